Context: an optimization exercise on an open-source flow, tuned for small area. The choices shown serve that exercise and are no tape-out recipe. RTL that was checked went through simulation tests only; none was proved equivalent to the original. Runs are listed by start time; runs that overlapped did not see each other's results, and the first one shown may already differ from the original design. The series may have gaps, and a smaller design here may also do less where the tests do not look. Only the layout flow was run in runs 3, 4 and 11; the RTL was not checked for function there. Power figures rest on the tool's default switching activity, not on a simulated workload.

===== run.sh =====
#!/bin/bash
# synth_recipe.tcl (not shown) runs the flow's synth.tcl, then flattens the netlist and writes it again
# the make line also repeats each setting of config.mk as NAME=value (left out here)
make -C /OpenROAD-flow-scripts/flow DESIGN_CONFIG=/design/flow/config.mk WORK_HOME=/design/flow/orfs CLKGATE_MAP_FILE= SYNTH_SCRIPT=/design/flow/synth_recipe.tcl finish

===== config.mk =====
export PLATFORM = sky130hd
export DESIGN_NAME = anna_cpu
export DESIGN_NICKNAME = anna_cpu
export VERILOG_FILES = /design/flow/design.v
export SDC_FILE = /design/flow/constraint.sdc
export NUM_CORES = 4
export LEC_CHECK = 0
export CAP_MARGIN = 20
export CORE_MARGIN = 2
export CORE_UTILIZATION = 40
export SLEW_MARGIN = 20

===== constraint.sdc =====
create_clock -name core_clock -period 10.0 [get_ports {clk}]
set_input_delay 2.0000 -clock core_clock [delete_from_list [all_inputs] [get_ports {clk}]]
set_output_delay 2.0000 -clock core_clock [all_outputs]
set_load 0.01 [all_outputs]

===== design.v =====
module anna_cpu (
    input  wire        clk,
    input  wire        rst,           
    input  wire        run_start,
    input  wire [15:0] run_budget,
    output reg         done,
    output reg  [1:0]  stop_reason,   
    output reg  [1:0]  fault_code,    
    output reg  [1:0]  status,        
    output reg  [15:0] pc,
    output reg  [31:0] cycles,
    output reg         mem_req,
    output reg         mem_we,
    output reg  [15:0] mem_addr,
    output reg  [15:0] mem_wdata,
    input  wire        mem_gnt,
    input  wire [15:0] mem_rdata,
    input  wire        in_valid,
    input  wire [15:0] in_data,
    output reg         in_pop,
    output reg         out_valid,
    output reg  [1:0]  out_kind,      
    output reg  [15:0] out_data
);
    localparam [1:0] ST_HALTED = 2'd0, ST_RUNNING = 2'd1, ST_PAUSED = 2'd2;
    localparam [1:0] SR_HALTED = 2'd0, SR_CYCLES = 2'd1, SR_FAULT = 2'd2;
    localparam [1:0] F_INPUT = 2'd1, F_OPCODE = 2'd2, F_DIVZERO = 2'd3;
    localparam [3:0] S_IDLE    = 4'd0,
                     S_FETCH   = 4'd1,
                     S_LATCH   = 4'd2,
                     S_EXEC    = 4'd3,
                     S_LOAD    = 4'd4,
                     S_LOADW   = 4'd5,
                     S_STORE   = 4'd6,
                     S_STR     = 4'd7,
                     S_STRW    = 4'd8,
                     S_DIV     = 4'd9,
                     S_DIVEND  = 4'd10;
    localparam [3:0] OP_MATH = 4'd0,  OP_JALR = 4'd1,  OP_IN  = 4'd2,  OP_ADDI = 4'd3,
                     OP_SHF  = 4'd4,  OP_LW   = 4'd5,  OP_SW  = 4'd6,  OP_LLI  = 4'd7,
                     OP_LUI  = 4'd8,  OP_BEQ  = 4'd9,  OP_BNE = 4'd10, OP_BGT  = 4'd11,
                     OP_BGE  = 4'd12, OP_BLT  = 4'd13, OP_BLE = 4'd14, OP_OUT  = 4'd15;
    reg [3:0]  state;
    reg [15:0] ir;
    reg [15:0] budget;
    reg [15:0] regs [1:7];
    reg [4:0]  div_cnt;
    reg [15:0] div_q;        
    reg [15:0] div_r;        
    reg [15:0] div_d;        
    reg        div_qneg;
    reg        div_rneg;
    reg [15:0] str_ptr;
    wire [3:0] opcode  = ir[15:12];
    wire [2:0] rd      = ir[11:9];
    wire [2:0] rs1     = ir[8:6];
    wire [2:0] rs2     = ir[5:3];
    wire [2:0] subfunc = ir[2:0];
    wire [15:0] imm6   = {{10{ir[5]}}, ir[5:0]};
    wire [15:0] imm8   = {{8{ir[7]}}, ir[7:0]};
    wire [15:0] xrd  = (rd  == 3'd0) ? 16'd0 : regs[rd];
    wire [15:0] xrs1 = (rs1 == 3'd0) ? 16'd0 : regs[rs1];
    wire [15:0] xrs2 = (rs2 == 3'd0) ? 16'd0 : regs[rs2];
    wire [15:0] pc_next = pc + 16'd1;
    wire [15:0] eff_addr = xrs1 + imm6;
    wire is_sentinel = (ir == 16'hF000);
    wire is_invalid  = (opcode == OP_OUT) && (subfunc > 3'd2);
    wire is_divmod   = (opcode == OP_MATH) && (subfunc == 3'd6 || subfunc == 3'd7);
    wire signed [5:0] shamt = ir[5:0];
    wire [5:0] shamt_neg = 6'd0 - ir[5:0];
    reg  [15:0] shf_result;
    always @(*) begin
        if (shamt > 0)
            shf_result = (shamt >= 16) ? 16'd0 : (xrs1 << shamt[3:0]);
        else
            shf_result = (shamt_neg >= 16) ? 16'd0 : (xrs1 >> shamt_neg[3:0]);
    end
    wire [15:0] mul_result = xrs1 * xrs2;
    reg br_taken;
    always @(*) begin
        case (opcode)
            OP_BEQ:  br_taken = (xrd == 16'd0);
            OP_BNE:  br_taken = (xrd != 16'd0);
            OP_BGT:  br_taken = !xrd[15] && (xrd != 16'd0);
            OP_BGE:  br_taken = !xrd[15];
            OP_BLT:  br_taken = xrd[15];
            OP_BLE:  br_taken = xrd[15] || (xrd == 16'd0);
            default: br_taken = 1'b0;
        endcase
    end
    reg        wr_en;
    reg [2:0]  wr_idx;
    reg [15:0] wr_val;
    reg [15:0] next_pc;
    always @(*) begin
        wr_en   = 1'b0;
        wr_idx  = rd;
        wr_val  = 16'd0;
        next_pc = pc_next;
        case (opcode)
            OP_MATH: begin
                wr_en = 1'b1;
                case (subfunc)
                    3'd0: wr_val = xrs1 + xrs2;
                    3'd1: wr_val = xrs1 - xrs2;
                    3'd2: wr_val = xrs1 & xrs2;
                    3'd3: wr_val = xrs1 | xrs2;
                    3'd4: wr_val = ~xrs1;
                    3'd5: wr_val = mul_result;
                    default: wr_en = 1'b0;    
                endcase
            end
            OP_JALR: begin
                wr_en   = 1'b1;
                wr_idx  = rs1;
                wr_val  = pc_next;
                next_pc = xrd;
            end
            OP_IN: begin
                wr_en  = 1'b1;
                wr_val = in_data;
            end
            OP_ADDI: begin
                wr_en  = 1'b1;
                wr_val = xrs1 + imm6;
            end
            OP_SHF: begin
                wr_en  = 1'b1;
                wr_val = shf_result;
            end
            OP_LLI: begin
                wr_en  = 1'b1;
                wr_val = imm8;
            end
            OP_LUI: begin
                wr_en  = 1'b1;
                wr_val = {ir[7:0], xrd[7:0]};
            end
            OP_BEQ, OP_BNE, OP_BGT, OP_BGE, OP_BLT, OP_BLE: begin
                if (br_taken)
                    next_pc = pc_next + imm8;
            end
            OP_OUT: begin
                if (rd == 3'd0)
                    next_pc = pc;
            end
            default: ;
        endcase
    end
    task commit(input [15:0] npc, input halt);
        begin
            pc     <= npc;
            cycles <= cycles + 32'd1;
            budget <= budget - 16'd1;
            if (halt) begin
                finish(SR_HALTED, ST_HALTED, 2'd0);
            end else if (budget == 16'd1) begin
                finish(SR_CYCLES, ST_PAUSED, 2'd0);
            end else begin
                mem_req  <= 1'b1;
                mem_we   <= 1'b0;
                mem_addr <= npc;
                state    <= S_FETCH;
            end
        end
    endtask
    task finish(input [1:0] reason, input [1:0] new_status, input [1:0] code);
        begin
            done        <= 1'b1;
            stop_reason <= reason;
            status      <= new_status;
            fault_code  <= code;
            state       <= S_IDLE;
        end
    endtask
    task reg_write(input [2:0] idx, input [15:0] val);
        begin
            if (idx != 3'd0)
                regs[idx] <= val;
        end
    endtask
    integer i;
    always @(posedge clk) begin
        if (rst) begin
            state       <= S_IDLE;
            pc          <= 16'd0;
            cycles      <= 32'd0;
            status      <= ST_HALTED;
            done        <= 1'b0;
            stop_reason <= SR_HALTED;
            fault_code  <= 2'd0;
            budget      <= 16'd0;
            ir          <= 16'd0;
            mem_req     <= 1'b0;
            mem_we      <= 1'b0;
            mem_addr    <= 16'd0;
            mem_wdata   <= 16'd0;
            in_pop      <= 1'b0;
            out_valid   <= 1'b0;
            out_kind    <= 2'd0;
            out_data    <= 16'd0;
            str_ptr     <= 16'd0;
            div_cnt     <= 5'd0;
            div_q       <= 16'd0;
            div_r       <= 16'd0;
            div_d       <= 16'd0;
            div_qneg    <= 1'b0;
            div_rneg    <= 1'b0;
            for (i = 1; i < 8; i = i + 1)
                regs[i] <= 16'd0;
        end else begin
            done      <= 1'b0;
            in_pop    <= 1'b0;
            out_valid <= 1'b0;
            case (state)
                S_IDLE: begin
                    if (run_start) begin
                        budget <= run_budget;
                        if (run_budget == 16'd0) begin
                            finish(SR_CYCLES, ST_PAUSED, 2'd0);
                        end else begin
                            mem_req  <= 1'b1;
                            mem_we   <= 1'b0;
                            mem_addr <= pc;
                            state    <= S_FETCH;
                        end
                    end
                end
                S_FETCH: begin
                    if (mem_gnt) begin
                        mem_req <= 1'b0;
                        state   <= S_LATCH;
                    end
                end
                S_LATCH: begin
                    ir     <= mem_rdata;
                    status <= ST_RUNNING;
                    state  <= S_EXEC;
                end
                S_EXEC: begin
                    if (is_invalid) begin
                        finish(SR_FAULT, ST_RUNNING, F_OPCODE);
                    end else if (is_sentinel) begin
                        finish(SR_HALTED, ST_HALTED, 2'd0);
                    end else begin
                        case (opcode)
                            OP_MATH: begin
                                if (is_divmod) begin
                                    if (xrs2 == 16'd0) begin
                                        finish(SR_FAULT, ST_RUNNING, F_DIVZERO);
                                    end else begin
                                        div_cnt  <= 5'd16;
                                        div_q    <= xrs1[15] ? (16'd0 - xrs1) : xrs1;
                                        div_d    <= xrs2[15] ? (16'd0 - xrs2) : xrs2;
                                        div_r    <= 16'd0;
                                        div_qneg <= xrs1[15] ^ xrs2[15];
                                        div_rneg <= xrs1[15];
                                        state    <= S_DIV;
                                    end
                                end else begin
                                    reg_write(wr_idx, wr_val);
                                    commit(next_pc, 1'b0);
                                end
                            end
                            OP_IN: begin
                                if (!in_valid) begin
                                    finish(SR_FAULT, ST_RUNNING, F_INPUT);
                                end else begin
                                    in_pop <= 1'b1;
                                    reg_write(wr_idx, wr_val);
                                    commit(next_pc, 1'b0);
                                end
                            end
                            OP_LW: begin
                                mem_req  <= 1'b1;
                                mem_we   <= 1'b0;
                                mem_addr <= eff_addr;
                                state    <= S_LOAD;
                            end
                            OP_SW: begin
                                mem_req   <= 1'b1;
                                mem_we    <= 1'b1;
                                mem_addr  <= eff_addr;
                                mem_wdata <= xrd;
                                state     <= S_STORE;
                            end
                            OP_OUT: begin
                                if (rd == 3'd0) begin
                                    status <= ST_HALTED;
                                    commit(next_pc, 1'b1);
                                end else if (subfunc == 3'd1) begin
                                    str_ptr  <= xrd;
                                    mem_req  <= 1'b1;
                                    mem_we   <= 1'b0;
                                    mem_addr <= xrd;
                                    state    <= S_STR;
                                end else begin
                                    out_valid <= 1'b1;
                                    out_kind  <= (subfunc == 3'd2) ? 2'd1 : 2'd0;
                                    out_data  <= xrd;
                                    commit(next_pc, 1'b0);
                                end
                            end
                            default: begin
                                if (wr_en)
                                    reg_write(wr_idx, wr_val);
                                commit(next_pc, 1'b0);
                            end
                        endcase
                    end
                end
                S_LOAD: begin
                    if (mem_gnt) begin
                        mem_req <= 1'b0;
                        state   <= S_LOADW;
                    end
                end
                S_LOADW: begin
                    reg_write(rd, mem_rdata);
                    commit(pc_next, 1'b0);
                end
                S_STORE: begin
                    if (mem_gnt) begin
                        mem_req <= 1'b0;
                        mem_we  <= 1'b0;
                        commit(pc_next, 1'b0);
                    end
                end
                S_STR: begin
                    if (mem_gnt) begin
                        mem_req <= 1'b0;
                        state   <= S_STRW;
                    end
                end
                S_STRW: begin
                    out_valid <= 1'b1;
                    if (mem_rdata == 16'd0) begin
                        out_kind <= 2'd3;
                        out_data <= 16'd0;
                        commit(pc_next, 1'b0);
                    end else begin
                        out_kind <= 2'd2;
                        out_data <= mem_rdata;
                        str_ptr  <= str_ptr + 16'd1;
                        mem_req  <= 1'b1;
                        mem_addr <= str_ptr + 16'd1;
                        state    <= S_STR;
                    end
                end
                S_DIV: begin
                    if (div_cnt == 5'd0) begin
                        state <= S_DIVEND;
                    end else begin
                        if ({div_r[14:0], div_q[15]} >= div_d) begin
                            div_r <= {div_r[14:0], div_q[15]} - div_d;
                            div_q <= {div_q[14:0], 1'b1};
                        end else begin
                            div_r <= {div_r[14:0], div_q[15]};
                            div_q <= {div_q[14:0], 1'b0};
                        end
                        div_cnt <= div_cnt - 5'd1;
                    end
                end
                S_DIVEND: begin
                    if (subfunc == 3'd6)
                        reg_write(rd, div_qneg ? (16'd0 - div_q) : div_q);
                    else
                        reg_write(rd, div_rneg ? (16'd0 - div_r) : div_r);
                    commit(pc_next, 1'b0);
                end
                default: state <= S_IDLE;
            endcase
        end
    end
endmodule

==> results.txt, run 1 <==
- Clock-pin slew on the worst setup and hold paths: 60 ps
- Clock tree sinks: 353
- EDFF count, synth: 128
- Initial core utilization: 40.49%
- Die Area: 80,800 um2
- Wirelength, routed: 126,700 um
- Yosys warns: 1
- Post-route cell area: 35,380 um2
- Mean post-synth cell area: 8.362 um2
- Die extent in y: 284.2 um
- Root Buffer: clkbuf_16
- Setup TNS: 0 ps
- Initial antenna violation count: 1
- Layout cell share with drive strength beyond 1: about a tenth
- RePlAce Congestion: 1.016
- Simple-gate share of the synthesized area: between 10% and 20%
- Vias: slightly above 30,000
- Type of element launching the critical path: flip-flop
- Antenna Nets Post-Route: 0
- Worst EP arrival: 8820 ps
- Setup Fix Bufs, Post-CTS: 0
- Hold worst-path end: div_d[15]$_SDFFE_PP0P_
- Critical Path Sink Type: flip-flop
- Seq cells post-synth: 353
- Dpl cell area: 33,980 um2
- Synth area leaders: dfxtp_1 14%, edfxtp_1 12%, mux4_2 8.2%
- Worst r2r path cells: 24
- Crit Reg-Reg Endpoint: regs[5][10]$_SDFFCE_PN0P_
- Most frequent cells after synthesis: 550 x nor2_1, 389 x nand2_1, 227 x a21oi_1
- Area Growth Syn to Fin: 12.63%
- PwrDens: 259.3 nW/um2
- Library cells used by synthesis: around 110
- Hold_ws: 456.1 ps
- Tot GR Track Use: 30.50%
- Hold buffers post-CTS: 0
- Worst hold path class: flip-flop to flip-flop
- Core ar.: 77,590 um2
- Drt wl/cell: 25.90 um
- # IOs: 162
- Post-cts resize count: 0
- Flop pwr share: 20.2%
- Comb power frac: 62.6%
- Final hold vios: 0
- Clk buf depth: 3
- Max_slew headroom: 11.45%
- CTS tree: built
- Cells after Synth: 3,757
- Post-synthesis compound-gate area fraction: 19.52%
- R2R Setup Slk: 1490 ps
- Ys flop type: dfxtp_1
- Lkg Pwr: 0.01334 uW
- Mux share of post-synthesis cell area: 11.27%
- Period utilization: 85.11%
- Later-pin clock latency in the skew report: approximately 600 ps
- XOR/XNOR Fraction of Synth Area: under 10%
- Critical Path RT: a little over 10,000 ps
- Buffers on Ports: 161
- Setup CP Type: flip-flop to flip-flop
- RSZ-0062 raised after global routing: no
- Final nets: around 4,000
- First-pass iteration count of the detailed router: 9
- Crit Path Max Fanout: 20
- Final count of pins violating max slew: 0
- Outcome: finished clean
- Finished Layout Cells: 4,891
- Post-synthesis adder-cell area fraction: about a tenth
- Largest family of logic cells by synthesized area: compound AO/OA/AOI/OAI gates
- First-pass GRT wire length: 188,000 um
- Cell Rows: 102
- Dpl cells: 4,816
- Leading area contributor after synthesis: dfxtp_1
- Max frequency: around 0.12 GHz
- Number of setup violations in the final report: 0
- Num CTS Buffers: 41
- Clk_skew: 23.88 ps
- Largest net degree at the start of global routing: 68
- Starting DRT DRC Count: roughly 4,600
- Async set or reset register ratio after synthesis: 0%
- Cell area after synthesis: 31,420 um2
- Hold path cells: 2
- Least-Margin Pin Slew: 1291 ps
- Area share of the largest cell type after synthesis: 14.34%
- Net Sw Power: 4781 uW
- Vias in the first global route: 28,682
- Vias per inst: approximately 6.3
- Hold_sp: div_d[15]$_SDFFE_PP0P_
- Clk network pwr share: 17.2%
- ANT cells: 0
- Post-DP HPWL: 93,980 um
- H-tree levels: 2
- Die width: between 200 and 300 um
- Top-count cell post-synth: nor2_1
- Post-synthesis sequential area ratio: 26.57%
- Sw frac: a little over half
- P_int: 4394 uW
- Gr ovfl total: 0
- Maximum vdd drop: 0.0002703 V
- DR DRC count: 0
- Max-cap violations: 0
- Crit path time final: about 8500 ps
-- how the worst max path moves through the flow --
| stage | endpoint | depth (start not counted) | slack (ps) | start |
|---|---|---|---|---|
| finish | regs[5][10]$_SDFFCE_PN0P_ | 24 | 1490 | flip-flop |
| global route | regs[5][10]$_SDFFCE_PN0P_ | 24 | 1090 | flip-flop |
| CTS | regs[6][13]$_SDFFCE_PN0P_ | 24 | 1630 | flip-flop |
| detailed placement | regs[7][12]$_SDFFCE_PN0P_ | 22 | 1660 | flip-flop |
| global placement | regs[3][15]$_SDFFCE_PN0P_ | 24 | 1690 | flip-flop |
| floorplan | regs[0][15]$_DFFE_PP_ | 28 | 2780 | ir[5]$_SDFFE_PP0P_ |
-- power by group through the flow --
stage / registers [uW] / clock network (uW) / logic (uW)
floorplan: 1800 / 0 / 3520
global placement: 1870 / 0 / 5440
detailed placement: 1880 / 0 / 5450
CTS: 1850 / 1580 / 5480
global route: 1870 / 1640 / 5990
finish: 1860 / 1570 / 5740
-- worst max-delay path, cell delays in order (launching register included) --
cell and delay [ps]:
dfxtp_2 750, mux4_2 580, mux2i_1 270, or2_2 530
clkinv_1 530, nand2_1 230, fa_1 460, fa_1 560
inv_1 50, ha_1 200, fa_1 480, ha_1 290
inv_1 50, fa_1 530, inv_1 40, ha_1 260
inv_1 60, o21ai_0 260, nand2_1 120, xnor2_1 150
a221oi_1 270, o21ai_0 360, a22o_1 370, o32ai_2 690
nor2_1 120
-- routing by layer --
metal	track usage [%]	part of all wire, %	wire (um)
met1	43.16	42	52840
met5	0	0.062	78
met3	8.178	12	15390
met2	43.99	42	52720
met4	11.93	4.5	5658
-- cell type report --
type,count,area [um2]
flip-flops and latches,353,8353
clock buffers,56,1175
well taps,1040,1301
fillers,7742,42210
multi-input cells,2943,21140
clock inverters,17,201.4
repair buffers,265,2401
inverters,217,814.5
-- cell families (layout without fill, tap and decap cells) --
logic type      after synthesis  count (layout)
flops                       353             353
other cells                   1              16
fa+ha+maj                   217             217
simple gates               1374            1374
compound gates              922             922
buf+inv                     476             555
xor+xnor                    207             207
mux                         207             207
-- sequential cells by signal, summed over array words and instances, names as in the netlist, 5 cells and up, named ones only --
register and cells:
budget 16, mem_wdata 16, str_ptr 16, div_cnt 5
mem_addr 16, pc 16, div_d 16, div_r 16
out_data 16, ir 16, div_q 16, regs 128
cycles 32
-- metrics by stage --
stage / total power, uW / util, % / setup WS (ps)
floorplan: 5314 / - / 2784
global placement: 7317 / 43.78 / 1692
detailed placement: 7331 / 43.79 / 1658
CTS: 8908 / 45.56 / 1629
global route: 9505 / 45.60 / 1088
finish: 9175 / 45.60 / 1489
-- placed cells by master (no fill, tap or decap), types with 84 or more instances in the layout --
cell type,synthesis,routed
a21oi_1,227,226
buf_4,15,103
clkdlybuf4s50_1,0,160
dfxtp_1,225,221
edfxtp_1,128,128
fa_1,84,84
ha_1,133,133
inv_1,210,210
mux4_2,114,114
nand2_1,389,389
nor2_1,550,544
nor3_1,98,92
o21ai_0,205,205
xnor2_1,122,122
==> run 2: changes to the inputs <==
==> design.v (replaced) <==
module anna_cpu (
    input  wire        clk,
    input  wire        rst,           
    input  wire        run_start,
    input  wire [15:0] run_budget,
    output reg         done,
    output reg  [1:0]  stop_reason,   
    output reg  [1:0]  fault_code,    
    output reg  [1:0]  status,        
    output wire [15:0] pc,
    output wire [31:0] cycles,
    output wire        mem_req,
    output wire        mem_we,
    output wire [15:0] mem_addr,
    output wire [15:0] mem_wdata,
    input  wire        mem_gnt,
    input  wire [15:0] mem_rdata,
    input  wire        in_valid,
    input  wire [15:0] in_data,
    output wire        in_pop,
    output wire        out_valid,
    output wire [1:0]  out_kind,      
    output wire [15:0] out_data
);
    localparam [1:0] ST_HALTED = 2'd0, ST_RUNNING = 2'd1, ST_PAUSED = 2'd2;
    localparam [1:0] SR_HALTED = 2'd0, SR_CYCLES = 2'd1, SR_FAULT = 2'd2;
    localparam [1:0] F_INPUT = 2'd1, F_OPCODE = 2'd2, F_DIVZERO = 2'd3;
    localparam [3:0] S_IDLE   = 4'd0,
                     S_START  = 4'd1,
                     S_FETCH  = 4'd2,
                     S_DATA   = 4'd3,
                     S_DEC    = 4'd4,
                     S_ALIGN  = 4'd5,
                     S_PASS   = 4'd6,
                     S_MEM    = 4'd7,
                     S_LDATA  = 4'd8,
                     S_OUT    = 4'd9,
                     S_SREQ   = 4'd10,
                     S_SDATA  = 4'd11,
                     S_SEMIT  = 4'd12,
                     S_COMMIT = 4'd13;
    reg [3:0]   st;
    reg [3:0]   ph;           
    reg [3:0]   pn;           
    reg         clr;          
    reg [111:0] rf;           
    reg [15:0]  t, u;         
    reg [15:0]  a;            
    reg [15:0]  b;            
    reg [15:0]  ir;
    reg [31:0]  cyc;
    reg [15:0]  g;            
    reg [1:0]   cs;           
    reg ca, cp, c2, c3, cc, gb, seen;
    reg qz, qsg, psg;         
    reg dr, dr1, bd1, bd2, pd;
    reg nh, nl, qh, ql;       
    reg rsel, rneg;
    assign pc        = a;
    assign mem_addr  = a;
    assign mem_wdata = b;
    assign out_data  = b;
    assign cycles    = cyc;
    wire [3:0] op  = ir[15:12];
    wire [2:0] rd  = ir[11:9];
    wire [2:0] rs1 = ir[8:6];
    wire [2:0] rs2 = ir[5:3];
    wire [2:0] fn  = ir[2:0];
    wire c_math  = (op == 4'd0);
    wire c_mul   = c_math && (fn == 3'd5);
    wire c_div   = c_math && (fn[2:1] == 2'b11);
    wire c_alu   = c_math && !c_mul && !c_div;
    wire c_jalr  = (op == 4'd1);
    wire c_in    = (op == 4'd2);
    wire c_addi  = (op == 4'd3);
    wire c_shf   = (op == 4'd4);
    wire c_lw    = (op == 4'd5);
    wire c_sw    = (op == 4'd6);
    wire c_lli   = (op == 4'd7);
    wire c_lui   = (op == 4'd8);
    wire c_br    = (op >= 4'd9) && (op <= 4'd14);
    wire c_o     = (op == 4'd15);
    wire c_inval = c_o && (fn > 3'd2);
    wire c_sent  = (ir == 16'hF000);
    wire c_halt  = c_o && (rd == 3'd0);
    wire c_outs  = c_o && (rd != 3'd0) && (fn == 3'd1);
    wire c_out   = c_o && (rd != 3'd0) && (fn != 3'd1);
    wire c_one   = c_alu || c_addi || c_lli || c_lui || c_in || c_jalr;
    wire [7:0] tap;
    assign tap[0] = 1'b0;
    genvar gi;
    generate
        for (gi = 1; gi < 8; gi = gi + 1) begin : g_tap
            assign tap[gi] = rf[16*(gi-1)];
        end
    endgenerate
    wire [2:0] qi = c_math ? rs2 : rd;
    wire p = tap[rs1];
    wire q = tap[qi];
    wire bz = (b == 16'd0);
    wire gz = (g == 16'd0);
    wire first = (ph == 4'd0);
    wire lastb = (ph == 4'd15);
    wire pa    = (st == S_PASS) && !clr;
    wire is6   = c_addi || c_lw || c_sw;
    wire irlo  = ir[ph[2:0]];
    wire immhi = ph[3] || (is6 && ph[2] && ph[1]);
    wire imm   = immhi ? (is6 ? ir[5] : ir[7]) : irlo;
    wire asub = c_math && (fn == 3'd1);
    wire ay   = c_math ? (q ^ asub) : imm;
    wire acin = first ? asub : ca;
    wire asum = p ^ ay ^ acin;
    wire acy  = (p & ay) | (p & acin) | (ay & acin);
    reg br_taken;
    always @(*) begin
        case (op)
            4'd9:    br_taken = qz;
            4'd10:   br_taken = !qz;
            4'd11:   br_taken = !qsg && !qz;
            4'd12:   br_taken = !qsg;
            4'd13:   br_taken = qsg;
            4'd14:   br_taken = qsg || qz;
            default: br_taken = 1'b0;
        endcase
    end
    wire use_t = c_lw || c_sw || (c_outs && bz);
    wire px    = use_t ? t[0] : a[0];
    wire py    = c_br && br_taken && imm;
    wire pcin  = first ? 1'b1 : cp;
    wire psum  = px ^ py ^ pcin;
    wire pcy   = (px & py) | (px & pcin) | (py & pcin);
    wire [5:0] sn   = ir[5:0];
    wire       spos = !sn[5] && (sn != 6'd0);
    wire       sneg = sn[5];
    wire [5:0] sm   = 6'd0 - sn;
    wire [3:0] slim = spos ? sn[3:0] : sm[3:0];
    wire       sbig = spos ? sn[4] : (sm[5] | sm[4]);
    wire       sless = sbig || (ph < slim);
    wire mx   = (ph[3:1] == 3'd0) ? 1'b0 : bd2;
    wire my0  = ql & p;
    wire my1  = qh & pd & !first;
    wire ms1  = mx ^ my0 ^ my1;
    wire mc1  = (mx & my0) | (mx & my1) | (my0 & my1);
    wire mcA  = first ? 1'b0 : ca;
    wire mcB  = first ? 1'b0 : c2;
    wire msum = ms1 ^ mcA ^ mcB;
    wire mc2  = (ms1 & mcA) | (ms1 & mcB) | (mcA & mcB);
    wire r    = rsel ? u[0] : t[0];
    wire dx1  = first ? nh : dr;
    wire add1 = qsg ^ rneg;
    wire dy1  = add1 ? q : ~q;
    wire dc1  = first ? ~add1 : ca;
    wire r1   = dx1 ^ dy1 ^ dc1;
    wire r1c  = (dx1 & dy1) | (dx1 & dc1) | (dy1 & dc1);
    wire dx2  = first ? nl : dr1;
    wire dya  = qsg ? q : ~q;
    wire dca  = first ? ~qsg : c2;
    wire r2a  = dx2 ^ dya ^ dca;
    wire r2ac = (dx2 & dya) | (dx2 & dca) | (dya & dca);
    wire dyb  = ~dya;
    wire dcb  = first ? qsg : c3;
    wire r2b  = dx2 ^ dyb ^ dcb;
    wire r2bc = (dx2 & dyb) | (dx2 & dcb) | (dyb & dcb);
    wire qstr = (ph == 4'd0) ? ql : (ph == 4'd1) ? qh : bd2;    
    wire fy   = rneg & (qsg ? ~q : q);
    wire fc   = first ? (rneg & qsg) : ca;
    wire rsum = r ^ fy ^ fc;
    wire rcy  = (r & fy) | (r & fc) | (fy & fc);
    wire isdivq = (fn == 3'd6);
    wire nv    = (pn == 4'd1) ? p : (isdivq ? qstr : rsum);
    wire nneg  = (pn == 4'd1) ? psg : (isdivq ? (psg ^ qsg) : psg);
    wire seen0 = first ? 1'b0 : seen;
    wire nout  = nv ^ (nneg & seen0);
    reg        wr;         
    reg        wbit;
    reg        a_sh, a_in;
    reg        b_sh, b_in;
    reg        t_wr, t_in;
    reg        u_wr;
    always @(*) begin
        wr = 1'b0; wbit = 1'b0;
        a_sh = 1'b0; a_in = psum;
        b_sh = 1'b0; b_in = 1'b0;
        t_wr = 1'b0; t_in = 1'b0;
        u_wr = 1'b0;
        if (pa) begin
            if (c_one) begin
                wr = 1'b1;
                a_sh = 1'b1;
                if (c_jalr) begin
                    a_in = q;
                    wbit = psum;
                end else if (c_alu) begin
                    case (fn)
                        3'd2:    wbit = p & q;
                        3'd3:    wbit = p | q;
                        3'd4:    wbit = ~p;
                        default: wbit = asum;
                    endcase
                end else if (c_addi) wbit = asum;
                else if (c_lli) wbit = imm;
                else if (c_lui) wbit = ph[3] ? irlo : q;
                else begin                        
                    wbit = b[0];
                    b_sh = 1'b1;
                end
            end
            if (c_br && pn == 4'd1) a_sh = 1'b1;
            if (c_shf) begin
                case (pn)
                    4'd0: begin b_sh = 1'b1; b_in = p; end
                    4'd1: b_sh = sneg && sless;
                    default: begin
                        b_sh = !(spos && sless);
                        wr   = 1'b1;
                        wbit = (spos && sless) ? 1'b0 : b[0];
                        a_sh = 1'b1;
                    end
                endcase
            end
            if (c_lw || c_sw) begin
                if (pn == 4'd0) begin
                    a_sh = 1'b1; a_in = asum;
                    t_wr = 1'b1; t_in = a[0];
                    if (c_sw) begin b_sh = 1'b1; b_in = q; end
                end else begin
                    a_sh = 1'b1;
                    if (c_lw) begin wr = 1'b1; wbit = b[0]; b_sh = 1'b1; end
                end
            end
            if (c_out) begin
                a_sh = 1'b1;
                b_sh = 1'b1; b_in = q;
            end
            if (c_outs) begin
                a_sh = 1'b1;
                if (pn == 4'd0) begin
                    a_in = q;
                    t_wr = 1'b1; t_in = a[0];
                end
            end
            if (c_mul) begin
                t_wr = 1'b1;
                t_in = (pn == 4'd0) ? 1'b0 : msum;
                if (pn == 4'd8) begin
                    wr = 1'b1; wbit = msum; a_sh = 1'b1;
                end
            end
            if (c_div) begin
                if (pn == 4'd1) begin
                    b_sh = 1'b1; b_in = nout;
                    t_wr = 1'b1; t_in = 1'b0;
                end else if (pn != 4'd0) begin
                    b_sh = 1'b1; b_in = qstr;
                    if (pn == 4'd10) begin
                        wr = 1'b1; wbit = nout; a_sh = 1'b1;
                    end else begin
                        t_wr = 1'b1; t_in = r2a;
                        u_wr = 1'b1;
                    end
                end
            end
        end
    end
    wire [2:0] wsel = c_jalr ? rs1 : rd;
    integer i;
    always @(posedge clk) begin
        for (i = 1; i < 8; i = i + 1) begin
            if ((st == S_PASS) && clr)
                rf[16*(i-1) +: 16] <= {1'b0, rf[16*(i-1)+1 +: 15]};
            else if (wr && (wsel == i))
                rf[16*(i-1) +: 16] <= {wbit, rf[16*(i-1)+1 +: 15]};
            else
                rf[16*(i-1) +: 16] <= {rf[16*(i-1)], rf[16*(i-1)+1 +: 15]};
        end
        t <= {t_wr ? t_in : t[0], t[15:1]};
        u <= {u_wr ? r2b : u[0], u[15:1]};
    end
    task finish(input [1:0] reason, input [1:0] new_status, input [1:0] code);
        begin
            done        <= 1'b1;
            stop_reason <= reason;
            status      <= new_status;
            fault_code  <= code;
            st          <= S_IDLE;
        end
    endtask
    assign mem_req   = (st == S_FETCH) || (st == S_MEM) || (st == S_SREQ);
    assign mem_we    = (st == S_MEM) && c_sw;
    assign out_valid = (st == S_OUT) || (st == S_SEMIT);
    assign out_kind  = (st == S_SEMIT) ? {1'b1, bz} : {1'b0, ir[1]};
    assign in_pop    = (st == S_DEC) && c_in && in_valid;
    wire dec_ok = !c_inval && !c_sent && !(c_in && !in_valid);
    always @(posedge clk) begin
        if (rst) begin
            st     <= S_IDLE;
            ph     <= 4'd0;
            clr    <= 1'b1;
            a      <= 16'd0;
            cyc    <= 32'd0;
            status <= ST_HALTED;
            done   <= 1'b0;
            cs     <= 2'd0;
        end else begin
            ph   <= ph + 4'd1;
            done <= 1'b0;
            if (a_sh) a <= {a_in, a[15:1]};
            if (st == S_DATA) ir <= mem_rdata;
            if (st == S_LDATA || st == S_SDATA) b <= mem_rdata;
            else if (in_pop) b <= in_data;
            else if (b_sh) b <= {b_in, b[15:1]};
            ca   <= c_mul ? mc1 : c_div ? ((pn == 4'd10) ? rcy : r1c) : (c_lw || c_sw || c_math || c_addi) ? acy : 1'b0;
            c2   <= c_mul ? mc2 : r2ac;
            c3   <= r2bc;
            cp   <= pcy;
            seen <= seen0 | nv;
            dr   <= r;
            dr1  <= r1;
            pd   <= p;
            bd1  <= c_mul ? t[0] : b[0];
            bd2  <= bd1;
            if (pa && pn == 4'd0) begin
                qz <= (first ? 1'b1 : qz) & !q;
                if (lastb) begin qsg <= q; psg <= p; end
            end
            if (pa && c_mul && ph[3:1] == ~pn[2:0]) begin
                if (ph[0]) nh <= q; else nl <= q;
            end
            if (pa && c_div && lastb && pn >= 4'd2 && pn <= 4'd9) begin
                rsel <= r1;
                rneg <= r1 ? r2b : r2a;
                qh   <= !r1;
                ql   <= !(r1 ? r2b : r2a);
            end
            if (pa && c_div && pn == 4'd1 && lastb) begin
                rsel <= 1'b0;
                rneg <= 1'b0;
            end
            if (pa && c_div && b_sh) begin
                if (ph == 4'd14) nl <= b_in;
                if (ph == 4'd15) nh <= b_in;
            end
            case (cs)
                2'd1: if (lastb) cs <= 2'd2;
                2'd2: if (lastb) cs <= 2'd3;
                2'd3: if (lastb) cs <= 2'd0;
                default: ;
            endcase
            if (cs[1]) begin
                cyc <= {cyc[0] ^ ((cs == 2'd2 && first) ? 1'b1 : cc), cyc[31:1]};
                cc  <= cyc[0] & ((cs == 2'd2 && first) ? 1'b1 : cc);
            end
            if (cs == 2'd2) begin
                g  <= {g[0] ^ (first ? 1'b1 : gb), g[15:1]};
                gb <= (first ? 1'b1 : gb) & !g[0];
            end
            case (st)
                S_IDLE: begin
                    if (run_start) begin
                        g  <= run_budget;
                        st <= S_START;
                    end
                end
                S_START: begin
                    if (gz) finish(SR_CYCLES, ST_PAUSED, 2'd0);
                    else if (clr) st <= S_ALIGN;
                    else st <= S_FETCH;
                end
                S_FETCH: if (mem_gnt) st <= S_DATA;
                S_DATA: begin
                    status <= ST_RUNNING;
                    st     <= S_DEC;
                end
                S_DEC: begin
                    pn <= 4'd0;
                    if (c_inval) finish(SR_FAULT, ST_RUNNING, F_OPCODE);
                    else if (c_sent) finish(SR_HALTED, ST_HALTED, 2'd0);
                    else if (c_in && !in_valid) finish(SR_FAULT, ST_RUNNING, F_INPUT);
                    else begin
                        if (!c_div) cs <= 2'd1;
                        st <= c_halt ? S_COMMIT : S_ALIGN;
                    end
                end
                S_ALIGN: if (lastb) st <= S_PASS;
                S_PASS: begin
                    if (lastb) begin
                        if (clr) begin
                            clr <= 1'b0;
                            st  <= S_FETCH;
                        end else begin
                            pn <= pn + 4'd1;
                            if (c_mul) begin
                                qh <= (pn == 4'd0) ? q : nh;
                                ql <= nl;
                                if (pn == 4'd8) st <= S_COMMIT;
                            end else if (c_div) begin
                                if (pn == 4'd0) begin
                                    if (qz && !q) finish(SR_FAULT, ST_RUNNING, F_DIVZERO);
                                    else cs <= 2'd1;
                                end
                                if (pn == 4'd10) st <= S_COMMIT;
                            end else if (c_br) begin
                                if (pn == 4'd1) st <= S_COMMIT;
                            end else if (c_shf) begin
                                if (pn == 4'd2) st <= S_COMMIT;
                            end else if (c_lw || c_sw) begin
                                st <= (pn == 4'd0) ? S_MEM : S_COMMIT;
                            end else if (c_out) begin
                                st <= S_OUT;
                            end else if (c_outs) begin
                                pn <= 4'd1;
                                st <= (pn != 4'd0 && bz) ? S_COMMIT : S_SREQ;
                            end else begin
                                st <= S_COMMIT;
                            end
                        end
                    end
                end
                S_MEM: if (mem_gnt) st <= c_lw ? S_LDATA : S_ALIGN;
                S_LDATA: st <= S_ALIGN;
                S_OUT: st <= S_COMMIT;
                S_SREQ: if (mem_gnt) st <= S_SDATA;
                S_SDATA: st <= S_SEMIT;
                S_SEMIT: st <= S_ALIGN;
                S_COMMIT: begin
                    if (cs == 2'd0) begin
                        if (c_halt) finish(SR_HALTED, ST_HALTED, 2'd0);
                        else if (gz) finish(SR_CYCLES, ST_PAUSED, 2'd0);
                        else st <= S_FETCH;
                    end
                end
                default: st <= S_IDLE;
            endcase
        end
    end
endmodule
==> run 2 against run 1 <==
Compared with the run above:
- non-clock buffer count down 94
- setup slack improved by 3100 ps
- clock-buffer cell count shrank 10
- critical path type unchanged
- die area is 61% lower
- register-to-register slack better by 3100 ps
==> results.txt, run 2 <==
- Multi-input gate area: 4828 um2
- Core ar.: between 20,000 and 30,000 um2
- XOR/XNOR Fraction of Synth Area: 1.105%
- Post-synthesis adder-cell area fraction: approximately 3.3%
- # IOs: between 150 and 200
- Clock tree sinks: 283
- Maximum vdd drop: 0.0001514 V
- Period utilization: between 50% and 60%
- Crit-path max cell delay: 900 ps
- Worst setup endpoint: rf[111]$_SDFF_PP0_
- Dpl cells: 1,608
- Largest delay contributor family on the critical path: compound AO/OA/AOI/OAI gates
- Wirelength, routed: 30,780 um
- Largest net degree at the start of global routing: 52
- Leading area contributor after synthesis: dfxtp_1
- Drt wl/cell: 18.49 um
- R2R Setup Slk: 4590 ps
- Area Growth Syn to Fin: 22.93%
- Initial antenna violation count: 0
- Worst r2r path cells: 15
- First-pass GRT wire length: 48,740 um
- Hold buffers post-CTS: 0
- DR DRC count: 0
- H-tree levels: 1
- Commonest non-fill, non-tap cell in the layout: dfxtp_1
- Later-pin clock latency in the skew report: between 500 and 600 ps
- Die extent in y: 176.4 um
- Library cells used by synthesis: 79
- Vias: 8,956
- Lkg Pwr: 0.005607 uW
- Crit Reg-Reg Endpoint: rf[111]$_SDFF_PP0_
- Top Registers: rf: 112 flops, cyc: 32 flops
- Initial core utilization: 40.33%
- Crit path time final: 5410 ps
- Simple-gate share of the synthesized area: 15.32%
- Max-cap violations: 0
- Final nets: ~1,300
- Die Area: 31,120 um2
- Cell area after synthesis: 11,890 um2
- CTS tree: built
- Clk buf depth: 3
- RePlAce Congestion: 0.9290
- Outcome: finished clean
- PwrDens: 191.6 nW/um2
- Register area: 6437 um2
- Max_slew headroom: roughly 28%
- RSZ-0062 raised after global routing: no
- Largest family of logic cells by synthesized area: simple AND/OR/NAND/NOR gates
- Setup Fix Bufs, Post-CTS: 0
- Setup CP Type: flip-flop to flip-flop
- Reg2reg start: ir[14]$_DFFE_PP_
- Worst EP arrival: roughly 5800 ps
- Root Buffer: clkbuf_16
- Max frequency: 0.1848 GHz
- Worst hold path class: flip-flop to flip-flop
- Setup TNS: 0 ps
- Num CTS Buffers: 30
- Vias in the first global route: between 8,000 and 9,000
- Buffers & Inverters on Critical Path: 0
- Clock-pin slew on the worst setup and hold paths: approximately 60 ps
- Clk_skew: roughly 21 ps
- Post-cts resize count: 0
- Least-Margin Pin Slew: 1083 ps
- CP Cell Sequence: nor4_4 -> mux2i_1 -> a221oi_1 -> a211o_1 -> xor2_1 -> nand2_1 -> o21ai_1 -> fa_1 -> nor4bb_1 -> a21oi_1 -> a221oi_1 -> or3_1 -> o31ai_1 -> a21oi_1 -> o311ai_1
- EDFF count, synth: 77
- Yosys warns: 1
- Max FFs per register: 112
- Type of element launching the critical path: flip-flop
- Area share of the largest cell type after synthesis: 34.68%
- Crit Path Max Fanout: 17
- Critical Path RT: 10,420 ps
- Synth area leaders: dfxtp_1 35%, edfxtp_1 19%, mux2i_1 8.6%
- Final count of pins violating max slew: 0
- Vias per inst: 5.379
- Mean post-synth cell area: approximately 10 um2
- Post-synthesis compound-gate area fraction: between 10% and 20%
- Most frequent cells after synthesis: 206 x dfxtp_1, 118 x nor2_1, 102 x mux2i_1
- Biggest register: rf
- Most frequent cells in the layout: 205 x dfxtp_1, 160 x clkdlybuf4s50_1, 118 x nor2_1
- Ys flop type: dfxtp_1
- Die width: 176.4 um
- Top-count cell post-synth: dfxtp_1
- Tot GR Track Use: 19.67%
- Critical Path Sink Type: flip-flop
- Async set or reset register ratio after synthesis: 0%
- Fill count: 2,719
- Post-synthesis sequential area ratio: 54.13%
- Post-DP HPWL: 21,750 um
- Gr ovfl total: 0
- Seq cells post-synth: approximately 280
- Cell Rows: 63
- CP Depth: 15
- Crit path from: ir[14]$_DFFE_PP_
- Antenna Nets Post-Route: 0
- Finished Layout Cells: 1,665
- Number of setup violations in the final report: 0
- Mux share of post-synthesis cell area: 10.01%
- Layout cell share with drive strength beyond 1: 6.672%
- Finished Core Util: 49.58%
- Buffers on Ports: 161
- Critical-path top delay cell: nor4_4
- First-pass iteration count of the detailed router: 6
- Starting DRT DRC Count: around 710
- Cells after Synth: 1,143
- Final hold vios: 0
run 2: changes by cell type after synthesis, sizes merged, moves of 51 or more:
cell | before | now
nor2 | 553 | 118
edfxtp | 128 | 77
xor2 | 81 | 6
mux4 | 115 | 2
xnor2 | 122 | 9
a211oi | 61 | 5
inv | 214 | 34
fa | 84 | 8
o21ai | 218 | 58
ha | 133 | 19
clkbuf | 193 | 52
a21oi | 231 | 63
nand2 | 391 | 82
nor3 | 99 | 26
run 2: layout make-up:
class | count | share of cell area [%]
antenna | 1 | 0.01712
inverter | 36 | 0.9245
sequential | 283 | 44.04
timing repair buffer | 171 | 11.50
tap | 390 | 3.338
multi-input combinational | 728 | 33.03
clock buffer | 46 | 6.472
clock inverter | 10 | 0.6677
run 2: metal layers:
metal  vias to the layer above  wire (um)  global-route usage (%)  part of all wire, %
li1                       4261          -                       -                    -
met1                      4291      14250                   28.62                   46
met2                       346      13850                   30.29                   45
met3                        58       2023                   3.252                  6.6
met4                         0        660                   5.269                  2.1
met5                         -          0                       0                    0
run 2: metrics by stage:
stage	total power [uW]	setup slack, ps	instance area [um2]	hold WS [ps]
after CTS	2824	4683	14610	320.3
after global placement	1683	4801	13560	309.8
after global routing	2928	4299	14610	328.1
after detailed placement	1686	4704	13560	312.1
final	2800	4590	14620	319.0
after floorplan	1565	5802	11890	309.6
run 2: logic make-up (layout without fill, tap and decap cells):
kind of cell,Yosys count,in the layout
other,0,1
buffers and inverters,132,263
flip-flops,283,283
adder cells (fa/ha/maj),27,27
AND/OR/NAND/NOR,371,371
XOR/XNOR,15,15
multiplexers,115,115
AO/OA/AOI/OAI,200,200
run 2: worst min-delay path by stage:
stage,from,to,slack (ps),cells past startpoint
global placement,rf[24]$_DFF_P_,rf[23]$_DFF_P_,310,0
floorplan,rf[1]$_DFF_P_,rf[0]$_DFF_P_,310,0
detailed placement,t[6]$_DFF_P_,t[5]$_DFF_P_,310,0
CTS,rf[52]$_DFF_P_,rf[51]$_DFF_P_,320,0
finish,t[8]$_DFF_P_,t[7]$_DFF_P_,320,0
global route,rf[111]$_SDFF_PP0_,rf[110]$_DFF_P_,330,0
run 2: power by group:
part           switching, uW  internal, uW  total (uW)  leakage, uW
Combinational            209           152         361      0.00271
Clock                    453           680        1130     0.000513
Sequential              68.8          1240        1310      0.00238
run 2: worst register-to-register path, stage by stage (launching register included):
cell,delay [ps]
edfxtp_1,640
nor4_4,900
mux2i_1,220
a221oi_1,330
a211o_1,550
xor2_1,200
nand2_1,70
o21ai_1,150
fa_1,490
nor4bb_1,270
a21oi_1,70
a221oi_1,370
or3_1,190
o31ai_1,70
a21oi_1,540
o311ai_1,190
==> run 3: changes to the inputs <==
--- a/design.v
+++ b/design.v
@@ -4,8 +4,8 @@
     input  wire        run_start,
     input  wire [15:0] run_budget,
     output reg         done,
-    output reg  [1:0]  stop_reason,   
-    output reg  [1:0]  fault_code,    
+    output wire [1:0]  stop_reason,   
+    output wire [1:0]  fault_code,    
     output reg  [1:0]  status,        
     output wire [15:0] pc,
     output wire [31:0] cycles,
@@ -23,8 +23,6 @@
     output wire [15:0] out_data
 );
     localparam [1:0] ST_HALTED = 2'd0, ST_RUNNING = 2'd1, ST_PAUSED = 2'd2;
-    localparam [1:0] SR_HALTED = 2'd0, SR_CYCLES = 2'd1, SR_FAULT = 2'd2;
-    localparam [1:0] F_INPUT = 2'd1, F_OPCODE = 2'd2, F_DIVZERO = 2'd3;
     localparam [3:0] S_IDLE   = 4'd0,
                      S_START  = 4'd1,
                      S_FETCH  = 4'd2,
@@ -43,14 +41,14 @@
     reg [3:0]   ph;           
     reg [3:0]   pn;           
     reg         clr;          
+    reg         stp;          
     reg [111:0] rf;           
-    reg [15:0]  t, u;         
+    reg [15:0]  t, u, g;      
     reg [15:0]  a;            
     reg [15:0]  b;            
     reg [15:0]  ir;
     reg [31:0]  cyc;
-    reg [15:0]  g;            
-    reg [1:0]   cs;           
+    reg         cnt_on, cnt_off;    
     reg ca, cp, c2, c3, cc, gb, seen;
     reg qz, qsg, psg;         
     reg dr, dr1, bd1, bd2, pd;
@@ -86,6 +84,8 @@
     wire c_outs  = c_o && (rd != 3'd0) && (fn == 3'd1);
     wire c_out   = c_o && (rd != 3'd0) && (fn != 3'd1);
     wire c_one   = c_alu || c_addi || c_lli || c_lui || c_in || c_jalr;
+    assign stop_reason = {status[0], status[1]};
+    assign fault_code  = {!c_in, c_in || c_div};
     wire [7:0] tap;
     assign tap[0] = 1'b0;
     genvar gi;
@@ -101,7 +101,7 @@
     wire gz = (g == 16'd0);
     wire first = (ph == 4'd0);
     wire lastb = (ph == 4'd15);
-    wire pa    = (st == S_PASS) && !clr;
+    wire pa    = (st == S_PASS) && !stp;
     wire is6   = c_addi || c_lw || c_sw;
     wire irlo  = ir[ph[2:0]];
     wire immhi = ph[3] || (is6 && ph[2] && ph[1]);
@@ -183,6 +183,7 @@
         b_sh = 1'b0; b_in = 1'b0;
         t_wr = 1'b0; t_in = 1'b0;
         u_wr = 1'b0;
+        if (st == S_PASS && stp) b_sh = 1'b1;
         if (pa) begin
             if (c_one) begin
                 wr = 1'b1;
@@ -263,10 +264,11 @@
         end
     end
     wire [2:0] wsel = c_jalr ? rs1 : rd;
+    wire clrp = (st == S_PASS) && stp && clr;
     integer i;
     always @(posedge clk) begin
         for (i = 1; i < 8; i = i + 1) begin
-            if ((st == S_PASS) && clr)
+            if (clrp)
                 rf[16*(i-1) +: 16] <= {1'b0, rf[16*(i-1)+1 +: 15]};
             else if (wr && (wsel == i))
                 rf[16*(i-1) +: 16] <= {wbit, rf[16*(i-1)+1 +: 15]};
@@ -275,96 +277,104 @@
         end
         t <= {t_wr ? t_in : t[0], t[15:1]};
         u <= {u_wr ? r2b : u[0], u[15:1]};
+        if (st == S_PASS && stp)
+            g <= {b[0], g[15:1]};
+        else if (cnt_on)
+            g <= {g[0] ^ (first | gb), g[15:1]};
+        else
+            g <= {g[0], g[15:1]};
     end
-    task finish(input [1:0] reason, input [1:0] new_status, input [1:0] code);
-        begin
-            done        <= 1'b1;
-            stop_reason <= reason;
-            status      <= new_status;
-            fault_code  <= code;
-            st          <= S_IDLE;
+    wire ccin  = first | cc;
+    wire cs0   = cyc[0] ^ ccin;
+    wire cs1   = cyc[1] ^ (cyc[0] & ccin);
+    wire cy_sh = !rst && cnt_on;
+    wire cy_hd = !rst && cnt_off;
+    wire a_sr  = !rst && a_sh;
+    wire a_hd  = !rst && !a_sh;
+    wire b_ldm = (st == S_LDATA) || (st == S_SDATA);
+    wire b_ldr = (st == S_IDLE) && run_start;
+    wire b_hd  = !b_sh && !b_ldm && !in_pop && !b_ldr;
+    always @(posedge clk) begin
+        cyc <= ({32{cy_hd}} & cyc) | ({32{cy_sh}} & {cs1, cs0, cyc[31:2]});
+        a   <= ({16{a_hd}} & a) | ({16{a_sr}} & {a_in, a[15:1]});
+        b   <= ({16{b_hd}} & b) | ({16{b_sh}} & {b_in, b[15:1]}) | ({16{b_ldm}} & mem_rdata)
+             | ({16{in_pop}} & in_data) | ({16{b_ldr}} & run_budget);
+        if (st == S_DATA) ir <= mem_rdata;
+        cc   <= cyc[1] & cyc[0] & ccin;
+        gb   <= (first | gb) & !g[0];
+        ca   <= c_mul ? mc1 : c_div ? ((pn == 4'd10) ? rcy : r1c) : acy;
+        c2   <= c_mul ? mc2 : r2ac;
+        c3   <= r2bc;
+        cp   <= pcy;
+        seen <= seen0 | nv;
+        dr   <= r;
+        dr1  <= r1;
+        pd   <= p;
+        bd1  <= c_mul ? t[0] : b[0];
+        bd2  <= bd1;
+        if (pn == 4'd0) begin
+            qz <= (first ? 1'b1 : qz) & !q;
+            if (lastb) begin qsg <= q; psg <= p; end
+        end
+        if (pa && c_mul && ph[3:1] == ~pn[2:0]) begin
+            if (ph[0]) nh <= q; else nl <= q;
+        end
+        if (pa && c_div && b_sh) begin
+            if (ph == 4'd14) nl <= b_in;
+            if (ph == 4'd15) nh <= b_in;
+        end
+        if (pa && lastb) begin
+            if (c_mul) begin
+                qh <= (pn == 4'd0) ? q : nh;
+                ql <= nl;
+            end
+            if (c_div) begin
+                if (pn == 4'd1) begin
+                    rsel <= 1'b0;
+                    rneg <= 1'b0;
+                end else begin
+                    rsel <= r1;
+                    rneg <= r1 ? r2b : r2a;
+                    qh   <= !r1;
+                    ql   <= !(r1 ? r2b : r2a);
+                end
+            end
         end
-    endtask
+    end
     assign mem_req   = (st == S_FETCH) || (st == S_MEM) || (st == S_SREQ);
     assign mem_we    = (st == S_MEM) && c_sw;
     assign out_valid = (st == S_OUT) || (st == S_SEMIT);
     assign out_kind  = (st == S_SEMIT) ? {1'b1, bz} : {1'b0, ir[1]};
     assign in_pop    = (st == S_DEC) && c_in && in_valid;
-    wire dec_ok = !c_inval && !c_sent && !(c_in && !in_valid);
+    wire cnt_next = lastb && (((st == S_ALIGN) && !stp && (pn == 4'd0) && !c_div) ||
+                              ((st == S_PASS) && !stp && c_div && (pn == 4'd0) && !(qz && !q)));
     always @(posedge clk) begin
         if (rst) begin
-            st     <= S_IDLE;
-            ph     <= 4'd0;
-            clr    <= 1'b1;
-            a      <= 16'd0;
-            cyc    <= 32'd0;
-            status <= ST_HALTED;
-            done   <= 1'b0;
-            cs     <= 2'd0;
+            st      <= S_IDLE;
+            ph      <= 4'd0;
+            clr     <= 1'b1;
+            status  <= ST_HALTED;
+            done    <= 1'b0;
+            cnt_on  <= 1'b0;
+            cnt_off <= 1'b1;
         end else begin
             ph   <= ph + 4'd1;
             done <= 1'b0;
-            if (a_sh) a <= {a_in, a[15:1]};
-            if (st == S_DATA) ir <= mem_rdata;
-            if (st == S_LDATA || st == S_SDATA) b <= mem_rdata;
-            else if (in_pop) b <= in_data;
-            else if (b_sh) b <= {b_in, b[15:1]};
-            ca   <= c_mul ? mc1 : c_div ? ((pn == 4'd10) ? rcy : r1c) : (c_lw || c_sw || c_math || c_addi) ? acy : 1'b0;
-            c2   <= c_mul ? mc2 : r2ac;
-            c3   <= r2bc;
-            cp   <= pcy;
-            seen <= seen0 | nv;
-            dr   <= r;
-            dr1  <= r1;
-            pd   <= p;
-            bd1  <= c_mul ? t[0] : b[0];
-            bd2  <= bd1;
-            if (pa && pn == 4'd0) begin
-                qz <= (first ? 1'b1 : qz) & !q;
-                if (lastb) begin qsg <= q; psg <= p; end
-            end
-            if (pa && c_mul && ph[3:1] == ~pn[2:0]) begin
-                if (ph[0]) nh <= q; else nl <= q;
-            end
-            if (pa && c_div && lastb && pn >= 4'd2 && pn <= 4'd9) begin
-                rsel <= r1;
-                rneg <= r1 ? r2b : r2a;
-                qh   <= !r1;
-                ql   <= !(r1 ? r2b : r2a);
-            end
-            if (pa && c_div && pn == 4'd1 && lastb) begin
-                rsel <= 1'b0;
-                rneg <= 1'b0;
-            end
-            if (pa && c_div && b_sh) begin
-                if (ph == 4'd14) nl <= b_in;
-                if (ph == 4'd15) nh <= b_in;
-            end
-            case (cs)
-                2'd1: if (lastb) cs <= 2'd2;
-                2'd2: if (lastb) cs <= 2'd3;
-                2'd3: if (lastb) cs <= 2'd0;
-                default: ;
-            endcase
-            if (cs[1]) begin
-                cyc <= {cyc[0] ^ ((cs == 2'd2 && first) ? 1'b1 : cc), cyc[31:1]};
-                cc  <= cyc[0] & ((cs == 2'd2 && first) ? 1'b1 : cc);
-            end
-            if (cs == 2'd2) begin
-                g  <= {g[0] ^ (first ? 1'b1 : gb), g[15:1]};
-                gb <= (first ? 1'b1 : gb) & !g[0];
+            if (lastb) begin
+                cnt_on  <= cnt_next;
+                cnt_off <= !cnt_next;
             end
             case (st)
-                S_IDLE: begin
-                    if (run_start) begin
-                        g  <= run_budget;
-                        st <= S_START;
-                    end
-                end
+                S_IDLE: if (run_start) st <= S_START;
                 S_START: begin
-                    if (gz) finish(SR_CYCLES, ST_PAUSED, 2'd0);
-                    else if (clr) st <= S_ALIGN;
-                    else st <= S_FETCH;
+                    if (bz) begin
+                        done   <= 1'b1;
+                        status <= ST_PAUSED;
+                        st     <= S_IDLE;
+                    end else begin
+                        stp <= 1'b1;
+                        st  <= S_ALIGN;
+                    end
                 end
                 S_FETCH: if (mem_gnt) st <= S_DATA;
                 S_DATA: begin
@@ -373,30 +383,32 @@
                 end
                 S_DEC: begin
                     pn <= 4'd0;
-                    if (c_inval) finish(SR_FAULT, ST_RUNNING, F_OPCODE);
-                    else if (c_sent) finish(SR_HALTED, ST_HALTED, 2'd0);
-                    else if (c_in && !in_valid) finish(SR_FAULT, ST_RUNNING, F_INPUT);
-                    else begin
-                        if (!c_div) cs <= 2'd1;
-                        st <= c_halt ? S_COMMIT : S_ALIGN;
+                    if (c_inval || (c_in && !in_valid)) begin
+                        done <= 1'b1;
+                        st   <= S_IDLE;
+                    end else if (c_sent) begin
+                        done   <= 1'b1;
+                        status <= ST_HALTED;
+                        st     <= S_IDLE;
+                    end else begin
+                        st <= S_ALIGN;
                     end
                 end
                 S_ALIGN: if (lastb) st <= S_PASS;
                 S_PASS: begin
                     if (lastb) begin
-                        if (clr) begin
+                        if (stp) begin
+                            stp <= 1'b0;
                             clr <= 1'b0;
                             st  <= S_FETCH;
                         end else begin
                             pn <= pn + 4'd1;
                             if (c_mul) begin
-                                qh <= (pn == 4'd0) ? q : nh;
-                                ql <= nl;
                                 if (pn == 4'd8) st <= S_COMMIT;
                             end else if (c_div) begin
-                                if (pn == 4'd0) begin
-                                    if (qz && !q) finish(SR_FAULT, ST_RUNNING, F_DIVZERO);
-                                    else cs <= 2'd1;
+                                if (pn == 4'd0 && qz && !q) begin
+                                    done <= 1'b1;
+                                    st   <= S_IDLE;
                                 end
                                 if (pn == 4'd10) st <= S_COMMIT;
                             end else if (c_br) begin
@@ -423,10 +435,16 @@
                 S_SDATA: st <= S_SEMIT;
                 S_SEMIT: st <= S_ALIGN;
                 S_COMMIT: begin
-                    if (cs == 2'd0) begin
-                        if (c_halt) finish(SR_HALTED, ST_HALTED, 2'd0);
-                        else if (gz) finish(SR_CYCLES, ST_PAUSED, 2'd0);
-                        else st <= S_FETCH;
+                    if (c_halt) begin
+                        done   <= 1'b1;
+                        status <= ST_HALTED;
+                        st     <= S_IDLE;
+                    end else if (gz) begin
+                        done   <= 1'b1;
+                        status <= ST_PAUSED;
+                        st     <= S_IDLE;
+                    end else begin
+                        st <= S_FETCH;
                     end
                 end
                 default: st <= S_IDLE;
--- a/config.mk
+++ b/config.mk
@@ -8,4 +8,5 @@
 export CAP_MARGIN = 20
 export CORE_MARGIN = 2
 export CORE_UTILIZATION = 40
+export CTS_BUF_LIST = sky130_fd_sc_hd__clkbuf_4
 export SLEW_MARGIN = 20
==> run 3 against run 2 <==
Compared with the run above:
- sequential share of layout area shrank 0.68 points
- clock power is 15% lower
- sequential power about the same
- setup slack worse by 450 ps
- utilization rose by 0.78 points
- sequential cell count down 3
- synthesized area shrank 7.5%
- clock skew grew 47 ps
- critical path depth decreased by 12
- non-clock buffer count increased by 9
- largest power group unchanged
- highest routed layer unchanged
==> results.txt, run 3 <==
- Number of setup violations in the final report: 0
- Setup TNS: 0 ps
- DR DRC count: 0
- Worst hold path class: flip-flop to flip-flop
- Tot GR Track Use: 19.23%
- Core ar.: 26,950 um2
- Post-route cell area: 13,570 um2
- Post-cts resize count: 0
- Area Growth Syn to Fin: 23.39%
- Num CTS Buffers: between 70 and 80
- Outcome: finished clean
- Maximum vdd drop: 0.0001198 V
- Die Area: 28,840 um2
- Finished Layout Cells: 1,607
- Vias: ~8,600
- Cells after Synth: about 1,100
- Worst EP arrival: 3870 ps
- CP Cell Sequence: clkdlybuf4s50_1 -> and4_1 -> clkdlybuf4s50_1
- Mean post-synth cell area: 10.39 um2
- Ys flop type: dfxtp_1
- Initial core utilization: between 40 and 50%
- Post-synthesis sequential area ratio: a little over half
- Gr ovfl total: 0
- Root Buffer: clkbuf_4
- Crit path time final: slightly below 6000 ps
- Die width: 169.8 um
- Biggest register: rf
- Initial antenna violation count: 1
- Setup Fix Bufs, Post-CTS: 0
- Commonest non-fill, non-tap cell in the layout: dfxtp_1
- Final hold vios: 0
- Type of element launching the critical path: input pin
- Lkg Pwr: 0.005134 uW
- Least-Margin Pin Slew: about 1000 ps
- Library cells used by synthesis: 78
- Max frequency: 0.1705 GHz
- Period utilization: 58.65%
- First-pass GRT wire length: about 44,000 um
- Vias per inst: 5.350
- Post-DP HPWL: 18,870 um
- Crit Path Max Fanout: 18
- Max_slew headroom: 32.70%
- RSZ-0062 raised after global routing: no
- Clock tree sinks: 280
- Area share of the largest cell type after synthesis: 45.87%
- Critical Path Sink Type: primary output
- Hold buffers post-CTS: 0
- Cell area after synthesis: roughly 11,000 um2
- Clock-pin slew on the worst setup and hold paths: roughly 70 ps
- Leading area contributor after synthesis: dfxtp_1
- Critical-path top delay cell: and4_1
- Largest net degree at the start of global routing: 36
- Final count of pins violating max slew: 0
- Die extent in y: 169.8 um
- Dpl cells: 1,476
- R2R Setup Slk: 5420 ps
- Yosys warns: 1
- Later-pin clock latency in the skew report: 710 ps
- H-tree levels: 3
- Buffers on Ports: 161
- Async set or reset register ratio after synthesis: 0%
- # IOs: between 150 and 200
- Most frequent cells after synthesis: 252 x dfxtp_1, 73 x nor2_1, 71 x nand2_1
- Clk_skew: ~68 ps
- Crit-path most repeated cell: clkdlybuf4s50_1
- Final nets: between 1,000 and 1,500
- Max-cap violations: 0
- Most frequent cells in the layout: 252 x dfxtp_1, 161 x clkdlybuf4s50_1, 106 x clkbuf_4
- Top-count cell post-synth: dfxtp_1
- CTS tree: built
- Vias in the first global route: 8,293
- Drt wl/cell: 17.20 um
- Largest delay contributor family on the critical path: buffers and inverters
- Synth area leaders: dfxtp_1 46%, edfxtp_1 7.6%, a22o_1 3.8%
- Antenna Nets Post-Route: 0
- Seq cells post-synth: 280
- RePlAce Congestion: 0.9055
- Setup CP Type: input pin to primary output
- Wirelength, routed: 27,640 um
- Starting DRT DRC Count: ~660
- PwrDens: around 220 nW/um2
- Clk buf depth: 3
- EDFF count, synth: 28
- Top Registers: rf: 112 flops, cyc: 32 flops
- Dpl cell area: approximately 13,000 um2
- Cell Rows: 60
- Critical Path RT: 8000 ps
- First-pass iteration count of the detailed router: 5
- Max FFs per register: around 110
- Crit-path max cell delay: between 600 and 700 ps
- Layout cell share with drive strength beyond 1: 13.44%
- Buffers & Inverters on Critical Path: 2
run 3: cell types whose count changed after synthesis, moves of 20 or more:
cell      previous run  this run
a22o_1               0        48
dfxtp_1            206       252
edfxtp_1            77        28
mux2i_1            102        26
nor2_1             118        73
o211ai_1             6        38
o21ai_1             21         1
run 3: cells by family after synthesis:
family	synth area share (%)
AO/OA/AOI/OAI	17.68
adder cells (fa/ha/maj)	3.617
buffers and inverters	6.052
multiplexers	4.107
XOR/XNOR	1.274
AND/OR/NAND/NOR	13.76
flip-flops	53.51
run 3: final timing paths:
| path | startpoint | endpoint | depth (start not counted) |
|---|---|---|---|
| setup / recovery | in_valid | in_pop | 3 |
| hold / removal | rf[25]$_DFF_P_ | rf[24]$_DFF_P_ | 0 |
| setup reg to reg | ir[13]$_DFFE_PP_ | rf[31]$_SDFF_PP0_ | 15 |
| hold reg to reg | rf[25]$_DFF_P_ | rf[24]$_DFF_P_ | 0 |
run 3: area by class of cell:
class | count | area (um2)
fillers | 2541 | 13380
flip-flops and latches | 280 | 5886
multi-input cells | 645 | 4463
repair buffers | 180 | 1754
clock buffers | 106 | 795.8
well taps | 341 | 426.7
clock inverters | 24 | 131.4
inverters | 30 | 112.6
diodes | 1 | 2.502
run 3: metal layers:
metal | part of all wire, % | GRT usage [%] | up-vias
li1 | - | - | 4151
met1 | 47 | 26.38 | 4095
met2 | 45 | 29.72 | 299
met3 | 5.8 | 4.023 | 53
met4 | 2.4 | 7.581 | 0
met5 | 0 | 0 | -
run 3: power by group:
group	switching [uW]	internal, uW
Sequential	115	1210
Clock	465	496
Combinational	332	322
Total	912	2030
run 3: metrics by stage:
stage | power [uW] | setup WS (ps) | hold WS [ps] | util (%)
after floorplan | 1752 | 5277 | 309.6 | -
after global placement | 1995 | 4193 | 310.8 | 46.91
after detailed placement | 1999 | 4162 | 312.1 | 46.91
after CTS | 2980 | 4164 | 299.7 | 50.35
after global routing | 3118 | 4069 | 293.6 | 50.36
final | 2944 | 4135 | 306.6 | 50.36
run 3: worst reg2reg max path: stages, from the launching register on:
cell	delay, ps
edfxtp_1	750
or4_4	780
nand2_4	110
a2bb2oi_2	70
o41ai_4	320
buf_4	270
xor2_1	170
nor2_1	50
a21oi_1	180
fa_1	480
o21ai_0	190
a21oi_1	70
nor4_1	270
o2111ai_1	160
o211ai_1	310
a41oi_1	200
==> run 4: changes to the inputs <==
==> flow/run.sh (new file) <==
#!/bin/bash
# Standard layout, but the port buffers are the smallest buffer cell.
set -euo pipefail
export BUFFER_PORTS_ARGS="-buffer_cell sky130_fd_sc_hd__buf_1"
bash standard.sh > standard_flow.log 2>&1
==> standard.sh (new file) <==
#!/bin/bash
# synth_recipe.tcl (not shown) runs the flow's synth.tcl, then flattens the netlist and writes it again
# the make line also repeats each setting of config.mk as NAME=value (left out here)
make -C /OpenROAD-flow-scripts/flow DESIGN_CONFIG=/design/flow/config.mk WORK_HOME=/design/flow/orfs CLKGATE_MAP_FILE= SYNTH_SCRIPT=/design/flow/synth_recipe.tcl "${@:-finish}"
--- a/config.mk
+++ b/config.mk
@@ -8,5 +8,4 @@
 export CAP_MARGIN = 20
 export CORE_MARGIN = 2
 export CORE_UTILIZATION = 40
-export CTS_BUF_LIST = sky130_fd_sc_hd__clkbuf_4
 export SLEW_MARGIN = 20
removed: run.sh
==> run 4 against run 3 <==
Compared with the run above:
- clock power grew 7%
- non-clock buffer count decreased by 3
- critical path depth rose by 2
- clock skew is 43 ps lower
- die area unchanged
- synthesized cell count did not move
==> results.txt, run 4 <==
- Seq cells post-synth: 280
- Initial antenna violation count: 0
- Clock-pin slew on the worst setup and hold paths: 60 ps
- CP Cell Sequence: nor4_1 -> buf_4 -> nand3_1 -> nand2_1 -> buf_1
- Worst hold path class: flip-flop to flip-flop
- Cells after Synth: 1,059
- Largest delay contributor family on the critical path: simple AND/OR/NAND/NOR gates
- Simple-gate share of the synthesized area: 13.76%
- Final nets: 1,243
- Net Sw Power: 873.1 uW
- Lkg Pwr: 0.004646 uW
- Num CTS Buffers: 29
- Setup Fix Bufs, Post-CTS: 0
- Period utilization: a little under half
- Cell area after synthesis: 11,000 um2
- Dpl cells: 1,473
- Post-synthesis compound-gate area fraction: 17.68%
- Die extent in y: 169.8 um
- Fill count: about 2,500
- Yosys warns: 1
- Library cells used by synthesis: about 80
- Mean post-synth cell area: ~10 um2
- Comb power frac: between 10% and 20%
- Core ar.: 26,950 um2
- Finished Layout Cells: 1,524
- CTS tree: built
- Max_slew headroom: between 30% and 40%
- Tot GR Track Use: 17.82%
- Crit Path Max Fanout: 27
- Critical-path top delay cell: edfxtp_1
- Max frequency: about 0.21 GHz
- First-pass iteration count of the detailed router: 5
- Drt wl/cell: 17.39 um
- Sw frac: 30.03%
- ANT cells: 0
- Max-cap violations: 0
- First-pass GRT wire length: ~41,000 um
- Root Buffer: clkbuf_16
- Final worst setup slack: 5213 ps
- Ys flop type: dfxtp_1
- Hold buffers post-CTS: 0
- Vias per inst: 5.449
- Setup TNS: 0 ps
- Hold path cells: 0
- Clk network pwr share: a little over a third
- Initial core utilization: roughly two fifths
- RSZ-0062 raised after global routing: no
- Critical Path RT: 8000 ps
- Top Registers: rf: 112 flops, cyc: 32 flops
- Die Area: 28,840 um2
- H-tree levels: 1
- Leading area contributor after synthesis: dfxtp_1
- Clock tree sinks: 280
- EDFF count, synth: 28
- Vias in the first global route: 7,607
- Clk buf depth: 3
- Crit path time final: between 4000 and 5000 ps
- CP Depth: 5
- Post-synthesis sequential area ratio: a little over half
- Biggest register: rf
- Starting DRT DRC Count: about 660
- Outcome: finished clean
- Synth area leaders: dfxtp_1 46%, edfxtp_1 7.6%, a22o_1 3.8%
- Cell Rows: 60
- Die width: 169.8 um
- Largest family of logic cells by synthesized area: compound AO/OA/AOI/OAI gates
- Post-synthesis adder-cell area fraction: 3.617%
- Final count of pins violating max slew: 0
- XOR/XNOR Fraction of Synth Area: 1.274%
- Post-DP HPWL: 18,530 um
- Later-pin clock latency in the skew report: between 500 and 600 ps
- Gr ovfl total: 0
- Maximum vdd drop: between 0.0001 and 0.00015 V
- Final Power: roughly 2900 uW
- Worst r2r path cells: 15
- Max FFs per register: 112
- Setup CP Type: flip-flop to primary output
- Mux share of post-synthesis cell area: 4.106%
- Pre-CTS setup slack: ~5300 ps
- PwrDens: 231.8 nW/um2
- Number of setup violations in the final report: 0
- Flop pwr share: 45.9%
- Hold_ws: around 320 ps
- Least-Margin Pin Slew: 936.6 ps
- DR DRC count: 0
- Async set or reset register ratio after synthesis: 0%
- Most frequent cells in the layout: 252 x dfxtp_1, 160 x buf_1, 73 x nor2_1
- RePlAce Congestion: 0.9015
- Layout cell share with drive strength beyond 1: under 10%
- # IOs: 162
- Crit-path max cell delay: just over 700 ps
- Wirelength, routed: 26,500 um
- Buffers & Inverters on Critical Path: 2
- Clk_skew: 24.85 ps
- Top-count cell post-synth: dfxtp_1
- Area Growth Syn to Fin: 14.03%
- P_int: 2034 uW
- Commonest non-fill, non-tap cell in the layout: dfxtp_1
- Critical Path Sink Type: primary output
- Type of element launching the critical path: flip-flop
- Buffers on Ports: about 160
- Largest net degree at the start of global routing: 36
- Most frequent cells after synthesis: 252 x dfxtp_1, 73 x nor2_1, 71 x nand2_1
- Worst EP arrival: 2790 ps
- Post-cts resize count: 0
- Area share of the largest cell type after synthesis: around 46%
- Final hold vios: 0
- Antenna Nets Post-Route: 0
- Vias: between 8,000 and 9,000
## run 4: cell counts after synthesis
No cell type changed its count.
## run 4: layout make-up
class,count,area (um2),area share [%]
sequential,280,5886,46.93
multi-input combinational,645,4463,35.58
tap,341,426.7,3.402
clock inverter,10,63.81,0.5088
inverter,30,112.6,0.8978
clock buffer,41,864.6,6.893
timing repair buffer,177,725.7,5.786
## run 4: power by group through the flow
stage	logic, uW	clock network (uW)	registers, uW
after floorplan	444	0	1310
after global placement	535	0	1360
after detailed placement	536	0	1360
after CTS	540	1060	1330
after global routing	597	1110	1350
final	542	1030	1340
## run 4: final timing paths
path               startpoint                 to  slack [ps]
min reg2reg    rf[18]$_DFF_P_     rf[17]$_DFF_P_         320
max reg2reg  ir[13]$_DFFE_PP_  rf[47]$_SDFF_PP0_        5460
max          ir[13]$_DFFE_PP_      fault_code[0]        5210
min            rf[18]$_DFF_P_     rf[17]$_DFF_P_         320
## run 4: per-stage QoR
stage	cell area, um2	util [%]
after floorplan	11000	-
after global placement	11610	43.09
after detailed placement	11610	43.09
after CTS	12540	46.54
after global routing	12540	46.54
final	12540	46.54
## run 4: kinds of logic after synthesis
logic type / after synthesis
mux: 38
buf+inv: 134
flops: 280
compound gates: 268
xor+xnor: 16
fa+ha+maj: 27
simple gates: 296
## run 4: per-layer routing
metal / up-vias / wire [um] / GRT usage [%]
li1: 4006 / - / -
met1: 3968 / 12140 / 25.13
met2: 291 / 11980 / 27.93
met3: 39 / 1713 / 2.791
met4: 0 / 675 / 6.094
met5: - / 0 / 0
==> run 5: changes to the inputs <==
--- a/design.v
+++ b/design.v
@@ -33,17 +33,14 @@
                      S_MEM    = 4'd7,
                      S_LDATA  = 4'd8,
                      S_OUT    = 4'd9,
-                     S_SREQ   = 4'd10,
-                     S_SDATA  = 4'd11,
-                     S_SEMIT  = 4'd12,
-                     S_COMMIT = 4'd13;
+                     S_COMMIT = 4'd10;
     reg [3:0]   st;
     reg [3:0]   ph;           
     reg [3:0]   pn;           
     reg         clr;          
     reg         stp;          
     reg [111:0] rf;           
-    reg [15:0]  t, u, g;      
+    reg [15:0]  t, g;         
     reg [15:0]  a;            
     reg [15:0]  b;            
     reg [15:0]  ir;
@@ -51,9 +48,9 @@
     reg         cnt_on, cnt_off;    
     reg ca, cp, c2, c3, cc, gb, seen;
     reg qz, qsg, psg;         
-    reg dr, dr1, bd1, bd2, pd;
+    reg dr, dr1, bd1, bd2, bq1, bq2, pd, c4;
     reg nh, nl, qh, ql;       
-    reg rsel, rneg;
+    reg rsel, rneg;           
     assign pc        = a;
     assign mem_addr  = a;
     assign mem_wdata = b;
@@ -136,36 +133,50 @@
     wire [3:0] slim = spos ? sn[3:0] : sm[3:0];
     wire       sbig = spos ? sn[4] : (sm[5] | sm[4]);
     wire       sless = sbig || (ph < slim);
-    wire mx   = (ph[3:1] == 3'd0) ? 1'b0 : bd2;
-    wire my0  = ql & p;
-    wire my1  = qh & pd & !first;
-    wire ms1  = mx ^ my0 ^ my1;
-    wire mc1  = (mx & my0) | (mx & my1) | (my0 & my1);
-    wire mcA  = first ? 1'b0 : ca;
-    wire mcB  = first ? 1'b0 : c2;
-    wire msum = ms1 ^ mcA ^ mcB;
-    wire mc2  = (ms1 & mcA) | (ms1 & mcB) | (mcA & mcB);
-    wire r    = rsel ? u[0] : t[0];
-    wire dx1  = first ? nh : dr;
-    wire add1 = qsg ^ rneg;
-    wire dy1  = add1 ? q : ~q;
-    wire dc1  = first ? ~add1 : ca;
-    wire r1   = dx1 ^ dy1 ^ dc1;
-    wire r1c  = (dx1 & dy1) | (dx1 & dc1) | (dy1 & dc1);
+    reg  tx, ty, tz, tia, tib;
+    wire ts1  = tx ^ ty ^ tz;
+    wire tc1  = (tx & ty) | (tx & tz) | (ty & tz);
+    wire tca  = first ? tia : ca;
+    wire tcb  = first ? tib : c2;
+    wire tsum = ts1 ^ tca ^ tcb;
+    wire tc2  = (ts1 & tca) | (ts1 & tcb) | (tca & tcb);
+    wire dfin  = (pn == 4'd10);
+    wire negd  = !rneg ^ qsg;                    
+    wire d2    = first ? qsg : (bq1 ^ qsg);      
+    wire d4    = (ph[3:1] == 3'd0) ? qsg : (bq2 ^ qsg);
+    always @(*) begin
+        if (c_mul) begin                         
+            tx  = (ph[3:1] == 3'd0) ? 1'b0 : bd2;
+            ty  = ql & p;
+            tz  = qh & pd & !first;
+            tia = 1'b0;
+            tib = 1'b0;
+        end else if (dfin) begin                 
+            tx  = t[0];
+            ty  = rsel & d2;
+            tz  = rneg & (q ^ qsg);
+            tia = rsel & qsg;
+            tib = rneg & qsg;
+        end else begin                           
+            tx  = first ? nh : dr;
+            ty  = rsel & d4;
+            tz  = q ^ negd;
+            tia = rsel & qsg;
+            tib = negd;
+        end
+    end
+    wire msum = tsum;
+    wire r1   = tsum;
+    wire rsum = tsum;
     wire dx2  = first ? nl : dr1;
     wire dya  = qsg ? q : ~q;
-    wire dca  = first ? ~qsg : c2;
+    wire dca  = first ? ~qsg : c3;
     wire r2a  = dx2 ^ dya ^ dca;
     wire r2ac = (dx2 & dya) | (dx2 & dca) | (dya & dca);
-    wire dyb  = ~dya;
-    wire dcb  = first ? qsg : c3;
-    wire r2b  = dx2 ^ dyb ^ dcb;
-    wire r2bc = (dx2 & dyb) | (dx2 & dcb) | (dyb & dcb);
+    wire dcc  = first ? qsg : c4;
+    wire r2b  = r2a ^ d2 ^ dcc;
+    wire r2bc = (r2a & d2) | (r2a & dcc) | (d2 & dcc);
     wire qstr = (ph == 4'd0) ? ql : (ph == 4'd1) ? qh : bd2;    
-    wire fy   = rneg & (qsg ? ~q : q);
-    wire fc   = first ? (rneg & qsg) : ca;
-    wire rsum = r ^ fy ^ fc;
-    wire rcy  = (r & fy) | (r & fc) | (fy & fc);
     wire isdivq = (fn == 3'd6);
     wire nv    = (pn == 4'd1) ? p : (isdivq ? qstr : rsum);
     wire nneg  = (pn == 4'd1) ? psg : (isdivq ? (psg ^ qsg) : psg);
@@ -176,13 +187,11 @@
     reg        a_sh, a_in;
     reg        b_sh, b_in;
     reg        t_wr, t_in;
-    reg        u_wr;
     always @(*) begin
         wr = 1'b0; wbit = 1'b0;
         a_sh = 1'b0; a_in = psum;
         b_sh = 1'b0; b_in = 1'b0;
         t_wr = 1'b0; t_in = 1'b0;
-        u_wr = 1'b0;
         if (st == S_PASS && stp) b_sh = 1'b1;
         if (pa) begin
             if (c_one) begin
@@ -257,7 +266,6 @@
                         wr = 1'b1; wbit = nout; a_sh = 1'b1;
                     end else begin
                         t_wr = 1'b1; t_in = r2a;
-                        u_wr = 1'b1;
                     end
                 end
             end
@@ -276,7 +284,6 @@
                 rf[16*(i-1) +: 16] <= {rf[16*(i-1)], rf[16*(i-1)+1 +: 15]};
         end
         t <= {t_wr ? t_in : t[0], t[15:1]};
-        u <= {u_wr ? r2b : u[0], u[15:1]};
         if (st == S_PASS && stp)
             g <= {b[0], g[15:1]};
         else if (cnt_on)
@@ -291,7 +298,7 @@
     wire cy_hd = !rst && cnt_off;
     wire a_sr  = !rst && a_sh;
     wire a_hd  = !rst && !a_sh;
-    wire b_ldm = (st == S_LDATA) || (st == S_SDATA);
+    wire b_ldm = (st == S_LDATA);
     wire b_ldr = (st == S_IDLE) && run_start;
     wire b_hd  = !b_sh && !b_ldm && !in_pop && !b_ldr;
     always @(posedge clk) begin
@@ -302,12 +309,15 @@
         if (st == S_DATA) ir <= mem_rdata;
         cc   <= cyc[1] & cyc[0] & ccin;
         gb   <= (first | gb) & !g[0];
-        ca   <= c_mul ? mc1 : c_div ? ((pn == 4'd10) ? rcy : r1c) : acy;
-        c2   <= c_mul ? mc2 : r2ac;
-        c3   <= r2bc;
+        ca   <= (c_mul || c_div) ? tc1 : acy;
+        c2   <= tc2;
+        c3   <= r2ac;
+        c4   <= r2bc;
+        bq1  <= q;
+        bq2  <= bq1;
         cp   <= pcy;
         seen <= seen0 | nv;
-        dr   <= r;
+        dr   <= t[0];
         dr1  <= r1;
         pd   <= p;
         bd1  <= c_mul ? t[0] : b[0];
@@ -341,10 +351,10 @@
             end
         end
     end
-    assign mem_req   = (st == S_FETCH) || (st == S_MEM) || (st == S_SREQ);
+    assign mem_req   = (st == S_FETCH) || (st == S_MEM);
     assign mem_we    = (st == S_MEM) && c_sw;
-    assign out_valid = (st == S_OUT) || (st == S_SEMIT);
-    assign out_kind  = (st == S_SEMIT) ? {1'b1, bz} : {1'b0, ir[1]};
+    assign out_valid = (st == S_OUT);
+    assign out_kind  = c_outs ? {1'b1, bz} : {1'b0, ir[1]};
     assign in_pop    = (st == S_DEC) && c_in && in_valid;
     wire cnt_next = lastb && (((st == S_ALIGN) && !stp && (pn == 4'd0) && !c_div) ||
                               ((st == S_PASS) && !stp && c_div && (pn == 4'd0) && !(qz && !q)));
@@ -421,19 +431,16 @@
                                 st <= S_OUT;
                             end else if (c_outs) begin
                                 pn <= 4'd1;
-                                st <= (pn != 4'd0 && bz) ? S_COMMIT : S_SREQ;
+                                st <= (pn != 4'd0 && bz) ? S_COMMIT : S_MEM;
                             end else begin
                                 st <= S_COMMIT;
                             end
                         end
                     end
                 end
-                S_MEM: if (mem_gnt) st <= c_lw ? S_LDATA : S_ALIGN;
-                S_LDATA: st <= S_ALIGN;
-                S_OUT: st <= S_COMMIT;
-                S_SREQ: if (mem_gnt) st <= S_SDATA;
-                S_SDATA: st <= S_SEMIT;
-                S_SEMIT: st <= S_ALIGN;
+                S_MEM: if (mem_gnt) st <= c_sw ? S_ALIGN : S_LDATA;
+                S_LDATA: st <= c_outs ? S_OUT : S_ALIGN;
+                S_OUT: st <= c_outs ? S_ALIGN : S_COMMIT;
                 S_COMMIT: begin
                     if (c_halt) begin
                         done   <= 1'b1;
==> flow/run.sh (replaced) <==
#!/bin/bash
# Standard layout, with the smallest buffer cell on the ports and a leaner clock tree.
set -euo pipefail
export BUFFER_PORTS_ARGS="-buffer_cell sky130_fd_sc_hd__buf_1"
export CTS_ARGS="-sink_clustering_enable -repair_clock_nets -sink_clustering_size 30 -sink_clustering_max_diameter 150 -buf_list {sky130_fd_sc_hd__clkbuf_16} -dont_use_dummy_load"
bash standard.sh > standard_flow.log 2>&1
==> run 5 against run 4 <==
Compared with the run above:
- utilization decreased by 2.7 points
- combinational power is 9.2% lower
- die area decreased by 3.9%
- highest routed layer unchanged
- cell area down 9.1%
- register-to-register slack lost 980 ps
- sequential share of layout area is 2.4 points higher
- still clean on timing, DRC and antenna
- via count fell by 6.7%
- setup slack got worse by 740 ps
- clock power shrank 49%
==> results.txt, run 5 <==
- Outcome: finished clean
- Vias: 7,744
- Max-cap violations: 0
- Crit path time final: about 5500 ps
- Maximum vdd drop: 0.0001116 V
- Crit-path most repeated cell: a21oi_1
- Commonest non-fill, non-tap cell in the layout: dfxtp_1
- Tot GR Track Use: 17.79%
- Crit Reg-Reg Endpoint: rf[15]$_SDFF_PP0_
- Top Registers: rf: 112 flops, cyc: 32 flops
- Buffers on Ports: ~160
- Seq cells post-synth: 267
- Library cells used by synthesis: 91
- Post-route cell area: 11,400 um2
- Hold path cells: 0
- Later-pin clock latency in the skew report: ~490 ps
- Drt wl/cell: 18.20 um
- Clock-pin slew on the worst setup and hold paths: 110 ps
- Hold buffers post-CTS: 0
- Antenna Nets Post-Route: 0
- Finished Core Util: a little over two fifths
- Setup TNS: 0 ps
- Yosys warns: 1
- CTS tree: built
- Initial antenna violation count: 0
- Cells after Synth: 988
- Leading area contributor after synthesis: dfxtp_1
- Post-cts resize count: 0
- Area share of the largest cell type after synthesis: 45.32%
- Core ar.: around 26,000 um2
- Cell area after synthesis: 10,560 um2
- Ys flop type: dfxtp_1
- Hold_ws: 329.1 ps
- Critical Path RT: 10,360 ps
- Max FFs per register: 112
- Vias in the first global route: 7,313
- Final nets: 1,150
- Area Growth Syn to Fin: 7.965%
- Die extent in y: approximately 170 um
- Pre-CTS setup slack: 4621 ps
- Max frequency: 0.1810 GHz
- First-pass iteration count of the detailed router: 10
- Starting DRT DRC Count: 869
- Die Area: 27,710 um2
- Clock tree sinks: around 270
- Clk buf depth: 3
- Critical Path Sink Type: flip-flop
- First-pass GRT wire length: ~40,000 um
- Synth area leaders: dfxtp_1 45%, edfxtp_1 8.0%, buf_4 2.8%
- CP Cell Sequence: nor4_4 -> mux2i_1 -> a221oi_1 -> a21o_1 -> inv_2 -> xnor2_1 -> nand2_1 -> a31o_2 -> fa_1 -> fa_1 -> a21oi_1 -> nor2_1 -> a21oi_1 -> mux2_2 -> a21oi_1 -> o41ai_1
- Fill count: about 2,500
- Post-DP HPWL: 18,530 um
- Setup Fix Bufs, Post-CTS: 0
- Vias per inst: 5.512
- DR DRC count: 0
- Most frequent cells in the layout: 239 x dfxtp_1, 161 x buf_1, 73 x nor2_1
- Crit-path max cell delay: 690 ps
- Final hold vios: 0
- H-tree levels: 1
- Reg2reg start: ir[12]$_DFFE_PP_
- EDFF count, synth: 28
- Hold worst-path end: rf[12]$_DFF_P_
- Number of setup violations in the final report: 0
- Critical-path top delay cell: edfxtp_1
- RePlAce Congestion: ~0.95
- Cell Rows: 59
- Num CTS Buffers: 12
- Max_slew headroom: 32.22%
- Final count of pins violating max slew: 0
- # IOs: 162
- Gr ovfl total: 0
- Least-Margin Pin Slew: roughly 1000 ps
- RSZ-0062 raised after global routing: no
- Async set or reset register ratio after synthesis: 0%
- Lkg Pwr: 0.004235 uW
- ANT cells: 0
- Root Buffer: clkbuf_16
- Most frequent cells after synthesis: 239 x dfxtp_1, 73 x nor2_1, 54 x nand2_1
- Worst EP arrival: 5890 ps
- Post-synthesis sequential area ratio: 53.29%
- Setup CP Type: flip-flop to flip-flop
- Largest net degree at the start of global routing: 36
- Biggest register: rf
- Final worst setup slack: 4475 ps
- Hold_sp: rf[13]$_DFF_P_
- Worst hold path class: flip-flop to flip-flop
- Initial core utilization: 40.62%
- Clk_skew: 33.48 ps
- Dpl cell area: between 10,000 and 15,000 um2
- Crit Path Max Fanout: 21
- Period utilization: between 50% and 60%
- Die width: 166.5 um
- Layout cell share with drive strength beyond 1: 5.794%
- Mean post-synth cell area: 10.68 um2
- Worst r2r path cells: 16
- Wirelength, routed: 25,580 um
- R2R Setup Slk: 4480 ps
- PwrDens: 200.9 nW/um2
- Top-count cell post-synth: dfxtp_1
- Type of element launching the critical path: flip-flop
-- run 5: cell types whose count changed after synthesis, sizes merged, moves of 13 or more --
cell / before / now
clkbuf: 59 / 45
nand2: 72 / 54
a21oi: 50 / 30
o211ai: 38 / 18
a222oi: 0 / 16
o21ai: 51 / 27
a22o: 48 / 32
dfxtp: 252 / 239
a221o: 0 / 15
-- run 5: through the flow --
step | total power (uW) | std cells
3_5_place_dp | 1779 | 1393
4_1_cts | 2308 | 1405
5_1_grt | 2408 | 1405
3_3_place_gp | 1782 | 1393
2_1_floorplan | 1663 | 988
6_report | 2290 | 1405
-- run 5: final cells by class --
cell class / count / area, um2 / area share, %
sequential: 267 / 5625 / 49.36
inverter: 43 / 166.4 / 1.460
multi-input combinational: 578 / 4214 / 36.97
tap: 335 / 419.2 / 3.678
clock buffer: 12 / 300.3 / 2.635
timing repair buffer: 170 / 671.9 / 5.895
-- run 5: how the worst max path moves through the flow --
stage / startpoint / end / slack [ps]
after detailed placement: ir[12]$_DFFE_PP_ / rf[15]$_SDFF_PP0_ / 4620
after global placement: ir[12]$_DFFE_PP_ / rf[15]$_SDFF_PP0_ / 4720
after floorplan: in_valid / in_pop / 5200
after global routing: ir[12]$_DFFE_PP_ / rf[15]$_SDFF_PP0_ / 4190
final: ir[12]$_DFFE_PP_ / rf[15]$_SDFF_PP0_ / 4480
after CTS: ir[12]$_DFFE_PP_ / rf[15]$_SDFF_PP0_ / 4600
-- run 5: cells by family after synthesis --
| logic type | Yosys count | synth area share (%) |
|---|---|---|
| and+or+nand+nor | 262 | 13.20 |
| AOI/OAI and AO/OA | 235 | 17.28 |
| adders and majority gates | 25 | 3.390 |
| xor gates and xnor gates | 19 | 1.576 |
| muxes | 37 | 4.267 |
| DFF | 267 | 53.29 |
| buffers and inverters | 143 | 6.993 |
-- run 5: layer usage --
layer	vias to the layer above	GRT usage (%)	wire length [um]
met5	-	0	0
met4	0	5.285	618
met3	36	2.804	1745
met2	293	28.33	11630
met1	3697	25.05	11580
li1	3718	-	-
-- run 5: power by group --
part	leakage, uW	switching [uW]	internal, uW	total (uW)
Combinational	0.00190	287	205	492
Sequential	0.00219	112	1160	1270
Clock	0.000148	308	218	527
-- run 5: worst max-delay path: cells and delay by family, from the launching register on --
| family | cells | cell delay, ps |
|---|---|---|
| AO/OA/AOI/OAI | 7 | 2000 |
| adder cells (fa/ha/maj) | 2 | 1060 |
| AND/OR/NAND/NOR | 3 | 770 |
| flip-flops | 1 | 690 |
| multiplexers | 2 | 560 |
| XOR/XNOR | 1 | 160 |
| buffers and inverters | 1 | 150 |
==> run 6: changes to the inputs <==
==> flow/run.sh (replaced) <==
#!/bin/bash
# Standard layout, with the smallest buffer cell on the ports and a leaner clock tree.
set -euo pipefail
export BUFFER_PORTS_ARGS="-buffer_cell sky130_fd_sc_hd__buf_1"
export CTS_ARGS="-sink_clustering_enable -repair_clock_nets -sink_clustering_size 15 -sink_clustering_max_diameter 80 -buf_list {sky130_fd_sc_hd__clkbuf_8} -dont_use_dummy_load"
bash standard.sh > standard_flow.log 2>&1
==> run 6 against run 5 <==
Compared with the run above:
- still clean
- cell area barely moved
- clock-buffer cell count rose by 9
- final cell count rose by 0.64%
- clock power fell by 3%
- synthesized area did not move
- routed wire length rose by 0.95%
- synthesized cell count did not move
- critical path type unchanged
==> results.txt, run 6 <==
- Outcome: finished clean
- Synth area leaders: dfxtp_1 45%, edfxtp_1 8.0%, buf_4 2.8%
- Post-DP HPWL: between 15,000 and 20,000 um
- First-pass iteration count of the detailed router: 9
- Die width: 166.5 um
- Tot GR Track Use: 18.02%
- Most frequent cells after synthesis: 239 x dfxtp_1, 73 x nor2_1, 54 x nand2_1
- Crit path time final: 5524 ps
- Hold buffers post-CTS: 0
- Crit Reg-Reg Endpoint: rf[15]$_SDFF_PP0_
- PwrDens: 199.6 nW/um2
- Leading area contributor after synthesis: dfxtp_1
- Layout cell share with drive strength beyond 1: under 10%
- Starting DRT DRC Count: a little under 900
- Lkg Pwr: 0.004239 uW
- Worst r2r path cells: 16
- Period utilization: 55.24%
- Area share of the largest cell type after synthesis: 45.32%
- Die Area: about 28,000 um2
- Type of element launching the critical path: flip-flop
- Post-cts resize count: 0
- Final nets: 1,159
- Initial antenna violation count: 0
- R2R Setup Slk: 4480 ps
- Worst hold path class: flip-flop to flip-flop
- Clk_skew: about 36 ps
- Setup TNS: 0 ps
- Crit-path max cell delay: 680 ps
- Core ar.: 25,980 um2
- Buffers on Ports: 161
- Later-pin clock latency in the skew report: roughly 540 ps
- Top-count cell post-synth: dfxtp_1
- Crit Path Max Fanout: 21
- Most frequent cells in the layout: 239 x dfxtp_1, 161 x buf_1, 73 x nor2_1
- # IOs: approximately 160
- Setup Fix Bufs, Post-CTS: 0
- Ys flop type: dfxtp_1
- Setup CP Type: flip-flop to flip-flop
- Initial core utilization: 40.62%
- Cell Rows: between 50 and 60
- Yosys warns: 1
- Num CTS Buffers: 21
- Post-synthesis sequential area ratio: about 53%
- Critical Path RT: ~10,000 ps
- Clock tree sinks: around 270
- Gr ovfl total: 0
- Library cells used by synthesis: between 90 and 100
- Clk buf depth: 3
- Area Growth Syn to Fin: 7.858%
- Pre-CTS setup slack: 4621 ps
- Vias in the first global route: 7,446
- Worst EP arrival: 5940 ps
- Max frequency: 0.1810 GHz
- Wirelength, routed: 25,820 um
- Final hold vios: 0
- Hold_ws: between 300 and 400 ps
- Max-cap violations: 0
- Drt wl/cell: ~18 um
- EDFF count, synth: 28
- Clock-pin slew on the worst setup and hold paths: 100 ps
- Final worst setup slack: 4476 ps
- Biggest register: rf
- Mean post-synth cell area: 10.68 um2
- ANT cells: 0
- RSZ-0062 raised after global routing: no
- Vias: 7,854
- Hold_sp: rf[107]$_DFF_P_
- Finished Core Util: 43.82%
- Reg2reg start: ir[12]$_DFFE_PP_
- Vias per inst: 5.554
- Least-Margin Pin Slew: 971.1 ps
- Commonest non-fill, non-tap cell in the layout: dfxtp_1
- DR DRC count: 0
- RePlAce Congestion: 0.9514
- CTS tree: built
- Top Registers: rf: 112 flops, cyc: 32 flops
- Seq cells post-synth: 267
- Critical-path top delay cell: edfxtp_1
- First-pass GRT wire length: 40,890 um
- Async set or reset register ratio after synthesis: 0%
- Max_slew headroom: 34.35%
- Root Buffer: clkbuf_8
- Crit-path most repeated cell: a21oi_1
- CP Cell Sequence: nor4_4 -> mux2i_1 -> a221oi_1 -> a21o_1 -> inv_2 -> xnor2_1 -> nand2_1 -> a31o_2 -> fa_1 -> fa_1 -> a21oi_1 -> nor2_1 -> a21oi_1 -> mux2_2 -> a21oi_1 -> o41ai_1
- Largest net degree at the start of global routing: 36
- Cell area after synthesis: around 11,000 um2
- Final count of pins violating max slew: 0
- H-tree levels: 1
- Cells after Synth: 988
- Crit path from: ir[12]$_DFFE_PP_
- Antenna Nets Post-Route: 0
- Critical Path Sink Type: flip-flop
- Number of setup violations in the final report: 0
- Maximum vdd drop: 0.0001461 V
- Worst setup endpoint: rf[15]$_SDFF_PP0_
- Die extent in y: ~170 um
- Max FFs per register: 112
[run 6: cell types whose count changed in the layout (fill, tap and decap cells not counted)]
cell and change:
clkbuf_8 +21, clkbuf_16 -12
[run 6: where the power goes]
group          total (uW)  leakage (uW)  switching [uW]  internal [uW]
logic                 493       0.00190             287            205
clock network         510      0.000151             321            189
registers            1270       0.00219             112           1160
total                2270       0.00424             720           1550
[run 6: critical path: cells and delay by family (launching register included)]
kind,cells,cell delay (ps)
buffers and inverters,1,150
AND/OR/NAND/NOR,3,780
flip-flops,1,680
multiplexers,2,560
adder cells (fa/ha/maj),2,1060
AO/OA/AOI/OAI,7,2010
XOR/XNOR,1,160
[run 6: logic make-up after synthesis]
family | after synthesis | share of synthesized area [%]
DFF | 267 | 53.29
and+or+nand+nor | 262 | 13.20
AOI/OAI and AO/OA | 235 | 17.28
buffers and inverters | 143 | 6.993
muxes | 37 | 4.267
adders and majority gates | 25 | 3.390
xor gates and xnor gates | 19 | 1.576
[run 6: routing by layer]
| layer | wire length (um) | GRT usage (%) | vias to the layer above |
|---|---|---|---|
| li1 | - | - | 3738 |
| met5 | 0 | 0 | - |
| met2 | 11630 | 28.80 | 314 |
| met4 | 764 | 5.997 | 0 |
| met3 | 1888 | 3.137 | 54 |
| met1 | 11530 | 24.84 | 3748 |
[run 6: how the worst min path moves through the flow]
stage,to,slack (ps),cells after the start
final,rf[106]$_DFF_P_,320,0
after global routing,t[8]$_DFF_P_,330,0
after CTS,rf[104]$_DFF_P_,320,0
after detailed placement,rf[100]$_DFF_P_,310,0
after global placement,rf[29]$_DFF_P_,310,0
after floorplan,bd2$_DFF_P_,310,0
[run 6: layout make-up]
type,instances,area [um2]
inverter,43,166.4
fill,2541,14600
tap,335,419.2
timing repair buffer,170,671.9
sequential,267,5625
multi-input combinational,578,4214
clock buffer,21,289.0
[run 6: stage by stage]
| step | instances | power [uW] | cell area (um2) |
|---|---|---|---|
| floorplan | 988 | 1663 | 10560 |
| global placement | 1393 | 1782 | 11100 |
| detailed placement | 1393 | 1779 | 11100 |
| CTS | 1414 | 2296 | 11390 |
| global route | 1414 | 2394 | 11390 |
| finish | 1414 | 2273 | 11390 |
==> run 7: changes to the inputs <==
--- a/config.mk
+++ b/config.mk
@@ -5,6 +5,7 @@
 export SDC_FILE = /design/flow/constraint.sdc
 export NUM_CORES = 4
 export LEC_CHECK = 0
+export ABC_AREA = 1
 export CAP_MARGIN = 20
 export CORE_MARGIN = 2
 export CORE_UTILIZATION = 40
==> run 7 against run 6 <==
Compared with the run above:
- still clean
- cell area shrank 2.3%
- register-to-register slack gained 940 ps
- global-route usage grew 0.24 points
- clock skew shrank 16 ps
- critical path depth shrank 7
- clock power shrank 0.8%
- utilization grew 0.64 points
- fmax grew 8.7%
- routed wire length shrank 3.8%
- via count grew 2.8%
- clock-buffer cell count is the same
- non-clock buffer count shrank 7
- highest routed layer unchanged
==> results.txt, run 7 <==
- Critical Path Sink Type: primary output
- RePlAce Congestion: between 0.9 and 1
- Reg2reg start: ir[15]$_DFFE_PP_
- CTS tree: built
- Crit path from: ir[1]$_DFFE_PP_
- Hold buffers post-CTS: 0
- R2R Setup Slk: between 5000 and 6000 ps
- RSZ-0062 raised after global routing: no
- Die extent in y: 163.4 um
- Later-pin clock latency in the skew report: around 530 ps
- Gr ovfl total: 0
- Post-route cell area: about 11,000 um2
- Most frequent cells after synthesis: 239 x dfxtp_1, 187 x nand2_1, 147 x inv_1
- Buffers on Ports: 161
- Vias in the first global route: 7,321
- DR DRC count: 0
- Crit Path Max Fanout: 10
- Area Growth Syn to Fin: 9.544%
- Setup Fix Bufs, Post-CTS: 0
- Maximum vdd drop: 0.0001165 V
- Leading area contributor after synthesis: dfxtp_1
- Clk_skew: 19.92 ps
- Least-Margin Pin Slew: 858.4 ps
- P_int: about 1500 uW
- Die width: 163.4 um
- Antenna Nets Post-Route: 0
- Cell Rows: 58
- Critical Path RT: 8000 ps
- Initial core utilization: 40.58%
- Core ar.: ~25,000 um2
- Flop pwr share: around 55%
- ANT cells: 0
- Type of element launching the critical path: flip-flop
- Worst EP arrival: just over 3000 ps
- Layout cell share with drive strength beyond 1: about 5.1%
- Sw frac: 32.50%
- H-tree levels: 1
- EDFF count, synth: 28
- Finished Core Util: between 40% and 50%
- Die Area: 26,690 um2
- Crit path time final: between 5000 and 6000 ps
- Worst setup endpoint: out_kind[0]
- Setup TNS: 0 ps
- Async set or reset register ratio after synthesis: 0%
- Max-cap violations: 0
- Final count of pins violating max slew: 0
- Top-count cell post-synth: dfxtp_1
- Commonest non-fill, non-tap cell in the layout: dfxtp_1
- Lkg Pwr: 0.004436 uW
- Period utilization: 50.80%
- Post-synthesis sequential area ratio: 55.37%
- Synth area leaders: dfxtp_1 47%, edfxtp_1 8.3%, nand2_1 6.9%
- First-pass iteration count of the detailed router: 5
- Yosys warns: 1
- Post-cts resize count: 0
- Vias: 8,071
- Final nets: around 1,400
- Crit Reg-Reg Endpoint: b[15]$_DFF_P_
- Comb power frac: about 22%
- Largest net degree at the start of global routing: 33
- Max_slew headroom: 42.56%
- Num CTS Buffers: 21
- Most frequent cells in the layout: 239 x dfxtp_1, 185 x nand2_1, 161 x buf_1
- Vias per inst: between 5 and 6
- Number of setup violations in the final report: 0
- Outcome: finished clean
- Top Registers: rf: 112 flops, cyc: 32 flops
- Ys flop type: dfxtp_1
- Starting DRT DRC Count: 607
- Initial antenna violation count: 0
- PwrDens: just over 200 nW/um2
- First-pass GRT wire length: 38,700 um
- Clk network pwr share: 22.4%
- Drt wl/cell: 15.51 um
- Clock tree sinks: 267
- Net Sw Power: 734.8 uW
- Post-DP HPWL: 18,570 um
- Hold_ws: 318.2 ps
- Cells after Synth: 1,144
- Cell area after synthesis: 10,160 um2
- Worst hold path class: flip-flop to flip-flop
- Biggest register: rf
- Hold_sp: bd1$_DFF_P_
- Worst r2r path cells: 23
- Mean post-synth cell area: just under 9 um2
- Seq cells post-synth: between 200 and 300
- Tot GR Track Use: 18.26%
- Area share of the largest cell type after synthesis: 47.09%
- # IOs: 162
- Final hold vios: 0
- Clock-pin slew on the worst setup and hold paths: between 100 and 150 ps
- Dpl cell area: between 10,000 and 15,000 um2
- Setup CP Type: flip-flop to primary output
- Root Buffer: clkbuf_8
- Wirelength, routed: 24,840 um
- Clk buf depth: 3
- Library cells used by synthesis: 53
- Max FFs per register: about 110
- Max frequency: 0.1968 GHz
==> run 7: how the worst min path moves through the flow <==
stage / to / slack (ps) / cells after the start
after global routing: rf[83]$_DFF_P_ / 330 / 0
after floorplan: bd2$_DFF_P_ / 310 / 0
after CTS: rf[99]$_DFF_P_ / 330 / 0
after global placement: rf[86]$_DFF_P_ / 310 / 0
after detailed placement: rf[6]$_DFF_P_ / 310 / 0
final: bd2$_DFF_P_ / 320 / 0
==> run 7: layer usage <==
metal | part of all wire (%) | vias to the layer above | GRT usage [%]
met5 | 0 | - | 0
met2 | 43 | 340 | 28.69
met1 | 48 | 3693 | 26.04
met4 | 2.5 | 0 | 5.672
met3 | 6.8 | 47 | 2.539
li1 | - | 3991 | -
==> run 7: power groups by stage <==
| stage | Clock (uW) | Sequential, uW | Combinational [uW] |
|---|---|---|---|
| after floorplan | 0 | 1260 | 375 |
| after global placement | 0 | 1270 | 500 |
| after detailed placement | 0 | 1270 | 501 |
| after CTS | 528 | 1250 | 503 |
| after global routing | 562 | 1260 | 564 |
| final | 506 | 1250 | 506 |
==> run 7: per-stage QoR <==
step / setup WS, ps / instances / power (uW)
after CTS: 5009 / 1602 / 2279
after detailed placement: 5110 / 1581 / 1773
after floorplan: 5408 / 1144 / 1635
after global placement: 5169 / 1581 / 1771
final: 4920 / 1602 / 2261
after global routing: 4713 / 1602 / 2384
==> run 7: kinds of logic (layout without fill, tap and decap cells) <==
logic type | count (synthesis) | after routing | share of synthesized area [%]
adders and majority gates | 25 | 25 | 3.522
AOI/OAI and AO/OA | 220 | 220 | 13.07
buffers and inverters | 226 | 354 | 9.852
DFF | 267 | 267 | 55.37
xor gates and xnor gates | 10 | 10 | 0.8620
and+or+nand+nor | 396 | 396 | 17.33
==> run 7: worst max-delay path: stages, from the launching register on <==
cell,delay (ps)
edfxtp_1,480
inv_1,240
ha_1,210
inv_1,50
nor2_1,120
inv_1,120
nor2_1,680
nand2_1,190
o21ai_0,250
buf_1,200
==> run 7: cell type report <==
cell class                      count  area, um2
Clock buffer                       21      289.0
Timing Repair Buffer              163      619.3
Inverter                          170      639.4
Multi-Input combinational cell    651       3543
Sequential cell                   267       5625
Fill cell                        2504      13910
Tap cell                          330      412.9
==> run 8: changes to the inputs <==
==> flow/run.sh (replaced) <==
#!/bin/bash
# Standard layout with three changes: an area-oriented ABC script in synthesis
# (registers are untouched), the smallest buffer cell on the ports, and a
# leaner clock tree. Each tool's log is in orfs/logs; make's output is in
# standard_flow.log.
set -euo pipefail
here=$(pwd)
export FLOW_ABC_SCRIPT="$here/flow/abc_area.script"
export BUFFER_PORTS_ARGS="-buffer_cell sky130_fd_sc_hd__buf_1"
export CTS_ARGS="-sink_clustering_enable -repair_clock_nets -sink_clustering_size 15 -sink_clustering_max_diameter 80 -buf_list {sky130_fd_sc_hd__clkbuf_8} -dont_use_dummy_load"
bash standard.sh "SYNTH_SCRIPT=$here/flow/synth.tcl" finish > standard_flow.log 2>&1
==> flow/abc_area.script (new file) <==
strash
balance
rewrite
refactor
balance
rewrite
rewrite -z
balance
refactor -z
rewrite -z
balance
dch -f
amap
==> flow/synth.tcl (new file) <==
# The standard flow's synthesis script (synth_recipe.tcl) with one change: the combinational
# logic is mapped by an area-oriented ABC script (flow/abc_area.script).
# Registers are mapped before ABC runs, so they are the standard synthesis's.
proc synth {args} { yosys synth -nofsm -noshare {*}$args }
proc abc {args} {
  set i [lsearch -exact $args -script]
  if {$i >= 0 && [string match *abc_area.script [lindex $args [expr {$i + 1}]]]} {
    lset args [expr {$i + 1}] $::env(FLOW_ABC_SCRIPT)
  }
  yosys abc {*}$args
}
source $::env(SCRIPTS_DIR)/synth.tcl
# left out here: clear keep_hierarchy, flatten, clean up, hide names made inside functions, write 1_2_yosys.v
==> run 8 against run 7 <==
Compared with the run above:
- non-clock buffer count increased by 3
- first-iteration DRC count is 4.4% lower
- worst hold slack better by 2.6 ps
- critical endpoint is now rf[95]$_SDFF_PP0_
- largest cell class unchanged
- highest routed layer unchanged
==> results.txt, run 8 <==
- Setup Fix Bufs, Post-CTS: 0
- # IOs: around 160
- Cell Rows: between 50 and 60
- Library cells used by synthesis: 46
- CTS tree: built
- RSZ-0062 raised after global routing: no
- Finished Layout Cells: 1,442
- H-tree levels: 1
- Seq cells post-synth: roughly 270
- ANT cells: 0
- Worst hold path class: flip-flop to flip-flop
- Biggest register: rf
- Finished Core Util: 45.39%
- Vias in the first global route: 7,069
- Initial core utilization: around 41%
- Final nets: 1,203
- First-pass GRT wire length: 38,280 um
- Worst setup endpoint: rf[95]$_SDFF_PP0_
- Antenna Nets Post-Route: 0
- Layout cell share with drive strength beyond 1: 2.315%
- Leading area contributor after synthesis: dfxtp_1
- Max-cap violations: 0
- Vias: 7,632
- Worst r2r path cells: 22
- Gr ovfl total: 0
- Reg2reg start: ir[15]$_DFFE_PP_
- Hold_sp: rf[89]$_DFF_P_
- Most frequent cells in the layout: 239 x dfxtp_1, 161 x buf_1, 148 x clkinv_1
- Critical Path RT: 10,370 ps
- DR DRC count: 0
- First-pass iteration count of the detailed router: 6
- Area Growth Syn to Fin: 11.13%
- Dpl cells: 1,421
- Maximum vdd drop: 0.0001420 V
- Outcome: finished clean
- Tot GR Track Use: 18.62%
- Initial antenna violation count: 0
- Area share of the largest cell type after synthesis: 49.91%
- Fill count: 2,320
- Synth area leaders: dfxtp_1 50%, edfxtp_1 8.8%, clkinv_1 5.8%
- Vias per inst: 5.293
- Pre-CTS setup slack: about 3600 ps
- Ys flop type: dfxtp_1
- Most frequent cells after synthesis: 239 x dfxtp_1, 148 x clkinv_1, 115 x nor2_1
- Post-synthesis sequential area ratio: 58.68%
- Crit-path max cell delay: around 640 ps
- Lkg Pwr: 0.003711 uW
- Least-Margin Pin Slew: approximately 1100 ps
- Setup TNS: 0 ps
- Drt wl/cell: 16.44 um
- Worst EP arrival: 6840 ps
- Final hold vios: 0
- Root Buffer: clkbuf_8
- Final worst setup slack: 3527 ps
- R2R Setup Slk: 3530 ps
- PwrDens: 196.1 nW/um2
- Cell area after synthesis: 9587 um2
- EDFF count, synth: 28
- Clock-pin slew on the worst setup and hold paths: 110 ps
- Period utilization: 64.73%
- Clock tree sinks: 267
- Commonest non-fill, non-tap cell in the layout: dfxtp_1
- Mean post-synth cell area: 9.873 um2
- Clk_skew: just under 30 ps
- Starting DRT DRC Count: 580
- Die extent in y: 158.8 um
- Final count of pins violating max slew: 0
- Number of setup violations in the final report: 0
- Die width: 158.8 um
- Crit path time final: about 6500 ps
- Wirelength, routed: 23,710 um
- Post-cts resize count: 0
- Num CTS Buffers: 21
- Crit-path most repeated cell: clkinv_1
- Critical-path top delay cell: fa_1
- Async set or reset register ratio after synthesis: 0%
- Max FFs per register: 112
- Cells after Synth: 971
- Clk buf depth: 3
- CP Cell Sequence: clkinv_1 -> nand2_1 -> nor2_1 -> clkinv_1 -> o22ai_1 -> clkinv_1 -> a22oi_1 -> nor2_1 -> o22ai_1 -> clkinv_1 -> o22ai_1 -> and3_1 -> o32ai_1 -> fa_1 -> fa_1 -> clkinv_1 -> a21oi_1 -> o22ai_1 -> nor2_1 -> a21oi_1 -> o221ai_1 -> a221oi_1
- Later-pin clock latency in the skew report: 540 ps
- Top Registers: rf: 112 flops, cyc: 32 flops
- Crit Reg-Reg Endpoint: rf[95]$_SDFF_PP0_
- Max_slew headroom: 25.94%
- Setup CP Type: flip-flop to flip-flop
- Die Area: 25,220 um2
- Buffers on Ports: 161
- Core ar.: about 23,000 um2
- Top-count cell post-synth: dfxtp_1
- Crit path from: ir[15]$_DFFE_PP_
- Type of element launching the critical path: flip-flop
- RePlAce Congestion: 0.9700
- Largest net degree at the start of global routing: 33
- Max frequency: 0.1545 GHz
- Yosys warns: 1
- Post-DP HPWL: about 18,000 um
- Hold buffers post-CTS: 0
- Critical Path Sink Type: flip-flop
- Crit Path Max Fanout: 12
==> run 8: cell types whose count changed in the layout (fill, tap and decap cells not counted), sizes merged, moves of 21 or more <==
cell,before,now
o21ai,63,34
nand3,58,16
inv,167,0
clkinv,3,148
nand2,190,52
o221ai,0,21
==> run 8: how the worst min path moves through the flow <==
stage	to	slack, ps	depth (start not counted)
global placement	rf[91]$_DFF_P_	310	0
CTS	rf[88]$_DFF_P_	320	0
floorplan	bd2$_DFF_P_	310	0
detailed placement	rf[46]$_DFF_P_	310	0
finish	rf[88]$_DFF_P_	320	0
global route	rf[70]$_DFF_P_	330	0
==> run 8: kinds of logic after synthesis <==
| family | share of synthesized area [%] |
|---|---|
| AND/OR/NAND/NOR | 11.50 |
| AO/OA/AOI/OAI | 17.55 |
| buffers and inverters | 8.536 |
| adder cells (fa/ha/maj) | 3.733 |
| flip-flops | 58.68 |
==> run 8: through the flow <==
stage / hold slack (ps) / total power, uW / instance area, um2
after floorplan: 309.6 / 1509 / 9587
after global placement: 310.3 / 1609 / 10360
after detailed placement: 312.1 / 1604 / 10360
after CTS: 319.1 / 2114 / 10650
after global routing: 327.7 / 2205 / 10650
final: 320.8 / 2089 / 10650
==> run 8: power breakdown <==
part / switching (uW) / internal, uW
sequential: 55.2 / 1140
combinational: 247 / 137
clock: 315 / 189
total: 618 / 1470
==> run 8: critical path, delay by kind of cell, from the launching register on <==
kind / cells / cell delay [ps]
buffers and inverters: 5 / 1290
AOI/OAI and AO/OA: 10 / 2620
DFF: 1 / 470
adders and majority gates: 2 / 1130
and+or+nand+nor: 5 / 790
==> run 8: per-layer routing <==
metal	global-route usage [%]	share of wire [%]	up-vias	routed length, um
li1	-	-	3725	-
met1	26.26	47	3506	11130
met3	2.847	7.2	57	1717
met4	6.631	3.1	0	741
met2	29.04	43	344	10120
met5	0	0	-	0
==> run 8: area by class of cell <==
| type | instances | area [um2] | area share, % |
|---|---|---|---|
| Clock buffer | 21 | 289.0 | 2.713 |
| Multi-Input combinational cell | 521 | 3143 | 29.50 |
| Tap cell | 319 | 399.1 | 3.746 |
| Inverter | 148 | 555.5 | 5.214 |
| Timing Repair Buffer | 166 | 641.9 | 6.025 |
| Sequential cell | 267 | 5625 | 52.80 |
==> run 9: changes to the inputs <==
--- a/design.v
+++ b/design.v
@@ -38,7 +38,6 @@
     reg [3:0]   ph;           
     reg [3:0]   pn;           
     reg         clr;          
-    reg         stp;          
     reg [111:0] rf;           
     reg [15:0]  t, g;         
     reg [15:0]  a;            
@@ -46,9 +45,9 @@
     reg [15:0]  ir;
     reg [31:0]  cyc;
     reg         cnt_on, cnt_off;    
-    reg ca, cp, c2, c3, cc, gb, seen;
+    reg ca, cp, c2, c3, seen;
     reg qz, qsg, psg;         
-    reg dr, dr1, bd1, bd2, bq1, bq2, pd, c4;
+    reg dr, dr1, bd1, bd2, bq1, bq2, c4;
     reg nh, nl, qh, ql;       
     reg rsel, rneg;           
     assign pc        = a;
@@ -98,6 +97,7 @@
     wire gz = (g == 16'd0);
     wire first = (ph == 4'd0);
     wire lastb = (ph == 4'd15);
+    wire stp   = (pn == 4'd15);      
     wire pa    = (st == S_PASS) && !stp;
     wire is6   = c_addi || c_lw || c_sw;
     wire irlo  = ir[ph[2:0]];
@@ -148,7 +148,7 @@
         if (c_mul) begin                         
             tx  = (ph[3:1] == 3'd0) ? 1'b0 : bd2;
             ty  = ql & p;
-            tz  = qh & pd & !first;
+            tz  = qh & dr1 & !first;
             tia = 1'b0;
             tib = 1'b0;
         end else if (dfin) begin                 
@@ -174,6 +174,8 @@
     wire r2a  = dx2 ^ dya ^ dca;
     wire r2ac = (dx2 & dya) | (dx2 & dca) | (dya & dca);
     wire dcc  = first ? qsg : c4;
+    wire cc   = c3;                  
+    wire gb   = c4;                  
     wire r2b  = r2a ^ d2 ^ dcc;
     wire r2bc = (r2a & d2) | (r2a & dcc) | (d2 & dcc);
     wire qstr = (ph == 4'd0) ? ql : (ph == 4'd1) ? qh : bd2;    
@@ -307,19 +309,16 @@
         b   <= ({16{b_hd}} & b) | ({16{b_sh}} & {b_in, b[15:1]}) | ({16{b_ldm}} & mem_rdata)
              | ({16{in_pop}} & in_data) | ({16{b_ldr}} & run_budget);
         if (st == S_DATA) ir <= mem_rdata;
-        cc   <= cyc[1] & cyc[0] & ccin;
-        gb   <= (first | gb) & !g[0];
         ca   <= (c_mul || c_div) ? tc1 : acy;
         c2   <= tc2;
-        c3   <= r2ac;
-        c4   <= r2bc;
+        c3   <= cnt_on ? (cyc[1] & cyc[0] & ccin) : r2ac;
+        c4   <= cnt_on ? ((first | gb) & !g[0]) : r2bc;
         bq1  <= q;
         bq2  <= bq1;
         cp   <= pcy;
         seen <= seen0 | nv;
         dr   <= t[0];
-        dr1  <= r1;
-        pd   <= p;
+        dr1  <= c_mul ? p : r1;
         bd1  <= c_mul ? t[0] : b[0];
         bd2  <= bd1;
         if (pn == 4'd0) begin
@@ -382,7 +381,7 @@
                         status <= ST_PAUSED;
                         st     <= S_IDLE;
                     end else begin
-                        stp <= 1'b1;
+                        pn  <= 4'd15;
                         st  <= S_ALIGN;
                     end
                 end
@@ -408,7 +407,6 @@
                 S_PASS: begin
                     if (lastb) begin
                         if (stp) begin
-                            stp <= 1'b0;
                             clr <= 1'b0;
                             st  <= S_FETCH;
                         end else begin
==> run 9 against run 8 <==
Compared with the run above:
- global-route usage increased by 0.31 points
- worst hold slack got worse by 3.0 ps
- non-clock buffer count up 6
- final cell count hardly changed
- cell area fell by 0.19%
- fmax decreased by 8.0%
- critical endpoint is now nh$_DFF_P_
- largest cell class unchanged
==> results.txt, run 9 <==
- Starting DRT DRC Count: 624
- Max frequency: 0.1421 GHz
- Root Buffer: clkbuf_8
- Cells after Synth: 966
- CP Cell Sequence: nor2_1 -> clkinv_1 -> nor2_1 -> clkinv_1 -> o22ai_1 -> clkinv_1 -> o22ai_1 -> o21ai_0 -> o22ai_1 -> clkinv_1 -> a22oi_1 -> and3_1 -> o31ai_1 -> fa_1 -> fa_1 -> clkinv_1 -> a21oi_1 -> o22ai_1 -> nand2_1 -> o21ai_0 -> o32a_1 -> o21ai_0 -> nand2_1 -> o32ai_1
- Drt wl/cell: 16.48 um
- Reg2reg start: ir[12]$_DFFE_PP_
- Hold path cells: 0
- Most frequent cells after synthesis: 236 x dfxtp_1, 153 x clkinv_1, 109 x nor2_1
- Final Power: 2105 uW
- Vias: roughly 7,600
- Area share of the largest cell type after synthesis: 49.65%
- Clock-pin slew on the worst setup and hold paths: 110 ps
- PwrDens: 197.9 nW/um2
- Hold buffers post-CTS: 0
- Critical Path Sink Type: flip-flop
- Post-DP HPWL: 18,010 um
- Library cells used by synthesis: between 40 and 50
- Mux share of post-synthesis cell area: 0%
- Cell area after synthesis: about 9500 um2
- Commonest non-fill, non-tap cell in the layout: dfxtp_1
- Initial antenna violation count: 0
- RSZ-0062 raised after global routing: no
- Layout cell share with drive strength beyond 1: 2.936%
- Biggest register: rf
- Worst EP arrival: roughly 7500 ps
- Post-cts resize count: 0
- Initial core utilization: between 40% and 50%
- Post-synthesis sequential area ratio: 58.16%
- Synth area leaders: dfxtp_1 50%, edfxtp_1 8.5%, clkinv_1 6.0%
- Critical-path top delay cell: fa_1
- Most frequent cells in the layout: 236 x dfxtp_1, 161 x buf_1, 153 x clkinv_1
- Ys flop type: dfxtp_1
- Max FFs per register: ~110
- Hold_sp: g[14]$_DFF_P_
- Worst r2r path cells: 24
- Async set or reset register ratio after synthesis: 0%
- Setup CP Type: flip-flop to flip-flop
- Yosys warns: 1
- Final count of pins violating max slew: 0
- Outcome: finished clean
- Leading area contributor after synthesis: dfxtp_1
- First-pass GRT wire length: 37,160 um
- Critical Path RT: 10,460 ps
- EDFF count, synth: 27
- Buffers on Ports: roughly 160
- R2R Setup Slk: around 3000 ps
- CTS tree: built
- Least-Margin Pin Slew: about 1100 ps
- Final worst setup slack: about 3000 ps
- Crit Path Max Fanout: 13
- Post-synthesis compound-gate area fraction: 18.25%
- Wirelength, routed: between 20,000 and 25,000 um
- Crit-path most repeated cell: clkinv_1
- Mean post-synth cell area: about 9.9 um2
- Worst hold path class: flip-flop to flip-flop
- Crit-path max cell delay: 710 ps
- Antenna Nets Post-Route: 0
- Post-synthesis adder-cell area fraction: 3.760%
- Vias per inst: ~5.2
- Top-count cell post-synth: dfxtp_1
- Die width: 158.2 um
- Clock tree sinks: 263
- Type of element launching the critical path: flip-flop
- Core ar.: 23,400 um2
- Hold worst-path end: g[13]$_DFF_P_
- Die extent in y: 158.2 um
- RePlAce Congestion: 0.9859
- Tot GR Track Use: 18.93%
- Die Area: 25,040 um2
- Num CTS Buffers: 21
- Top Registers: rf: 112 flops, cyc: 32 flops
- Gr ovfl total: 0
- Clk buf depth: 3
- ANT cells: 0
- Multi-input gate area: 3149 um2
- Largest net degree at the start of global routing: 34
- Pre-CTS setup slack: 3166 ps
- XOR/XNOR Fraction of Synth Area: 0%
- Simple-gate share of the synthesized area: 11.03%
- Number of setup violations in the final report: 0
- Setup TNS: 0 ps
- Seq cells post-synth: roughly 260
- Later-pin clock latency in the skew report: 540 ps
- Max-cap violations: 0
- Max_slew headroom: 28.49%
- Area Growth Syn to Fin: 11.74%
- Crit Reg-Reg Endpoint: nh$_DFF_P_
- Largest family of logic cells by synthesized area: compound AO/OA/AOI/OAI gates
- # IOs: about 160
- Final hold vios: 0
- Clk_skew: 39.97 ps
- H-tree levels: 1
- Cell Rows: 56
- Lkg Pwr: 0.003650 uW
- Setup Fix Bufs, Post-CTS: 0
- Vias in the first global route: 6,941
- Crit path time final: just over 7000 ps
- Fill count: 2,317
- Register area: 5535 um2
- DR DRC count: 0
- Maximum vdd drop: about 0.00013 V
- Final nets: around 1,200
- First-pass iteration count of the detailed router: 5
- Period utilization: 70.37%
run 9: cell count changes after synthesis, sizes merged, moves of 4 or more:
cell    previous run  this run
a22oi             11         4
a32oi              1         5
clkinv           148       153
nand2             52        48
nand3             16        11
nor2             115       109
o211ai             3         8
o22ai             65        72
run 9: per-layer routing:
metal	share of wire (%)	track usage, %	wire (um)	vias to the layer above
met5	0	0	0	-
met4	3.1	6.607	733	0
met3	7.7	2.902	1841	57
met2	44	30.52	10520	336
met1	45	25.93	10690	3459
li1	-	-	-	3718
run 9: cell type report:
type	instances	area share (%)
inverter	153	5.401
timing repair buffer	172	6.460
tap	319	3.753
sequential	263	52.05
multi-input combinational	515	29.62
clock buffer	21	2.718
run 9: cells by family (layout without fill, tap and decap cells):
group	count (synthesis)	count (layout)
AOI/OAI and AO/OA	253	253
adders and majority gates	25	25
buffers and inverters	188	346
DFF	263	263
and+or+nand+nor	237	237
run 9: metrics by stage:
stage	instances	hold WS (ps)	util (%)	area, um2
global placement	1422	310.3	44.20	10340
floorplan	966	309.6	-	9517
CTS	1443	319.2	45.44	10630
finish	1443	317.9	45.44	10630
detailed placement	1422	312.1	44.20	10340
global route	1443	321.8	45.44	10630
run 9: power by group:
group	switching (uW)	internal [uW]
clock	306	189
combinational	258	157
sequential	62.5	1130
total	626	1480
run 9: worst max-delay path: cells and delay by family (launching register included):
family	cells	cell delay (ps)
DFF	1	460
adders and majority gates	2	1180
and+or+nand+nor	5	1160
buffers and inverters	5	1410
AOI/OAI and AO/OA	12	2740
run 9: how the worst max path moves through the flow:
| stage | startpoint | cells after the start | slack [ps] | to |
|---|---|---|---|---|
| 2_1_floorplan | ir[12]$_DFFE_PP_ | 24 | 4580 | nh$_DFF_P_ |
| 3_3_place_gp | ir[12]$_DFFE_PP_ | 24 | 3420 | nh$_DFF_P_ |
| 3_5_place_dp | ir[12]$_DFFE_PP_ | 24 | 3170 | nh$_DFF_P_ |
| 4_1_cts | ir[12]$_DFFE_PP_ | 24 | 3120 | nh$_DFF_P_ |
| 5_1_grt | ir[12]$_DFFE_PP_ | 24 | 2490 | nh$_DFF_P_ |
| 6_report | ir[12]$_DFFE_PP_ | 24 | 2960 | nh$_DFF_P_ |
==> run 10: changes to the inputs <==
--- a/flow/run.sh
+++ b/flow/run.sh
@@ -7,5 +7,5 @@
 here=$(pwd)
 export FLOW_ABC_SCRIPT="$here/flow/abc_area.script"
 export BUFFER_PORTS_ARGS="-buffer_cell sky130_fd_sc_hd__buf_1"
-export CTS_ARGS="-sink_clustering_enable -repair_clock_nets -sink_clustering_size 15 -sink_clustering_max_diameter 80 -buf_list {sky130_fd_sc_hd__clkbuf_8} -dont_use_dummy_load"
+export CTS_ARGS="-sink_clustering_enable -repair_clock_nets -sink_clustering_size 20 -sink_clustering_max_diameter 90 -buf_list {sky130_fd_sc_hd__clkbuf_8} -dont_use_dummy_load"
 bash standard.sh "SYNTH_SCRIPT=$here/flow/synth.tcl" finish > standard_flow.log 2>&1
==> run 10 against run 9 <==
Compared with the run above:
- clock skew is 26 ps higher
- routed wire length shrank 0.14%
- non-clock buffer count did not move
- critical path depth is the same
- largest cell class unchanged
- clock power decreased by 8.5%
- fmax shrank 0.80%
==> results.txt, run 10 <==
- Gr ovfl total: 0
- Max frequency: 0.1410 GHz
- Biggest register: rf
- ANT cells: 0
- Worst hold path class: flip-flop to flip-flop
- Post-DP HPWL: 18,010 um
- Starting DRT DRC Count: 647
- Die extent in y: 158.2 um
- Critical Path Sink Type: flip-flop
- Post-synthesis sequential area ratio: 58.16%
- Largest net degree at the start of global routing: 34
- Finished Layout Cells: 1,439
- Sw frac: 30.02%
- Crit-path most repeated cell: clkinv_1
- Mean post-synth cell area: between 9 and 10 um2
- Library cells used by synthesis: 48
- Worst r2r path cells: 24
- Setup CP Type: flip-flop to flip-flop
- Crit path time final: 7093 ps
- Top Registers: rf: 112 flops, cyc: 32 flops
- Most frequent cells in the layout: 236 x dfxtp_1, 161 x buf_1, 153 x clkinv_1
- Max_slew headroom: 28.85%
- Later-pin clock latency in the skew report: 530 ps
- Leading area contributor after synthesis: dfxtp_1
- Comb power frac: 20.2%
- RePlAce Congestion: 0.9859
- H-tree levels: 1
- Buffers on Ports: between 150 and 200
- RSZ-0062 raised after global routing: no
- Final nets: 1,200
- Crit path from: ir[12]$_DFFE_PP_
- DR DRC count: 0
- Maximum vdd drop: 0.0001156 V
- Commonest non-fill, non-tap cell in the layout: dfxtp_1
- Number of setup violations in the final report: 0
- Critical-path top delay cell: fa_1
- Ys flop type: dfxtp_1
- Clock tree sinks: 263
- Drt wl/cell: between 15 and 20 um
- Die Area: 25,040 um2
- Crit Path Max Fanout: 13
- Crit-path max cell delay: 710 ps
- CP Cell Sequence: nor2_1 -> clkinv_1 -> nor2_1 -> clkinv_1 -> o22ai_1 -> clkinv_1 -> o22ai_1 -> o21ai_0 -> o22ai_1 -> clkinv_1 -> a22oi_1 -> and3_1 -> o31ai_1 -> fa_1 -> fa_1 -> clkinv_1 -> a21oi_1 -> o22ai_1 -> nand2_1 -> o21ai_0 -> o32a_1 -> o21ai_0 -> nand2_1 -> o32ai_1
- Yosys warns: 1
- Layout cell share with drive strength beyond 1: ~2.6%
- Buffers & Inverters on Critical Path: 5
- Post-cts resize count: 0
- Clock-pin slew on the worst setup and hold paths: 130 ps
- Root Buffer: clkbuf_8
- Vias in the first global route: 6,923
- Cell area after synthesis: 9517 um2
- CTS tree: built
- Finished Core Util: 45.20%
- Lkg Pwr: 0.003621 uW
- Setup TNS: 0 ps
- Least-Margin Pin Slew: between 1000 and 1500 ps
- CP Depth: 24
- Top-count cell post-synth: dfxtp_1
- First-pass GRT wire length: 36,980 um
- Dpl cells: 1,422
- Num CTS Buffers: 17
- Hold buffers post-CTS: 0
- Period utilization: 70.93%
- Core ar.: 23,400 um2
- Tot GR Track Use: 18.95%
- Final worst setup slack: 2907 ps
- Initial core utilization: 40.67%
- Cell Rows: 56
- Net Sw Power: 620.0 uW
- Wirelength, routed: 23,750 um
- Clk_skew: 66.33 ps
- Max FFs per register: 112
- Cells after Synth: 966
- Area share of the largest cell type after synthesis: between 40% and 50%
- Flop pwr share: 57.9%
- Max-cap violations: 0
- R2R Setup Slk: 2910 ps
- Die width: ~160 um
- Crit Reg-Reg Endpoint: nh$_DFF_P_
- PwrDens: just under 200 nW/um2
- Critical Path RT: 10,440 ps
- Most frequent cells after synthesis: 236 x dfxtp_1, 153 x clkinv_1, 109 x nor2_1
- Worst setup endpoint: nh$_DFF_P_
- Final count of pins violating max slew: 0
- Vias: 7,600
- Largest delay contributor family on the critical path: compound AO/OA/AOI/OAI gates
- Clk buf depth: 3
- # IOs: 162
- EDFF count, synth: 27
- Type of element launching the critical path: flip-flop
- Setup Fix Bufs, Post-CTS: 0
- Worst EP arrival: 7530 ps
- Area Growth Syn to Fin: 11.16%
- Pre-CTS setup slack: about 3200 ps
- Antenna Nets Post-Route: 0
- Vias per inst: 5.281
- Synth area leaders: dfxtp_1 50%, edfxtp_1 8.5%, clkinv_1 6.0%
- Final hold vios: 0
- Initial antenna violation count: 0
- P_int: about 1400 uW
- First-pass iteration count of the detailed router: 6
- Async set or reset register ratio after synthesis: 0%
- Outcome: finished clean
- Final Power: 2065 uW
- Seq cells post-synth: 263
- Clk network pwr share: 21.9%
- Reg2reg start: ir[12]$_DFFE_PP_
==> run 10: cell counts after synthesis <==
No cell type changed its count.
==> run 10: cell type report <==
class / count / area [um2]
flip-flops and latches: 263 / 5535
clock buffers: 17 / 234.0
inverters: 153 / 574.3
fillers: 2322 / 12820
repair buffers: 172 / 686.9
well taps: 319 / 399.1
multi-input cells: 515 / 3149
==> run 10: worst min path at each step <==
stage / from / slack [ps] / to / depth (start not counted)
floorplan: bd1$_DFF_P_ / 310 / bd2$_DFF_P_ / 0
detailed placement: rf[52]$_DFF_P_ / 310 / rf[51]$_DFF_P_ / 0
CTS: t[3]$_DFF_P_ / 330 / t[2]$_DFF_P_ / 0
global route: rf[54]$_DFF_P_ / 340 / rf[53]$_DFF_P_ / 0
global placement: bd1$_DFF_P_ / 310 / bd2$_DFF_P_ / 0
finish: t[3]$_DFF_P_ / 330 / t[2]$_DFF_P_ / 0
==> run 10: worst register-to-register path, stage by stage (launching register included) <==
cell and delay (ps):
edfxtp_1 470, nor2_1 190, clkinv_1 160, nor2_1 500, clkinv_1 280, o22ai_1 340, clkinv_1 210, o22ai_1 200
o21ai_0 90, o22ai_1 570, clkinv_1 610, a22oi_1 430, and3_1 200, o31ai_1 90, fa_1 470, fa_1 710
clkinv_1 170, a21oi_1 150, o22ai_1 110, nand2_1 120, o21ai_0 110, o32a_1 180, o21ai_0 230, nand2_1 160
o32ai_1 270
==> run 10: cells by family (layout without fill, tap and decap cells) <==
kind of cell	Yosys count	count (layout)	synth area share [%]
AND/OR/NAND/NOR	237	237	11.03
flip-flops	263	263	58.16
buffers and inverters	188	342	8.796
adder cells (fa/ha/maj)	25	25	3.760
AO/OA/AOI/OAI	253	253	18.25
==> run 10: per-layer routing <==
metal / part of all wire, % / global-route usage, %
met1: 45 / 25.81
met2: 45 / 30.23
met3: 7.0 / 2.765
met4: 3.3 / 7.851
met5: 0 / 0
==> run 10: metrics by stage <==
stage / hold WS [ps] / area [um2]
4_1_cts: 327.5 / 10580
6_report: 325.4 / 10580
2_1_floorplan: 309.6 / 9517
5_1_grt: 335.7 / 10580
3_5_place_dp: 312.1 / 10340
3_3_place_gp: 310.3 / 10340
==> run 10: power by group through the flow <==
stage / registers (uW) / clock network [uW] / logic [uW]
after floorplan: 1210 / 0 / 308
after global placement: 1220 / 0 / 415
after detailed placement: 1220 / 0 / 413
after CTS: 1200 / 483 / 415
after global routing: 1200 / 519 / 458
final: 1200 / 453 / 417
==> run 11: changes to the inputs <==
--- a/design.v
+++ b/design.v
@@ -126,13 +126,10 @@
     wire pcin  = first ? 1'b1 : cp;
     wire psum  = px ^ py ^ pcin;
     wire pcy   = (px & py) | (px & pcin) | (py & pcin);
-    wire [5:0] sn   = ir[5:0];
-    wire       spos = !sn[5] && (sn != 6'd0);
-    wire       sneg = sn[5];
-    wire [5:0] sm   = 6'd0 - sn;
-    wire [3:0] slim = spos ? sn[3:0] : sm[3:0];
-    wire       sbig = spos ? sn[4] : (sm[5] | sm[4]);
-    wire       sless = sbig || (ph < slim);
+    wire [5:0] sn    = ir[5:0];
+    wire       sge   = (ph >= sn[3:0]);
+    wire       s_pre = sn[5] && (!sn[4] || sge);
+    wire       s_hold = !sn[5] && (sn[4] || !sge);
     reg  tx, ty, tz, tia, tib;
     wire ts1  = tx ^ ty ^ tz;
     wire tc1  = (tx & ty) | (tx & tz) | (ty & tz);
@@ -221,11 +218,11 @@
             if (c_shf) begin
                 case (pn)
                     4'd0: begin b_sh = 1'b1; b_in = p; end
-                    4'd1: b_sh = sneg && sless;
+                    4'd1: b_sh = s_pre;
                     default: begin
-                        b_sh = !(spos && sless);
+                        b_sh = !s_hold;
                         wr   = 1'b1;
-                        wbit = (spos && sless) ? 1'b0 : b[0];
+                        wbit = !s_hold && b[0];
                         a_sh = 1'b1;
                     end
                 endcase
--- a/flow/run.sh
+++ b/flow/run.sh
@@ -7,5 +7,5 @@
 here=$(pwd)
 export FLOW_ABC_SCRIPT="$here/flow/abc_area.script"
 export BUFFER_PORTS_ARGS="-buffer_cell sky130_fd_sc_hd__buf_1"
-export CTS_ARGS="-sink_clustering_enable -repair_clock_nets -sink_clustering_size 20 -sink_clustering_max_diameter 90 -buf_list {sky130_fd_sc_hd__clkbuf_8} -dont_use_dummy_load"
+export CTS_ARGS="-sink_clustering_enable -repair_clock_nets -sink_clustering_size 15 -sink_clustering_max_diameter 80 -buf_list {sky130_fd_sc_hd__clkbuf_8} -dont_use_dummy_load"
 bash standard.sh "SYNTH_SCRIPT=$here/flow/synth.tcl" finish > standard_flow.log 2>&1
--- a/config.mk
+++ b/config.mk
@@ -8,5 +8,5 @@
 export ABC_AREA = 1
 export CAP_MARGIN = 20
 export CORE_MARGIN = 2
-export CORE_UTILIZATION = 40
+export CORE_UTILIZATION = 65
 export SLEW_MARGIN = 20
==> run 11 against run 10 <==
Compared with the run above:
- routed wire length is 6.1% lower
- clock-buffer cell count grew 4
- cell area fell by 2.6%
- largest cell class unchanged
- largest power group unchanged
==> results.txt, run 11 <==
- Commonest non-fill, non-tap cell in the layout: dfxtp_1
- Worst setup endpoint: rf[31]$_SDFF_PP0_
- Net Sw Power: 616.9 uW
- GR met3 Demand/Resource: 5.155%
- Starting DRT DRC Count: 844
- Worst hold path class: flip-flop to flip-flop
- Dpl cell area: approximately 10,000 um2
- Cell Rows: 43
- Sw frac: 29.61%
- Seq cells post-synth: 263
- Critical Path Sink Type: flip-flop
- R2R Setup Slk: 3260 ps
- H-tree levels: 1
- Clock tree sinks: 263
- Area share of the largest cell type after synthesis: 50.21%
- XOR/XNOR Fraction of Synth Area: 0%
- Gr busiest metal: met2
- Clk network pwr share: 23.6%
- ANT cells: 0
- Biggest register: rf
- First-pass GRT wire length: ~36,000 um
- Crit Path Max Fanout: 13
- Num CTS Buffers: 21
- Post-synthesis compound-gate area fraction: between 10% and 20%
- Post-synthesis adder-cell area fraction: 3.271%
- Period utilization: between 60% and 70%
- First-pass iteration count of the detailed router: 6
- Mux share of post-synthesis cell area: 0%
- Cells after Synth: 960
- Register area: 5535 um2
- Die extent in y: 124.3 um
- Vias in the first global route: roughly 7,100
- PwrDens: 202.2 nW/um2
- CTS tree: built
- Top-count cell post-synth: dfxtp_1
- Post-synthesis sequential area ratio: 58.82%
- Max frequency: 0.1484 GHz
- Fill count: about 1,100
- Layout cell share with drive strength beyond 1: 2.338%
- Hold buffers post-CTS: 0
- Crit Reg-Reg Endpoint: rf[31]$_SDFF_PP0_
- Mean post-synth cell area: ~9.8 um2
- Core ar.: 13,990 um2
- Hold_ws: 322.9 ps
- Final count of pins violating max slew: 0
- Worst r2r path cells: 23
- Final nets: 1,188
- RePlAce Congestion: 0.9969
- Met1 Use GR: 39.13%
- Post-route cell area: 10,300 um2
- Setup TNS: 0 ps
- Area Growth Syn to Fin: 9.493%
- Initial antenna violation count: 0
- Async set or reset register ratio after synthesis: 0%
- Crit path from: ir[12]$_DFFE_PP_
- Tot GR Track Use: 28.57%
- Setup CP Type: flip-flop to flip-flop
- Post-DP HPWL: between 15,000 and 20,000 um
- Ys flop type: dfxtp_1
- Final worst setup slack: 3264 ps
- Least-Margin Pin Slew: 1065 ps
- Number of setup violations in the final report: 0
- Met2 Track Usage GR: 46.26%
- Leading area contributor after synthesis: dfxtp_1
- Setup Fix Bufs, Post-CTS: 0
- Flop pwr share: between 50% and 60%
- EDFF count, synth: 27
- Largest net degree at the start of global routing: 34
- DR DRC count: 0
- Most frequent cells in the layout: 236 x dfxtp_1, 161 x buf_1, 153 x clkinv_1
- Clk buf depth: 3
- Lkg Pwr: 0.003576 uW
- Library cells used by synthesis: 44
- Simple-gate share of the synthesized area: between 10% and 20%
- Multi-input gate area: between 3000 and 4000 um2
- Crit path time final: ~6700 ps
- Max_slew headroom: between 20% and 30%
- Antenna Nets Post-Route: 0
- Die Area: 15,460 um2
- Reg2reg start: ir[12]$_DFFE_PP_
- Initial core utilization: 67.27%
- Max FFs per register: 112
- Critical Path RT: 10,420 ps
- Cell area after synthesis: 9410 um2
- Top Registers: rf: 112 flops, cyc: 32 flops
- Final hold vios: 0
- Pre-CTS setup slack: 3346 ps
- Maximum vdd drop: approximately 0.00015 V
- P_int: roughly 1500 uW
- Drt wl/cell: about 17 um
- Post-cts resize count: 0
- Max-cap violations: 0
- Clk_skew: 41.86 ps
- Yosys warns: 1
- Worst EP arrival: 7160 ps
- Comb power frac: between 10% and 20%
- Most frequent cells after synthesis: 236 x dfxtp_1, 153 x clkinv_1, 113 x nor2_1
- RSZ-0062 raised after global routing: no
- Type of element launching the critical path: flip-flop
- Vias: 7,723
- Outcome: finished clean
- Later-pin clock latency in the skew report: 530 ps
- Wirelength, routed: 22,290 um
- Buffers on Ports: 161
- Die width: 124.3 um
- Gr ovfl total: 0
- Vias per inst: 5.978
- Clock-pin slew on the worst setup and hold paths: 90 ps
- Synth area leaders: dfxtp_1 50%, edfxtp_1 8.6%, clkinv_1 6.1%
- Largest family of logic cells by synthesized area: compound AO/OA/AOI/OAI gates
- Root Buffer: clkbuf_8
- # IOs: 162
-- run 11: how the worst min path moves through the flow --
stage,startpoint,to,depth (start not counted)
floorplan,bd1$_DFF_P_,bd2$_DFF_P_,0
global placement,rf[89]$_DFF_P_,rf[88]$_DFF_P_,0
detailed placement,rf[71]$_DFF_P_,rf[70]$_DFF_P_,0
CTS,rf[34]$_DFF_P_,rf[33]$_DFF_P_,0
global route,rf[59]$_DFF_P_,rf[58]$_DFF_P_,0
finish,rf[34]$_DFF_P_,rf[33]$_DFF_P_,0
-- run 11: cell type report --
type | instances | share of cell area (%)
clock buffers | 21 | 2.805
multi-input cells | 509 | 29.48
flip-flops and latches | 263 | 53.72
well taps | 180 | 2.186
repair buffers | 166 | 6.230
inverters | 153 | 5.574
-- run 11: power by group through the flow --
| stage | clock network [uW] | logic [uW] | registers, uW |
|---|---|---|---|
| 6_report | 491 | 402 | 1190 |
| 4_1_cts | 505 | 398 | 1190 |
| 2_1_floorplan | 0 | 298 | 1210 |
| 5_1_grt | 544 | 445 | 1200 |
| 3_5_place_dp | 0 | 395 | 1210 |
| 3_3_place_gp | 0 | 393 | 1210 |
-- run 11: cell families (layout without fill, tap and decap cells) --
group,count (synthesis),after routing
simple gates,243,243
compound gates,245,245
flops,263,263
fa+ha+maj,21,21
buf+inv,188,340
-- run 11: metal layers --
layer  routed length (um)  vias to the layer above
met5                    0                        -
met4                  678                        0
met3                 2131                       75
met2                10080                      439
met1                 9401                     3532
li1                     -                     3677
-- run 11: critical path: stages, from the launching register on --
cell and delay, ps:
edfxtp_1 470, nor2_1 190, clkinv_1 150, nor2_1 470, clkinv_1 210, o22ai_1 310, clkinv_1 200, a22oi_1 230
o32ai_1 110, o22ai_1 570, clkinv_1 540, o22ai_1 410, and3_1 200, o32ai_1 100, fa_1 470, fa_1 700
clkinv_1 140, a21oi_1 150, o22ai_1 110, nand2_1 80, o21ai_0 100, a21oi_1 150, o21ai_0 300, a221oi_1 320
-- run 11: stage by stage --
stage | utilization (%) | power (uW) | cells
floorplan | - | 1511 | 960
detailed placement | 71.59 | 1608 | 1271
CTS | 73.66 | 2092 | 1292
global route | 73.66 | 2186 | 1292
finish | 73.66 | 2084 | 1292
global placement | 71.59 | 1604 | 1271
==> run 12: changes to the inputs <==
--- a/design.v
+++ b/design.v
@@ -44,11 +44,10 @@
     reg [15:0]  b;            
     reg [15:0]  ir;
     reg [31:0]  cyc;
-    reg         cnt_on, cnt_off;    
     reg ca, cp, c2, c3, seen;
     reg qz, qsg, psg;         
     reg dr, dr1, bd1, bd2, bq1, bq2, c4;
-    reg nh, nl, qh, ql;       
+    reg qh, ql;               
     reg rsel, rneg;           
     assign pc        = a;
     assign mem_addr  = a;
@@ -99,6 +98,8 @@
     wire lastb = (ph == 4'd15);
     wire stp   = (pn == 4'd15);      
     wire pa    = (st == S_PASS) && !stp;
+    wire cnt_on  = pa && (pn == {3'd0, c_div});
+    wire cnt_off = !cnt_on;
     wire is6   = c_addi || c_lw || c_sw;
     wire irlo  = ir[ph[2:0]];
     wire immhi = ph[3] || (is6 && ph[2] && ph[1]);
@@ -155,7 +156,7 @@
             tia = rsel & qsg;
             tib = rneg & qsg;
         end else begin                           
-            tx  = first ? nh : dr;
+            tx  = first ? b[15] : dr;        
             ty  = rsel & d4;
             tz  = q ^ negd;
             tia = rsel & qsg;
@@ -165,7 +166,7 @@
     wire msum = tsum;
     wire r1   = tsum;
     wire rsum = tsum;
-    wire dx2  = first ? nl : dr1;
+    wire dx2  = first ? b[14] : dr1;
     wire dya  = qsg ? q : ~q;
     wire dca  = first ? ~qsg : c3;
     wire r2a  = dx2 ^ dya ^ dca;
@@ -175,7 +176,7 @@
     wire gb   = c4;                  
     wire r2b  = r2a ^ d2 ^ dcc;
     wire r2bc = (r2a & d2) | (r2a & dcc) | (d2 & dcc);
-    wire qstr = (ph == 4'd0) ? ql : (ph == 4'd1) ? qh : bd2;    
+    wire qstr = bd2;
     wire isdivq = (fn == 3'd6);
     wire nv    = (pn == 4'd1) ? p : (isdivq ? qstr : rsum);
     wire nneg  = (pn == 4'd1) ? psg : (isdivq ? (psg ^ qsg) : psg);
@@ -249,6 +250,8 @@
                 end
             end
             if (c_mul) begin
+                b_sh = (pn == 4'd0) || (ph[3:1] != 3'd0);
+                b_in = (pn == 4'd0) ? q : b[0];
                 t_wr = 1'b1;
                 t_in = (pn == 4'd0) ? 1'b0 : msum;
                 if (pn == 4'd8) begin
@@ -316,23 +319,21 @@
         seen <= seen0 | nv;
         dr   <= t[0];
         dr1  <= c_mul ? p : r1;
-        bd1  <= c_mul ? t[0] : b[0];
-        bd2  <= bd1;
+        if (pa && lastb && c_div && pn != 4'd1) begin
+            bd1 <= !r1;
+            bd2 <= !(r1 ? r2b : r2a);
+        end else begin
+            bd1 <= c_mul ? t[0] : b[0];
+            bd2 <= bd1;
+        end
         if (pn == 4'd0) begin
             qz <= (first ? 1'b1 : qz) & !q;
             if (lastb) begin qsg <= q; psg <= p; end
         end
-        if (pa && c_mul && ph[3:1] == ~pn[2:0]) begin
-            if (ph[0]) nh <= q; else nl <= q;
-        end
-        if (pa && c_div && b_sh) begin
-            if (ph == 4'd14) nl <= b_in;
-            if (ph == 4'd15) nh <= b_in;
-        end
         if (pa && lastb) begin
             if (c_mul) begin
-                qh <= (pn == 4'd0) ? q : nh;
-                ql <= nl;
+                qh <= (pn == 4'd0) ? q : b[0];
+                ql <= b[15];
             end
             if (c_div) begin
                 if (pn == 4'd1) begin
@@ -341,8 +342,6 @@
                 end else begin
                     rsel <= r1;
                     rneg <= r1 ? r2b : r2a;
-                    qh   <= !r1;
-                    ql   <= !(r1 ? r2b : r2a);
                 end
             end
         end
@@ -352,8 +351,6 @@
     assign out_valid = (st == S_OUT);
     assign out_kind  = c_outs ? {1'b1, bz} : {1'b0, ir[1]};
     assign in_pop    = (st == S_DEC) && c_in && in_valid;
-    wire cnt_next = lastb && (((st == S_ALIGN) && !stp && (pn == 4'd0) && !c_div) ||
-                              ((st == S_PASS) && !stp && c_div && (pn == 4'd0) && !(qz && !q)));
     always @(posedge clk) begin
         if (rst) begin
             st      <= S_IDLE;
@@ -361,15 +358,9 @@
             clr     <= 1'b1;
             status  <= ST_HALTED;
             done    <= 1'b0;
-            cnt_on  <= 1'b0;
-            cnt_off <= 1'b1;
         end else begin
             ph   <= ph + 4'd1;
             done <= 1'b0;
-            if (lastb) begin
-                cnt_on  <= cnt_next;
-                cnt_off <= !cnt_next;
-            end
             case (st)
                 S_IDLE: if (run_start) st <= S_START;
                 S_START: begin
==> run 12 against run 11 <==
Compared with the run above:
- largest cell class unchanged
- critical path depth fell by 1
- global-route usage rose by 1.5 points
- register-to-register slack got worse by 90 ps
- cell area fell by 1.7%
- still clean
- synthesized area fell by 2.0%
- critical path type unchanged
- via count fell by 3.2%
- critical endpoint is now rf[47]$_SDFF_PP0_
==> results.txt, run 12 <==
- Layout cell share with drive strength beyond 1: 2.578%
- Critical Path RT: 10,350 ps
- Max frequency: 0.1466 GHz
- Synth area leaders: dfxtp_1 50%, edfxtp_1 8.8%, clkinv_1 6.3%
- Cells after Synth: 932
- Seq cells post-synth: 259
- Wirelength, routed: 22,660 um
- Die extent in y: 123.1 um
- Lkg Pwr: between 0.003 and 0.004 uW
- Clk buf depth: 3
- Setup TNS: 0 ps
- Type of element launching the critical path: flip-flop
- PwrDens: 206.3 nW/um2
- Starting DRT DRC Count: 595
- EDFF count, synth: 27
- Period utilization: around two thirds
- Vias per inst: 5.908
- First-pass GRT wire length: 35,420 um
- Hold worst-path end: rf[64]$_DFF_P_
- RePlAce Congestion: 1.005
- Critical Path Sink Type: flip-flop
- Setup Fix Bufs, Post-CTS: 0
- Area share of the largest cell type after synthesis: 50.35%
- Crit path time final: approximately 6800 ps
- Number of setup violations in the final report: 0
- Clk_skew: 50.49 ps
- Antenna Nets Post-Route: 0
- Worst r2r path cells: 22
- Reg2reg start: ir[14]$_DFFE_PP_
- Final nets: 1,160
- Post-DP HPWL: 16,550 um
- Dpl cells: 1,245
- Worst EP arrival: 7170 ps
- Post-cts resize count: 0
- Fill count: 1,059
- Num CTS Buffers: 21
- Cell Rows: 43
- Final hold vios: 0
- Vias: 7,479
- Top-count cell post-synth: dfxtp_1
- Tot GR Track Use: 30.11%
- Clock tree sinks: around 260
- H-tree levels: 1
- Area Growth Syn to Fin: 9.847%
- Max-cap violations: 0
- Root Buffer: clkbuf_8
- First-pass iteration count of the detailed router: 5
- Library cells used by synthesis: 43
- Ys flop type: dfxtp_1
- Hold_sp: rf[65]$_DFF_P_
- Clock-pin slew on the worst setup and hold paths: about 100 ps
- Buffers on Ports: 161
- R2R Setup Slk: around 3200 ps
- Initial core utilization: 66.46%
- Final count of pins violating max slew: 0
- Leading area contributor after synthesis: dfxtp_1
- ANT cells: 0
- Gr ovfl total: 0
- DR DRC count: 0
- Commonest non-fill, non-tap cell in the layout: dfxtp_1
- Mean post-synth cell area: slightly below 10 um2
- Maximum vdd drop: approximately 0.00017 V
- Vias in the first global route: slightly below 7,000
- Top Registers: rf: 112 flops, cyc: 32 flops
- CTS tree: built
- Most frequent cells in the layout: 232 x dfxtp_1, 161 x buf_1, 155 x clkinv_1
- Biggest register: rf
- Worst hold path class: flip-flop to flip-flop
- Yosys warns: 1
- Setup CP Type: flip-flop to flip-flop
- Cell area after synthesis: between 9000 and 10,000 um2
- Async set or reset register ratio after synthesis: 0%
- Die Area: 15,160 um2
- Core ar.: 13,880 um2
- RSZ-0062 raised after global routing: no
- Most frequent cells after synthesis: 232 x dfxtp_1, 155 x clkinv_1, 98 x nor2_1
- Crit Reg-Reg Endpoint: rf[47]$_SDFF_PP0_
- Initial antenna violation count: 0
- Hold path cells: 0
- Finished Layout Cells: 1,266
- Drt wl/cell: 17.90 um
- Max_slew headroom: 30.76%
- Outcome: finished clean
- Least-Margin Pin Slew: roughly 1000 ps
- Largest net degree at the start of global routing: 33
- Max FFs per register: 112
- Hold buffers post-CTS: 0
- Die width: 123.1 um
- Crit Path Max Fanout: 10
- # IOs: 162
- Post-synthesis sequential area ratio: 59.13%
- Later-pin clock latency in the skew report: 530 ps
## run 12: changes by cell type after synthesis, sizes merged, moves of 4 or more
cell / before / now
o22ai: 70 / 78
o221ai: 18 / 11
o211a: 0 / 8
a222oi: 14 / 7
o32a: 4 / 0
nor2: 113 / 98
a21oi: 38 / 29
or4: 5 / 0
dfxtp: 236 / 232
nand4: 7 / 11
## run 12: final cells by class
| cell class | instances | area (um2) | share of cell area [%] |
|---|---|---|---|
| Inverter | 155 | 581.8 | 5.741 |
| Tap cell | 180 | 225.2 | 2.222 |
| Multi-Input combinational cell | 483 | 2925 | 28.87 |
| Timing Repair Buffer | 168 | 656.9 | 6.482 |
| Clock buffer | 21 | 289.0 | 2.852 |
| Sequential cell | 259 | 5455 | 53.83 |
## run 12: critical path, cell delays in order (launching register included)
cell,delay [ps]
edfxtp_1,470
or2_0,340
nor2_1,520
clkinv_1,260
o22ai_1,350
clkinv_1,170
a22oi_1,210
o22ai_1,90
o22ai_1,430
clkinv_1,430
o22ai_1,370
a311o_1,210
o21ai_0,120
fa_1,520
clkinv_1,80
fa_1,620
clkinv_1,200
a21oi_1,180
o22ai_1,120
nand2_1,110
o21ai_0,100
o221ai_1,550
a221oi_1,180
## run 12: worst max-delay path by stage
stage	depth (start not counted)	end	from	slack, ps
after floorplan	22	rf[31]$_SDFF_PP0_	ir[14]$_DFFE_PP_	4530
after global placement	23	rf[47]$_SDFF_PP0_	ir[12]$_DFFE_PP_	3680
after detailed placement	22	rf[47]$_SDFF_PP0_	ir[14]$_DFFE_PP_	3400
after CTS	22	rf[47]$_SDFF_PP0_	ir[14]$_DFFE_PP_	3370
after global routing	22	rf[47]$_SDFF_PP0_	ir[14]$_DFFE_PP_	2680
final	22	rf[47]$_SDFF_PP0_	ir[14]$_DFFE_PP_	3180
## run 12: cell families (layout without fill, tap and decap cells)
group                    Yosys count  count (layout)  synth area share, %
AO/OA/AOI/OAI                    245             245                18.23
adder cells (fa/ha/maj)           19              19                3.065
buffers and inverters            190             344                9.155
flip-flops                       259             259                59.13
AND/OR/NAND/NOR                  219             219                10.42
## run 12: metal layers
layer	part of all wire [%]	up-vias	track usage [%]
li1	-	3563	-
met1	43	3412	40.97
met2	46	434	49.48
met3	8.5	70	4.105
met4	3.3	0	10.72
met5	0	-	0
## run 12: stage by stage
| step | util, % | instance area, um2 | setup slack (ps) | hold slack (ps) | total power (uW) |
|---|---|---|---|---|---|
| 2_1_floorplan | - | 9225 | 4532 | 309.6 | 1506 |
| 3_3_place_gp | 70.92 | 9844 | 3678 | 310.0 | 1610 |
| 3_5_place_dp | 70.92 | 9844 | 3398 | 312.1 | 1611 |
| 4_1_cts | 73.00 | 10130 | 3366 | 311.4 | 2093 |
| 5_1_grt | 73.00 | 10130 | 2681 | 320.4 | 2185 |
| 6_report | 73.00 | 10130 | 3177 | 301.7 | 2091 |
## run 12: power by group
group          leakage (uW)  switching, uW  internal [uW]
sequential          0.00212           64.6           1120
clock              0.000151            302            189
combinational       0.00124            270            149
total               0.00351            636           1450
==> run 13: changes to the inputs <==
--- a/flow/run.sh
+++ b/flow/run.sh
@@ -7,5 +7,5 @@
 here=$(pwd)
 export FLOW_ABC_SCRIPT="$here/flow/abc_area.script"
 export BUFFER_PORTS_ARGS="-buffer_cell sky130_fd_sc_hd__buf_1"
-export CTS_ARGS="-sink_clustering_enable -repair_clock_nets -sink_clustering_size 15 -sink_clustering_max_diameter 80 -buf_list {sky130_fd_sc_hd__clkbuf_8} -dont_use_dummy_load"
+export CTS_ARGS="-sink_clustering_enable -repair_clock_nets -sink_clustering_size 18 -sink_clustering_max_diameter 80 -buf_list {sky130_fd_sc_hd__clkbuf_8} -dont_use_dummy_load"
 bash standard.sh "SYNTH_SCRIPT=$here/flow/synth.tcl" finish > standard_flow.log 2>&1
--- a/flow/abc_area.script
+++ b/flow/abc_area.script
@@ -11,3 +11,9 @@
 balance
 dch -f
 amap
+strash
+dch -f
+amap
+strash
+dch -f
+amap
==> run 13 against run 12 <==
Compared with the run above:
- non-clock buffer count decreased by 3
- utilization decreased by 0.63 points
- still clean on timing, DRC and antenna
- sequential share of layout area rose by 0.68 points
- clock skew is 8.2 ps higher
- critical path depth grew 8
==> results.txt, run 13 <==
- Async set or reset register ratio after synthesis: 0%
- R2R Setup Slk: 3730 ps
- Most frequent cells in the layout: 232 x dfxtp_1, 161 x buf_1, 155 x clkinv_1
- Buffers on Ports: 161
- Layout cell share with drive strength beyond 1: 2.154%
- ANT cells: 0
- Drt wl/cell: 17.58 um
- Post-cts resize count: 0
- Clk_skew: a little under 60 ps
- Commonest non-fill, non-tap cell in the layout: dfxtp_1
- Wirelength, routed: 21,940 um
- Least-Margin Pin Slew: 1105 ps
- Lkg Pwr: 0.003449 uW
- Crit path time final: around 6300 ps
- Setup TNS: 0 ps
- Largest net degree at the start of global routing: 33
- Max frequency: 0.1595 GHz
- CTS tree: built
- Crit-path max cell delay: 600 ps
- First-pass iteration count of the detailed router: 6
- Critical-path top delay cell: fa_1
- Cell area after synthesis: 9159 um2
- Die width: 122.7 um
- Final nets: 1,142
- Finished Layout Cells: 1,248
- Vias: 7,340
- RSZ-0062 raised after global routing: no
- Crit Reg-Reg Endpoint: b[15]$_DFF_P_
- Seq cells post-synth: 259
- Worst r2r path cells: 30
- Die extent in y: 122.7 um
- Vias per inst: 5.881
- Post-DP HPWL: ~16,000 um
- Ys flop type: dfxtp_1
- Type of element launching the critical path: flip-flop
- Reg2reg start: ir[12]$_DFFE_PP_
- Cells after Synth: 920
- Yosys warns: 1
- Outcome: finished clean
- Hold buffers post-CTS: 0
- Num CTS Buffers: 18
- Final hold vios: 0
- Antenna Nets Post-Route: 0
- Crit-path most repeated cell: clkinv_1
- Period utilization: 62.70%
- Hold_sp: rf[45]$_DFF_P_
- Gr ovfl total: 0
- Max FFs per register: roughly 110
- Initial antenna violation count: 0
- H-tree levels: 1
- Clock-pin slew on the worst setup and hold paths: approximately 110 ps
- Starting DRT DRC Count: 682
- Most frequent cells after synthesis: 232 x dfxtp_1, 155 x clkinv_1, 101 x nor2_1
- Final count of pins violating max slew: 0
- Hold path cells: 0
- Biggest register: rf
- Later-pin clock latency in the skew report: 540 ps
- Worst hold path class: flip-flop to flip-flop
- Critical Path RT: 10,410 ps
- Clock tree sinks: 259
- Tot GR Track Use: 29.11%
- Library cells used by synthesis: 43
- Setup CP Type: flip-flop to flip-flop
- Maximum vdd drop: 0.0001658 V
- Max_slew headroom: 25.66%
- Number of setup violations in the final report: 0
- Dpl cells: 1,230
- Leading area contributor after synthesis: dfxtp_1
- DR DRC count: 0
- Critical Path Sink Type: flip-flop
- PwrDens: 207.0 nW/um2
- Root Buffer: clkbuf_8
- Worst EP arrival: 6680 ps
- Mean post-synth cell area: 9.955 um2
- Setup Fix Bufs, Post-CTS: 0
- # IOs: 162
- Area share of the largest cell type after synthesis: 50.71%
- Initial core utilization: about two thirds
- Top-count cell post-synth: dfxtp_1
- Crit Path Max Fanout: 12
- First-pass GRT wire length: 34,070 um
- Cell Rows: 43
- Fill count: between 1,000 and 1,500
- Post-synthesis sequential area ratio: between 50% and 60%
- EDFF count, synth: 27
- Max-cap violations: 0
- Core ar.: ~14,000 um2
- Hold worst-path end: rf[44]$_DFF_P_
- Clk buf depth: 3
- Top Registers: rf: 112 flops, cyc: 32 flops
- Synth area leaders: dfxtp_1 51%, edfxtp_1 8.9%, clkinv_1 6.4%
- Die Area: between 15,000 and 20,000 um2
- RePlAce Congestion: between 0.9 and 1
- Vias in the first global route: 6,780
- Area Growth Syn to Fin: 9.262%
==> run 13: cell types whose count changed in the layout (fill, tap and decap cells not counted), moves of 3 or more <==
cell,delta
a211oi_1,+3
o221a_1,-5
a21oi_1,-8
buf_4,-3
a222oi_1,+9
o211a_1,-8
a221oi_1,-6
o221ai_1,+7
clkbuf_8,-3
a22oi_1,-5
nor3_1,-5
o22a_1,+8
nand4_1,-4
==> run 13: worst max-delay path by stage <==
stage,endpoint,from,depth (start not counted),slack (ps)
CTS,rf[79]$_SDFF_PP0_,ir[12]$_DFFE_PP_,25,3890
global route,b[15]$_DFF_P_,ir[12]$_DFFE_PP_,29,3310
detailed placement,rf[79]$_SDFF_PP0_,ir[12]$_DFFE_PP_,25,3920
floorplan,b[15]$_DFF_P_,ir[14]$_DFFE_PP_,27,4380
finish,b[15]$_DFF_P_,ir[12]$_DFFE_PP_,30,3730
global placement,b[15]$_DFF_P_,ir[14]$_DFFE_PP_,29,4240
==> run 13: per-layer routing <==
metal / track usage (%) / up-vias / share of wire (%)
met5: 0 / - / 0
met4: 12.43 / 0 / 3.9
met3: 5.669 / 74 / 8.9
met2: 46.75 / 397 / 45
met1: 38.48 / 3345 / 42
li1: - / 3524 / -
==> run 13: final cells by class <==
| class | instances | area (um2) | share of cell area (%) |
|---|---|---|---|
| clock buffer | 18 | 247.7 | 2.476 |
| inverter | 155 | 581.8 | 5.814 |
| multi-input combinational | 471 | 2863 | 28.61 |
| sequential | 259 | 5455 | 54.51 |
| tap | 180 | 225.2 | 2.251 |
| timing repair buffer | 165 | 634.4 | 6.339 |
==> run 13: power breakdown <==
part	total, uW	switching, uW	internal [uW]	leakage, uW
sequential	1180	59.1	1120	0.00212
combinational	434	277	158	0.00120
clock	459	296	163	0.000129
total	2070	632	1440	0.00345
==> run 13: worst max-delay path, delay by kind of cell (launching register included) <==
family                     cells  cell delay, ps
AOI/OAI and AO/OA             16            2520
adders and majority gates      2            1100
buffers and inverters          6            1090
DFF                            1             480
and+or+nand+nor                6             930
==> run 13: logic make-up after synthesis <==
| group | Yosys count | share of synthesized area [%] |
|---|---|---|
| compound gates | 235 | 17.69 |
| flops | 259 | 59.56 |
| buf+inv | 190 | 9.221 |
| fa+ha+maj | 19 | 3.088 |
| simple gates | 217 | 10.44 |
==> run 13: per-stage QoR <==
stage | worst slack (ps) | area (um2) | total power (uW) | hold slack [ps] | utilization, %
final | 3731 | 10010 | 2072 | 286.8 | 72.37
after global routing | 3310 | 10010 | 2170 | 305.2 | 72.37
after CTS | 3892 | 10000 | 2076 | 291.9 | 72.35
after detailed placement | 3919 | 9756 | 1626 | 313.2 | 70.55
after global placement | 4243 | 9756 | 1617 | 309.8 | 70.55
after floorplan | 4376 | 9159 | 1520 | 309.6 | -
==> run 14: changes to the inputs <==
--- a/config.mk
+++ b/config.mk
@@ -8,5 +8,5 @@
 export ABC_AREA = 1
 export CAP_MARGIN = 20
 export CORE_MARGIN = 2
-export CORE_UTILIZATION = 65
+export CORE_UTILIZATION = 75
 export SLEW_MARGIN = 20
==> run 14 against run 13 <==
Compared with the run above:
- still clean on timing, DRC and antenna
- register-to-register slack worse by 160 ps
- clock skew shrank 18 ps
- synthesized cell count is the same
- highest routed layer unchanged
==> results.txt, run 14 <==
- Outcome: finished clean
- Max_slew headroom: 20.56%
- Biggest register: rf
- Cell area after synthesis: 9159 um2
- Later-pin clock latency in the skew report: 530 ps
- Wirelength, routed: 25,870 um
- Final nets: 1,142
- Period utilization: around 64%
- Vias in the first global route: 7,791
- CTS tree: built
- Maximum vdd drop: 0.0001915 V
- Seq cells post-synth: 259
- Num CTS Buffers: 18
- Final hold vios: 0
- Synth area leaders: dfxtp_1 51%, edfxtp_1 8.9%, clkinv_1 6.4%
- PwrDens: around 210 nW/um2
- Critical Path RT: 10,360 ps
- Die extent in y: around 110 um
- Largest net degree at the start of global routing: 33
- Antenna Nets Post-Route: 0
- Register area: 5455 um2
- Critical-path top delay cell: fa_1
- Die Area: 13,110 um2
- Most frequent cells in the layout: 232 x dfxtp_1, 161 x buf_1, 155 x clkinv_1
- # IOs: 162
- Leading area contributor after synthesis: dfxtp_1
- Mean post-synth cell area: 9.955 um2
- Drt wl/cell: roughly 21 um
- Post-synthesis sequential area ratio: between 50% and 60%
- Worst EP arrival: 6800 ps
- Final worst setup slack: 3566 ps
- Library cells used by synthesis: 43
- Area Growth Syn to Fin: 8.852%
- Initial antenna violation count: 1
- EDFF count, synth: 27
- Setup TNS: 0 ps
- Crit Path Max Fanout: 12
- Top Registers: rf: 112 flops, cyc: 32 flops
- Finished Layout Cells: 1,217
- Number of setup violations in the final report: 0
- Initial core utilization: between 70% and 80%
- Vias per inst: 6.647
- Setup Fix Bufs, Post-CTS: 0
- Crit-path most repeated cell: clkinv_1
- Crit-path max cell delay: about 640 ps
- Worst hold path class: flip-flop to flip-flop
- Fill count: ~670
- Buffers on Ports: 161
- First-pass GRT wire length: 39,880 um
- Max FFs per register: 112
- Die width: about 110 um
- Pre-CTS setup slack: 3858 ps
- H-tree levels: 1
- Lkg Pwr: 0.003449 uW
- First-pass iteration count of the detailed router: 8
- Top-count cell post-synth: dfxtp_1
- Hold buffers post-CTS: 0
- Setup CP Type: flip-flop to flip-flop
- Commonest non-fill, non-tap cell in the layout: dfxtp_1
- Max-cap violations: 0
- Clk_skew: 41.01 ps
- Async set or reset register ratio after synthesis: 0%
- Most frequent cells after synthesis: 232 x dfxtp_1, 155 x clkinv_1, 101 x nor2_1
- Multi-input gate area: 2861 um2
- Yosys warns: 1
- Vias: 8,089
- Crit path time final: between 6000 and 7000 ps
- Final count of pins violating max slew: 0
- Ys flop type: dfxtp_1
- Cells after Synth: 920
- Clock-pin slew on the worst setup and hold paths: 120 ps
- R2R Setup Slk: 3570 ps
- Type of element launching the critical path: flip-flop
- Max frequency: 0.1554 GHz
- Starting DRT DRC Count: ~1,200
- Dpl cells: 1,197
- Gr ovfl total: 0
- RePlAce Congestion: 0.9995
- Tot GR Track Use: between 30% and 40%
- Clock tree sinks: 259
- Finished Core Util: 83.35%
- Post-DP HPWL: 18,750 um
- Core ar.: 11,960 um2
- Post-cts resize count: 0
- Root Buffer: clkbuf_8
- RSZ-0062 raised after global routing: no
- Clk buf depth: 3
- Least-Margin Pin Slew: 1181 ps
- Cell Rows: 40
- DR DRC count: 0
- Layout cell share with drive strength beyond 1: 2.154%
- Area share of the largest cell type after synthesis: 50.71%
- Critical Path Sink Type: flip-flop
run 14: metal layers:
layer	GRT usage (%)	share of wire, %
met5	0	0
met4	22.44	6.8
met3	8.682	11
met2	65.21	47
met1	47.32	35
run 14: stage by stage:
| step | total power (uW) | hold slack, ps | area [um2] |
|---|---|---|---|
| final | 2114 | 327.3 | 9970 |
| after detailed placement | 1648 | 312.1 | 9714 |
| after CTS | 2092 | 332.2 | 9962 |
| after global placement | 1620 | 310.2 | 9714 |
| after global routing | 2188 | 332.5 | 9965 |
| after floorplan | 1520 | 309.6 | 9159 |
run 14: cell type report:
type | instances | area share (%)
flip-flops and latches | 259 | 54.72
multi-input cells | 471 | 28.70
repair buffers | 165 | 6.363
inverters | 155 | 5.836
clock buffers | 18 | 2.485
well taps | 147 | 1.845
diodes | 2 | 0.05020
run 14: worst paths after layout:
kind,startpoint,to,depth (start not counted)
setup reg to reg,ir[12]$_DFFE_PP_,rf[111]$_SDFF_PP0_,25
hold reg to reg,rf[18]$_DFF_P_,rf[17]$_DFF_P_,0
setup / recovery,ir[12]$_DFFE_PP_,rf[111]$_SDFF_PP0_,25
hold / removal,rf[18]$_DFF_P_,rf[17]$_DFF_P_,0
run 14: worst max-delay path: cells and delay by family, from the launching register on:
family | cells | cell delay [ps]
flip-flops | 1 | 500
AND/OR/NAND/NOR | 4 | 790
AO/OA/AOI/OAI | 13 | 2670
buffers and inverters | 6 | 1140
adder cells (fa/ha/maj) | 2 | 1140
run 14: cells by family (layout without fill, tap and decap cells):
group / after synthesis / in the layout / share of synthesized area, %
flip-flops: 259 / 259 / 59.56
AO/OA/AOI/OAI: 235 / 235 / 17.69
AND/OR/NAND/NOR: 217 / 217 / 10.44
buffers and inverters: 190 / 338 / 9.221
adder cells (fa/ha/maj): 19 / 19 / 3.088
other: 0 / 2 / 0
run 14: power by group:
group | total [uW] | switching, uW | internal, uW | leakage [uW]
Clock | 457 | 294 | 163 | 0.000129
Sequential | 1190 | 69.4 | 1120 | 0.00212
Combinational | 468 | 307 | 161 | 0.00120

## afterwards: timing with drivers on the ports
How much do the figures lean on ideal ports? The routed layouts below were timed once more, with nothing changed but the port constraints.
Step 1, drivers: a clkbuf_16 drives clk and a buf_2 each remaining input, both assumed.
Step 2 also shifts input and output timing later by t, the mid clock arrival at the registers, as if the neighbouring blocks saw the same clock.
Slacks: ideal ports / drivers / drivers and shift; pairs: ideal ports / drivers.
| run | t, ns | slack for setup (ns) | slew at the worst register clock pin (ns) | worst data-port slew with drivers (ns) |
|---|---|---|---|---|
| run 1 | 0.651 | 1.489 / 1.489 / 1.489 | 0.07 / 0.07 | 0.05 |
| run 2 | 0.609 | 4.590 / 4.590 / 4.590 | 0.07 / 0.07 | 0.04 |
| run 3 | 0.724 | 4.135 / 4.112 / 4.112 | 0.07 / 0.07 | 0.06 |
| run 4 | 0.589 | 5.213 / 5.167 / 5.240 | 0.07 / 0.07 | 0.04 |
| run 5 | 0.517 | 4.475 / 4.475 / 4.475 | 0.11 / 0.11 | 0.04 |
| run 6 | 0.569 | 4.476 / 4.476 / 4.476 | 0.10 / 0.10 | 0.04 |
| run 7 | 0.564 | 4.920 / 4.878 / 5.083 | 0.11 / 0.11 | 0.03 |
| run 8 | 0.565 | 3.527 / 3.527 / 3.527 | 0.11 / 0.11 | 0.04 |
| run 9 | 0.562 | 2.963 / 2.963 / 2.963 | 0.11 / 0.11 | 0.03 |
| run 10 | 0.535 | 2.907 / 2.907 / 2.907 | 0.13 / 0.13 | 0.03 |
| run 11 | 0.545 | 3.264 / 3.264 / 3.264 | 0.10 / 0.10 | 0.04 |
| run 12 | 0.544 | 3.177 / 3.177 / 3.177 | 0.10 / 0.10 | 0.04 |
| run 13 | 0.552 | 3.731 / 3.731 / 3.731 | 0.11 / 0.11 | 0.05 |
| run 14 | 0.545 | 3.566 / 3.566 / 3.566 | 0.12 / 0.12 | 0.05 |
After both steps every run listed still meets setup and hold. For run 3, which loses most, drivers alone change the setup slack by -0.023 ns; drivers and shift together by -0.023 ns.
